What follows belongs to an exercise in optimizing a design on an open flow for small area and a short achievable clock period; a production flow would make more cautious choices. The RTL was checked by simulation tests, not by an equivalence proof against the original design. Order is by start time. A run may have started before the one above it ended, and the first run may already hold edits. Some runs may be left out. An edit can pass the tests and still lose a function that they never use.

`design/flow/config.mk`:
```
export PLATFORM = sky130hd
export DESIGN_NAME = pipe5_core
export DESIGN_NICKNAME = pipe5_core
export VERILOG_FILES = /design/flow/design.v
export SDC_FILE = /design/flow/constraint.sdc
export NUM_CORES = 4
export LEC_CHECK = 0
export CAP_MARGIN = 20
export CORE_MARGIN = 2
export CORE_UTILIZATION = 40
export PLACE_DENSITY = 0.6
export SLEW_MARGIN = 20
```
`design/flow/constraint.sdc`:
```
create_clock -name core_clock -period 11.0 [get_ports {clk}]
set_input_delay 2.2000 -clock core_clock [delete_from_list [all_inputs] [get_ports {clk}]]
set_output_delay 2.2000 -clock core_clock [all_outputs]
set_load 0.01 [all_outputs]
```
`design/flow/design.v`:
```
module pipe5_core (
    input  wire        clk,
    input  wire        rst,
    output wire        imem_en,
    output wire [9:0]  imem_addr,
    input  wire [31:0] imem_data,
    output wire        dmem_req,
    output wire        dmem_we,
    output wire [19:0] dmem_addr,
    output wire [31:0] dmem_wdata,
    input  wire        dmem_ready,
    input  wire [31:0] dmem_rdata,
    output wire        retire,
    output wire        wb_we,
    output wire [3:0]  wb_rd,
    output wire [31:0] wb_data,
    output wire        halted
);
    localparam [7:0] OP_MUL = 8'd5,  OP_SLL = 8'd6, OP_SRA = 8'd7, OP_SRL = 8'd8;
    localparam [7:0] OP_BEQ = 8'd9,  OP_BNE = 8'd10, OP_BLT = 8'd11, OP_BGT = 8'd12;
    localparam [7:0] OP_BLE = 8'd13, OP_BGE = 8'd14, OP_JAL = 8'd15;
    localparam [7:0] OP_LW  = 8'd16, OP_SW  = 8'd17, OP_HALT = 8'd20;
    reg [9:0]  pc;
    reg        redir_pend;
    reg [9:0]  redir_tgt_q;
    reg        stop_fetch;
    reg        halted_q;
    reg        id_v;
    reg [31:0] id_ir;
    reg [9:0]  id_pc;
    reg        ex_v;
    reg [31:0] ex_ir;
    reg [9:0]  ex_pc;
    reg        mem_v;
    reg [31:0] mem_ir;
    reg [31:0] mem_res;
    reg        wb_v;
    reg [31:0] wb_ir;
    reg [31:0] wb_res;
    reg [31:0] x [2:15];
    function [31:0] sext12;
        input [31:0] ir;
        sext12 = {{20{ir[11]}}, ir[11:0]};
    endfunction
    function [3:0] dest;
        input        v;
        input [31:0] ir;
        reg   [3:0]  d;
        begin
            if (!v)
                d = 4'd0;
            else if (ir[31:24] <= OP_SRL || ir[31:24] == OP_LW)
                d = ir[23:20];
            else if (ir[31:24] == OP_JAL)
                d = 4'd15;
            else
                d = 4'd0;
            dest = (d == 4'd1) ? 4'd0 : d;
        end
    endfunction
    function [31:0] rdreg;
        input [3:0]  n;
        input [31:0] ir;
        begin
            if (n == 4'd0)
                rdreg = 32'd0;
            else if (n == 4'd1)
                rdreg = sext12(ir);
            else
                rdreg = x[n];
        end
    endfunction
    wire [7:0] id_op = id_ir[31:24];
    wire [3:0] id_rd = id_ir[23:20];
    wire [3:0] id_rs = id_ir[19:16];
    wire [3:0] id_rt = id_ir[15:12];
    wire id_reads_rd = (id_op >= OP_BEQ && id_op <= OP_JAL) || id_op == OP_SW;
    wire [3:0] ex_dest  = dest(ex_v,  ex_ir);
    wire [3:0] mem_dest = dest(mem_v, mem_ir);
    wire [3:0] wb_dest  = dest(wb_v,  wb_ir);
    function hz;
        input [3:0] d;
        begin
            hz = (d != 4'd0) &&
                 (d == id_rs || d == id_rt || (id_reads_rd && d == id_rd));
        end
    endfunction
    wire dec_stall = id_v && (hz(ex_dest) || hz(mem_dest) || hz(wb_dest));
    wire [31:0] br_a = rdreg(id_rs, id_ir);
    wire [31:0] br_b = rdreg(id_rt, id_ir);
    wire [31:0] br_t = rdreg(id_rd, id_ir);
    reg taken;
    always @(*) begin
        case (id_op)
            OP_BEQ:  taken = (br_a == br_b);
            OP_BNE:  taken = (br_a != br_b);
            OP_BLT:  taken = ($signed(br_a) <  $signed(br_b));
            OP_BGT:  taken = ($signed(br_a) >  $signed(br_b));
            OP_BLE:  taken = ($signed(br_a) <= $signed(br_b));
            OP_BGE:  taken = ($signed(br_a) >= $signed(br_b));
            OP_JAL:  taken = 1'b1;
            default: taken = 1'b0;
        endcase
    end
    wire       redir_now = id_v && !dec_stall && taken;
    wire       halt_now  = id_v && !dec_stall && id_op == OP_HALT;
    wire [7:0]  ex_op = ex_ir[31:24];
    wire [31:0] ex_a  = rdreg(ex_ir[19:16], ex_ir);
    wire [31:0] ex_b  = rdreg(ex_ir[15:12], ex_ir);
    wire [4:0]  ex_sh = ex_b[4:0];
    wire [9:0]  ex_link = ex_pc + 10'd1;
    reg [31:0] ex_result;
    always @(*) begin
        case (ex_op)
            8'd0:    ex_result = ex_a + ex_b;
            8'd1:    ex_result = ex_a - ex_b;
            8'd2:    ex_result = ex_a & ex_b;
            8'd3:    ex_result = ex_a | ex_b;
            8'd4:    ex_result = ex_a ^ ex_b;
            OP_MUL:  ex_result = ex_a * ex_b;
            OP_SLL:  ex_result = ex_a << ex_sh;
            OP_SRA:  ex_result = $signed(ex_a) >>> ex_sh;
            OP_SRL:  ex_result = ex_a >> ex_sh;
            OP_JAL:  ex_result = {22'd0, ex_link};
            OP_LW, OP_SW: begin
                ex_result = ex_a + ex_b;
                ex_result = {12'd0, ex_result[19:0]};
            end
            default: ex_result = 32'd0;
        endcase
    end
    wire [7:0] mem_op  = mem_ir[31:24];
    wire       mem_acc = mem_v && (mem_op == OP_LW || mem_op == OP_SW);
    wire       mem_stall = mem_acc && !dmem_ready;
    wire [31:0] mem_result = (mem_op == OP_LW) ? dmem_rdata : mem_res;
    assign dmem_req   = mem_acc;
    assign dmem_we    = mem_acc && mem_op == OP_SW;
    assign dmem_addr  = mem_res[19:0];
    assign dmem_wdata = rdreg(mem_ir[23:20], mem_ir);
    wire       fetch_en = !mem_stall && !dec_stall && !stop_fetch && !halt_now && !halted_q;
    wire       redir_valid = redir_pend || redir_now;
    wire [9:0] redir_tgt = redir_now ? br_t[9:0] : redir_tgt_q;
    assign imem_en   = fetch_en;
    assign imem_addr = pc;
    assign retire  = wb_v;
    assign wb_we   = wb_dest != 4'd0;
    assign wb_rd   = wb_dest;
    assign wb_data = wb_res;
    assign halted  = halted_q;
    integer i;
    always @(posedge clk) begin
        if (rst) begin
            pc          <= 10'd0;
            redir_pend  <= 1'b0;
            redir_tgt_q <= 10'd0;
            stop_fetch  <= 1'b0;
            halted_q    <= 1'b0;
            id_v  <= 1'b0; id_ir  <= 32'd0; id_pc <= 10'd0;
            ex_v  <= 1'b0; ex_ir  <= 32'd0; ex_pc <= 10'd0;
            mem_v <= 1'b0; mem_ir <= 32'd0; mem_res <= 32'd0;
            wb_v  <= 1'b0; wb_ir  <= 32'd0; wb_res  <= 32'd0;
            for (i = 2; i < 16; i = i + 1)
                x[i] <= 32'd0;
        end else begin
            if (mem_stall) begin
                wb_v <= 1'b0;
            end else begin
                wb_v   <= mem_v;
                wb_ir  <= mem_ir;
                wb_res <= mem_result;
                mem_v   <= ex_v;
                mem_ir  <= ex_ir;
                mem_res <= ex_result;
                if (dec_stall) begin
                    ex_v <= 1'b0;
                end else begin
                    ex_v  <= id_v;
                    ex_ir <= id_ir;
                    ex_pc <= id_pc;
                    id_v  <= fetch_en;
                    id_ir <= imem_data;
                    id_pc <= pc;
                end
            end
            if (fetch_en) begin
                pc         <= redir_valid ? redir_tgt : pc + 10'd1;
                redir_pend <= 1'b0;
            end else begin
                redir_pend  <= redir_valid;
                redir_tgt_q <= redir_tgt;
            end
            if (halt_now)
                stop_fetch <= 1'b1;
            if (wb_v && wb_ir[31:24] == OP_HALT)
                halted_q <= 1'b1;
            if (wb_dest != 4'd0)
                x[wb_dest] <= wb_res;
        end
    end
endmodule
```
`design/flow/run.sh`:
```
#!/bin/bash
# synth_recipe.tcl (not shown) runs the flow's synth.tcl, then flattens the netlist and writes it again
# the make line also repeats each setting of config.mk as NAME=value (left out here)
make -C /OpenROAD-flow-scripts/flow DESIGN_CONFIG=/design/flow/config.mk WORK_HOME=/design/flow/orfs CLKGATE_MAP_FILE= SYNTH_SCRIPT=/design/flow/synth_recipe.tcl finish
```
==> results.cfg, run 1 <==
[clock_tree]
numCtsBuffers = 86
clkTransAtPathRegs_ns = 0.07
cts_setup_buffers = 0
htree_num_levels = 3
cts_resized = 0
clkSinkCount = 747
cts_buffer_depth = 3
clock_latency_ns = 0.74
cts_root_buf = clkbuf_16
cts_tree = done
hold_buffers = 0

[worst_setup_path]
critPathKind = reg -> reg
crit_required_ns = 11.61
max_stage_delay_ns = 0.82
start_kind = flip-flop
crit_arrival_ns = 11.30
crit_slowest_cell = dfxtp_4
crit_path_max_fanout = 41
worst_setup_path_end_kind = flip-flop
crit_path_frequent_cell = fa_1

[placement]
place.gp.congestion = 1.027
dp_hpwl_um = 237200
postPlaceCellArea_mm2 = 0.08006
port_buffers = 170

[status]
outcome = finished clean

[logic_synthesis]
yosysWarningCount = 1
synth_edf_count = 512
yosys.area_share.xor_xnor_pct = 1.301
synth.top_cell.area_share_pct = 22.70
synthArstFlopShare_pct = 0
netlist_area_mm2 = 0.07491
synthFlopType = edfxtp_1
yosysTopAreaCell = mux4_2
synthTopCellsByCount = mux4_2 (755), nor2_1 (640), nand2_1 (601)
synthSimpleGateAreaFrac_pct = 12.93
synth_comb_area_leader = multiplexers
ys_seq_elements = 747
synth.most_common_cell = mux4_2
synth_fa_ha_area_share_pct = 15.18
ys_seq_area_share_pct = 26.80
synth_compound_area_share_pct = 8.740
yosys.cell_types.count = 113
synth.area.mux_share_pct = 28.66
ys_top_cells_by_area = mux4_2 (23%), edfxtp_1 (21%), fa_1 (11%), dfxtp_1 (6.3%), mux2i_1 (4.7%)
syn_avg_cell_area_um2 = 10.98
postSynthCellCount = 6823

[drt]
drcViolationCount = 0
ant_nets = 0
via_per_inst = 6.664
first_pass_iters = 6
drt_iter0_markers = 9821
vias = 62747
drt_wl_total_um = 339500
wire_per_inst_um = 36.06

[floorplan]
fp-row-count = 158
die_w_um = 436.8
die_h_um = 436.8
io_pins = 171
core-area_mm2 = 0.1858
initial_core_util_pct = 40.31
die-area_mm2 = 0.1908

[sta]
grt_setup_unrepaired = false
hold_viol = 0
period_needed_ns = 10.68
post-route-period-util_pct = 97.11
fin_skew_ns = 0.04230
slew_viol_final = 0
worst_pin_slew_ns = 1.210
relSlewSlack_pct = 19.34
max_freq_mhz = 93.61
setup-tns-final_ns = 0
setup_viol = 0

[global_route]
grt_usage_pct = 35.04
grt_max_degree = 154
grt_pass1_vias = 61509
antenna_found_initial = 19
overflow = 0
grt_pass1_wl_um = 475800

[cells_and_area]
finish.instance_area_mm2 = 0.08305
layout-drive-gt1-share_pct = 19.98
syn2layout_area_growth_pct = 10.86
nets = 7587
n_fill_cell = 17297
post-route-util_pct = 44.69

[flow_run]
drv_cap = 0

[hold_path]
hold_path_class = reg -> reg
state kept, by name (all words and copies together) (netlist names), named ones only:
signal       cells
ex_pc           10
wb_res          32
stop_fetch       1
id_v             1
mem_v            1
ex_ir           32
x              512
redir_tgt_q     10
id_pc           10
wb_ir           12
ex_v             1
pc              10
halted_q         1
redir_pend       1
mem_ir          24
wb_v             1
id_ir           32
mem_res         32
worst max-delay path, delay by kind of cell (launching register included):
family | cells | cell delay, ns
AOI/OAI and AO/OA | 11 | 2.98
adders and majority gates | 9 | 3.86
buffers and inverters | 5 | 1.12
xor gates and xnor gates | 1 | 0.23
muxes | 2 | 0.82
and+or+nand+nor | 2 | 0.58
DFF | 1 | 0.82
per-stage QoR:
step | worst slack [ns] | hold slack (ns) | instances
floorplan | 1.775 | 0.4255 | 6886
global placement | 0.5924 | 0.4358 | 9249
detailed placement | 0.5507 | 0.4438 | 9249
CTS | 0.5667 | 0.4514 | 9406
global route | 0.1007 | 0.4654 | 9407
finish | 0.3177 | 0.4510 | 9416
per-layer routing:
layer	wire length, µm	track usage [%]	vias to the layer above
li1	-	-	24905
met4	28890	24.18	12
met2	150200	53.49	4910
met3	39880	8.950	1185
met1	120500	43.62	31735
met5	85	0	-
worst paths after layout:
| path | start | to | slack (ns) | cells past startpoint |
|---|---|---|---|---|
| worst min-delay path | mem_ir[5] | mem_ir[5] | 0.45 | 2 |
| worst max register to register | flip-flop | mem_res[21] | 0.32 | 30 |
| worst min register to register | mem_ir[5] | mem_ir[5] | 0.45 | 2 |
| worst max-delay path | flip-flop | mem_res[21] | 0.32 | 30 |
cell families after synthesis:
| family | after synthesis |
|---|---|
| muxes | 1156 |
| DFF | 747 |
| xor gates and xnor gates | 108 |
| other | 1 |
| buffers and inverters | 1113 |
| and+or+nand+nor | 2056 |
| adders and majority gates | 663 |
| AOI/OAI and AO/OA | 979 |
cell type report:
type	instances	area [µm²]	share of cell area (%)
clock inverters	58	691.9	0.8331
diodes	10	25.02	0.03013
repair buffers	474	4148	4.994
clock buffers	99	2262	2.724
well taps	2480	3103	3.736
flip-flops and latches	747	20140	24.25
inverters	522	1959	2.359
multi-input cells	5026	50720	61.07
placed cells by master (no fill, tap or decap), types with 18 or more instances in the layout:
cell type          n
nand2_1          601
dfxtp_1          215
mux4_1            25
xnor2_1           81
ha_1             253
a31oi_1           23
edfxtp_1         512
nor2b_1           19
mux2_2            23
buf_4            291
xor2_1            24
or3_1             32
mux2i_1          352
o21ai_0          142
nand3_1           81
mux4_2           755
a211oi_1          66
conb_1            64
o22ai_1           34
clkdlybuf4s50_1  169
nor3_1            55
nor2_1           621
o221ai_1          22
nand2b_1          29
and2_1           460
a21oi_1          296
fa_1             410
a21o_1            45
a22oi_1           36
and3_1            42
a22o_1            30
clkbuf_16         87
clkinv_1          18
a221oi_1          32
inv_1            500
o211ai_1          38
Power of run 1 is not shown: the default activity estimate is doubtful for this run.
==> run 2, diff against run 1 <==
==> design/flow/design.v (replaced) <==
module pipe5_core (
    input  wire        clk,
    input  wire        rst,
    output wire        imem_en,
    output wire [9:0]  imem_addr,
    input  wire [31:0] imem_data,
    output wire        dmem_req,
    output wire        dmem_we,
    output wire [19:0] dmem_addr,
    output wire [31:0] dmem_wdata,
    input  wire        dmem_ready,
    input  wire [31:0] dmem_rdata,
    output wire        retire,
    output wire        wb_we,
    output wire [3:0]  wb_rd,
    output wire [31:0] wb_data,
    output wire        halted
);
    localparam [7:0] OP_SUB = 8'd1, OP_AND = 8'd2, OP_OR = 8'd3, OP_XOR = 8'd4;
    localparam [7:0] OP_MUL = 8'd5,  OP_SLL = 8'd6, OP_SRA = 8'd7, OP_SRL = 8'd8;
    localparam [7:0] OP_BEQ = 8'd9,  OP_BNE = 8'd10, OP_BLT = 8'd11, OP_BGT = 8'd12;
    localparam [7:0] OP_BLE = 8'd13, OP_BGE = 8'd14, OP_JAL = 8'd15;
    localparam [7:0] OP_LW  = 8'd16, OP_SW  = 8'd17, OP_HALT = 8'd20;
    reg [9:0]  pc;
    reg        redir_pend;
    reg [9:0]  redir_tgt_q;
    reg        stop_fetch;
    reg        halted_q;
    reg        id_v;
    reg [31:0] id_ir;
    reg [9:0]  id_link;      
    reg        ex_v;
    reg [3:0]  ex_dest;      
    reg        ex_lw, ex_sw, ex_halt;
    reg        ex_mul, ex_and, ex_or, ex_xor, ex_shr, ex_sra;
    reg [31:0] ea, eb;
    reg        mem_v;
    reg [3:0]  mem_dest;
    reg        mem_lw, mem_sw, mem_halt;
    reg [31:0] ms, mc;       
    reg        wb_v;
    reg [3:0]  wb_dest;
    reg        wb_halt;
    reg [31:0] wb_res;
    reg [31:0] x [2:15];
    wire [7:0] id_op = id_ir[31:24];
    wire [3:0] id_rd = id_ir[23:20];
    wire [3:0] id_rs = id_ir[19:16];
    wire [3:0] id_rt = id_ir[15:12];
    wire [31:0] id_imm = {{20{id_ir[11]}}, id_ir[11:0]};
    wire id_reads_rd = (id_op >= OP_BEQ && id_op <= OP_JAL) || id_op == OP_SW;
    function hz;
        input [3:0] d;
        input [31:0] ir;
        input        rrd;
        begin
            hz = (d != 4'd0) &&
                 (d == ir[19:16] || d == ir[15:12] || (rrd && d == ir[23:20]));
        end
    endfunction
    wire dec_stall = id_v && (hz(ex_dest, id_ir, id_reads_rd) ||
                              hz(mem_dest, id_ir, id_reads_rd) ||
                              hz(wb_dest, id_ir, id_reads_rd));
    wire [3:0] id_dest_raw = (id_op <= OP_SRL || id_op == OP_LW) ? id_rd :
                             (id_op == OP_JAL) ? 4'd15 : 4'd0;
    wire [3:0] id_dest = (id_dest_raw == 4'd1) ? 4'd0 : id_dest_raw;
    wire [15:0] sel_a = 16'd1 << id_rs;
    wire [15:0] sel_b = 16'd1 << id_rt;
    wire [15:0] sel_d = 16'd1 << id_rd;
    wire [31:0] op_a, op_b, op_d;
    genvar gb;
    generate
        for (gb = 0; gb < 32; gb = gb + 1) begin : rf_rd
            wire [14:0] col = {x[15][gb], x[14][gb], x[13][gb], x[12][gb], x[11][gb],
                               x[10][gb], x[9][gb], x[8][gb], x[7][gb], x[6][gb],
                               x[5][gb], x[4][gb], x[3][gb], x[2][gb], id_imm[gb]};
            rbit u_ra (.d(col), .s(sel_a[15:1]), .o(op_a[gb]));
            rbit u_rb (.d(col), .s(sel_b[15:1]), .o(op_b[gb]));
            rbit u_rd (.d(col), .s(sel_d[15:1]), .o(op_d[gb]));
        end
    endgenerate
    wire        id_br  = id_op >= OP_BEQ && id_op <= OP_BGE;
    wire        id_inv = id_op == OP_SUB || id_br;
    wire [31:0] id_sum = op_a + (op_b ^ {32{id_inv}}) + {31'd0, id_inv};
    wire        br_eq  = op_a == op_b;
    wire        br_lt  = (op_a[31] ^ op_b[31]) ? op_a[31] : id_sum[31];
    reg taken;
    always @(*) begin
        case (id_op)
            OP_BEQ:  taken = br_eq;
            OP_BNE:  taken = !br_eq;
            OP_BLT:  taken = br_lt;
            OP_BGT:  taken = !br_lt && !br_eq;
            OP_BLE:  taken = br_lt || br_eq;
            OP_BGE:  taken = !br_lt;
            OP_JAL:  taken = 1'b1;
            default: taken = 1'b0;
        endcase
    end
    wire redir_now = id_v && !dec_stall && taken;
    wire halt_now  = id_v && !dec_stall && id_op == OP_HALT;
    wire        id_addlike = id_op <= OP_SUB || id_op == OP_LW || id_op == OP_SW;
    wire        id_jal = id_op == OP_JAL;
    wire [31:0] ea_in = id_addlike ? id_sum :
                        id_jal ? {22'd0, id_link} : op_a;
    wire [31:0] eb_in = (id_op == OP_SW)  ? op_d :
                        (id_op == OP_SLL) ? (32'd1 << op_b[4:0]) : op_b;
    wire [31:0] mul_s, mul_c;
    wire bo0 = eb[0] ^ 1'b0;
    wire bt0 = (eb[1] & ~eb[0] & ~1'b0) | (~eb[1] & eb[0] & 1'b0);
    wire bn0 = eb[1];
    wire [31:0] pp0;
    bpp u_pp0_0 (.a(ea[0]), .am1(1'b0), .one(bo0), .two(bt0), .neg(bn0), .p(pp0[0]));
    bpp u_pp0_1 (.a(ea[1]), .am1(ea[0]), .one(bo0), .two(bt0), .neg(bn0), .p(pp0[1]));
    bpp u_pp0_2 (.a(ea[2]), .am1(ea[1]), .one(bo0), .two(bt0), .neg(bn0), .p(pp0[2]));
    bpp u_pp0_3 (.a(ea[3]), .am1(ea[2]), .one(bo0), .two(bt0), .neg(bn0), .p(pp0[3]));
    bpp u_pp0_4 (.a(ea[4]), .am1(ea[3]), .one(bo0), .two(bt0), .neg(bn0), .p(pp0[4]));
    bpp u_pp0_5 (.a(ea[5]), .am1(ea[4]), .one(bo0), .two(bt0), .neg(bn0), .p(pp0[5]));
    bpp u_pp0_6 (.a(ea[6]), .am1(ea[5]), .one(bo0), .two(bt0), .neg(bn0), .p(pp0[6]));
    bpp u_pp0_7 (.a(ea[7]), .am1(ea[6]), .one(bo0), .two(bt0), .neg(bn0), .p(pp0[7]));
    bpp u_pp0_8 (.a(ea[8]), .am1(ea[7]), .one(bo0), .two(bt0), .neg(bn0), .p(pp0[8]));
    bpp u_pp0_9 (.a(ea[9]), .am1(ea[8]), .one(bo0), .two(bt0), .neg(bn0), .p(pp0[9]));
    bpp u_pp0_10 (.a(ea[10]), .am1(ea[9]), .one(bo0), .two(bt0), .neg(bn0), .p(pp0[10]));
    bpp u_pp0_11 (.a(ea[11]), .am1(ea[10]), .one(bo0), .two(bt0), .neg(bn0), .p(pp0[11]));
    bpp u_pp0_12 (.a(ea[12]), .am1(ea[11]), .one(bo0), .two(bt0), .neg(bn0), .p(pp0[12]));
    bpp u_pp0_13 (.a(ea[13]), .am1(ea[12]), .one(bo0), .two(bt0), .neg(bn0), .p(pp0[13]));
    bpp u_pp0_14 (.a(ea[14]), .am1(ea[13]), .one(bo0), .two(bt0), .neg(bn0), .p(pp0[14]));
    bpp u_pp0_15 (.a(ea[15]), .am1(ea[14]), .one(bo0), .two(bt0), .neg(bn0), .p(pp0[15]));
    bpp u_pp0_16 (.a(ea[16]), .am1(ea[15]), .one(bo0), .two(bt0), .neg(bn0), .p(pp0[16]));
    bpp u_pp0_17 (.a(ea[17]), .am1(ea[16]), .one(bo0), .two(bt0), .neg(bn0), .p(pp0[17]));
    bpp u_pp0_18 (.a(ea[18]), .am1(ea[17]), .one(bo0), .two(bt0), .neg(bn0), .p(pp0[18]));
    bpp u_pp0_19 (.a(ea[19]), .am1(ea[18]), .one(bo0), .two(bt0), .neg(bn0), .p(pp0[19]));
    bpp u_pp0_20 (.a(ea[20]), .am1(ea[19]), .one(bo0), .two(bt0), .neg(bn0), .p(pp0[20]));
    bpp u_pp0_21 (.a(ea[21]), .am1(ea[20]), .one(bo0), .two(bt0), .neg(bn0), .p(pp0[21]));
    bpp u_pp0_22 (.a(ea[22]), .am1(ea[21]), .one(bo0), .two(bt0), .neg(bn0), .p(pp0[22]));
    bpp u_pp0_23 (.a(ea[23]), .am1(ea[22]), .one(bo0), .two(bt0), .neg(bn0), .p(pp0[23]));
    bpp u_pp0_24 (.a(ea[24]), .am1(ea[23]), .one(bo0), .two(bt0), .neg(bn0), .p(pp0[24]));
    bpp u_pp0_25 (.a(ea[25]), .am1(ea[24]), .one(bo0), .two(bt0), .neg(bn0), .p(pp0[25]));
    bpp u_pp0_26 (.a(ea[26]), .am1(ea[25]), .one(bo0), .two(bt0), .neg(bn0), .p(pp0[26]));
    bpp u_pp0_27 (.a(ea[27]), .am1(ea[26]), .one(bo0), .two(bt0), .neg(bn0), .p(pp0[27]));
    bpp u_pp0_28 (.a(ea[28]), .am1(ea[27]), .one(bo0), .two(bt0), .neg(bn0), .p(pp0[28]));
    bpp u_pp0_29 (.a(ea[29]), .am1(ea[28]), .one(bo0), .two(bt0), .neg(bn0), .p(pp0[29]));
    bpp u_pp0_30 (.a(ea[30]), .am1(ea[29]), .one(bo0), .two(bt0), .neg(bn0), .p(pp0[30]));
    bpp u_pp0_31 (.a(ea[31]), .am1(ea[30]), .one(bo0), .two(bt0), .neg(bn0), .p(pp0[31]));
    wire bo1 = eb[2] ^ eb[1];
    wire bt1 = (eb[3] & ~eb[2] & ~eb[1]) | (~eb[3] & eb[2] & eb[1]);
    wire bn1 = eb[3];
    wire [29:0] pp1;
    bpp u_pp1_0 (.a(ea[0]), .am1(1'b0), .one(bo1), .two(bt1), .neg(bn1), .p(pp1[0]));
    bpp u_pp1_1 (.a(ea[1]), .am1(ea[0]), .one(bo1), .two(bt1), .neg(bn1), .p(pp1[1]));
    bpp u_pp1_2 (.a(ea[2]), .am1(ea[1]), .one(bo1), .two(bt1), .neg(bn1), .p(pp1[2]));
    bpp u_pp1_3 (.a(ea[3]), .am1(ea[2]), .one(bo1), .two(bt1), .neg(bn1), .p(pp1[3]));
    bpp u_pp1_4 (.a(ea[4]), .am1(ea[3]), .one(bo1), .two(bt1), .neg(bn1), .p(pp1[4]));
    bpp u_pp1_5 (.a(ea[5]), .am1(ea[4]), .one(bo1), .two(bt1), .neg(bn1), .p(pp1[5]));
    bpp u_pp1_6 (.a(ea[6]), .am1(ea[5]), .one(bo1), .two(bt1), .neg(bn1), .p(pp1[6]));
    bpp u_pp1_7 (.a(ea[7]), .am1(ea[6]), .one(bo1), .two(bt1), .neg(bn1), .p(pp1[7]));
    bpp u_pp1_8 (.a(ea[8]), .am1(ea[7]), .one(bo1), .two(bt1), .neg(bn1), .p(pp1[8]));
    bpp u_pp1_9 (.a(ea[9]), .am1(ea[8]), .one(bo1), .two(bt1), .neg(bn1), .p(pp1[9]));
    bpp u_pp1_10 (.a(ea[10]), .am1(ea[9]), .one(bo1), .two(bt1), .neg(bn1), .p(pp1[10]));
    bpp u_pp1_11 (.a(ea[11]), .am1(ea[10]), .one(bo1), .two(bt1), .neg(bn1), .p(pp1[11]));
    bpp u_pp1_12 (.a(ea[12]), .am1(ea[11]), .one(bo1), .two(bt1), .neg(bn1), .p(pp1[12]));
    bpp u_pp1_13 (.a(ea[13]), .am1(ea[12]), .one(bo1), .two(bt1), .neg(bn1), .p(pp1[13]));
    bpp u_pp1_14 (.a(ea[14]), .am1(ea[13]), .one(bo1), .two(bt1), .neg(bn1), .p(pp1[14]));
    bpp u_pp1_15 (.a(ea[15]), .am1(ea[14]), .one(bo1), .two(bt1), .neg(bn1), .p(pp1[15]));
    bpp u_pp1_16 (.a(ea[16]), .am1(ea[15]), .one(bo1), .two(bt1), .neg(bn1), .p(pp1[16]));
    bpp u_pp1_17 (.a(ea[17]), .am1(ea[16]), .one(bo1), .two(bt1), .neg(bn1), .p(pp1[17]));
    bpp u_pp1_18 (.a(ea[18]), .am1(ea[17]), .one(bo1), .two(bt1), .neg(bn1), .p(pp1[18]));
    bpp u_pp1_19 (.a(ea[19]), .am1(ea[18]), .one(bo1), .two(bt1), .neg(bn1), .p(pp1[19]));
    bpp u_pp1_20 (.a(ea[20]), .am1(ea[19]), .one(bo1), .two(bt1), .neg(bn1), .p(pp1[20]));
    bpp u_pp1_21 (.a(ea[21]), .am1(ea[20]), .one(bo1), .two(bt1), .neg(bn1), .p(pp1[21]));
    bpp u_pp1_22 (.a(ea[22]), .am1(ea[21]), .one(bo1), .two(bt1), .neg(bn1), .p(pp1[22]));
    bpp u_pp1_23 (.a(ea[23]), .am1(ea[22]), .one(bo1), .two(bt1), .neg(bn1), .p(pp1[23]));
    bpp u_pp1_24 (.a(ea[24]), .am1(ea[23]), .one(bo1), .two(bt1), .neg(bn1), .p(pp1[24]));
    bpp u_pp1_25 (.a(ea[25]), .am1(ea[24]), .one(bo1), .two(bt1), .neg(bn1), .p(pp1[25]));
    bpp u_pp1_26 (.a(ea[26]), .am1(ea[25]), .one(bo1), .two(bt1), .neg(bn1), .p(pp1[26]));
    bpp u_pp1_27 (.a(ea[27]), .am1(ea[26]), .one(bo1), .two(bt1), .neg(bn1), .p(pp1[27]));
    bpp u_pp1_28 (.a(ea[28]), .am1(ea[27]), .one(bo1), .two(bt1), .neg(bn1), .p(pp1[28]));
    bpp u_pp1_29 (.a(ea[29]), .am1(ea[28]), .one(bo1), .two(bt1), .neg(bn1), .p(pp1[29]));
    wire bo2 = eb[4] ^ eb[3];
    wire bt2 = (eb[5] & ~eb[4] & ~eb[3]) | (~eb[5] & eb[4] & eb[3]);
    wire bn2 = eb[5];
    wire [27:0] pp2;
    bpp u_pp2_0 (.a(ea[0]), .am1(1'b0), .one(bo2), .two(bt2), .neg(bn2), .p(pp2[0]));
    bpp u_pp2_1 (.a(ea[1]), .am1(ea[0]), .one(bo2), .two(bt2), .neg(bn2), .p(pp2[1]));
    bpp u_pp2_2 (.a(ea[2]), .am1(ea[1]), .one(bo2), .two(bt2), .neg(bn2), .p(pp2[2]));
    bpp u_pp2_3 (.a(ea[3]), .am1(ea[2]), .one(bo2), .two(bt2), .neg(bn2), .p(pp2[3]));
    bpp u_pp2_4 (.a(ea[4]), .am1(ea[3]), .one(bo2), .two(bt2), .neg(bn2), .p(pp2[4]));
    bpp u_pp2_5 (.a(ea[5]), .am1(ea[4]), .one(bo2), .two(bt2), .neg(bn2), .p(pp2[5]));
    bpp u_pp2_6 (.a(ea[6]), .am1(ea[5]), .one(bo2), .two(bt2), .neg(bn2), .p(pp2[6]));
    bpp u_pp2_7 (.a(ea[7]), .am1(ea[6]), .one(bo2), .two(bt2), .neg(bn2), .p(pp2[7]));
    bpp u_pp2_8 (.a(ea[8]), .am1(ea[7]), .one(bo2), .two(bt2), .neg(bn2), .p(pp2[8]));
    bpp u_pp2_9 (.a(ea[9]), .am1(ea[8]), .one(bo2), .two(bt2), .neg(bn2), .p(pp2[9]));
    bpp u_pp2_10 (.a(ea[10]), .am1(ea[9]), .one(bo2), .two(bt2), .neg(bn2), .p(pp2[10]));
    bpp u_pp2_11 (.a(ea[11]), .am1(ea[10]), .one(bo2), .two(bt2), .neg(bn2), .p(pp2[11]));
    bpp u_pp2_12 (.a(ea[12]), .am1(ea[11]), .one(bo2), .two(bt2), .neg(bn2), .p(pp2[12]));
    bpp u_pp2_13 (.a(ea[13]), .am1(ea[12]), .one(bo2), .two(bt2), .neg(bn2), .p(pp2[13]));
    bpp u_pp2_14 (.a(ea[14]), .am1(ea[13]), .one(bo2), .two(bt2), .neg(bn2), .p(pp2[14]));
    bpp u_pp2_15 (.a(ea[15]), .am1(ea[14]), .one(bo2), .two(bt2), .neg(bn2), .p(pp2[15]));
    bpp u_pp2_16 (.a(ea[16]), .am1(ea[15]), .one(bo2), .two(bt2), .neg(bn2), .p(pp2[16]));
    bpp u_pp2_17 (.a(ea[17]), .am1(ea[16]), .one(bo2), .two(bt2), .neg(bn2), .p(pp2[17]));
    bpp u_pp2_18 (.a(ea[18]), .am1(ea[17]), .one(bo2), .two(bt2), .neg(bn2), .p(pp2[18]));
    bpp u_pp2_19 (.a(ea[19]), .am1(ea[18]), .one(bo2), .two(bt2), .neg(bn2), .p(pp2[19]));
    bpp u_pp2_20 (.a(ea[20]), .am1(ea[19]), .one(bo2), .two(bt2), .neg(bn2), .p(pp2[20]));
    bpp u_pp2_21 (.a(ea[21]), .am1(ea[20]), .one(bo2), .two(bt2), .neg(bn2), .p(pp2[21]));
    bpp u_pp2_22 (.a(ea[22]), .am1(ea[21]), .one(bo2), .two(bt2), .neg(bn2), .p(pp2[22]));
    bpp u_pp2_23 (.a(ea[23]), .am1(ea[22]), .one(bo2), .two(bt2), .neg(bn2), .p(pp2[23]));
    bpp u_pp2_24 (.a(ea[24]), .am1(ea[23]), .one(bo2), .two(bt2), .neg(bn2), .p(pp2[24]));
    bpp u_pp2_25 (.a(ea[25]), .am1(ea[24]), .one(bo2), .two(bt2), .neg(bn2), .p(pp2[25]));
    bpp u_pp2_26 (.a(ea[26]), .am1(ea[25]), .one(bo2), .two(bt2), .neg(bn2), .p(pp2[26]));
    bpp u_pp2_27 (.a(ea[27]), .am1(ea[26]), .one(bo2), .two(bt2), .neg(bn2), .p(pp2[27]));
    wire bo3 = eb[6] ^ eb[5];
    wire bt3 = (eb[7] & ~eb[6] & ~eb[5]) | (~eb[7] & eb[6] & eb[5]);
    wire bn3 = eb[7];
    wire [25:0] pp3;
    bpp u_pp3_0 (.a(ea[0]), .am1(1'b0), .one(bo3), .two(bt3), .neg(bn3), .p(pp3[0]));
    bpp u_pp3_1 (.a(ea[1]), .am1(ea[0]), .one(bo3), .two(bt3), .neg(bn3), .p(pp3[1]));
    bpp u_pp3_2 (.a(ea[2]), .am1(ea[1]), .one(bo3), .two(bt3), .neg(bn3), .p(pp3[2]));
    bpp u_pp3_3 (.a(ea[3]), .am1(ea[2]), .one(bo3), .two(bt3), .neg(bn3), .p(pp3[3]));
    bpp u_pp3_4 (.a(ea[4]), .am1(ea[3]), .one(bo3), .two(bt3), .neg(bn3), .p(pp3[4]));
    bpp u_pp3_5 (.a(ea[5]), .am1(ea[4]), .one(bo3), .two(bt3), .neg(bn3), .p(pp3[5]));
    bpp u_pp3_6 (.a(ea[6]), .am1(ea[5]), .one(bo3), .two(bt3), .neg(bn3), .p(pp3[6]));
    bpp u_pp3_7 (.a(ea[7]), .am1(ea[6]), .one(bo3), .two(bt3), .neg(bn3), .p(pp3[7]));
    bpp u_pp3_8 (.a(ea[8]), .am1(ea[7]), .one(bo3), .two(bt3), .neg(bn3), .p(pp3[8]));
    bpp u_pp3_9 (.a(ea[9]), .am1(ea[8]), .one(bo3), .two(bt3), .neg(bn3), .p(pp3[9]));
    bpp u_pp3_10 (.a(ea[10]), .am1(ea[9]), .one(bo3), .two(bt3), .neg(bn3), .p(pp3[10]));
    bpp u_pp3_11 (.a(ea[11]), .am1(ea[10]), .one(bo3), .two(bt3), .neg(bn3), .p(pp3[11]));
    bpp u_pp3_12 (.a(ea[12]), .am1(ea[11]), .one(bo3), .two(bt3), .neg(bn3), .p(pp3[12]));
    bpp u_pp3_13 (.a(ea[13]), .am1(ea[12]), .one(bo3), .two(bt3), .neg(bn3), .p(pp3[13]));
    bpp u_pp3_14 (.a(ea[14]), .am1(ea[13]), .one(bo3), .two(bt3), .neg(bn3), .p(pp3[14]));
    bpp u_pp3_15 (.a(ea[15]), .am1(ea[14]), .one(bo3), .two(bt3), .neg(bn3), .p(pp3[15]));
    bpp u_pp3_16 (.a(ea[16]), .am1(ea[15]), .one(bo3), .two(bt3), .neg(bn3), .p(pp3[16]));
    bpp u_pp3_17 (.a(ea[17]), .am1(ea[16]), .one(bo3), .two(bt3), .neg(bn3), .p(pp3[17]));
    bpp u_pp3_18 (.a(ea[18]), .am1(ea[17]), .one(bo3), .two(bt3), .neg(bn3), .p(pp3[18]));
    bpp u_pp3_19 (.a(ea[19]), .am1(ea[18]), .one(bo3), .two(bt3), .neg(bn3), .p(pp3[19]));
    bpp u_pp3_20 (.a(ea[20]), .am1(ea[19]), .one(bo3), .two(bt3), .neg(bn3), .p(pp3[20]));
    bpp u_pp3_21 (.a(ea[21]), .am1(ea[20]), .one(bo3), .two(bt3), .neg(bn3), .p(pp3[21]));
    bpp u_pp3_22 (.a(ea[22]), .am1(ea[21]), .one(bo3), .two(bt3), .neg(bn3), .p(pp3[22]));
    bpp u_pp3_23 (.a(ea[23]), .am1(ea[22]), .one(bo3), .two(bt3), .neg(bn3), .p(pp3[23]));
    bpp u_pp3_24 (.a(ea[24]), .am1(ea[23]), .one(bo3), .two(bt3), .neg(bn3), .p(pp3[24]));
    bpp u_pp3_25 (.a(ea[25]), .am1(ea[24]), .one(bo3), .two(bt3), .neg(bn3), .p(pp3[25]));
    wire bo4 = eb[8] ^ eb[7];
    wire bt4 = (eb[9] & ~eb[8] & ~eb[7]) | (~eb[9] & eb[8] & eb[7]);
    wire bn4 = eb[9];
    wire [23:0] pp4;
    bpp u_pp4_0 (.a(ea[0]), .am1(1'b0), .one(bo4), .two(bt4), .neg(bn4), .p(pp4[0]));
    bpp u_pp4_1 (.a(ea[1]), .am1(ea[0]), .one(bo4), .two(bt4), .neg(bn4), .p(pp4[1]));
    bpp u_pp4_2 (.a(ea[2]), .am1(ea[1]), .one(bo4), .two(bt4), .neg(bn4), .p(pp4[2]));
    bpp u_pp4_3 (.a(ea[3]), .am1(ea[2]), .one(bo4), .two(bt4), .neg(bn4), .p(pp4[3]));
    bpp u_pp4_4 (.a(ea[4]), .am1(ea[3]), .one(bo4), .two(bt4), .neg(bn4), .p(pp4[4]));
    bpp u_pp4_5 (.a(ea[5]), .am1(ea[4]), .one(bo4), .two(bt4), .neg(bn4), .p(pp4[5]));
    bpp u_pp4_6 (.a(ea[6]), .am1(ea[5]), .one(bo4), .two(bt4), .neg(bn4), .p(pp4[6]));
    bpp u_pp4_7 (.a(ea[7]), .am1(ea[6]), .one(bo4), .two(bt4), .neg(bn4), .p(pp4[7]));
    bpp u_pp4_8 (.a(ea[8]), .am1(ea[7]), .one(bo4), .two(bt4), .neg(bn4), .p(pp4[8]));
    bpp u_pp4_9 (.a(ea[9]), .am1(ea[8]), .one(bo4), .two(bt4), .neg(bn4), .p(pp4[9]));
    bpp u_pp4_10 (.a(ea[10]), .am1(ea[9]), .one(bo4), .two(bt4), .neg(bn4), .p(pp4[10]));
    bpp u_pp4_11 (.a(ea[11]), .am1(ea[10]), .one(bo4), .two(bt4), .neg(bn4), .p(pp4[11]));
    bpp u_pp4_12 (.a(ea[12]), .am1(ea[11]), .one(bo4), .two(bt4), .neg(bn4), .p(pp4[12]));
    bpp u_pp4_13 (.a(ea[13]), .am1(ea[12]), .one(bo4), .two(bt4), .neg(bn4), .p(pp4[13]));
    bpp u_pp4_14 (.a(ea[14]), .am1(ea[13]), .one(bo4), .two(bt4), .neg(bn4), .p(pp4[14]));
    bpp u_pp4_15 (.a(ea[15]), .am1(ea[14]), .one(bo4), .two(bt4), .neg(bn4), .p(pp4[15]));
    bpp u_pp4_16 (.a(ea[16]), .am1(ea[15]), .one(bo4), .two(bt4), .neg(bn4), .p(pp4[16]));
    bpp u_pp4_17 (.a(ea[17]), .am1(ea[16]), .one(bo4), .two(bt4), .neg(bn4), .p(pp4[17]));
    bpp u_pp4_18 (.a(ea[18]), .am1(ea[17]), .one(bo4), .two(bt4), .neg(bn4), .p(pp4[18]));
    bpp u_pp4_19 (.a(ea[19]), .am1(ea[18]), .one(bo4), .two(bt4), .neg(bn4), .p(pp4[19]));
    bpp u_pp4_20 (.a(ea[20]), .am1(ea[19]), .one(bo4), .two(bt4), .neg(bn4), .p(pp4[20]));
    bpp u_pp4_21 (.a(ea[21]), .am1(ea[20]), .one(bo4), .two(bt4), .neg(bn4), .p(pp4[21]));
    bpp u_pp4_22 (.a(ea[22]), .am1(ea[21]), .one(bo4), .two(bt4), .neg(bn4), .p(pp4[22]));
    bpp u_pp4_23 (.a(ea[23]), .am1(ea[22]), .one(bo4), .two(bt4), .neg(bn4), .p(pp4[23]));
    wire bo5 = eb[10] ^ eb[9];
    wire bt5 = (eb[11] & ~eb[10] & ~eb[9]) | (~eb[11] & eb[10] & eb[9]);
    wire bn5 = eb[11];
    wire [21:0] pp5;
    bpp u_pp5_0 (.a(ea[0]), .am1(1'b0), .one(bo5), .two(bt5), .neg(bn5), .p(pp5[0]));
    bpp u_pp5_1 (.a(ea[1]), .am1(ea[0]), .one(bo5), .two(bt5), .neg(bn5), .p(pp5[1]));
    bpp u_pp5_2 (.a(ea[2]), .am1(ea[1]), .one(bo5), .two(bt5), .neg(bn5), .p(pp5[2]));
    bpp u_pp5_3 (.a(ea[3]), .am1(ea[2]), .one(bo5), .two(bt5), .neg(bn5), .p(pp5[3]));
    bpp u_pp5_4 (.a(ea[4]), .am1(ea[3]), .one(bo5), .two(bt5), .neg(bn5), .p(pp5[4]));
    bpp u_pp5_5 (.a(ea[5]), .am1(ea[4]), .one(bo5), .two(bt5), .neg(bn5), .p(pp5[5]));
    bpp u_pp5_6 (.a(ea[6]), .am1(ea[5]), .one(bo5), .two(bt5), .neg(bn5), .p(pp5[6]));
    bpp u_pp5_7 (.a(ea[7]), .am1(ea[6]), .one(bo5), .two(bt5), .neg(bn5), .p(pp5[7]));
    bpp u_pp5_8 (.a(ea[8]), .am1(ea[7]), .one(bo5), .two(bt5), .neg(bn5), .p(pp5[8]));
    bpp u_pp5_9 (.a(ea[9]), .am1(ea[8]), .one(bo5), .two(bt5), .neg(bn5), .p(pp5[9]));
    bpp u_pp5_10 (.a(ea[10]), .am1(ea[9]), .one(bo5), .two(bt5), .neg(bn5), .p(pp5[10]));
    bpp u_pp5_11 (.a(ea[11]), .am1(ea[10]), .one(bo5), .two(bt5), .neg(bn5), .p(pp5[11]));
    bpp u_pp5_12 (.a(ea[12]), .am1(ea[11]), .one(bo5), .two(bt5), .neg(bn5), .p(pp5[12]));
    bpp u_pp5_13 (.a(ea[13]), .am1(ea[12]), .one(bo5), .two(bt5), .neg(bn5), .p(pp5[13]));
    bpp u_pp5_14 (.a(ea[14]), .am1(ea[13]), .one(bo5), .two(bt5), .neg(bn5), .p(pp5[14]));
    bpp u_pp5_15 (.a(ea[15]), .am1(ea[14]), .one(bo5), .two(bt5), .neg(bn5), .p(pp5[15]));
    bpp u_pp5_16 (.a(ea[16]), .am1(ea[15]), .one(bo5), .two(bt5), .neg(bn5), .p(pp5[16]));
    bpp u_pp5_17 (.a(ea[17]), .am1(ea[16]), .one(bo5), .two(bt5), .neg(bn5), .p(pp5[17]));
    bpp u_pp5_18 (.a(ea[18]), .am1(ea[17]), .one(bo5), .two(bt5), .neg(bn5), .p(pp5[18]));
    bpp u_pp5_19 (.a(ea[19]), .am1(ea[18]), .one(bo5), .two(bt5), .neg(bn5), .p(pp5[19]));
    bpp u_pp5_20 (.a(ea[20]), .am1(ea[19]), .one(bo5), .two(bt5), .neg(bn5), .p(pp5[20]));
    bpp u_pp5_21 (.a(ea[21]), .am1(ea[20]), .one(bo5), .two(bt5), .neg(bn5), .p(pp5[21]));
    wire bo6 = eb[12] ^ eb[11];
    wire bt6 = (eb[13] & ~eb[12] & ~eb[11]) | (~eb[13] & eb[12] & eb[11]);
    wire bn6 = eb[13];
    wire [19:0] pp6;
    bpp u_pp6_0 (.a(ea[0]), .am1(1'b0), .one(bo6), .two(bt6), .neg(bn6), .p(pp6[0]));
    bpp u_pp6_1 (.a(ea[1]), .am1(ea[0]), .one(bo6), .two(bt6), .neg(bn6), .p(pp6[1]));
    bpp u_pp6_2 (.a(ea[2]), .am1(ea[1]), .one(bo6), .two(bt6), .neg(bn6), .p(pp6[2]));
    bpp u_pp6_3 (.a(ea[3]), .am1(ea[2]), .one(bo6), .two(bt6), .neg(bn6), .p(pp6[3]));
    bpp u_pp6_4 (.a(ea[4]), .am1(ea[3]), .one(bo6), .two(bt6), .neg(bn6), .p(pp6[4]));
    bpp u_pp6_5 (.a(ea[5]), .am1(ea[4]), .one(bo6), .two(bt6), .neg(bn6), .p(pp6[5]));
    bpp u_pp6_6 (.a(ea[6]), .am1(ea[5]), .one(bo6), .two(bt6), .neg(bn6), .p(pp6[6]));
    bpp u_pp6_7 (.a(ea[7]), .am1(ea[6]), .one(bo6), .two(bt6), .neg(bn6), .p(pp6[7]));
    bpp u_pp6_8 (.a(ea[8]), .am1(ea[7]), .one(bo6), .two(bt6), .neg(bn6), .p(pp6[8]));
    bpp u_pp6_9 (.a(ea[9]), .am1(ea[8]), .one(bo6), .two(bt6), .neg(bn6), .p(pp6[9]));
    bpp u_pp6_10 (.a(ea[10]), .am1(ea[9]), .one(bo6), .two(bt6), .neg(bn6), .p(pp6[10]));
    bpp u_pp6_11 (.a(ea[11]), .am1(ea[10]), .one(bo6), .two(bt6), .neg(bn6), .p(pp6[11]));
    bpp u_pp6_12 (.a(ea[12]), .am1(ea[11]), .one(bo6), .two(bt6), .neg(bn6), .p(pp6[12]));
    bpp u_pp6_13 (.a(ea[13]), .am1(ea[12]), .one(bo6), .two(bt6), .neg(bn6), .p(pp6[13]));
    bpp u_pp6_14 (.a(ea[14]), .am1(ea[13]), .one(bo6), .two(bt6), .neg(bn6), .p(pp6[14]));
    bpp u_pp6_15 (.a(ea[15]), .am1(ea[14]), .one(bo6), .two(bt6), .neg(bn6), .p(pp6[15]));
    bpp u_pp6_16 (.a(ea[16]), .am1(ea[15]), .one(bo6), .two(bt6), .neg(bn6), .p(pp6[16]));
    bpp u_pp6_17 (.a(ea[17]), .am1(ea[16]), .one(bo6), .two(bt6), .neg(bn6), .p(pp6[17]));
    bpp u_pp6_18 (.a(ea[18]), .am1(ea[17]), .one(bo6), .two(bt6), .neg(bn6), .p(pp6[18]));
    bpp u_pp6_19 (.a(ea[19]), .am1(ea[18]), .one(bo6), .two(bt6), .neg(bn6), .p(pp6[19]));
    wire bo7 = eb[14] ^ eb[13];
    wire bt7 = (eb[15] & ~eb[14] & ~eb[13]) | (~eb[15] & eb[14] & eb[13]);
    wire bn7 = eb[15];
    wire [17:0] pp7;
    bpp u_pp7_0 (.a(ea[0]), .am1(1'b0), .one(bo7), .two(bt7), .neg(bn7), .p(pp7[0]));
    bpp u_pp7_1 (.a(ea[1]), .am1(ea[0]), .one(bo7), .two(bt7), .neg(bn7), .p(pp7[1]));
    bpp u_pp7_2 (.a(ea[2]), .am1(ea[1]), .one(bo7), .two(bt7), .neg(bn7), .p(pp7[2]));
    bpp u_pp7_3 (.a(ea[3]), .am1(ea[2]), .one(bo7), .two(bt7), .neg(bn7), .p(pp7[3]));
    bpp u_pp7_4 (.a(ea[4]), .am1(ea[3]), .one(bo7), .two(bt7), .neg(bn7), .p(pp7[4]));
    bpp u_pp7_5 (.a(ea[5]), .am1(ea[4]), .one(bo7), .two(bt7), .neg(bn7), .p(pp7[5]));
    bpp u_pp7_6 (.a(ea[6]), .am1(ea[5]), .one(bo7), .two(bt7), .neg(bn7), .p(pp7[6]));
    bpp u_pp7_7 (.a(ea[7]), .am1(ea[6]), .one(bo7), .two(bt7), .neg(bn7), .p(pp7[7]));
    bpp u_pp7_8 (.a(ea[8]), .am1(ea[7]), .one(bo7), .two(bt7), .neg(bn7), .p(pp7[8]));
    bpp u_pp7_9 (.a(ea[9]), .am1(ea[8]), .one(bo7), .two(bt7), .neg(bn7), .p(pp7[9]));
    bpp u_pp7_10 (.a(ea[10]), .am1(ea[9]), .one(bo7), .two(bt7), .neg(bn7), .p(pp7[10]));
    bpp u_pp7_11 (.a(ea[11]), .am1(ea[10]), .one(bo7), .two(bt7), .neg(bn7), .p(pp7[11]));
    bpp u_pp7_12 (.a(ea[12]), .am1(ea[11]), .one(bo7), .two(bt7), .neg(bn7), .p(pp7[12]));
    bpp u_pp7_13 (.a(ea[13]), .am1(ea[12]), .one(bo7), .two(bt7), .neg(bn7), .p(pp7[13]));
    bpp u_pp7_14 (.a(ea[14]), .am1(ea[13]), .one(bo7), .two(bt7), .neg(bn7), .p(pp7[14]));
    bpp u_pp7_15 (.a(ea[15]), .am1(ea[14]), .one(bo7), .two(bt7), .neg(bn7), .p(pp7[15]));
    bpp u_pp7_16 (.a(ea[16]), .am1(ea[15]), .one(bo7), .two(bt7), .neg(bn7), .p(pp7[16]));
    bpp u_pp7_17 (.a(ea[17]), .am1(ea[16]), .one(bo7), .two(bt7), .neg(bn7), .p(pp7[17]));
    wire bo8 = eb[16] ^ eb[15];
    wire bt8 = (eb[17] & ~eb[16] & ~eb[15]) | (~eb[17] & eb[16] & eb[15]);
    wire bn8 = eb[17];
    wire [15:0] pp8;
    bpp u_pp8_0 (.a(ea[0]), .am1(1'b0), .one(bo8), .two(bt8), .neg(bn8), .p(pp8[0]));
    bpp u_pp8_1 (.a(ea[1]), .am1(ea[0]), .one(bo8), .two(bt8), .neg(bn8), .p(pp8[1]));
    bpp u_pp8_2 (.a(ea[2]), .am1(ea[1]), .one(bo8), .two(bt8), .neg(bn8), .p(pp8[2]));
    bpp u_pp8_3 (.a(ea[3]), .am1(ea[2]), .one(bo8), .two(bt8), .neg(bn8), .p(pp8[3]));
    bpp u_pp8_4 (.a(ea[4]), .am1(ea[3]), .one(bo8), .two(bt8), .neg(bn8), .p(pp8[4]));
    bpp u_pp8_5 (.a(ea[5]), .am1(ea[4]), .one(bo8), .two(bt8), .neg(bn8), .p(pp8[5]));
    bpp u_pp8_6 (.a(ea[6]), .am1(ea[5]), .one(bo8), .two(bt8), .neg(bn8), .p(pp8[6]));
    bpp u_pp8_7 (.a(ea[7]), .am1(ea[6]), .one(bo8), .two(bt8), .neg(bn8), .p(pp8[7]));
    bpp u_pp8_8 (.a(ea[8]), .am1(ea[7]), .one(bo8), .two(bt8), .neg(bn8), .p(pp8[8]));
    bpp u_pp8_9 (.a(ea[9]), .am1(ea[8]), .one(bo8), .two(bt8), .neg(bn8), .p(pp8[9]));
    bpp u_pp8_10 (.a(ea[10]), .am1(ea[9]), .one(bo8), .two(bt8), .neg(bn8), .p(pp8[10]));
    bpp u_pp8_11 (.a(ea[11]), .am1(ea[10]), .one(bo8), .two(bt8), .neg(bn8), .p(pp8[11]));
    bpp u_pp8_12 (.a(ea[12]), .am1(ea[11]), .one(bo8), .two(bt8), .neg(bn8), .p(pp8[12]));
    bpp u_pp8_13 (.a(ea[13]), .am1(ea[12]), .one(bo8), .two(bt8), .neg(bn8), .p(pp8[13]));
    bpp u_pp8_14 (.a(ea[14]), .am1(ea[13]), .one(bo8), .two(bt8), .neg(bn8), .p(pp8[14]));
    bpp u_pp8_15 (.a(ea[15]), .am1(ea[14]), .one(bo8), .two(bt8), .neg(bn8), .p(pp8[15]));
    wire bo9 = eb[18] ^ eb[17];
    wire bt9 = (eb[19] & ~eb[18] & ~eb[17]) | (~eb[19] & eb[18] & eb[17]);
    wire bn9 = eb[19];
    wire [13:0] pp9;
    bpp u_pp9_0 (.a(ea[0]), .am1(1'b0), .one(bo9), .two(bt9), .neg(bn9), .p(pp9[0]));
    bpp u_pp9_1 (.a(ea[1]), .am1(ea[0]), .one(bo9), .two(bt9), .neg(bn9), .p(pp9[1]));
    bpp u_pp9_2 (.a(ea[2]), .am1(ea[1]), .one(bo9), .two(bt9), .neg(bn9), .p(pp9[2]));
    bpp u_pp9_3 (.a(ea[3]), .am1(ea[2]), .one(bo9), .two(bt9), .neg(bn9), .p(pp9[3]));
    bpp u_pp9_4 (.a(ea[4]), .am1(ea[3]), .one(bo9), .two(bt9), .neg(bn9), .p(pp9[4]));
    bpp u_pp9_5 (.a(ea[5]), .am1(ea[4]), .one(bo9), .two(bt9), .neg(bn9), .p(pp9[5]));
    bpp u_pp9_6 (.a(ea[6]), .am1(ea[5]), .one(bo9), .two(bt9), .neg(bn9), .p(pp9[6]));
    bpp u_pp9_7 (.a(ea[7]), .am1(ea[6]), .one(bo9), .two(bt9), .neg(bn9), .p(pp9[7]));
    bpp u_pp9_8 (.a(ea[8]), .am1(ea[7]), .one(bo9), .two(bt9), .neg(bn9), .p(pp9[8]));
    bpp u_pp9_9 (.a(ea[9]), .am1(ea[8]), .one(bo9), .two(bt9), .neg(bn9), .p(pp9[9]));
    bpp u_pp9_10 (.a(ea[10]), .am1(ea[9]), .one(bo9), .two(bt9), .neg(bn9), .p(pp9[10]));
    bpp u_pp9_11 (.a(ea[11]), .am1(ea[10]), .one(bo9), .two(bt9), .neg(bn9), .p(pp9[11]));
    bpp u_pp9_12 (.a(ea[12]), .am1(ea[11]), .one(bo9), .two(bt9), .neg(bn9), .p(pp9[12]));
    bpp u_pp9_13 (.a(ea[13]), .am1(ea[12]), .one(bo9), .two(bt9), .neg(bn9), .p(pp9[13]));
    wire bo10 = eb[20] ^ eb[19];
    wire bt10 = (eb[21] & ~eb[20] & ~eb[19]) | (~eb[21] & eb[20] & eb[19]);
    wire bn10 = eb[21];
    wire [11:0] pp10;
    bpp u_pp10_0 (.a(ea[0]), .am1(1'b0), .one(bo10), .two(bt10), .neg(bn10), .p(pp10[0]));
    bpp u_pp10_1 (.a(ea[1]), .am1(ea[0]), .one(bo10), .two(bt10), .neg(bn10), .p(pp10[1]));
    bpp u_pp10_2 (.a(ea[2]), .am1(ea[1]), .one(bo10), .two(bt10), .neg(bn10), .p(pp10[2]));
    bpp u_pp10_3 (.a(ea[3]), .am1(ea[2]), .one(bo10), .two(bt10), .neg(bn10), .p(pp10[3]));
    bpp u_pp10_4 (.a(ea[4]), .am1(ea[3]), .one(bo10), .two(bt10), .neg(bn10), .p(pp10[4]));
    bpp u_pp10_5 (.a(ea[5]), .am1(ea[4]), .one(bo10), .two(bt10), .neg(bn10), .p(pp10[5]));
    bpp u_pp10_6 (.a(ea[6]), .am1(ea[5]), .one(bo10), .two(bt10), .neg(bn10), .p(pp10[6]));
    bpp u_pp10_7 (.a(ea[7]), .am1(ea[6]), .one(bo10), .two(bt10), .neg(bn10), .p(pp10[7]));
    bpp u_pp10_8 (.a(ea[8]), .am1(ea[7]), .one(bo10), .two(bt10), .neg(bn10), .p(pp10[8]));
    bpp u_pp10_9 (.a(ea[9]), .am1(ea[8]), .one(bo10), .two(bt10), .neg(bn10), .p(pp10[9]));
    bpp u_pp10_10 (.a(ea[10]), .am1(ea[9]), .one(bo10), .two(bt10), .neg(bn10), .p(pp10[10]));
    bpp u_pp10_11 (.a(ea[11]), .am1(ea[10]), .one(bo10), .two(bt10), .neg(bn10), .p(pp10[11]));
    wire bo11 = eb[22] ^ eb[21];
    wire bt11 = (eb[23] & ~eb[22] & ~eb[21]) | (~eb[23] & eb[22] & eb[21]);
    wire bn11 = eb[23];
    wire [9:0] pp11;
    bpp u_pp11_0 (.a(ea[0]), .am1(1'b0), .one(bo11), .two(bt11), .neg(bn11), .p(pp11[0]));
    bpp u_pp11_1 (.a(ea[1]), .am1(ea[0]), .one(bo11), .two(bt11), .neg(bn11), .p(pp11[1]));
    bpp u_pp11_2 (.a(ea[2]), .am1(ea[1]), .one(bo11), .two(bt11), .neg(bn11), .p(pp11[2]));
    bpp u_pp11_3 (.a(ea[3]), .am1(ea[2]), .one(bo11), .two(bt11), .neg(bn11), .p(pp11[3]));
    bpp u_pp11_4 (.a(ea[4]), .am1(ea[3]), .one(bo11), .two(bt11), .neg(bn11), .p(pp11[4]));
    bpp u_pp11_5 (.a(ea[5]), .am1(ea[4]), .one(bo11), .two(bt11), .neg(bn11), .p(pp11[5]));
    bpp u_pp11_6 (.a(ea[6]), .am1(ea[5]), .one(bo11), .two(bt11), .neg(bn11), .p(pp11[6]));
    bpp u_pp11_7 (.a(ea[7]), .am1(ea[6]), .one(bo11), .two(bt11), .neg(bn11), .p(pp11[7]));
    bpp u_pp11_8 (.a(ea[8]), .am1(ea[7]), .one(bo11), .two(bt11), .neg(bn11), .p(pp11[8]));
    bpp u_pp11_9 (.a(ea[9]), .am1(ea[8]), .one(bo11), .two(bt11), .neg(bn11), .p(pp11[9]));
    wire bo12 = eb[24] ^ eb[23];
    wire bt12 = (eb[25] & ~eb[24] & ~eb[23]) | (~eb[25] & eb[24] & eb[23]);
    wire bn12 = eb[25];
    wire [7:0] pp12;
    bpp u_pp12_0 (.a(ea[0]), .am1(1'b0), .one(bo12), .two(bt12), .neg(bn12), .p(pp12[0]));
    bpp u_pp12_1 (.a(ea[1]), .am1(ea[0]), .one(bo12), .two(bt12), .neg(bn12), .p(pp12[1]));
    bpp u_pp12_2 (.a(ea[2]), .am1(ea[1]), .one(bo12), .two(bt12), .neg(bn12), .p(pp12[2]));
    bpp u_pp12_3 (.a(ea[3]), .am1(ea[2]), .one(bo12), .two(bt12), .neg(bn12), .p(pp12[3]));
    bpp u_pp12_4 (.a(ea[4]), .am1(ea[3]), .one(bo12), .two(bt12), .neg(bn12), .p(pp12[4]));
    bpp u_pp12_5 (.a(ea[5]), .am1(ea[4]), .one(bo12), .two(bt12), .neg(bn12), .p(pp12[5]));
    bpp u_pp12_6 (.a(ea[6]), .am1(ea[5]), .one(bo12), .two(bt12), .neg(bn12), .p(pp12[6]));
    bpp u_pp12_7 (.a(ea[7]), .am1(ea[6]), .one(bo12), .two(bt12), .neg(bn12), .p(pp12[7]));
    wire bo13 = eb[26] ^ eb[25];
    wire bt13 = (eb[27] & ~eb[26] & ~eb[25]) | (~eb[27] & eb[26] & eb[25]);
    wire bn13 = eb[27];
    wire [5:0] pp13;
    bpp u_pp13_0 (.a(ea[0]), .am1(1'b0), .one(bo13), .two(bt13), .neg(bn13), .p(pp13[0]));
    bpp u_pp13_1 (.a(ea[1]), .am1(ea[0]), .one(bo13), .two(bt13), .neg(bn13), .p(pp13[1]));
    bpp u_pp13_2 (.a(ea[2]), .am1(ea[1]), .one(bo13), .two(bt13), .neg(bn13), .p(pp13[2]));
    bpp u_pp13_3 (.a(ea[3]), .am1(ea[2]), .one(bo13), .two(bt13), .neg(bn13), .p(pp13[3]));
    bpp u_pp13_4 (.a(ea[4]), .am1(ea[3]), .one(bo13), .two(bt13), .neg(bn13), .p(pp13[4]));
    bpp u_pp13_5 (.a(ea[5]), .am1(ea[4]), .one(bo13), .two(bt13), .neg(bn13), .p(pp13[5]));
    wire bo14 = eb[28] ^ eb[27];
    wire bt14 = (eb[29] & ~eb[28] & ~eb[27]) | (~eb[29] & eb[28] & eb[27]);
    wire bn14 = eb[29];
    wire [3:0] pp14;
    bpp u_pp14_0 (.a(ea[0]), .am1(1'b0), .one(bo14), .two(bt14), .neg(bn14), .p(pp14[0]));
    bpp u_pp14_1 (.a(ea[1]), .am1(ea[0]), .one(bo14), .two(bt14), .neg(bn14), .p(pp14[1]));
    bpp u_pp14_2 (.a(ea[2]), .am1(ea[1]), .one(bo14), .two(bt14), .neg(bn14), .p(pp14[2]));
    bpp u_pp14_3 (.a(ea[3]), .am1(ea[2]), .one(bo14), .two(bt14), .neg(bn14), .p(pp14[3]));
    wire bo15 = eb[30] ^ eb[29];
    wire bt15 = (eb[31] & ~eb[30] & ~eb[29]) | (~eb[31] & eb[30] & eb[29]);
    wire bn15 = eb[31];
    wire [1:0] pp15;
    bpp u_pp15_0 (.a(ea[0]), .am1(1'b0), .one(bo15), .two(bt15), .neg(bn15), .p(pp15[0]));
    bpp u_pp15_1 (.a(ea[1]), .am1(ea[0]), .one(bo15), .two(bt15), .neg(bn15), .p(pp15[1]));
    wire t0s = pp0[24] ^ pp1[22];
    wire t0c = pp0[24] & pp1[22];
    wire t1s = pp0[25] ^ pp1[23];
    wire t1c = pp0[25] & pp1[23];
    wire t2s, t2c;
    fa3 u_fa2 (.a(pp0[26]), .b(pp1[24]), .c(pp2[22]), .s(t2s), .co(t2c));
    wire t3s = pp3[20] ^ pp4[18];
    wire t3c = pp3[20] & pp4[18];
    wire t4s, t4c;
    fa3 u_fa4 (.a(pp0[27]), .b(pp1[25]), .c(pp2[23]), .s(t4s), .co(t4c));
    wire t5s = pp3[21] ^ pp4[19];
    wire t5c = pp3[21] & pp4[19];
    wire t6s, t6c;
    fa3 u_fa6 (.a(pp0[28]), .b(pp1[26]), .c(pp2[24]), .s(t6s), .co(t6c));
    wire t7s, t7c;
    fa3 u_fa7 (.a(pp3[22]), .b(pp4[20]), .c(pp5[18]), .s(t7s), .co(t7c));
    wire t8s = pp6[16] ^ pp7[14];
    wire t8c = pp6[16] & pp7[14];
    wire t9s, t9c;
    fa3 u_fa9 (.a(pp0[29]), .b(pp1[27]), .c(pp2[25]), .s(t9s), .co(t9c));
    wire t10s, t10c;
    fa3 u_fa10 (.a(pp3[23]), .b(pp4[21]), .c(pp5[19]), .s(t10s), .co(t10c));
    wire t11s = pp6[17] ^ pp7[15];
    wire t11c = pp6[17] & pp7[15];
    wire t12s, t12c;
    fa3 u_fa12 (.a(pp0[30]), .b(pp1[28]), .c(pp2[26]), .s(t12s), .co(t12c));
    wire t13s, t13c;
    fa3 u_fa13 (.a(pp3[24]), .b(pp4[22]), .c(pp5[20]), .s(t13s), .co(t13c));
    wire t14s, t14c;
    fa3 u_fa14 (.a(pp6[18]), .b(pp7[16]), .c(pp8[14]), .s(t14s), .co(t14c));
    wire t15s = pp9[12] ^ pp10[10];
    wire t15c = pp9[12] & pp10[10];
    wire t16s = pp0[31] ^ pp1[29] ^ pp2[27];
    wire t17s = pp3[25] ^ pp4[23] ^ pp5[21];
    wire t18s = pp6[19] ^ pp7[17] ^ pp8[15];
    wire t19s = pp9[13] ^ pp10[11];
    wire t20s = pp0[16] ^ pp1[14];
    wire t20c = pp0[16] & pp1[14];
    wire t21s = pp0[17] ^ pp1[15];
    wire t21c = pp0[17] & pp1[15];
    wire t22s, t22c;
    fa3 u_fa22 (.a(pp0[18]), .b(pp1[16]), .c(pp2[14]), .s(t22s), .co(t22c));
    wire t23s = pp3[12] ^ pp4[10];
    wire t23c = pp3[12] & pp4[10];
    wire t24s, t24c;
    fa3 u_fa24 (.a(pp0[19]), .b(pp1[17]), .c(pp2[15]), .s(t24s), .co(t24c));
    wire t25s = pp3[13] ^ pp4[11];
    wire t25c = pp3[13] & pp4[11];
    wire t26s, t26c;
    fa3 u_fa26 (.a(pp0[20]), .b(pp1[18]), .c(pp2[16]), .s(t26s), .co(t26c));
    wire t27s, t27c;
    fa3 u_fa27 (.a(pp3[14]), .b(pp4[12]), .c(pp5[10]), .s(t27s), .co(t27c));
    wire t28s = pp6[8] ^ pp7[6];
    wire t28c = pp6[8] & pp7[6];
    wire t29s, t29c;
    fa3 u_fa29 (.a(pp0[21]), .b(pp1[19]), .c(pp2[17]), .s(t29s), .co(t29c));
    wire t30s, t30c;
    fa3 u_fa30 (.a(pp3[15]), .b(pp4[13]), .c(pp5[11]), .s(t30s), .co(t30c));
    wire t31s = pp6[9] ^ pp7[7];
    wire t31c = pp6[9] & pp7[7];
    wire t32s, t32c;
    fa3 u_fa32 (.a(pp0[22]), .b(pp1[20]), .c(pp2[18]), .s(t32s), .co(t32c));
    wire t33s, t33c;
    fa3 u_fa33 (.a(pp3[16]), .b(pp4[14]), .c(pp5[12]), .s(t33s), .co(t33c));
    wire t34s, t34c;
    fa3 u_fa34 (.a(pp6[10]), .b(pp7[8]), .c(pp8[6]), .s(t34s), .co(t34c));
    wire t35s = pp9[4] ^ pp10[2];
    wire t35c = pp9[4] & pp10[2];
    wire t36s, t36c;
    fa3 u_fa36 (.a(pp0[23]), .b(pp1[21]), .c(pp2[19]), .s(t36s), .co(t36c));
    wire t37s, t37c;
    fa3 u_fa37 (.a(pp3[17]), .b(pp4[15]), .c(pp5[13]), .s(t37s), .co(t37c));
    wire t38s, t38c;
    fa3 u_fa38 (.a(pp6[11]), .b(pp7[9]), .c(pp8[7]), .s(t38s), .co(t38c));
    wire t39s = pp9[5] ^ pp10[3];
    wire t39c = pp9[5] & pp10[3];
    wire t40s, t40c;
    fa3 u_fa40 (.a(t0s), .b(pp2[20]), .c(pp3[18]), .s(t40s), .co(t40c));
    wire t41s, t41c;
    fa3 u_fa41 (.a(pp4[16]), .b(pp5[14]), .c(pp6[12]), .s(t41s), .co(t41c));
    wire t42s, t42c;
    fa3 u_fa42 (.a(pp7[10]), .b(pp8[8]), .c(pp9[6]), .s(t42s), .co(t42c));
    wire t43s, t43c;
    fa3 u_fa43 (.a(pp10[4]), .b(pp11[2]), .c(pp12[0]), .s(t43s), .co(t43c));
    wire t44s, t44c;
    fa3 u_fa44 (.a(t0c), .b(t1s), .c(pp2[21]), .s(t44s), .co(t44c));
    wire t45s, t45c;
    fa3 u_fa45 (.a(pp3[19]), .b(pp4[17]), .c(pp5[15]), .s(t45s), .co(t45c));
    wire t46s, t46c;
    fa3 u_fa46 (.a(pp6[13]), .b(pp7[11]), .c(pp8[9]), .s(t46s), .co(t46c));
    wire t47s, t47c;
    fa3 u_fa47 (.a(pp9[7]), .b(pp10[5]), .c(pp11[3]), .s(t47s), .co(t47c));
    wire t48s, t48c;
    fa3 u_fa48 (.a(t1c), .b(t2s), .c(t3s), .s(t48s), .co(t48c));
    wire t49s, t49c;
    fa3 u_fa49 (.a(pp5[16]), .b(pp6[14]), .c(pp7[12]), .s(t49s), .co(t49c));
    wire t50s, t50c;
    fa3 u_fa50 (.a(pp8[10]), .b(pp9[8]), .c(pp10[6]), .s(t50s), .co(t50c));
    wire t51s, t51c;
    fa3 u_fa51 (.a(pp11[4]), .b(pp12[2]), .c(pp13[0]), .s(t51s), .co(t51c));
    wire t52s, t52c;
    fa3 u_fa52 (.a(t2c), .b(t3c), .c(t4s), .s(t52s), .co(t52c));
    wire t53s, t53c;
    fa3 u_fa53 (.a(t5s), .b(pp5[17]), .c(pp6[15]), .s(t53s), .co(t53c));
    wire t54s, t54c;
    fa3 u_fa54 (.a(pp7[13]), .b(pp8[11]), .c(pp9[9]), .s(t54s), .co(t54c));
    wire t55s, t55c;
    fa3 u_fa55 (.a(pp10[7]), .b(pp11[5]), .c(pp12[3]), .s(t55s), .co(t55c));
    wire t56s, t56c;
    fa3 u_fa56 (.a(t4c), .b(t5c), .c(t6s), .s(t56s), .co(t56c));
    wire t57s, t57c;
    fa3 u_fa57 (.a(t7s), .b(t8s), .c(pp8[12]), .s(t57s), .co(t57c));
    wire t58s, t58c;
    fa3 u_fa58 (.a(pp9[10]), .b(pp10[8]), .c(pp11[6]), .s(t58s), .co(t58c));
    wire t59s, t59c;
    fa3 u_fa59 (.a(pp12[4]), .b(pp13[2]), .c(pp14[0]), .s(t59s), .co(t59c));
    wire t60s, t60c;
    fa3 u_fa60 (.a(t6c), .b(t7c), .c(t8c), .s(t60s), .co(t60c));
    wire t61s, t61c;
    fa3 u_fa61 (.a(t9s), .b(t10s), .c(t11s), .s(t61s), .co(t61c));
    wire t62s, t62c;
    fa3 u_fa62 (.a(pp8[13]), .b(pp9[11]), .c(pp10[9]), .s(t62s), .co(t62c));
    wire t63s, t63c;
    fa3 u_fa63 (.a(pp11[7]), .b(pp12[5]), .c(pp13[3]), .s(t63s), .co(t63c));
    wire t64s, t64c;
    fa3 u_fa64 (.a(t9c), .b(t10c), .c(t11c), .s(t64s), .co(t64c));
    wire t65s, t65c;
    fa3 u_fa65 (.a(t12s), .b(t13s), .c(t14s), .s(t65s), .co(t65c));
    wire t66s, t66c;
    fa3 u_fa66 (.a(t15s), .b(pp11[8]), .c(pp12[6]), .s(t66s), .co(t66c));
    wire t67s, t67c;
    fa3 u_fa67 (.a(pp13[4]), .b(pp14[2]), .c(pp15[0]), .s(t67s), .co(t67c));
    wire t68s = t12c ^ t13c ^ t14c;
    wire t69s = t15c ^ t16s ^ t17s;
    wire t70s = t18s ^ t19s ^ pp11[9];
    wire t71s = pp12[7] ^ pp13[5] ^ pp14[3];
    wire t72s = pp0[10] ^ pp1[8];
    wire t72c = pp0[10] & pp1[8];
    wire t73s = pp0[11] ^ pp1[9];
    wire t73c = pp0[11] & pp1[9];
    wire t74s, t74c;
    fa3 u_fa74 (.a(pp0[12]), .b(pp1[10]), .c(pp2[8]), .s(t74s), .co(t74c));
    wire t75s = pp3[6] ^ pp4[4];
    wire t75c = pp3[6] & pp4[4];
    wire t76s, t76c;
    fa3 u_fa76 (.a(pp0[13]), .b(pp1[11]), .c(pp2[9]), .s(t76s), .co(t76c));
    wire t77s = pp3[7] ^ pp4[5];
    wire t77c = pp3[7] & pp4[5];
    wire t78s, t78c;
    fa3 u_fa78 (.a(pp0[14]), .b(pp1[12]), .c(pp2[10]), .s(t78s), .co(t78c));
    wire t79s, t79c;
    fa3 u_fa79 (.a(pp3[8]), .b(pp4[6]), .c(pp5[4]), .s(t79s), .co(t79c));
    wire t80s = pp6[2] ^ pp7[0];
    wire t80c = pp6[2] & pp7[0];
    wire t81s, t81c;
    fa3 u_fa81 (.a(pp0[15]), .b(pp1[13]), .c(pp2[11]), .s(t81s), .co(t81c));
    wire t82s, t82c;
    fa3 u_fa82 (.a(pp3[9]), .b(pp4[7]), .c(pp5[5]), .s(t82s), .co(t82c));
    wire t83s = pp6[3] ^ pp7[1];
    wire t83c = pp6[3] & pp7[1];
    wire t84s, t84c;
    fa3 u_fa84 (.a(t20s), .b(pp2[12]), .c(pp3[10]), .s(t84s), .co(t84c));
    wire t85s, t85c;
    fa3 u_fa85 (.a(pp4[8]), .b(pp5[6]), .c(pp6[4]), .s(t85s), .co(t85c));
    wire t86s, t86c;
    fa3 u_fa86 (.a(pp7[2]), .b(pp8[0]), .c(bn8), .s(t86s), .co(t86c));
    wire t87s, t87c;
    fa3 u_fa87 (.a(t20c), .b(t21s), .c(pp2[13]), .s(t87s), .co(t87c));
    wire t88s, t88c;
    fa3 u_fa88 (.a(pp3[11]), .b(pp4[9]), .c(pp5[7]), .s(t88s), .co(t88c));
    wire t89s, t89c;
    fa3 u_fa89 (.a(pp6[5]), .b(pp7[3]), .c(pp8[1]), .s(t89s), .co(t89c));
    wire t90s, t90c;
    fa3 u_fa90 (.a(t21c), .b(t22s), .c(t23s), .s(t90s), .co(t90c));
    wire t91s, t91c;
    fa3 u_fa91 (.a(pp5[8]), .b(pp6[6]), .c(pp7[4]), .s(t91s), .co(t91c));
    wire t92s, t92c;
    fa3 u_fa92 (.a(pp8[2]), .b(pp9[0]), .c(bn9), .s(t92s), .co(t92c));
    wire t93s, t93c;
    fa3 u_fa93 (.a(t22c), .b(t23c), .c(t24s), .s(t93s), .co(t93c));
    wire t94s, t94c;
    fa3 u_fa94 (.a(t25s), .b(pp5[9]), .c(pp6[7]), .s(t94s), .co(t94c));
    wire t95s, t95c;
    fa3 u_fa95 (.a(pp7[5]), .b(pp8[3]), .c(pp9[1]), .s(t95s), .co(t95c));
    wire t96s, t96c;
    fa3 u_fa96 (.a(t24c), .b(t25c), .c(t26s), .s(t96s), .co(t96c));
    wire t97s, t97c;
    fa3 u_fa97 (.a(t27s), .b(t28s), .c(pp8[4]), .s(t97s), .co(t97c));
    wire t98s, t98c;
    fa3 u_fa98 (.a(pp9[2]), .b(pp10[0]), .c(bn10), .s(t98s), .co(t98c));
    wire t99s, t99c;
    fa3 u_fa99 (.a(t26c), .b(t27c), .c(t28c), .s(t99s), .co(t99c));
    wire t100s, t100c;
    fa3 u_fa100 (.a(t29s), .b(t30s), .c(t31s), .s(t100s), .co(t100c));
    wire t101s, t101c;
    fa3 u_fa101 (.a(pp8[5]), .b(pp9[3]), .c(pp10[1]), .s(t101s), .co(t101c));
    wire t102s, t102c;
    fa3 u_fa102 (.a(t29c), .b(t30c), .c(t31c), .s(t102s), .co(t102c));
    wire t103s, t103c;
    fa3 u_fa103 (.a(t32s), .b(t33s), .c(t34s), .s(t103s), .co(t103c));
    wire t104s, t104c;
    fa3 u_fa104 (.a(t35s), .b(pp11[0]), .c(bn11), .s(t104s), .co(t104c));
    wire t105s, t105c;
    fa3 u_fa105 (.a(t32c), .b(t33c), .c(t34c), .s(t105s), .co(t105c));
    wire t106s, t106c;
    fa3 u_fa106 (.a(t35c), .b(t36s), .c(t37s), .s(t106s), .co(t106c));
    wire t107s, t107c;
    fa3 u_fa107 (.a(t38s), .b(t39s), .c(pp11[1]), .s(t107s), .co(t107c));
    wire t108s, t108c;
    fa3 u_fa108 (.a(t36c), .b(t37c), .c(t38c), .s(t108s), .co(t108c));
    wire t109s, t109c;
    fa3 u_fa109 (.a(t39c), .b(t40s), .c(t41s), .s(t109s), .co(t109c));
    wire t110s, t110c;
    fa3 u_fa110 (.a(t42s), .b(t43s), .c(bn12), .s(t110s), .co(t110c));
    wire t111s, t111c;
    fa3 u_fa111 (.a(t40c), .b(t41c), .c(t42c), .s(t111s), .co(t111c));
    wire t112s, t112c;
    fa3 u_fa112 (.a(t43c), .b(t44s), .c(t45s), .s(t112s), .co(t112c));
    wire t113s, t113c;
    fa3 u_fa113 (.a(t46s), .b(t47s), .c(pp12[1]), .s(t113s), .co(t113c));
    wire t114s, t114c;
    fa3 u_fa114 (.a(t44c), .b(t45c), .c(t46c), .s(t114s), .co(t114c));
    wire t115s, t115c;
    fa3 u_fa115 (.a(t47c), .b(t48s), .c(t49s), .s(t115s), .co(t115c));
    wire t116s, t116c;
    fa3 u_fa116 (.a(t50s), .b(t51s), .c(bn13), .s(t116s), .co(t116c));
    wire t117s, t117c;
    fa3 u_fa117 (.a(t48c), .b(t49c), .c(t50c), .s(t117s), .co(t117c));
    wire t118s, t118c;
    fa3 u_fa118 (.a(t51c), .b(t52s), .c(t53s), .s(t118s), .co(t118c));
    wire t119s, t119c;
    fa3 u_fa119 (.a(t54s), .b(t55s), .c(pp13[1]), .s(t119s), .co(t119c));
    wire t120s, t120c;
    fa3 u_fa120 (.a(t52c), .b(t53c), .c(t54c), .s(t120s), .co(t120c));
    wire t121s, t121c;
    fa3 u_fa121 (.a(t55c), .b(t56s), .c(t57s), .s(t121s), .co(t121c));
    wire t122s, t122c;
    fa3 u_fa122 (.a(t58s), .b(t59s), .c(bn14), .s(t122s), .co(t122c));
    wire t123s, t123c;
    fa3 u_fa123 (.a(t56c), .b(t57c), .c(t58c), .s(t123s), .co(t123c));
    wire t124s, t124c;
    fa3 u_fa124 (.a(t59c), .b(t60s), .c(t61s), .s(t124s), .co(t124c));
    wire t125s, t125c;
    fa3 u_fa125 (.a(t62s), .b(t63s), .c(pp14[1]), .s(t125s), .co(t125c));
    wire t126s, t126c;
    fa3 u_fa126 (.a(t60c), .b(t61c), .c(t62c), .s(t126s), .co(t126c));
    wire t127s, t127c;
    fa3 u_fa127 (.a(t63c), .b(t64s), .c(t65s), .s(t127s), .co(t127c));
    wire t128s, t128c;
    fa3 u_fa128 (.a(t66s), .b(t67s), .c(bn15), .s(t128s), .co(t128c));
    wire t129s = t64c ^ t65c ^ t66c;
    wire t130s = t67c ^ t68s ^ t69s;
    wire t131s = t70s ^ t71s ^ pp15[1];
    wire t132s = pp0[6] ^ pp1[4];
    wire t132c = pp0[6] & pp1[4];
    wire t133s = pp0[7] ^ pp1[5];
    wire t133c = pp0[7] & pp1[5];
    wire t134s, t134c;
    fa3 u_fa134 (.a(pp0[8]), .b(pp1[6]), .c(pp2[4]), .s(t134s), .co(t134c));
    wire t135s = pp3[2] ^ pp4[0];
    wire t135c = pp3[2] & pp4[0];
    wire t136s, t136c;
    fa3 u_fa136 (.a(pp0[9]), .b(pp1[7]), .c(pp2[5]), .s(t136s), .co(t136c));
    wire t137s = pp3[3] ^ pp4[1];
    wire t137c = pp3[3] & pp4[1];
    wire t138s, t138c;
    fa3 u_fa138 (.a(t72s), .b(pp2[6]), .c(pp3[4]), .s(t138s), .co(t138c));
    wire t139s, t139c;
    fa3 u_fa139 (.a(pp4[2]), .b(pp5[0]), .c(bn5), .s(t139s), .co(t139c));
    wire t140s, t140c;
    fa3 u_fa140 (.a(t72c), .b(t73s), .c(pp2[7]), .s(t140s), .co(t140c));
    wire t141s, t141c;
    fa3 u_fa141 (.a(pp3[5]), .b(pp4[3]), .c(pp5[1]), .s(t141s), .co(t141c));
    wire t142s, t142c;
    fa3 u_fa142 (.a(t73c), .b(t74s), .c(t75s), .s(t142s), .co(t142c));
    wire t143s, t143c;
    fa3 u_fa143 (.a(pp5[2]), .b(pp6[0]), .c(bn6), .s(t143s), .co(t143c));
    wire t144s, t144c;
    fa3 u_fa144 (.a(t74c), .b(t75c), .c(t76s), .s(t144s), .co(t144c));
    wire t145s, t145c;
    fa3 u_fa145 (.a(t77s), .b(pp5[3]), .c(pp6[1]), .s(t145s), .co(t145c));
    wire t146s, t146c;
    fa3 u_fa146 (.a(t76c), .b(t77c), .c(t78s), .s(t146s), .co(t146c));
    wire t147s, t147c;
    fa3 u_fa147 (.a(t79s), .b(t80s), .c(bn7), .s(t147s), .co(t147c));
    wire t148s, t148c;
    fa3 u_fa148 (.a(t78c), .b(t79c), .c(t80c), .s(t148s), .co(t148c));
    wire t149s, t149c;
    fa3 u_fa149 (.a(t81s), .b(t82s), .c(t83s), .s(t149s), .co(t149c));
    wire t150s, t150c;
    fa3 u_fa150 (.a(t81c), .b(t82c), .c(t83c), .s(t150s), .co(t150c));
    wire t151s, t151c;
    fa3 u_fa151 (.a(t84s), .b(t85s), .c(t86s), .s(t151s), .co(t151c));
    wire t152s, t152c;
    fa3 u_fa152 (.a(t84c), .b(t85c), .c(t86c), .s(t152s), .co(t152c));
    wire t153s, t153c;
    fa3 u_fa153 (.a(t87s), .b(t88s), .c(t89s), .s(t153s), .co(t153c));
    wire t154s, t154c;
    fa3 u_fa154 (.a(t87c), .b(t88c), .c(t89c), .s(t154s), .co(t154c));
    wire t155s, t155c;
    fa3 u_fa155 (.a(t90s), .b(t91s), .c(t92s), .s(t155s), .co(t155c));
    wire t156s, t156c;
    fa3 u_fa156 (.a(t90c), .b(t91c), .c(t92c), .s(t156s), .co(t156c));
    wire t157s, t157c;
    fa3 u_fa157 (.a(t93s), .b(t94s), .c(t95s), .s(t157s), .co(t157c));
    wire t158s, t158c;
    fa3 u_fa158 (.a(t93c), .b(t94c), .c(t95c), .s(t158s), .co(t158c));
    wire t159s, t159c;
    fa3 u_fa159 (.a(t96s), .b(t97s), .c(t98s), .s(t159s), .co(t159c));
    wire t160s, t160c;
    fa3 u_fa160 (.a(t96c), .b(t97c), .c(t98c), .s(t160s), .co(t160c));
    wire t161s, t161c;
    fa3 u_fa161 (.a(t99s), .b(t100s), .c(t101s), .s(t161s), .co(t161c));
    wire t162s, t162c;
    fa3 u_fa162 (.a(t99c), .b(t100c), .c(t101c), .s(t162s), .co(t162c));
    wire t163s, t163c;
    fa3 u_fa163 (.a(t102s), .b(t103s), .c(t104s), .s(t163s), .co(t163c));
    wire t164s, t164c;
    fa3 u_fa164 (.a(t102c), .b(t103c), .c(t104c), .s(t164s), .co(t164c));
    wire t165s, t165c;
    fa3 u_fa165 (.a(t105s), .b(t106s), .c(t107s), .s(t165s), .co(t165c));
    wire t166s, t166c;
    fa3 u_fa166 (.a(t105c), .b(t106c), .c(t107c), .s(t166s), .co(t166c));
    wire t167s, t167c;
    fa3 u_fa167 (.a(t108s), .b(t109s), .c(t110s), .s(t167s), .co(t167c));
    wire t168s, t168c;
    fa3 u_fa168 (.a(t108c), .b(t109c), .c(t110c), .s(t168s), .co(t168c));
    wire t169s, t169c;
    fa3 u_fa169 (.a(t111s), .b(t112s), .c(t113s), .s(t169s), .co(t169c));
    wire t170s, t170c;
    fa3 u_fa170 (.a(t111c), .b(t112c), .c(t113c), .s(t170s), .co(t170c));
    wire t171s, t171c;
    fa3 u_fa171 (.a(t114s), .b(t115s), .c(t116s), .s(t171s), .co(t171c));
    wire t172s, t172c;
    fa3 u_fa172 (.a(t114c), .b(t115c), .c(t116c), .s(t172s), .co(t172c));
    wire t173s, t173c;
    fa3 u_fa173 (.a(t117s), .b(t118s), .c(t119s), .s(t173s), .co(t173c));
    wire t174s, t174c;
    fa3 u_fa174 (.a(t117c), .b(t118c), .c(t119c), .s(t174s), .co(t174c));
    wire t175s, t175c;
    fa3 u_fa175 (.a(t120s), .b(t121s), .c(t122s), .s(t175s), .co(t175c));
    wire t176s, t176c;
    fa3 u_fa176 (.a(t120c), .b(t121c), .c(t122c), .s(t176s), .co(t176c));
    wire t177s, t177c;
    fa3 u_fa177 (.a(t123s), .b(t124s), .c(t125s), .s(t177s), .co(t177c));
    wire t178s, t178c;
    fa3 u_fa178 (.a(t123c), .b(t124c), .c(t125c), .s(t178s), .co(t178c));
    wire t179s, t179c;
    fa3 u_fa179 (.a(t126s), .b(t127s), .c(t128s), .s(t179s), .co(t179c));
    wire t180s = t126c ^ t127c ^ t128c;
    wire t181s = t129s ^ t130s ^ t131s;
    wire t182s = pp0[4] ^ pp1[2];
    wire t182c = pp0[4] & pp1[2];
    wire t183s = pp0[5] ^ pp1[3];
    wire t183c = pp0[5] & pp1[3];
    wire t184s, t184c;
    fa3 u_fa184 (.a(t132s), .b(pp2[2]), .c(pp3[0]), .s(t184s), .co(t184c));
    wire t185s, t185c;
    fa3 u_fa185 (.a(t132c), .b(t133s), .c(pp2[3]), .s(t185s), .co(t185c));
    wire t186s, t186c;
    fa3 u_fa186 (.a(t133c), .b(t134s), .c(t135s), .s(t186s), .co(t186c));
    wire t187s, t187c;
    fa3 u_fa187 (.a(t134c), .b(t135c), .c(t136s), .s(t187s), .co(t187c));
    wire t188s, t188c;
    fa3 u_fa188 (.a(t136c), .b(t137c), .c(t138s), .s(t188s), .co(t188c));
    wire t189s, t189c;
    fa3 u_fa189 (.a(t138c), .b(t139c), .c(t140s), .s(t189s), .co(t189c));
    wire t190s, t190c;
    fa3 u_fa190 (.a(t140c), .b(t141c), .c(t142s), .s(t190s), .co(t190c));
    wire t191s, t191c;
    fa3 u_fa191 (.a(t142c), .b(t143c), .c(t144s), .s(t191s), .co(t191c));
    wire t192s, t192c;
    fa3 u_fa192 (.a(t144c), .b(t145c), .c(t146s), .s(t192s), .co(t192c));
    wire t193s, t193c;
    fa3 u_fa193 (.a(t146c), .b(t147c), .c(t148s), .s(t193s), .co(t193c));
    wire t194s, t194c;
    fa3 u_fa194 (.a(t148c), .b(t149c), .c(t150s), .s(t194s), .co(t194c));
    wire t195s, t195c;
    fa3 u_fa195 (.a(t150c), .b(t151c), .c(t152s), .s(t195s), .co(t195c));
    wire t196s, t196c;
    fa3 u_fa196 (.a(t152c), .b(t153c), .c(t154s), .s(t196s), .co(t196c));
    wire t197s, t197c;
    fa3 u_fa197 (.a(t154c), .b(t155c), .c(t156s), .s(t197s), .co(t197c));
    wire t198s, t198c;
    fa3 u_fa198 (.a(t156c), .b(t157c), .c(t158s), .s(t198s), .co(t198c));
    wire t199s, t199c;
    fa3 u_fa199 (.a(t158c), .b(t159c), .c(t160s), .s(t199s), .co(t199c));
    wire t200s, t200c;
    fa3 u_fa200 (.a(t160c), .b(t161c), .c(t162s), .s(t200s), .co(t200c));
    wire t201s, t201c;
    fa3 u_fa201 (.a(t162c), .b(t163c), .c(t164s), .s(t201s), .co(t201c));
    wire t202s, t202c;
    fa3 u_fa202 (.a(t164c), .b(t165c), .c(t166s), .s(t202s), .co(t202c));
    wire t203s, t203c;
    fa3 u_fa203 (.a(t166c), .b(t167c), .c(t168s), .s(t203s), .co(t203c));
    wire t204s, t204c;
    fa3 u_fa204 (.a(t168c), .b(t169c), .c(t170s), .s(t204s), .co(t204c));
    wire t205s, t205c;
    fa3 u_fa205 (.a(t170c), .b(t171c), .c(t172s), .s(t205s), .co(t205c));
    wire t206s, t206c;
    fa3 u_fa206 (.a(t172c), .b(t173c), .c(t174s), .s(t206s), .co(t206c));
    wire t207s, t207c;
    fa3 u_fa207 (.a(t174c), .b(t175c), .c(t176s), .s(t207s), .co(t207c));
    wire t208s, t208c;
    fa3 u_fa208 (.a(t176c), .b(t177c), .c(t178s), .s(t208s), .co(t208c));
    wire t209s = t178c ^ t179c ^ t180s;
    wire t210s = pp0[2] ^ pp1[0];
    wire t210c = pp0[2] & pp1[0];
    wire t211s = pp0[3] ^ pp1[1];
    wire t211c = pp0[3] & pp1[1];
    wire t212s, t212c;
    fa3 u_fa212 (.a(t182s), .b(pp2[0]), .c(bn2), .s(t212s), .co(t212c));
    wire t213s, t213c;
    fa3 u_fa213 (.a(t182c), .b(t183s), .c(pp2[1]), .s(t213s), .co(t213c));
    wire t214s, t214c;
    fa3 u_fa214 (.a(t183c), .b(t184s), .c(bn3), .s(t214s), .co(t214c));
    wire t215s, t215c;
    fa3 u_fa215 (.a(t184c), .b(t185s), .c(pp3[1]), .s(t215s), .co(t215c));
    wire t216s, t216c;
    fa3 u_fa216 (.a(t185c), .b(t186s), .c(bn4), .s(t216s), .co(t216c));
    wire t217s, t217c;
    fa3 u_fa217 (.a(t186c), .b(t187s), .c(t137s), .s(t217s), .co(t217c));
    wire t218s, t218c;
    fa3 u_fa218 (.a(t187c), .b(t188s), .c(t139s), .s(t218s), .co(t218c));
    wire t219s, t219c;
    fa3 u_fa219 (.a(t188c), .b(t189s), .c(t141s), .s(t219s), .co(t219c));
    wire t220s, t220c;
    fa3 u_fa220 (.a(t189c), .b(t190s), .c(t143s), .s(t220s), .co(t220c));
    wire t221s, t221c;
    fa3 u_fa221 (.a(t190c), .b(t191s), .c(t145s), .s(t221s), .co(t221c));
    wire t222s, t222c;
    fa3 u_fa222 (.a(t191c), .b(t192s), .c(t147s), .s(t222s), .co(t222c));
    wire t223s, t223c;
    fa3 u_fa223 (.a(t192c), .b(t193s), .c(t149s), .s(t223s), .co(t223c));
    wire t224s, t224c;
    fa3 u_fa224 (.a(t193c), .b(t194s), .c(t151s), .s(t224s), .co(t224c));
    wire t225s, t225c;
    fa3 u_fa225 (.a(t194c), .b(t195s), .c(t153s), .s(t225s), .co(t225c));
    wire t226s, t226c;
    fa3 u_fa226 (.a(t195c), .b(t196s), .c(t155s), .s(t226s), .co(t226c));
    wire t227s, t227c;
    fa3 u_fa227 (.a(t196c), .b(t197s), .c(t157s), .s(t227s), .co(t227c));
    wire t228s, t228c;
    fa3 u_fa228 (.a(t197c), .b(t198s), .c(t159s), .s(t228s), .co(t228c));
    wire t229s, t229c;
    fa3 u_fa229 (.a(t198c), .b(t199s), .c(t161s), .s(t229s), .co(t229c));
    wire t230s, t230c;
    fa3 u_fa230 (.a(t199c), .b(t200s), .c(t163s), .s(t230s), .co(t230c));
    wire t231s, t231c;
    fa3 u_fa231 (.a(t200c), .b(t201s), .c(t165s), .s(t231s), .co(t231c));
    wire t232s, t232c;
    fa3 u_fa232 (.a(t201c), .b(t202s), .c(t167s), .s(t232s), .co(t232c));
    wire t233s, t233c;
    fa3 u_fa233 (.a(t202c), .b(t203s), .c(t169s), .s(t233s), .co(t233c));
    wire t234s, t234c;
    fa3 u_fa234 (.a(t203c), .b(t204s), .c(t171s), .s(t234s), .co(t234c));
    wire t235s, t235c;
    fa3 u_fa235 (.a(t204c), .b(t205s), .c(t173s), .s(t235s), .co(t235c));
    wire t236s, t236c;
    fa3 u_fa236 (.a(t205c), .b(t206s), .c(t175s), .s(t236s), .co(t236c));
    wire t237s, t237c;
    fa3 u_fa237 (.a(t206c), .b(t207s), .c(t177s), .s(t237s), .co(t237c));
    wire t238s, t238c;
    fa3 u_fa238 (.a(t207c), .b(t208s), .c(t179s), .s(t238s), .co(t238c));
    wire t239s = t208c ^ t209s ^ t181s;
    assign mul_s[0] = pp0[0];
    assign mul_c[0] = bn0;
    assign mul_s[1] = pp0[1];
    assign mul_c[1] = 1'b0;
    assign mul_s[2] = t210s;
    assign mul_c[2] = bn1;
    assign mul_s[3] = t210c;
    assign mul_c[3] = t211s;
    assign mul_s[4] = t211c;
    assign mul_c[4] = t212s;
    assign mul_s[5] = t212c;
    assign mul_c[5] = t213s;
    assign mul_s[6] = t213c;
    assign mul_c[6] = t214s;
    assign mul_s[7] = t214c;
    assign mul_c[7] = t215s;
    assign mul_s[8] = t215c;
    assign mul_c[8] = t216s;
    assign mul_s[9] = t216c;
    assign mul_c[9] = t217s;
    assign mul_s[10] = t217c;
    assign mul_c[10] = t218s;
    assign mul_s[11] = t218c;
    assign mul_c[11] = t219s;
    assign mul_s[12] = t219c;
    assign mul_c[12] = t220s;
    assign mul_s[13] = t220c;
    assign mul_c[13] = t221s;
    assign mul_s[14] = t221c;
    assign mul_c[14] = t222s;
    assign mul_s[15] = t222c;
    assign mul_c[15] = t223s;
    assign mul_s[16] = t223c;
    assign mul_c[16] = t224s;
    assign mul_s[17] = t224c;
    assign mul_c[17] = t225s;
    assign mul_s[18] = t225c;
    assign mul_c[18] = t226s;
    assign mul_s[19] = t226c;
    assign mul_c[19] = t227s;
    assign mul_s[20] = t227c;
    assign mul_c[20] = t228s;
    assign mul_s[21] = t228c;
    assign mul_c[21] = t229s;
    assign mul_s[22] = t229c;
    assign mul_c[22] = t230s;
    assign mul_s[23] = t230c;
    assign mul_c[23] = t231s;
    assign mul_s[24] = t231c;
    assign mul_c[24] = t232s;
    assign mul_s[25] = t232c;
    assign mul_c[25] = t233s;
    assign mul_s[26] = t233c;
    assign mul_c[26] = t234s;
    assign mul_s[27] = t234c;
    assign mul_c[27] = t235s;
    assign mul_s[28] = t235c;
    assign mul_c[28] = t236s;
    assign mul_s[29] = t236c;
    assign mul_c[29] = t237s;
    assign mul_s[30] = t237c;
    assign mul_c[30] = t238s;
    assign mul_s[31] = t238c;
    assign mul_c[31] = t239s;
    wire [4:0]  sh = eb[4:0];
    wire [31:0] shr_res = $signed({ex_sra & ea[31], ea}) >>> sh;
    wire [31:0] ms_in = ex_mul ? mul_s :
                        ex_and ? (ea & eb) :
                        ex_or  ? (ea | eb) :
                        ex_xor ? (ea ^ eb) :
                        ex_shr ? shr_res : ea;
    wire [31:0] mc_in = ex_mul ? mul_c : ex_sw ? eb : 32'd0;
    wire        mem_acc   = mem_lw || mem_sw;
    wire        mem_stall = mem_acc && !dmem_ready;
    wire [31:0] mem_result = mem_lw ? dmem_rdata : ms + mc;
    assign dmem_req   = mem_acc;
    assign dmem_we    = mem_sw;
    assign dmem_addr  = ms[19:0];
    assign dmem_wdata = mc;
    wire       fetch_en = !mem_stall && !dec_stall && !stop_fetch && !halt_now && !halted_q;
    wire       redir_valid = redir_pend || redir_now;
    wire [9:0] redir_tgt = redir_now ? op_d[9:0] : redir_tgt_q;
    wire [9:0] pc_inc = pc + 10'd1;
    assign imem_en   = fetch_en;
    assign imem_addr = pc;
    assign retire  = wb_v;
    assign wb_we   = wb_dest != 4'd0;
    assign wb_rd   = wb_dest;
    assign wb_data = wb_res;
    assign halted  = halted_q;
    always @(posedge clk) begin
        wb_res <= mem_result;
        if (!mem_stall) begin
            ms <= ms_in;
            mc <= mc_in;
            ea <= ea_in;
            eb <= eb_in;
            ex_mul <= id_op == OP_MUL || id_op == OP_SLL;
            ex_and <= id_op == OP_AND;
            ex_or  <= id_op == OP_OR;
            ex_xor <= id_op == OP_XOR;
            ex_shr <= id_op == OP_SRA || id_op == OP_SRL;
            ex_sra <= id_op == OP_SRA;
            if (!dec_stall) begin
                id_ir   <= imem_data;
                id_link <= pc_inc;
            end
        end
    end
    wire [31:0] x_wd;
    zmask u_xwd (.z(rst), .d(wb_res), .q(x_wd));
    genvar gr;
    generate
        for (gr = 2; gr < 16; gr = gr + 1) begin : rf_wr
            always @(posedge clk)
                if (rst || wb_dest == gr)
                    x[gr] <= x_wd;
        end
    endgenerate
    always @(posedge clk) begin
        if (rst) begin
            pc          <= 10'd0;
            redir_pend  <= 1'b0;
            redir_tgt_q <= 10'd0;
            stop_fetch  <= 1'b0;
            halted_q    <= 1'b0;
            id_v  <= 1'b0;
            ex_v  <= 1'b0; ex_dest  <= 4'd0; ex_lw  <= 1'b0; ex_sw  <= 1'b0; ex_halt  <= 1'b0;
            mem_v <= 1'b0; mem_dest <= 4'd0; mem_lw <= 1'b0; mem_sw <= 1'b0; mem_halt <= 1'b0;
            wb_v  <= 1'b0; wb_dest  <= 4'd0; wb_halt <= 1'b0;
        end else begin
            if (mem_stall) begin
                wb_v <= 1'b0;
                wb_dest <= 4'd0;
                wb_halt <= 1'b0;
            end else begin
                wb_v     <= mem_v;
                wb_dest  <= mem_dest;
                wb_halt  <= mem_halt;
                mem_v    <= ex_v;
                mem_dest <= ex_dest;
                mem_lw   <= ex_lw;
                mem_sw   <= ex_sw;
                mem_halt <= ex_halt;
                if (dec_stall) begin
                    ex_v <= 1'b0; ex_dest <= 4'd0;
                    ex_lw <= 1'b0; ex_sw <= 1'b0; ex_halt <= 1'b0;
                end else begin
                    ex_v    <= id_v;
                    ex_dest <= id_v ? id_dest : 4'd0;
                    ex_lw   <= id_v && id_op == OP_LW;
                    ex_sw   <= id_v && id_op == OP_SW;
                    ex_halt <= id_v && id_op == OP_HALT;
                    id_v    <= fetch_en;
                end
            end
            if (fetch_en) begin
                pc         <= redir_valid ? redir_tgt : pc_inc;
                redir_pend <= 1'b0;
            end else begin
                redir_pend  <= redir_valid;
                redir_tgt_q <= redir_tgt;
            end
            if (halt_now)
                stop_fetch <= 1'b1;
            if (wb_halt)
                halted_q <= 1'b1;
        end
    end
endmodule
module fa3 (input wire a, input wire b, input wire c, output wire s, output wire co);
    assign s  = a ^ b ^ c;
    assign co = (a & b) | (a & c) | (b & c);
endmodule
module bpp (input wire a, input wire am1, input wire one, input wire two, input wire neg,
            output wire p);
    assign p = ((one & a) | (two & am1)) ^ neg;
endmodule
module zmask (input wire z, input wire [31:0] d, output wire [31:0] q);
    assign q = d & {32{~z}};
endmodule
module rbit (input wire [14:0] d, input wire [14:0] s, output wire o);
    assign o = |(d & s);
endmodule
--- a/design/flow/config.mk
+++ b/design/flow/config.mk
@@ -10,3 +10,4 @@
 export CORE_UTILIZATION = 40
 export PLACE_DENSITY = 0.6
 export SLEW_MARGIN = 20
+export SYNTH_HIERARCHICAL = 1
==> run 2 against run 1 <==
Die area decreased by 33%. Maximum frequency grew 55%. Clock skew up 0.018 ns. Non-clock buffer count is 152 lower. Register-to-register slack better by 4.1 ns. Flip-flop and latch count decreased by 45. Critical path type is now reg -> out. Critical endpoint is now imem_en.
==> results.cfg, run 2 <==
[sta]
worst_pin_slew_ns = 1.278
setup_viol = 0
period_needed_ns = 6.905
relSlewSlack_pct = 14.63
hold_viol = 0
setup-tns-final_ns = 0
fin_skew_ns = 0.06057
max_freq_mhz = 144.8
grt_setup_unrepaired = false
slew_viol_final = 0
post-route-period-util_pct = 62.77

[cells_and_area]
finish.instance_area_mm2 = 0.05753
final_cell_mix = edfxtp_1 (624), xnor2_1 (420), a22oi_1 (410)
layout-drive-gt1-share_pct = 15.22
final_common_cell = edfxtp_1
top_register = x
largest_reg_flops = 448
fin_cells = 6308
post-route-util_pct = 46.35
syn2layout_area_growth_pct = 14.58
nets = 5024

[placement]
dp_hpwl_um = 131800
dp.cells = 6155
port_buffers = 170
postPlaceCellArea_mm2 = 0.05477
place.gp.congestion = 0.9392

[floorplan]
die_w_um = 358.3
io_pins = 171
die_h_um = 358.3
core-area_mm2 = 0.1241
fp-row-count = 129
initial_core_util_pct = 40.46
die-area_mm2 = 0.1284

[worst_setup_path]
worst_setup_path_end_kind = output pin
crit_path_max_fanout = 29
critPathKind = reg -> out
crit_slowest_cell = a32oi_1
max_stage_delay_ns = 0.60
path_cells = or3_4 > a32oi_1 > o211ai_1 > o41ai_1 > nand3_1 > a31o_2 > a2111oi_4 > buf_4 > clkdlybuf4s50_1
crit_arrival_ns = 4.71
start_kind = flip-flop
crit_required_ns = 8.80

[status]
outcome = finished clean

[global_route]
grt_pass1_wl_um = 286600
met3_usage_pct = 7.766
grt_pass1_vias = 41258
busiest_layer = met2
grtUsageMet2_pct = 49.78
antenna_found_initial = 8
grtUsageMet1_pct = 38.36
grt_max_degree = 80
grt_usage_pct = 30.66
overflow = 0

[logic_synthesis]
synth_compound_area_share_pct = 25.94
synthTopCellsByCount = edfxtp_1 (624), xnor2_1 (420), a22oi_1 (410)
synthSimpleGateAreaFrac_pct = 8.514
synthFlopType = edfxtp_1
synth_comb_area_leader = compound AO/OA/AOI/OAI gates
synth.top_cell.area_share_pct = 37.32
syn_avg_cell_area_um2 = 11.52
synth.most_common_cell = edfxtp_1
yosys.area_share.xor_xnor_pct = 8.303
ys_top_cells_by_area = edfxtp_1 (37%), fa_1 (7.9%), xnor2_1 (7.3%), a22oi_2 (6.8%), a22oi_1 (6.1%)
yosysTopAreaCell = edfxtp_1
synth.area.mux_share_pct = 2.641
netlist_area_mm2 = 0.05021
synthArstFlopShare_pct = 0
yosysWarningCount = 8
ys_seq_elements = 702
ys_seq_area_share_pct = 40.43
yosys.cell_types.count = 79
synth_fa_ha_area_share_pct = 11.76
synth_edf_count = 624
postSynthCellCount = 4358

[drt]
via_per_inst = 6.686
drt_wl_total_um = 201500
first_pass_iters = 10
vias = 42178
ant_nets = 0
wire_per_inst_um = 31.94
drcViolationCount = 0
drt_iter0_markers = 6692

[clock_tree]
cts_resized = 0
hold_buffers = 0
cts_tree = done
clkSinkCount = 702
cts_root_buf = clkbuf_16
clkTransAtPathRegs_ns = 0.06
cts_setup_buffers = 0
numCtsBuffers = 82
htree_num_levels = 3
clock_latency_ns = 0.73
cts_buffer_depth = 3

[flow_run]
drv_cap = 0

[hold_path]
hold_path_class = reg -> reg
-- run 2: kinds of logic (layout without fill, tap and decap cells) --
kind of cell,after synthesis,count (layout)
AO/OA/AOI/OAI,1573,1573
XOR/XNOR,476,476
adder cells (fa/ha/maj),353,353
buffers and inverters,294,591
flip-flops,702,702
multiplexers,93,93
other,1,17
AND/OR/NAND/NOR,866,866
-- run 2: metrics by stage --
stage,worst slack [ns],hold slack (ns)
final,4.095,0.4362
after global routing,3.906,0.4506
after CTS,4.143,0.4381
after detailed placement,4.489,0.4233
after global placement,4.489,0.4165
after floorplan,2.140,0.4114
-- run 2: critical path, delay by kind of cell, from the launching register on --
kind / cells / cell delay [ns]
buffers and inverters: 2 / 0.94
and+or+nand+nor: 2 / 0.87
DFF: 1 / 0.57
AOI/OAI and AO/OA: 5 / 1.59
-- run 2: worst paths after layout --
check / from / to / slack [ns] / cells after the start
setup reg to reg: eb[3] / mc[31] / 4.42 / 19
hold / removal: wb_halt / halted_q / 0.44 / 2
setup / recovery: id_ir[24] / imem_en / 4.09 / 9
hold reg to reg: wb_halt / halted_q / 0.44 / 2
-- run 2: layout make-up --
class                   instances  area, µm²
repair buffers                322       2848
inverters                     119      451.7
flip-flops and latches        702      20300
well taps                    1637       2048
fillers                     11402      66590
multi-input cells            3377      29160
clock inverters                45      523.0
diodes                          1      2.502
clock buffers                 105       2200
-- run 2: modules after synthesis (local to each module, per instance) --
module | area [µm²] | cells inside | flip-flops and latches | times used
bpp | 21.27 | 2 | 0 | 272
fa3 | 20.02 | 1 | 0 | 196
pipe5_core | 33550 | 2719 | 702 | 1
rbit | 70.07 | 9 | 0 | 96
zmask | 222.7 | 35 | 0 | 1
-- run 2: per-layer routing --
layer  wire (µm)  part of all wire (%)
met3       21300                    11
met1       76350                    38
met5          48                 0.024
met4       10400                   5.2
met2       93410                    46
Power of run 2 is not shown: the default activity estimate is doubtful for this run.
==> run 3, diff against run 2 <==
--- a/design/flow/config.mk
+++ b/design/flow/config.mk
@@ -9,5 +9,6 @@
 export CORE_MARGIN = 2
 export CORE_UTILIZATION = 40
 export PLACE_DENSITY = 0.6
+export SETUP_SLACK_MARGIN = 5
 export SLEW_MARGIN = 20
 export SYNTH_HIERARCHICAL = 1
==> run 3 against run 2 <==
Largest cell class unchanged. Worst hold slack got worse by 0.00054 ns. Cell count up 0.84%. Die area unchanged. First-iteration DRC count down 2.1%. Design area is 1.0% higher. Synthesized cell count unchanged. Still clean on timing, DRC and antenna. Sequential share of layout area shrank 0.35 points. Global-route usage rose by 0.16 points. Via count rose by 1.4%.
==> results.cfg, run 3 <==
[flow_run]
drv_cap = 0

[drt]
ant_nets = 0
drt_wl_total_um = 203400
wire_per_inst_um = 31.98
via_per_inst = 6.721
first_pass_iters = 14
drt_iter0_markers = 6554
drcViolationCount = 0
vias = 42754

[cells_and_area]
layout-drive-gt1-share_pct = 17.08
nets = 5073
top_register = x
final_cell_mix = edfxtp_1 (624), xnor2_1 (420), a22oi_1 (410)
fin_cells = 6361
multi_input_area_mm2 = 0.02934
syn2layout_area_growth_pct = 15.74
final_common_cell = edfxtp_1
n_fill_cell = 11319
largest_reg_flops = 448
regArea_mm2 = 0.02030

[sta]
max_freq_mhz = 169.3
period_needed_ns = 5.908
post-route-period-util_pct = 53.71
grt_setup_unrepaired = false
setup_viol = 0
fin_skew_ns = 0.04609
setup-tns-final_ns = 0
hold_viol = 0
slew_viol_final = 0
worst_pin_slew_ns = 1.257
relSlewSlack_pct = 15.43

[placement]
port_buffers = 170
dp_hpwl_um = 133600
dp.cells = 6166
place.gp.congestion = 0.9806

[worst_setup_path]
crit_required_ns = 11.61
rrSetupSlack_ns = 5.09
worst_setup_path_end_kind = flip-flop
critPathKind = reg -> reg
crit_path_max_fanout = 18
worstRegToRegCells = 20
start_kind = flip-flop
crit_arrival_ns = 6.52

[global_route]
grt_pass1_wl_um = 288300
antenna_found_initial = 8
grt_max_degree = 80
overflow = 0
grt_usage_pct = 30.82
grt_pass1_vias = 41862

[logic_synthesis]
synth.top_cell.area_share_pct = 37.32
synth.most_common_cell = edfxtp_1
syn_avg_cell_area_um2 = 11.52
ys_seq_elements = 702
synthArstFlopShare_pct = 0
ys_top_cells_by_area = edfxtp_1 (37%), fa_1 (7.9%), xnor2_1 (7.3%), a22oi_2 (6.8%), a22oi_1 (6.1%)
yosys.cell_types.count = 79
synthFlopType = edfxtp_1
yosysTopAreaCell = edfxtp_1
netlist_area_mm2 = 0.05021
postSynthCellCount = 4358
synth_edf_count = 624
yosysWarningCount = 8
ys_seq_area_share_pct = 40.43
synthTopCellsByCount = edfxtp_1 (624), xnor2_1 (420), a22oi_1 (410)

[clock_tree]
cts_buffer_depth = 3
clkSinkCount = 702
clkTransAtPathRegs_ns = 0.06
htree_num_levels = 3
numCtsBuffers = 80
cts_tree = done
hold_buffers = 0
cts_root_buf = clkbuf_16
clock_latency_ns = 0.72

[floorplan]
die-area_mm2 = 0.1284
fp-row-count = 129
die_h_um = 358.3
io_pins = 171
initial_core_util_pct = 40.46
core-area_mm2 = 0.1241
die_w_um = 358.3

[status]
outcome = finished clean

[hold_path]
min_path_cells = 2
hold_path_class = reg -> reg
## run 3: critical path, stage by stage, from the launching register on
cell and delay, ns:
edfxtp_1 0.60, nand2b_1 0.30, nor2_2 0.06, buf_4 0.22
buf_4 0.27, a222oi_1 0.35, and3_1 0.22, nand4_1 0.39
ha_1 0.46, a31o_2 0.21, a21oi_1 0.17, o21ai_2 0.11
a221o_1 0.46, a31oi_4 0.38, o2111ai_1 0.17, nand4_1 0.14
xor2_1 0.48, a31oi_4 0.18, buf_12 0.21, mux2i_1 0.12
a211oi_1 0.26
## run 3: worst paths after layout
kind / end / startpoint
min: halted_q / wb_halt
max reg2reg: pc[7] / id_ir[19]
max: pc[7] / id_ir[19]
min reg2reg: halted_q / wb_halt
## run 3: logic make-up after synthesis
logic type / share of synthesized area, %
AOI/OAI and AO/OA: 25.94
DFF: 40.43
and+or+nand+nor: 8.514
other: 0.007468
muxes: 2.641
buffers and inverters: 2.410
xor gates and xnor gates: 8.303
adders and majority gates: 11.76
## run 3: metal layers
layer,track usage (%),up-vias,wire (µm)
li1,-,17988,-
met1,37.98,21176,75570
met2,49.33,2814,93760
met3,7.381,774,21150
met4,17.92,2,12900
met5,0,-,13
## run 3: layout make-up
| type | count | share of cell area [%] |
|---|---|---|
| well taps | 1637 | 3.524 |
| multi-input cells | 3378 | 50.49 |
| clock buffers | 104 | 3.722 |
| inverters | 119 | 0.7901 |
| diodes | 4 | 0.01722 |
| flip-flops and latches | 702 | 34.93 |
| repair buffers | 371 | 5.593 |
| repair inverters | 1 | 0.008612 |
| clock inverters | 45 | 0.9257 |
## run 3: repair_timing
item / in CTS / in global routing
setup buffers: 11 / 28
setup endpoints to repair: 33 / 34
gates cloned: 2 / 1
pin swaps: 3 / 5
resized for setup: 7 / 15
## run 3: stage by stage
stage                     util [%]  hold WS [ns]  setup slack [ns]  cell area (µm²)
final                        46.82        0.4357             5.092            58120
after global routing         46.82        0.4679             4.972            58110
after CTS                    46.57        0.4401             4.834            57810
after detailed placement     44.28        0.4248             4.318            54960
after global placement       44.27        0.4190             4.421            54950
after floorplan                  -        0.4114             4.607            50520
## run 3: modules after synthesis, one instance, submodules excluded
module      times used  cells
rbit                96      9
pipe5_core           1   2719
fa3                196      1
bpp                272      2
zmask                1     35
Power of run 3 is not shown: the default activity estimate is doubtful for this run.
==> run 4, diff against run 3 <==
--- a/design/flow/design.v
+++ b/design/flow/design.v
@@ -26,6 +26,8 @@
     reg [9:0]  redir_tgt_q;
     reg        stop_fetch;
     reg        halted_q;
+    reg        dec_stall;    
+    reg        fe_base;      
     reg        id_v;
     reg [31:0] id_ir;
     reg [9:0]  id_link;      
@@ -34,36 +36,39 @@
     reg        ex_lw, ex_sw, ex_halt;
     reg        ex_mul, ex_and, ex_or, ex_xor, ex_shr, ex_sra;
     reg [31:0] ea, eb;
+    reg [4:0]  es;           
     reg        mem_v;
     reg [3:0]  mem_dest;
-    reg        mem_lw, mem_sw, mem_halt;
+    reg        mem_lw, mem_sw, mem_acc, mem_halt;
     reg [31:0] ms, mc;       
     reg        wb_v;
     reg [3:0]  wb_dest;
+    reg        wb_we_q;
     reg        wb_halt;
     reg [31:0] wb_res;
     reg [31:0] x [2:15];
-    wire [7:0] id_op = id_ir[31:24];
-    wire [3:0] id_rd = id_ir[23:20];
-    wire [3:0] id_rs = id_ir[19:16];
-    wire [3:0] id_rt = id_ir[15:12];
-    wire [31:0] id_imm = {{20{id_ir[11]}}, id_ir[11:0]};
-    wire id_reads_rd = (id_op >= OP_BEQ && id_op <= OP_JAL) || id_op == OP_SW;
+    function rrd;
+        input [7:0] op;
+        rrd = (op >= OP_BEQ && op <= OP_JAL) || op == OP_SW;
+    endfunction
     function hz;
-        input [3:0] d;
+        input [3:0]  d;
         input [31:0] ir;
-        input        rrd;
         begin
             hz = (d != 4'd0) &&
-                 (d == ir[19:16] || d == ir[15:12] || (rrd && d == ir[23:20]));
+                 (d == ir[19:16] || d == ir[15:12] ||
+                  (rrd(ir[31:24]) && d == ir[23:20]));
         end
     endfunction
-    wire dec_stall = id_v && (hz(ex_dest, id_ir, id_reads_rd) ||
-                              hz(mem_dest, id_ir, id_reads_rd) ||
-                              hz(wb_dest, id_ir, id_reads_rd));
+    wire [7:0] id_op = id_ir[31:24];
+    wire [3:0] id_rd = id_ir[23:20];
+    wire [3:0] id_rs = id_ir[19:16];
+    wire [3:0] id_rt = id_ir[15:12];
+    wire [31:0] id_imm = {{20{id_ir[11]}}, id_ir[11:0]};
     wire [3:0] id_dest_raw = (id_op <= OP_SRL || id_op == OP_LW) ? id_rd :
                              (id_op == OP_JAL) ? 4'd15 : 4'd0;
     wire [3:0] id_dest = (id_dest_raw == 4'd1) ? 4'd0 : id_dest_raw;
+    wire [3:0] id_dest_v = id_v ? id_dest : 4'd0;
     wire [15:0] sel_a = 16'd1 << id_rs;
     wire [15:0] sel_b = 16'd1 << id_rt;
     wire [15:0] sel_d = 16'd1 << id_rd;
@@ -442,558 +447,580 @@
     wire [1:0] pp15;
     bpp u_pp15_0 (.a(ea[0]), .am1(1'b0), .one(bo15), .two(bt15), .neg(bn15), .p(pp15[0]));
     bpp u_pp15_1 (.a(ea[1]), .am1(ea[0]), .one(bo15), .two(bt15), .neg(bn15), .p(pp15[1]));
-    wire t0s = pp0[24] ^ pp1[22];
-    wire t0c = pp0[24] & pp1[22];
-    wire t1s = pp0[25] ^ pp1[23];
-    wire t1c = pp0[25] & pp1[23];
+    wire t0s = bn12 ^ pp0[24];
+    wire t0c = bn12 & pp0[24];
+    wire t1s = pp0[25] ^ pp10[5];
+    wire t1c = pp0[25] & pp10[5];
     wire t2s, t2c;
-    fa3 u_fa2 (.a(pp0[26]), .b(pp1[24]), .c(pp2[22]), .s(t2s), .co(t2c));
-    wire t3s = pp3[20] ^ pp4[18];
-    wire t3c = pp3[20] & pp4[18];
+    fa3 u_fa2 (.a(bn13), .b(pp0[26]), .c(pp10[6]), .s(t2s), .co(t2c));
+    wire t3s = pp11[4] ^ pp12[2];
+    wire t3c = pp11[4] & pp12[2];
     wire t4s, t4c;
-    fa3 u_fa4 (.a(pp0[27]), .b(pp1[25]), .c(pp2[23]), .s(t4s), .co(t4c));
-    wire t5s = pp3[21] ^ pp4[19];
-    wire t5c = pp3[21] & pp4[19];
+    fa3 u_fa4 (.a(pp0[27]), .b(pp10[7]), .c(pp11[5]), .s(t4s), .co(t4c));
+    wire t5s = pp12[3] ^ pp13[1];
+    wire t5c = pp12[3] & pp13[1];
     wire t6s, t6c;
-    fa3 u_fa6 (.a(pp0[28]), .b(pp1[26]), .c(pp2[24]), .s(t6s), .co(t6c));
+    fa3 u_fa6 (.a(bn14), .b(pp0[28]), .c(pp10[8]), .s(t6s), .co(t6c));
     wire t7s, t7c;
-    fa3 u_fa7 (.a(pp3[22]), .b(pp4[20]), .c(pp5[18]), .s(t7s), .co(t7c));
-    wire t8s = pp6[16] ^ pp7[14];
-    wire t8c = pp6[16] & pp7[14];
+    fa3 u_fa7 (.a(pp11[6]), .b(pp12[4]), .c(pp13[2]), .s(t7s), .co(t7c));
+    wire t8s = pp14[0] ^ pp1[26];
+    wire t8c = pp14[0] & pp1[26];
     wire t9s, t9c;
-    fa3 u_fa9 (.a(pp0[29]), .b(pp1[27]), .c(pp2[25]), .s(t9s), .co(t9c));
+    fa3 u_fa9 (.a(pp0[29]), .b(pp10[9]), .c(pp11[7]), .s(t9s), .co(t9c));
     wire t10s, t10c;
-    fa3 u_fa10 (.a(pp3[23]), .b(pp4[21]), .c(pp5[19]), .s(t10s), .co(t10c));
-    wire t11s = pp6[17] ^ pp7[15];
-    wire t11c = pp6[17] & pp7[15];
+    fa3 u_fa10 (.a(pp12[5]), .b(pp13[3]), .c(pp14[1]), .s(t10s), .co(t10c));
+    wire t11s = pp1[27] ^ pp2[25];
+    wire t11c = pp1[27] & pp2[25];
     wire t12s, t12c;
-    fa3 u_fa12 (.a(pp0[30]), .b(pp1[28]), .c(pp2[26]), .s(t12s), .co(t12c));
+    fa3 u_fa12 (.a(bn15), .b(pp0[30]), .c(pp10[10]), .s(t12s), .co(t12c));
     wire t13s, t13c;
-    fa3 u_fa13 (.a(pp3[24]), .b(pp4[22]), .c(pp5[20]), .s(t13s), .co(t13c));
+    fa3 u_fa13 (.a(pp11[8]), .b(pp12[6]), .c(pp13[4]), .s(t13s), .co(t13c));
     wire t14s, t14c;
-    fa3 u_fa14 (.a(pp6[18]), .b(pp7[16]), .c(pp8[14]), .s(t14s), .co(t14c));
-    wire t15s = pp9[12] ^ pp10[10];
-    wire t15c = pp9[12] & pp10[10];
-    wire t16s = pp0[31] ^ pp1[29] ^ pp2[27];
-    wire t17s = pp3[25] ^ pp4[23] ^ pp5[21];
-    wire t18s = pp6[19] ^ pp7[17] ^ pp8[15];
-    wire t19s = pp9[13] ^ pp10[11];
-    wire t20s = pp0[16] ^ pp1[14];
-    wire t20c = pp0[16] & pp1[14];
-    wire t21s = pp0[17] ^ pp1[15];
-    wire t21c = pp0[17] & pp1[15];
+    fa3 u_fa14 (.a(pp14[2]), .b(pp15[0]), .c(pp1[28]), .s(t14s), .co(t14c));
+    wire t15s = pp2[26] ^ pp3[24];
+    wire t15c = pp2[26] & pp3[24];
+    wire t16s = bn8 ^ pp0[16];
+    wire t16c = bn8 & pp0[16];
+    wire t17s = pp0[17] ^ pp1[15];
+    wire t17c = pp0[17] & pp1[15];
+    wire t18s, t18c;
+    fa3 u_fa18 (.a(bn9), .b(pp0[18]), .c(pp1[16]), .s(t18s), .co(t18c));
+    wire t19s = pp2[14] ^ pp3[12];
+    wire t19c = pp2[14] & pp3[12];
+    wire t20s, t20c;
+    fa3 u_fa20 (.a(pp0[19]), .b(pp1[17]), .c(pp2[15]), .s(t20s), .co(t20c));
+    wire t21s = pp3[13] ^ pp4[11];
+    wire t21c = pp3[13] & pp4[11];
     wire t22s, t22c;
-    fa3 u_fa22 (.a(pp0[18]), .b(pp1[16]), .c(pp2[14]), .s(t22s), .co(t22c));
-    wire t23s = pp3[12] ^ pp4[10];
-    wire t23c = pp3[12] & pp4[10];
-    wire t24s, t24c;
-    fa3 u_fa24 (.a(pp0[19]), .b(pp1[17]), .c(pp2[15]), .s(t24s), .co(t24c));
-    wire t25s = pp3[13] ^ pp4[11];
-    wire t25c = pp3[13] & pp4[11];
+    fa3 u_fa22 (.a(bn10), .b(pp0[20]), .c(pp10[0]), .s(t22s), .co(t22c));
+    wire t23s, t23c;
+    fa3 u_fa23 (.a(pp1[18]), .b(pp2[16]), .c(pp3[14]), .s(t23s), .co(t23c));
+    wire t24s = pp4[12] ^ pp5[10];
+    wire t24c = pp4[12] & pp5[10];
+    wire t25s, t25c;
+    fa3 u_fa25 (.a(pp0[21]), .b(pp10[1]), .c(pp1[19]), .s(t25s), .co(t25c));
     wire t26s, t26c;
-    fa3 u_fa26 (.a(pp0[20]), .b(pp1[18]), .c(pp2[16]), .s(t26s), .co(t26c));
-    wire t27s, t27c;
-    fa3 u_fa27 (.a(pp3[14]), .b(pp4[12]), .c(pp5[10]), .s(t27s), .co(t27c));
-    wire t28s = pp6[8] ^ pp7[6];
-    wire t28c = pp6[8] & pp7[6];
+    fa3 u_fa26 (.a(pp2[17]), .b(pp3[15]), .c(pp4[13]), .s(t26s), .co(t26c));
+    wire t27s = pp5[11] ^ pp6[9];
+    wire t27c = pp5[11] & pp6[9];
+    wire t28s, t28c;
+    fa3 u_fa28 (.a(bn11), .b(pp0[22]), .c(pp10[2]), .s(t28s), .co(t28c));
     wire t29s, t29c;
-    fa3 u_fa29 (.a(pp0[21]), .b(pp1[19]), .c(pp2[17]), .s(t29s), .co(t29c));
+    fa3 u_fa29 (.a(pp11[0]), .b(pp1[20]), .c(pp2[18]), .s(t29s), .co(t29c));
     wire t30s, t30c;
-    fa3 u_fa30 (.a(pp3[15]), .b(pp4[13]), .c(pp5[11]), .s(t30s), .co(t30c));
-    wire t31s = pp6[9] ^ pp7[7];
-    wire t31c = pp6[9] & pp7[7];
+    fa3 u_fa30 (.a(pp3[16]), .b(pp4[14]), .c(pp5[12]), .s(t30s), .co(t30c));
+    wire t31s = pp6[10] ^ pp7[8];
+    wire t31c = pp6[10] & pp7[8];
     wire t32s, t32c;
-    fa3 u_fa32 (.a(pp0[22]), .b(pp1[20]), .c(pp2[18]), .s(t32s), .co(t32c));
+    fa3 u_fa32 (.a(pp0[23]), .b(pp10[3]), .c(pp11[1]), .s(t32s), .co(t32c));
     wire t33s, t33c;
-    fa3 u_fa33 (.a(pp3[16]), .b(pp4[14]), .c(pp5[12]), .s(t33s), .co(t33c));
+    fa3 u_fa33 (.a(pp1[21]), .b(pp2[19]), .c(pp3[17]), .s(t33s), .co(t33c));
     wire t34s, t34c;
-    fa3 u_fa34 (.a(pp6[10]), .b(pp7[8]), .c(pp8[6]), .s(t34s), .co(t34c));
-    wire t35s = pp9[4] ^ pp10[2];
-    wire t35c = pp9[4] & pp10[2];
+    fa3 u_fa34 (.a(pp4[15]), .b(pp5[13]), .c(pp6[11]), .s(t34s), .co(t34c));
+    wire t35s = pp7[9] ^ pp8[7];
+    wire t35c = pp7[9] & pp8[7];
     wire t36s, t36c;
-    fa3 u_fa36 (.a(pp0[23]), .b(pp1[21]), .c(pp2[19]), .s(t36s), .co(t36c));
+    fa3 u_fa36 (.a(pp10[4]), .b(pp11[2]), .c(pp12[0]), .s(t36s), .co(t36c));
     wire t37s, t37c;
-    fa3 u_fa37 (.a(pp3[17]), .b(pp4[15]), .c(pp5[13]), .s(t37s), .co(t37c));
+    fa3 u_fa37 (.a(pp1[22]), .b(pp2[20]), .c(pp3[18]), .s(t37s), .co(t37c));
     wire t38s, t38c;
-    fa3 u_fa38 (.a(pp6[11]), .b(pp7[9]), .c(pp8[7]), .s(t38s), .co(t38c));
-    wire t39s = pp9[5] ^ pp10[3];
-    wire t39c = pp9[5] & pp10[3];
+    fa3 u_fa38 (.a(pp4[16]), .b(pp5[14]), .c(pp6[12]), .s(t38s), .co(t38c));
+    wire t39s, t39c;
+    fa3 u_fa39 (.a(pp7[10]), .b(pp8[8]), .c(pp9[6]), .s(t39s), .co(t39c));
     wire t40s, t40c;
-    fa3 u_fa40 (.a(t0s), .b(pp2[20]), .c(pp3[18]), .s(t40s), .co(t40c));
+    fa3 u_fa40 (.a(pp11[3]), .b(pp12[1]), .c(pp1[23]), .s(t40s), .co(t40c));
     wire t41s, t41c;
-    fa3 u_fa41 (.a(pp4[16]), .b(pp5[14]), .c(pp6[12]), .s(t41s), .co(t41c));
+    fa3 u_fa41 (.a(pp2[21]), .b(pp3[19]), .c(pp4[17]), .s(t41s), .co(t41c));
     wire t42s, t42c;
-    fa3 u_fa42 (.a(pp7[10]), .b(pp8[8]), .c(pp9[6]), .s(t42s), .co(t42c));
+    fa3 u_fa42 (.a(pp5[15]), .b(pp6[13]), .c(pp7[11]), .s(t42s), .co(t42c));
     wire t43s, t43c;
-    fa3 u_fa43 (.a(pp10[4]), .b(pp11[2]), .c(pp12[0]), .s(t43s), .co(t43c));
+    fa3 u_fa43 (.a(pp8[9]), .b(pp9[7]), .c(t0c), .s(t43s), .co(t43c));
     wire t44s, t44c;
-    fa3 u_fa44 (.a(t0c), .b(t1s), .c(pp2[21]), .s(t44s), .co(t44c));
+    fa3 u_fa44 (.a(pp13[0]), .b(pp1[24]), .c(pp2[22]), .s(t44s), .co(t44c));
     wire t45s, t45c;
-    fa3 u_fa45 (.a(pp3[19]), .b(pp4[17]), .c(pp5[15]), .s(t45s), .co(t45c));
+    fa3 u_fa45 (.a(pp3[20]), .b(pp4[18]), .c(pp5[16]), .s(t45s), .co(t45c));
     wire t46s, t46c;
-    fa3 u_fa46 (.a(pp6[13]), .b(pp7[11]), .c(pp8[9]), .s(t46s), .co(t46c));
+    fa3 u_fa46 (.a(pp6[14]), .b(pp7[12]), .c(pp8[10]), .s(t46s), .co(t46c));
     wire t47s, t47c;
-    fa3 u_fa47 (.a(pp9[7]), .b(pp10[5]), .c(pp11[3]), .s(t47s), .co(t47c));
+    fa3 u_fa47 (.a(pp9[8]), .b(t1c), .c(t3s), .s(t47s), .co(t47c));
     wire t48s, t48c;
-    fa3 u_fa48 (.a(t1c), .b(t2s), .c(t3s), .s(t48s), .co(t48c));
+    fa3 u_fa48 (.a(pp1[25]), .b(pp2[23]), .c(pp3[21]), .s(t48s), .co(t48c));
     wire t49s, t49c;
-    fa3 u_fa49 (.a(pp5[16]), .b(pp6[14]), .c(pp7[12]), .s(t49s), .co(t49c));
+    fa3 u_fa49 (.a(pp4[19]), .b(pp5[17]), .c(pp6[15]), .s(t49s), .co(t49c));
     wire t50s, t50c;
-    fa3 u_fa50 (.a(pp8[10]), .b(pp9[8]), .c(pp10[6]), .s(t50s), .co(t50c));
+    fa3 u_fa50 (.a(pp7[13]), .b(pp8[11]), .c(pp9[9]), .s(t50s), .co(t50c));
     wire t51s, t51c;
-    fa3 u_fa51 (.a(pp11[4]), .b(pp12[2]), .c(pp13[0]), .s(t51s), .co(t51c));
+    fa3 u_fa51 (.a(t3c), .b(t5s), .c(t2c), .s(t51s), .co(t51c));
     wire t52s, t52c;
-    fa3 u_fa52 (.a(t2c), .b(t3c), .c(t4s), .s(t52s), .co(t52c));
+    fa3 u_fa52 (.a(pp2[24]), .b(pp3[22]), .c(pp4[20]), .s(t52s), .co(t52c));
     wire t53s, t53c;
-    fa3 u_fa53 (.a(t5s), .b(pp5[17]), .c(pp6[15]), .s(t53s), .co(t53c));
+    fa3 u_fa53 (.a(pp5[18]), .b(pp6[16]), .c(pp7[14]), .s(t53s), .co(t53c));
     wire t54s, t54c;
-    fa3 u_fa54 (.a(pp7[13]), .b(pp8[11]), .c(pp9[9]), .s(t54s), .co(t54c));
+    fa3 u_fa54 (.a(pp8[12]), .b(pp9[10]), .c(t5c), .s(t54s), .co(t54c));
     wire t55s, t55c;
-    fa3 u_fa55 (.a(pp10[7]), .b(pp11[5]), .c(pp12[3]), .s(t55s), .co(t55c));
+    fa3 u_fa55 (.a(t8s), .b(t4c), .c(t6s), .s(t55s), .co(t55c));
     wire t56s, t56c;
-    fa3 u_fa56 (.a(t4c), .b(t5c), .c(t6s), .s(t56s), .co(t56c));
+    fa3 u_fa56 (.a(pp3[23]), .b(pp4[21]), .c(pp5[19]), .s(t56s), .co(t56c));
     wire t57s, t57c;
-    fa3 u_fa57 (.a(t7s), .b(t8s), .c(pp8[12]), .s(t57s), .co(t57c));
+    fa3 u_fa57 (.a(pp6[17]), .b(pp7[15]), .c(pp8[13]), .s(t57s), .co(t57c));
     wire t58s, t58c;
-    fa3 u_fa58 (.a(pp9[10]), .b(pp10[8]), .c(pp11[6]), .s(t58s), .co(t58c));
+    fa3 u_fa58 (.a(pp9[11]), .b(t11s), .c(t8c), .s(t58s), .co(t58c));
     wire t59s, t59c;
-    fa3 u_fa59 (.a(pp12[4]), .b(pp13[2]), .c(pp14[0]), .s(t59s), .co(t59c));
+    fa3 u_fa59 (.a(t6c), .b(t7c), .c(t10s), .s(t59s), .co(t59c));
     wire t60s, t60c;
-    fa3 u_fa60 (.a(t6c), .b(t7c), .c(t8c), .s(t60s), .co(t60c));
+    fa3 u_fa60 (.a(pp4[22]), .b(pp5[20]), .c(pp6[18]), .s(t60s), .co(t60c));
     wire t61s, t61c;
-    fa3 u_fa61 (.a(t9s), .b(t10s), .c(t11s), .s(t61s), .co(t61c));
+    fa3 u_fa61 (.a(pp7[16]), .b(pp8[14]), .c(pp9[12]), .s(t61s), .co(t61c));
     wire t62s, t62c;
-    fa3 u_fa62 (.a(pp8[13]), .b(pp9[11]), .c(pp10[9]), .s(t62s), .co(t62c));
+    fa3 u_fa62 (.a(t11c), .b(t15s), .c(t10c), .s(t62s), .co(t62c));
     wire t63s, t63c;
-    fa3 u_fa63 (.a(pp11[7]), .b(pp12[5]), .c(pp13[3]), .s(t63s), .co(t63c));
-    wire t64s, t64c;
-    fa3 u_fa64 (.a(t9c), .b(t10c), .c(t11c), .s(t64s), .co(t64c));
-    wire t65s, t65c;
-    fa3 u_fa65 (.a(t12s), .b(t13s), .c(t14s), .s(t65s), .co(t65c));
+    fa3 u_fa63 (.a(t9c), .b(t12s), .c(t13s), .s(t63s), .co(t63c));
+    wire t64s = bn5 ^ pp0[10];
+    wire t64c = bn5 & pp0[10];
+    wire t65s = pp0[11] ^ pp1[9];
+    wire t65c = pp0[11] & pp1[9];
     wire t66s, t66c;
-    fa3 u_fa66 (.a(t15s), .b(pp11[8]), .c(pp12[6]), .s(t66s), .co(t66c));
-    wire t67s, t67c;
-    fa3 u_fa67 (.a(pp13[4]), .b(pp14[2]), .c(pp15[0]), .s(t67s), .co(t67c));
-    wire t68s = t12c ^ t13c ^ t14c;
-    wire t69s = t15c ^ t16s ^ t17s;
-    wire t70s = t18s ^ t19s ^ pp11[9];
-    wire t71s = pp12[7] ^ pp13[5] ^ pp14[3];
-    wire t72s = pp0[10] ^ pp1[8];
-    wire t72c = pp0[10] & pp1[8];
-    wire t73s = pp0[11] ^ pp1[9];
-    wire t73c = pp0[11] & pp1[9];
+    fa3 u_fa66 (.a(bn6), .b(pp0[12]), .c(pp1[10]), .s(t66s), .co(t66c));
+    wire t67s = pp2[8] ^ pp3[6];
+    wire t67c = pp2[8] & pp3[6];
+    wire t68s, t68c;
+    fa3 u_fa68 (.a(pp0[13]), .b(pp1[11]), .c(pp2[9]), .s(t68s), .co(t68c));
+    wire t69s = pp3[7] ^ pp4[5];
+    wire t69c = pp3[7] & pp4[5];
+    wire t70s, t70c;
+    fa3 u_fa70 (.a(bn7), .b(pp0[14]), .c(pp1[12]), .s(t70s), .co(t70c));
+    wire t71s, t71c;
+    fa3 u_fa71 (.a(pp2[10]), .b(pp3[8]), .c(pp4[6]), .s(t71s), .co(t71c));
+    wire t72s = pp5[4] ^ pp6[2];
+    wire t72c = pp5[4] & pp6[2];
+    wire t73s, t73c;
+    fa3 u_fa73 (.a(pp0[15]), .b(pp1[13]), .c(pp2[11]), .s(t73s), .co(t73c));
     wire t74s, t74c;
-    fa3 u_fa74 (.a(pp0[12]), .b(pp1[10]), .c(pp2[8]), .s(t74s), .co(t74c));
-    wire t75s = pp3[6] ^ pp4[4];
-    wire t75c = pp3[6] & pp4[4];
+    fa3 u_fa74 (.a(pp3[9]), .b(pp4[7]), .c(pp5[5]), .s(t74s), .co(t74c));
+    wire t75s = pp6[3] ^ pp7[1];
+    wire t75c = pp6[3] & pp7[1];
     wire t76s, t76c;
-    fa3 u_fa76 (.a(pp0[13]), .b(pp1[11]), .c(pp2[9]), .s(t76s), .co(t76c));
-    wire t77s = pp3[7] ^ pp4[5];
-    wire t77c = pp3[7] & pp4[5];
+    fa3 u_fa76 (.a(pp1[14]), .b(pp2[12]), .c(pp3[10]), .s(t76s), .co(t76c));
+    wire t77s, t77c;
+    fa3 u_fa77 (.a(pp4[8]), .b(pp5[6]), .c(pp6[4]), .s(t77s), .co(t77c));
     wire t78s, t78c;
-    fa3 u_fa78 (.a(pp0[14]), .b(pp1[12]), .c(pp2[10]), .s(t78s), .co(t78c));
+    fa3 u_fa78 (.a(pp7[2]), .b(pp8[0]), .c(t16s), .s(t78s), .co(t78c));
     wire t79s, t79c;
-    fa3 u_fa79 (.a(pp3[8]), .b(pp4[6]), .c(pp5[4]), .s(t79s), .co(t79c));
-    wire t80s = pp6[2] ^ pp7[0];
-    wire t80c = pp6[2] & pp7[0];
+    fa3 u_fa79 (.a(pp2[13]), .b(pp3[11]), .c(pp4[9]), .s(t79s), .co(t79c));
+    wire t80s, t80c;
+    fa3 u_fa80 (.a(pp5[7]), .b(pp6[5]), .c(pp7[3]), .s(t80s), .co(t80c));
     wire t81s, t81c;
-    fa3 u_fa81 (.a(pp0[15]), .b(pp1[13]), .c(pp2[11]), .s(t81s), .co(t81c));
+    fa3 u_fa81 (.a(pp8[1]), .b(t16c), .c(t17s), .s(t81s), .co(t81c));
     wire t82s, t82c;
-    fa3 u_fa82 (.a(pp3[9]), .b(pp4[7]), .c(pp5[5]), .s(t82s), .co(t82c));
-    wire t83s = pp6[3] ^ pp7[1];
-    wire t83c = pp6[3] & pp7[1];
+    fa3 u_fa82 (.a(pp4[10]), .b(pp5[8]), .c(pp6[6]), .s(t82s), .co(t82c));
+    wire t83s, t83c;
+    fa3 u_fa83 (.a(pp7[4]), .b(pp8[2]), .c(pp9[0]), .s(t83s), .co(t83c));
     wire t84s, t84c;
-    fa3 u_fa84 (.a(t20s), .b(pp2[12]), .c(pp3[10]), .s(t84s), .co(t84c));
+    fa3 u_fa84 (.a(t17c), .b(t19s), .c(t18s), .s(t84s), .co(t84c));
     wire t85s, t85c;
-    fa3 u_fa85 (.a(pp4[8]), .b(pp5[6]), .c(pp6[4]), .s(t85s), .co(t85c));
+    fa3 u_fa85 (.a(pp5[9]), .b(pp6[7]), .c(pp7[5]), .s(t85s), .co(t85c));
     wire t86s, t86c;
-    fa3 u_fa86 (.a(pp7[2]), .b(pp8[0]), .c(bn8), .s(t86s), .co(t86c));
+    fa3 u_fa86 (.a(pp8[3]), .b(pp9[1]), .c(t19c), .s(t86s), .co(t86c));
     wire t87s, t87c;
-    fa3 u_fa87 (.a(t20c), .b(t21s), .c(pp2[13]), .s(t87s), .co(t87c));
+    fa3 u_fa87 (.a(t21s), .b(t18c), .c(t20s), .s(t87s), .co(t87c));
     wire t88s, t88c;
-    fa3 u_fa88 (.a(pp3[11]), .b(pp4[9]), .c(pp5[7]), .s(t88s), .co(t88c));
+    fa3 u_fa88 (.a(pp6[8]), .b(pp7[6]), .c(pp8[4]), .s(t88s), .co(t88c));
     wire t89s, t89c;
-    fa3 u_fa89 (.a(pp6[5]), .b(pp7[3]), .c(pp8[1]), .s(t89s), .co(t89c));
+    fa3 u_fa89 (.a(pp9[2]), .b(t21c), .c(t24s), .s(t89s), .co(t89c));
     wire t90s, t90c;
-    fa3 u_fa90 (.a(t21c), .b(t22s), .c(t23s), .s(t90s), .co(t90c));
+    fa3 u_fa90 (.a(t20c), .b(t22s), .c(t23s), .s(t90s), .co(t90c));
     wire t91s, t91c;
-    fa3 u_fa91 (.a(pp5[8]), .b(pp6[6]), .c(pp7[4]), .s(t91s), .co(t91c));
+    fa3 u_fa91 (.a(pp7[7]), .b(pp8[5]), .c(pp9[3]), .s(t91s), .co(t91c));
     wire t92s, t92c;
-    fa3 u_fa92 (.a(pp8[2]), .b(pp9[0]), .c(bn9), .s(t92s), .co(t92c));
+    fa3 u_fa92 (.a(t24c), .b(t27s), .c(t22c), .s(t92s), .co(t92c));
     wire t93s, t93c;
-    fa3 u_fa93 (.a(t22c), .b(t23c), .c(t24s), .s(t93s), .co(t93c));
+    fa3 u_fa93 (.a(t23c), .b(t25s), .c(t26s), .s(t93s), .co(t93c));
     wire t94s, t94c;
-    fa3 u_fa94 (.a(t25s), .b(pp5[9]), .c(pp6[7]), .s(t94s), .co(t94c));
+    fa3 u_fa94 (.a(pp8[6]), .b(pp9[4]), .c(t27c), .s(t94s), .co(t94c));
     wire t95s, t95c;
-    fa3 u_fa95 (.a(pp7[5]), .b(pp8[3]), .c(pp9[1]), .s(t95s), .co(t95c));
+    fa3 u_fa95 (.a(t31s), .b(t25c), .c(t26c), .s(t95s), .co(t95c));
     wire t96s, t96c;
-    fa3 u_fa96 (.a(t24c), .b(t25c), .c(t26s), .s(t96s), .co(t96c));
+    fa3 u_fa96 (.a(t28s), .b(t29s), .c(t30s), .s(t96s), .co(t96c));
     wire t97s, t97c;
-    fa3 u_fa97 (.a(t27s), .b(t28s), .c(pp8[4]), .s(t97s), .co(t97c));
+    fa3 u_fa97 (.a(pp9[5]), .b(t31c), .c(t35s), .s(t97s), .co(t97c));
     wire t98s, t98c;
-    fa3 u_fa98 (.a(pp9[2]), .b(pp10[0]), .c(bn10), .s(t98s), .co(t98c));
+    fa3 u_fa98 (.a(t28c), .b(t29c), .c(t30c), .s(t98s), .co(t98c));
     wire t99s, t99c;
-    fa3 u_fa99 (.a(t26c), .b(t27c), .c(t28c), .s(t99s), .co(t99c));
+    fa3 u_fa99 (.a(t32s), .b(t33s), .c(t34s), .s(t99s), .co(t99c));
     wire t100s, t100c;
-    fa3 u_fa100 (.a(t29s), .b(t30s), .c(t31s), .s(t100s), .co(t100c));
+    fa3 u_fa100 (.a(t0s), .b(t35c), .c(t32c), .s(t100s), .co(t100c));
     wire t101s, t101c;
-    fa3 u_fa101 (.a(pp8[5]), .b(pp9[3]), .c(pp10[1]), .s(t101s), .co(t101c));
+    fa3 u_fa101 (.a(t33c), .b(t34c), .c(t36s), .s(t101s), .co(t101c));
     wire t102s, t102c;
-    fa3 u_fa102 (.a(t29c), .b(t30c), .c(t31c), .s(t102s), .co(t102c));
+    fa3 u_fa102 (.a(t37s), .b(t38s), .c(t39s), .s(t102s), .co(t102c));
     wire t103s, t103c;
-    fa3 u_fa103 (.a(t32s), .b(t33s), .c(t34s), .s(t103s), .co(t103c));
+    fa3 u_fa103 (.a(t1s), .b(t36c), .c(t37c), .s(t103s), .co(t103c));
     wire t104s, t104c;
-    fa3 u_fa104 (.a(t35s), .b(pp11[0]), .c(bn11), .s(t104s), .co(t104c));
+    fa3 u_fa104 (.a(t38c), .b(t39c), .c(t40s), .s(t104s), .co(t104c));
     wire t105s, t105c;
-    fa3 u_fa105 (.a(t32c), .b(t33c), .c(t34c), .s(t105s), .co(t105c));
+    fa3 u_fa105 (.a(t41s), .b(t42s), .c(t43s), .s(t105s), .co(t105c));
     wire t106s, t106c;
-    fa3 u_fa106 (.a(t35c), .b(t36s), .c(t37s), .s(t106s), .co(t106c));
+    fa3 u_fa106 (.a(t40c), .b(t41c), .c(t42c), .s(t106s), .co(t106c));
     wire t107s, t107c;
-    fa3 u_fa107 (.a(t38s), .b(t39s), .c(pp11[1]), .s(t107s), .co(t107c));
+    fa3 u_fa107 (.a(t2s), .b(t44s), .c(t45s), .s(t107s), .co(t107c));
     wire t108s, t108c;
-    fa3 u_fa108 (.a(t36c), .b(t37c), .c(t38c), .s(t108s), .co(t108c));
+    fa3 u_fa108 (.a(t46s), .b(t43c), .c(t47s), .s(t108s), .co(t108c));
     wire t109s, t109c;
-    fa3 u_fa109 (.a(t39c), .b(t40s), .c(t41s), .s(t109s), .co(t109c));
+    fa3 u_fa109 (.a(t44c), .b(t45c), .c(t46c), .s(t109s), .co(t109c));
     wire t110s, t110c;
-    fa3 u_fa110 (.a(t42s), .b(t43s), .c(bn12), .s(t110s), .co(t110c));
+    fa3 u_fa110 (.a(t48s), .b(t49s), .c(t4s), .s(t110s), .co(t110c));
     wire t111s, t111c;
-    fa3 u_fa111 (.a(t40c), .b(t41c), .c(t42c), .s(t111s), .co(t111c));
+    fa3 u_fa111 (.a(t50s), .b(t47c), .c(t51s), .s(t111s), .co(t111c));
     wire t112s, t112c;
-    fa3 u_fa112 (.a(t43c), .b(t44s), .c(t45s), .s(t112s), .co(t112c));
+    fa3 u_fa112 (.a(t48c), .b(t49c), .c(t50c), .s(t112s), .co(t112c));
     wire t113s, t113c;
-    fa3 u_fa113 (.a(t46s), .b(t47s), .c(pp12[1]), .s(t113s), .co(t113c));
+    fa3 u_fa113 (.a(t52s), .b(t53s), .c(t7s), .s(t113s), .co(t113c));
     wire t114s, t114c;
-    fa3 u_fa114 (.a(t44c), .b(t45c), .c(t46c), .s(t114s), .co(t114c));
+    fa3 u_fa114 (.a(t54s), .b(t51c), .c(t55s), .s(t114s), .co(t114c));
     wire t115s, t115c;
-    fa3 u_fa115 (.a(t47c), .b(t48s), .c(t49s), .s(t115s), .co(t115c));
+    fa3 u_fa115 (.a(t52c), .b(t53c), .c(t56s), .s(t115s), .co(t115c));
     wire t116s, t116c;
-    fa3 u_fa116 (.a(t50s), .b(t51s), .c(bn13), .s(t116s), .co(t116c));
+    fa3 u_fa116 (.a(t57s), .b(t9s), .c(t54c), .s(t116s), .co(t116c));
     wire t117s, t117c;
-    fa3 u_fa117 (.a(t48c), .b(t49c), .c(t50c), .s(t117s), .co(t117c));
+    fa3 u_fa117 (.a(t58s), .b(t55c), .c(t59s), .s(t117s), .co(t117c));
     wire t118s, t118c;
-    fa3 u_fa118 (.a(t51c), .b(t52s), .c(t53s), .s(t118s), .co(t118c));
+    fa3 u_fa118 (.a(t56c), .b(t57c), .c(t14s), .s(t118s), .co(t118c));
     wire t119s, t119c;
-    fa3 u_fa119 (.a(t54s), .b(t55s), .c(pp13[1]), .s(t119s), .co(t119c));
+    fa3 u_fa119 (.a(t60s), .b(t61s), .c(t58c), .s(t119s), .co(t119c));
     wire t120s, t120c;
-    fa3 u_fa120 (.a(t52c), .b(t53c), .c(t54c), .s(t120s), .co(t120c));
-    wire t121s, t121c;
-    fa3 u_fa121 (.a(t55c), .b(t56s), .c(t57s), .s(t121s), .co(t121c));
-    wire t122s, t122c;
-    fa3 u_fa122 (.a(t58s), .b(t59s), .c(bn14), .s(t122s), .co(t122c));
+    fa3 u_fa120 (.a(t59c), .b(t62s), .c(t63s), .s(t120s), .co(t120c));
+    wire t121s = bn3 ^ pp0[6];
+    wire t121c = bn3 & pp0[6];
+    wire t122s = pp0[7] ^ pp1[5];
+    wire t122c = pp0[7] & pp1[5];
     wire t123s, t123c;
-    fa3 u_fa123 (.a(t56c), .b(t57c), .c(t58c), .s(t123s), .co(t123c));
-    wire t124s, t124c;
-    fa3 u_fa124 (.a(t59c), .b(t60s), .c(t61s), .s(t124s), .co(t124c));
+    fa3 u_fa123 (.a(bn4), .b(pp0[8]), .c(pp1[6]), .s(t123s), .co(t123c));
+    wire t124s = pp2[4] ^ pp3[2];
+    wire t124c = pp2[4] & pp3[2];
     wire t125s, t125c;
-    fa3 u_fa125 (.a(t62s), .b(t63s), .c(pp14[1]), .s(t125s), .co(t125c));
-    wire t126s, t126c;
-    fa3 u_fa126 (.a(t60c), .b(t61c), .c(t62c), .s(t126s), .co(t126c));
+    fa3 u_fa125 (.a(pp0[9]), .b(pp1[7]), .c(pp2[5]), .s(t125s), .co(t125c));
+    wire t126s = pp3[3] ^ pp4[1];
+    wire t126c = pp3[3] & pp4[1];
     wire t127s, t127c;
-    fa3 u_fa127 (.a(t63c), .b(t64s), .c(t65s), .s(t127s), .co(t127c));
+    fa3 u_fa127 (.a(pp1[8]), .b(pp2[6]), .c(pp3[4]), .s(t127s), .co(t127c));
     wire t128s, t128c;
-    fa3 u_fa128 (.a(t66s), .b(t67s), .c(bn15), .s(t128s), .co(t128c));
-    wire t129s = t64c ^ t65c ^ t66c;
-    wire t130s = t67c ^ t68s ^ t69s;
-    wire t131s = t70s ^ t71s ^ pp15[1];
-    wire t132s = pp0[6] ^ pp1[4];
-    wire t132c = pp0[6] & pp1[4];
-    wire t133s = pp0[7] ^ pp1[5];
-    wire t133c = pp0[7] & pp1[5];
+    fa3 u_fa128 (.a(pp4[2]), .b(pp5[0]), .c(t64s), .s(t128s), .co(t128c));
+    wire t129s, t129c;
+    fa3 u_fa129 (.a(pp2[7]), .b(pp3[5]), .c(pp4[3]), .s(t129s), .co(t129c));
+    wire t130s, t130c;
+    fa3 u_fa130 (.a(pp5[1]), .b(t64c), .c(t65s), .s(t130s), .co(t130c));
+    wire t131s, t131c;
+    fa3 u_fa131 (.a(pp4[4]), .b(pp5[2]), .c(pp6[0]), .s(t131s), .co(t131c));
+    wire t132s, t132c;
+    fa3 u_fa132 (.a(t65c), .b(t67s), .c(t66s), .s(t132s), .co(t132c));
+    wire t133s, t133c;
+    fa3 u_fa133 (.a(pp5[3]), .b(pp6[1]), .c(t67c), .s(t133s), .co(t133c));
     wire t134s, t134c;
-    fa3 u_fa134 (.a(pp0[8]), .b(pp1[6]), .c(pp2[4]), .s(t134s), .co(t134c));
-    wire t135s = pp3[2] ^ pp4[0];
-    wire t135c = pp3[2] & pp4[0];
+    fa3 u_fa134 (.a(t69s), .b(t66c), .c(t68s), .s(t134s), .co(t134c));
+    wire t135s, t135c;
+    fa3 u_fa135 (.a(pp7[0]), .b(t69c), .c(t72s), .s(t135s), .co(t135c));
     wire t136s, t136c;
-    fa3 u_fa136 (.a(pp0[9]), .b(pp1[7]), .c(pp2[5]), .s(t136s), .co(t136c));
-    wire t137s = pp3[3] ^ pp4[1];
-    wire t137c = pp3[3] & pp4[1];
+    fa3 u_fa136 (.a(t68c), .b(t70s), .c(t71s), .s(t136s), .co(t136c));
+    wire t137s, t137c;
+    fa3 u_fa137 (.a(t72c), .b(t75s), .c(t70c), .s(t137s), .co(t137c));
     wire t138s, t138c;
-    fa3 u_fa138 (.a(t72s), .b(pp2[6]), .c(pp3[4]), .s(t138s), .co(t138c));
+    fa3 u_fa138 (.a(t71c), .b(t73s), .c(t74s), .s(t138s), .co(t138c));
     wire t139s, t139c;
-    fa3 u_fa139 (.a(pp4[2]), .b(pp5[0]), .c(bn5), .s(t139s), .co(t139c));
+    fa3 u_fa139 (.a(t75c), .b(t73c), .c(t74c), .s(t139s), .co(t139c));
     wire t140s, t140c;
-    fa3 u_fa140 (.a(t72c), .b(t73s), .c(pp2[7]), .s(t140s), .co(t140c));
+    fa3 u_fa140 (.a(t76s), .b(t77s), .c(t78s), .s(t140s), .co(t140c));
     wire t141s, t141c;
-    fa3 u_fa141 (.a(pp3[5]), .b(pp4[3]), .c(pp5[1]), .s(t141s), .co(t141c));
+    fa3 u_fa141 (.a(t76c), .b(t77c), .c(t79s), .s(t141s), .co(t141c));
     wire t142s, t142c;
-    fa3 u_fa142 (.a(t73c), .b(t74s), .c(t75s), .s(t142s), .co(t142c));
+    fa3 u_fa142 (.a(t80s), .b(t78c), .c(t81s), .s(t142s), .co(t142c));
     wire t143s, t143c;
-    fa3 u_fa143 (.a(pp5[2]), .b(pp6[0]), .c(bn6), .s(t143s), .co(t143c));
+    fa3 u_fa143 (.a(t79c), .b(t80c), .c(t82s), .s(t143s), .co(t143c));
     wire t144s, t144c;
-    fa3 u_fa144 (.a(t74c), .b(t75c), .c(t76s), .s(t144s), .co(t144c));
+    fa3 u_fa144 (.a(t83s), .b(t81c), .c(t84s), .s(t144s), .co(t144c));
     wire t145s, t145c;
-    fa3 u_fa145 (.a(t77s), .b(pp5[3]), .c(pp6[1]), .s(t145s), .co(t145c));
+    fa3 u_fa145 (.a(t82c), .b(t83c), .c(t85s), .s(t145s), .co(t145c));
     wire t146s, t146c;
-    fa3 u_fa146 (.a(t76c), .b(t77c), .c(t78s), .s(t146s), .co(t146c));
+    fa3 u_fa146 (.a(t86s), .b(t84c), .c(t87s), .s(t146s), .co(t146c));
     wire t147s, t147c;
-    fa3 u_fa147 (.a(t79s), .b(t80s), .c(bn7), .s(t147s), .co(t147c));
+    fa3 u_fa147 (.a(t85c), .b(t88s), .c(t86c), .s(t147s), .co(t147c));
     wire t148s, t148c;
-    fa3 u_fa148 (.a(t78c), .b(t79c), .c(t80c), .s(t148s), .co(t148c));
+    fa3 u_fa148 (.a(t89s), .b(t87c), .c(t90s), .s(t148s), .co(t148c));
     wire t149s, t149c;
-    fa3 u_fa149 (.a(t81s), .b(t82s), .c(t83s), .s(t149s), .co(t149c));
+    fa3 u_fa149 (.a(t88c), .b(t91s), .c(t89c), .s(t149s), .co(t149c));
     wire t150s, t150c;
-    fa3 u_fa150 (.a(t81c), .b(t82c), .c(t83c), .s(t150s), .co(t150c));
+    fa3 u_fa150 (.a(t90c), .b(t92s), .c(t93s), .s(t150s), .co(t150c));
     wire t151s, t151c;
-    fa3 u_fa151 (.a(t84s), .b(t85s), .c(t86s), .s(t151s), .co(t151c));
+    fa3 u_fa151 (.a(t91c), .b(t94s), .c(t92c), .s(t151s), .co(t151c));
     wire t152s, t152c;
-    fa3 u_fa152 (.a(t84c), .b(t85c), .c(t86c), .s(t152s), .co(t152c));
+    fa3 u_fa152 (.a(t93c), .b(t95s), .c(t96s), .s(t152s), .co(t152c));
     wire t153s, t153c;
-    fa3 u_fa153 (.a(t87s), .b(t88s), .c(t89s), .s(t153s), .co(t153c));
+    fa3 u_fa153 (.a(t94c), .b(t97s), .c(t95c), .s(t153s), .co(t153c));
     wire t154s, t154c;
-    fa3 u_fa154 (.a(t87c), .b(t88c), .c(t89c), .s(t154s), .co(t154c));
+    fa3 u_fa154 (.a(t96c), .b(t98s), .c(t99s), .s(t154s), .co(t154c));
     wire t155s, t155c;
-    fa3 u_fa155 (.a(t90s), .b(t91s), .c(t92s), .s(t155s), .co(t155c));
+    fa3 u_fa155 (.a(t97c), .b(t98c), .c(t100s), .s(t155s), .co(t155c));
     wire t156s, t156c;
-    fa3 u_fa156 (.a(t90c), .b(t91c), .c(t92c), .s(t156s), .co(t156c));
+    fa3 u_fa156 (.a(t99c), .b(t101s), .c(t102s), .s(t156s), .co(t156c));
     wire t157s, t157c;
-    fa3 u_fa157 (.a(t93s), .b(t94s), .c(t95s), .s(t157s), .co(t157c));
+    fa3 u_fa157 (.a(t100c), .b(t101c), .c(t102c), .s(t157s), .co(t157c));
     wire t158s, t158c;
-    fa3 u_fa158 (.a(t93c), .b(t94c), .c(t95c), .s(t158s), .co(t158c));
+    fa3 u_fa158 (.a(t103s), .b(t104s), .c(t105s), .s(t158s), .co(t158c));
     wire t159s, t159c;
-    fa3 u_fa159 (.a(t96s), .b(t97s), .c(t98s), .s(t159s), .co(t159c));
+    fa3 u_fa159 (.a(t103c), .b(t104c), .c(t106s), .s(t159s), .co(t159c));
     wire t160s, t160c;
-    fa3 u_fa160 (.a(t96c), .b(t97c), .c(t98c), .s(t160s), .co(t160c));
+    fa3 u_fa160 (.a(t107s), .b(t105c), .c(t108s), .s(t160s), .co(t160c));
     wire t161s, t161c;
-    fa3 u_fa161 (.a(t99s), .b(t100s), .c(t101s), .s(t161s), .co(t161c));
+    fa3 u_fa161 (.a(t106c), .b(t107c), .c(t109s), .s(t161s), .co(t161c));
     wire t162s, t162c;
-    fa3 u_fa162 (.a(t99c), .b(t100c), .c(t101c), .s(t162s), .co(t162c));
+    fa3 u_fa162 (.a(t110s), .b(t108c), .c(t111s), .s(t162s), .co(t162c));
     wire t163s, t163c;
-    fa3 u_fa163 (.a(t102s), .b(t103s), .c(t104s), .s(t163s), .co(t163c));
+    fa3 u_fa163 (.a(t109c), .b(t110c), .c(t112s), .s(t163s), .co(t163c));
     wire t164s, t164c;
-    fa3 u_fa164 (.a(t102c), .b(t103c), .c(t104c), .s(t164s), .co(t164c));
+    fa3 u_fa164 (.a(t113s), .b(t111c), .c(t114s), .s(t164s), .co(t164c));
     wire t165s, t165c;
-    fa3 u_fa165 (.a(t105s), .b(t106s), .c(t107s), .s(t165s), .co(t165c));
+    fa3 u_fa165 (.a(t112c), .b(t113c), .c(t115s), .s(t165s), .co(t165c));
     wire t166s, t166c;
-    fa3 u_fa166 (.a(t105c), .b(t106c), .c(t107c), .s(t166s), .co(t166c));
+    fa3 u_fa166 (.a(t116s), .b(t114c), .c(t117s), .s(t166s), .co(t166c));
     wire t167s, t167c;
-    fa3 u_fa167 (.a(t108s), .b(t109s), .c(t110s), .s(t167s), .co(t167c));
+    fa3 u_fa167 (.a(t115c), .b(t118s), .c(t116c), .s(t167s), .co(t167c));
     wire t168s, t168c;
-    fa3 u_fa168 (.a(t108c), .b(t109c), .c(t110c), .s(t168s), .co(t168c));
-    wire t169s, t169c;
-    fa3 u_fa169 (.a(t111s), .b(t112s), .c(t113s), .s(t169s), .co(t169c));
-    wire t170s, t170c;
-    fa3 u_fa170 (.a(t111c), .b(t112c), .c(t113c), .s(t170s), .co(t170c));
+    fa3 u_fa168 (.a(t119s), .b(t117c), .c(t120s), .s(t168s), .co(t168c));
+    wire t169s = bn2 ^ pp0[4];
+    wire t169c = bn2 & pp0[4];
+    wire t170s = pp0[5] ^ pp1[3];
+    wire t170c = pp0[5] & pp1[3];
     wire t171s, t171c;
-    fa3 u_fa171 (.a(t114s), .b(t115s), .c(t116s), .s(t171s), .co(t171c));
+    fa3 u_fa171 (.a(pp1[4]), .b(pp2[2]), .c(pp3[0]), .s(t171s), .co(t171c));
     wire t172s, t172c;
-    fa3 u_fa172 (.a(t114c), .b(t115c), .c(t116c), .s(t172s), .co(t172c));
+    fa3 u_fa172 (.a(pp2[3]), .b(pp3[1]), .c(t121c), .s(t172s), .co(t172c));
     wire t173s, t173c;
-    fa3 u_fa173 (.a(t117s), .b(t118s), .c(t119s), .s(t173s), .co(t173c));
+    fa3 u_fa173 (.a(pp4[0]), .b(t122c), .c(t124s), .s(t173s), .co(t173c));
     wire t174s, t174c;
-    fa3 u_fa174 (.a(t117c), .b(t118c), .c(t119c), .s(t174s), .co(t174c));
+    fa3 u_fa174 (.a(t124c), .b(t126s), .c(t123c), .s(t174s), .co(t174c));
     wire t175s, t175c;
-    fa3 u_fa175 (.a(t120s), .b(t121s), .c(t122s), .s(t175s), .co(t175c));
+    fa3 u_fa175 (.a(t126c), .b(t125c), .c(t127s), .s(t175s), .co(t175c));
     wire t176s, t176c;
-    fa3 u_fa176 (.a(t120c), .b(t121c), .c(t122c), .s(t176s), .co(t176c));
+    fa3 u_fa176 (.a(t127c), .b(t129s), .c(t128c), .s(t176s), .co(t176c));
     wire t177s, t177c;
-    fa3 u_fa177 (.a(t123s), .b(t124s), .c(t125s), .s(t177s), .co(t177c));
+    fa3 u_fa177 (.a(t129c), .b(t131s), .c(t130c), .s(t177s), .co(t177c));
     wire t178s, t178c;
-    fa3 u_fa178 (.a(t123c), .b(t124c), .c(t125c), .s(t178s), .co(t178c));
+    fa3 u_fa178 (.a(t131c), .b(t133s), .c(t132c), .s(t178s), .co(t178c));
     wire t179s, t179c;
-    fa3 u_fa179 (.a(t126s), .b(t127s), .c(t128s), .s(t179s), .co(t179c));
-    wire t180s = t126c ^ t127c ^ t128c;
-    wire t181s = t129s ^ t130s ^ t131s;
-    wire t182s = pp0[4] ^ pp1[2];
-    wire t182c = pp0[4] & pp1[2];
-    wire t183s = pp0[5] ^ pp1[3];
-    wire t183c = pp0[5] & pp1[3];
+    fa3 u_fa179 (.a(t133c), .b(t135s), .c(t134c), .s(t179s), .co(t179c));
+    wire t180s, t180c;
+    fa3 u_fa180 (.a(t135c), .b(t136c), .c(t137s), .s(t180s), .co(t180c));
+    wire t181s, t181c;
+    fa3 u_fa181 (.a(t137c), .b(t138c), .c(t139s), .s(t181s), .co(t181c));
+    wire t182s, t182c;
+    fa3 u_fa182 (.a(t139c), .b(t141s), .c(t140c), .s(t182s), .co(t182c));
+    wire t183s, t183c;
+    fa3 u_fa183 (.a(t141c), .b(t143s), .c(t142c), .s(t183s), .co(t183c));
     wire t184s, t184c;
-    fa3 u_fa184 (.a(t132s), .b(pp2[2]), .c(pp3[0]), .s(t184s), .co(t184c));
+    fa3 u_fa184 (.a(t143c), .b(t145s), .c(t144c), .s(t184s), .co(t184c));
     wire t185s, t185c;
-    fa3 u_fa185 (.a(t132c), .b(t133s), .c(pp2[3]), .s(t185s), .co(t185c));
+    fa3 u_fa185 (.a(t145c), .b(t147s), .c(t146c), .s(t185s), .co(t185c));
     wire t186s, t186c;
-    fa3 u_fa186 (.a(t133c), .b(t134s), .c(t135s), .s(t186s), .co(t186c));
+    fa3 u_fa186 (.a(t147c), .b(t149s), .c(t148c), .s(t186s), .co(t186c));
     wire t187s, t187c;
-    fa3 u_fa187 (.a(t134c), .b(t135c), .c(t136s), .s(t187s), .co(t187c));
+    fa3 u_fa187 (.a(t149c), .b(t151s), .c(t150c), .s(t187s), .co(t187c));
     wire t188s, t188c;
-    fa3 u_fa188 (.a(t136c), .b(t137c), .c(t138s), .s(t188s), .co(t188c));
+    fa3 u_fa188 (.a(t151c), .b(t153s), .c(t152c), .s(t188s), .co(t188c));
     wire t189s, t189c;
-    fa3 u_fa189 (.a(t138c), .b(t139c), .c(t140s), .s(t189s), .co(t189c));
+    fa3 u_fa189 (.a(t153c), .b(t154c), .c(t155s), .s(t189s), .co(t189c));
     wire t190s, t190c;
-    fa3 u_fa190 (.a(t140c), .b(t141c), .c(t142s), .s(t190s), .co(t190c));
+    fa3 u_fa190 (.a(t155c), .b(t156c), .c(t157s), .s(t190s), .co(t190c));
     wire t191s, t191c;
-    fa3 u_fa191 (.a(t142c), .b(t143c), .c(t144s), .s(t191s), .co(t191c));
+    fa3 u_fa191 (.a(t157c), .b(t159s), .c(t158c), .s(t191s), .co(t191c));
     wire t192s, t192c;
-    fa3 u_fa192 (.a(t144c), .b(t145c), .c(t146s), .s(t192s), .co(t192c));
+    fa3 u_fa192 (.a(t159c), .b(t161s), .c(t160c), .s(t192s), .co(t192c));
     wire t193s, t193c;
-    fa3 u_fa193 (.a(t146c), .b(t147c), .c(t148s), .s(t193s), .co(t193c));
+    fa3 u_fa193 (.a(t161c), .b(t163s), .c(t162c), .s(t193s), .co(t193c));
     wire t194s, t194c;
-    fa3 u_fa194 (.a(t148c), .b(t149c), .c(t150s), .s(t194s), .co(t194c));
+    fa3 u_fa194 (.a(t163c), .b(t165s), .c(t164c), .s(t194s), .co(t194c));
     wire t195s, t195c;
-    fa3 u_fa195 (.a(t150c), .b(t151c), .c(t152s), .s(t195s), .co(t195c));
-    wire t196s, t196c;
-    fa3 u_fa196 (.a(t152c), .b(t153c), .c(t154s), .s(t196s), .co(t196c));
-    wire t197s, t197c;
-    fa3 u_fa197 (.a(t154c), .b(t155c), .c(t156s), .s(t197s), .co(t197c));
+    fa3 u_fa195 (.a(t165c), .b(t167s), .c(t166c), .s(t195s), .co(t195c));
+    wire t196s = bn1 ^ pp0[2];
+    wire t196c = bn1 & pp0[2];
+    wire t197s = pp0[3] ^ pp1[1];
+    wire t197c = pp0[3] & pp1[1];
     wire t198s, t198c;
-    fa3 u_fa198 (.a(t156c), .b(t157c), .c(t158s), .s(t198s), .co(t198c));
+    fa3 u_fa198 (.a(pp1[2]), .b(pp2[0]), .c(t169s), .s(t198s), .co(t198c));
     wire t199s, t199c;
-    fa3 u_fa199 (.a(t158c), .b(t159c), .c(t160s), .s(t199s), .co(t199c));
+    fa3 u_fa199 (.a(pp2[1]), .b(t169c), .c(t170s), .s(t199s), .co(t199c));
     wire t200s, t200c;
-    fa3 u_fa200 (.a(t160c), .b(t161c), .c(t162s), .s(t200s), .co(t200c));
+    fa3 u_fa200 (.a(t121s), .b(t170c), .c(t171s), .s(t200s), .co(t200c));
     wire t201s, t201c;
-    fa3 u_fa201 (.a(t162c), .b(t163c), .c(t164s), .s(t201s), .co(t201c));
+    fa3 u_fa201 (.a(t122s), .b(t171c), .c(t172s), .s(t201s), .co(t201c));
     wire t202s, t202c;
-    fa3 u_fa202 (.a(t164c), .b(t165c), .c(t166s), .s(t202s), .co(t202c));
+    fa3 u_fa202 (.a(t123s), .b(t172c), .c(t173s), .s(t202s), .co(t202c));
     wire t203s, t203c;
-    fa3 u_fa203 (.a(t166c), .b(t167c), .c(t168s), .s(t203s), .co(t203c));
+    fa3 u_fa203 (.a(t125s), .b(t173c), .c(t174s), .s(t203s), .co(t203c));
     wire t204s, t204c;
-    fa3 u_fa204 (.a(t168c), .b(t169c), .c(t170s), .s(t204s), .co(t204c));
+    fa3 u_fa204 (.a(t128s), .b(t174c), .c(t175s), .s(t204s), .co(t204c));
     wire t205s, t205c;
-    fa3 u_fa205 (.a(t170c), .b(t171c), .c(t172s), .s(t205s), .co(t205c));
+    fa3 u_fa205 (.a(t130s), .b(t175c), .c(t176s), .s(t205s), .co(t205c));
     wire t206s, t206c;
-    fa3 u_fa206 (.a(t172c), .b(t173c), .c(t174s), .s(t206s), .co(t206c));
+    fa3 u_fa206 (.a(t132s), .b(t176c), .c(t177s), .s(t206s), .co(t206c));
     wire t207s, t207c;
-    fa3 u_fa207 (.a(t174c), .b(t175c), .c(t176s), .s(t207s), .co(t207c));
+    fa3 u_fa207 (.a(t134s), .b(t177c), .c(t178s), .s(t207s), .co(t207c));
     wire t208s, t208c;
-    fa3 u_fa208 (.a(t176c), .b(t177c), .c(t178s), .s(t208s), .co(t208c));
-    wire t209s = t178c ^ t179c ^ t180s;
-    wire t210s = pp0[2] ^ pp1[0];
-    wire t210c = pp0[2] & pp1[0];
-    wire t211s = pp0[3] ^ pp1[1];
-    wire t211c = pp0[3] & pp1[1];
+    fa3 u_fa208 (.a(t136s), .b(t178c), .c(t179s), .s(t208s), .co(t208c));
+    wire t209s, t209c;
+    fa3 u_fa209 (.a(t138s), .b(t179c), .c(t180s), .s(t209s), .co(t209c));
+    wire t210s, t210c;
+    fa3 u_fa210 (.a(t140s), .b(t180c), .c(t181s), .s(t210s), .co(t210c));
+    wire t211s, t211c;
+    fa3 u_fa211 (.a(t142s), .b(t181c), .c(t182s), .s(t211s), .co(t211c));
     wire t212s, t212c;
-    fa3 u_fa212 (.a(t182s), .b(pp2[0]), .c(bn2), .s(t212s), .co(t212c));
+    fa3 u_fa212 (.a(t144s), .b(t182c), .c(t183s), .s(t212s), .co(t212c));
     wire t213s, t213c;
-    fa3 u_fa213 (.a(t182c), .b(t183s), .c(pp2[1]), .s(t213s), .co(t213c));
+    fa3 u_fa213 (.a(t146s), .b(t183c), .c(t184s), .s(t213s), .co(t213c));
     wire t214s, t214c;
-    fa3 u_fa214 (.a(t183c), .b(t184s), .c(bn3), .s(t214s), .co(t214c));
+    fa3 u_fa214 (.a(t148s), .b(t184c), .c(t185s), .s(t214s), .co(t214c));
     wire t215s, t215c;
-    fa3 u_fa215 (.a(t184c), .b(t185s), .c(pp3[1]), .s(t215s), .co(t215c));
+    fa3 u_fa215 (.a(t150s), .b(t185c), .c(t186s), .s(t215s), .co(t215c));
     wire t216s, t216c;
-    fa3 u_fa216 (.a(t185c), .b(t186s), .c(bn4), .s(t216s), .co(t216c));
+    fa3 u_fa216 (.a(t152s), .b(t186c), .c(t187s), .s(t216s), .co(t216c));
     wire t217s, t217c;
-    fa3 u_fa217 (.a(t186c), .b(t187s), .c(t137s), .s(t217s), .co(t217c));
+    fa3 u_fa217 (.a(t154s), .b(t187c), .c(t188s), .s(t217s), .co(t217c));
     wire t218s, t218c;
-    fa3 u_fa218 (.a(t187c), .b(t188s), .c(t139s), .s(t218s), .co(t218c));
+    fa3 u_fa218 (.a(t156s), .b(t188c), .c(t189s), .s(t218s), .co(t218c));
     wire t219s, t219c;
-    fa3 u_fa219 (.a(t188c), .b(t189s), .c(t141s), .s(t219s), .co(t219c));
+    fa3 u_fa219 (.a(t158s), .b(t189c), .c(t190s), .s(t219s), .co(t219c));
     wire t220s, t220c;
-    fa3 u_fa220 (.a(t189c), .b(t190s), .c(t143s), .s(t220s), .co(t220c));
+    fa3 u_fa220 (.a(t160s), .b(t190c), .c(t191s), .s(t220s), .co(t220c));
     wire t221s, t221c;
-    fa3 u_fa221 (.a(t190c), .b(t191s), .c(t145s), .s(t221s), .co(t221c));
+    fa3 u_fa221 (.a(t162s), .b(t191c), .c(t192s), .s(t221s), .co(t221c));
     wire t222s, t222c;
-    fa3 u_fa222 (.a(t191c), .b(t192s), .c(t147s), .s(t222s), .co(t222c));
+    fa3 u_fa222 (.a(t164s), .b(t192c), .c(t193s), .s(t222s), .co(t222c));
     wire t223s, t223c;
-    fa3 u_fa223 (.a(t192c), .b(t193s), .c(t149s), .s(t223s), .co(t223c));
+    fa3 u_fa223 (.a(t166s), .b(t193c), .c(t194s), .s(t223s), .co(t223c));
     wire t224s, t224c;
-    fa3 u_fa224 (.a(t193c), .b(t194s), .c(t151s), .s(t224s), .co(t224c));
-    wire t225s, t225c;
-    fa3 u_fa225 (.a(t194c), .b(t195s), .c(t153s), .s(t225s), .co(t225c));
-    wire t226s, t226c;
-    fa3 u_fa226 (.a(t195c), .b(t196s), .c(t155s), .s(t226s), .co(t226c));
-    wire t227s, t227c;
-    fa3 u_fa227 (.a(t196c), .b(t197s), .c(t157s), .s(t227s), .co(t227c));
-    wire t228s, t228c;
-    fa3 u_fa228 (.a(t197c), .b(t198s), .c(t159s), .s(t228s), .co(t228c));
-    wire t229s, t229c;
-    fa3 u_fa229 (.a(t198c), .b(t199s), .c(t161s), .s(t229s), .co(t229c));
-    wire t230s, t230c;
-    fa3 u_fa230 (.a(t199c), .b(t200s), .c(t163s), .s(t230s), .co(t230c));
-    wire t231s, t231c;
-    fa3 u_fa231 (.a(t200c), .b(t201s), .c(t165s), .s(t231s), .co(t231c));
-    wire t232s, t232c;
-    fa3 u_fa232 (.a(t201c), .b(t202s), .c(t167s), .s(t232s), .co(t232c));
-    wire t233s, t233c;
-    fa3 u_fa233 (.a(t202c), .b(t203s), .c(t169s), .s(t233s), .co(t233c));
-    wire t234s, t234c;
-    fa3 u_fa234 (.a(t203c), .b(t204s), .c(t171s), .s(t234s), .co(t234c));
-    wire t235s, t235c;
-    fa3 u_fa235 (.a(t204c), .b(t205s), .c(t173s), .s(t235s), .co(t235c));
-    wire t236s, t236c;
-    fa3 u_fa236 (.a(t205c), .b(t206s), .c(t175s), .s(t236s), .co(t236c));
-    wire t237s, t237c;
-    fa3 u_fa237 (.a(t206c), .b(t207s), .c(t177s), .s(t237s), .co(t237c));
-    wire t238s, t238c;
-    fa3 u_fa238 (.a(t207c), .b(t208s), .c(t179s), .s(t238s), .co(t238c));
-    wire t239s = t208c ^ t209s ^ t181s;
-    assign mul_s[0] = pp0[0];
-    assign mul_c[0] = bn0;
+    fa3 u_fa224 (.a(t168s), .b(t194c), .c(t195s), .s(t224s), .co(t224c));
+    wire x225 = pp0[31] ^ pp10[11];
+    wire x226 = pp11[9] ^ pp12[7];
+    wire x227 = pp13[5] ^ pp14[3];
+    wire x228 = pp15[1] ^ pp1[29];
+    wire x229 = pp2[27] ^ pp3[25];
+    wire x230 = pp4[23] ^ pp5[21];
+    wire x231 = pp6[19] ^ pp7[17];
+    wire x232 = pp8[15] ^ pp9[13];
+    wire x233 = x225 ^ x226;
+    wire x234 = x227 ^ x228;
+    wire x235 = x229 ^ x230;
+    wire x236 = x231 ^ x232;
+    wire x237 = t15c ^ x233;
+    wire x238 = x234 ^ x235;
+    wire x239 = x236 ^ t12c;
+    wire x240 = t13c ^ t14c;
+    wire x241 = t60c ^ t61c;
+    wire x242 = x237 ^ x238;
+    wire x243 = x239 ^ x240;
+    wire x244 = x241 ^ x242;
+    wire x245 = x243 ^ t62c;
+    wire x246 = t118c ^ t63c;
+    wire x247 = x244 ^ x245;
+    wire x248 = x246 ^ t119c;
+    wire x249 = x247 ^ x248;
+    wire x250 = t120c ^ x249;
+    wire x251 = t167c ^ x250;
+    wire x252 = t168c ^ x251;
+    wire x253 = x252 ^ t195c;
+    wire x254 = x253 ^ t224c;
+    assign mul_s[0] = bn0;
+    assign mul_c[0] = pp0[0];
     assign mul_s[1] = pp0[1];
     assign mul_c[1] = 1'b0;
-    assign mul_s[2] = t210s;
-    assign mul_c[2] = bn1;
-    assign mul_s[3] = t210c;
-    assign mul_c[3] = t211s;
-    assign mul_s[4] = t211c;
-    assign mul_c[4] = t212s;
-    assign mul_s[5] = t212c;
-    assign mul_c[5] = t213s;
-    assign mul_s[6] = t213c;
-    assign mul_c[6] = t214s;
-    assign mul_s[7] = t214c;
-    assign mul_c[7] = t215s;
-    assign mul_s[8] = t215c;
-    assign mul_c[8] = t216s;
-    assign mul_s[9] = t216c;
-    assign mul_c[9] = t217s;
-    assign mul_s[10] = t217c;
-    assign mul_c[10] = t218s;
-    assign mul_s[11] = t218c;
-    assign mul_c[11] = t219s;
-    assign mul_s[12] = t219c;
-    assign mul_c[12] = t220s;
-    assign mul_s[13] = t220c;
-    assign mul_c[13] = t221s;
-    assign mul_s[14] = t221c;
-    assign mul_c[14] = t222s;
-    assign mul_s[15] = t222c;
-    assign mul_c[15] = t223s;
-    assign mul_s[16] = t223c;
-    assign mul_c[16] = t224s;
-    assign mul_s[17] = t224c;
-    assign mul_c[17] = t225s;
-    assign mul_s[18] = t225c;
-    assign mul_c[18] = t226s;
-    assign mul_s[19] = t226c;
-    assign mul_c[19] = t227s;
-    assign mul_s[20] = t227c;
-    assign mul_c[20] = t228s;
-    assign mul_s[21] = t228c;
-    assign mul_c[21] = t229s;
-    assign mul_s[22] = t229c;
-    assign mul_c[22] = t230s;
-    assign mul_s[23] = t230c;
-    assign mul_c[23] = t231s;
-    assign mul_s[24] = t231c;
-    assign mul_c[24] = t232s;
-    assign mul_s[25] = t232c;
-    assign mul_c[25] = t233s;
-    assign mul_s[26] = t233c;
-    assign mul_c[26] = t234s;
-    assign mul_s[27] = t234c;
-    assign mul_c[27] = t235s;
-    assign mul_s[28] = t235c;
-    assign mul_c[28] = t236s;
-    assign mul_s[29] = t236c;
-    assign mul_c[29] = t237s;
-    assign mul_s[30] = t237c;
-    assign mul_c[30] = t238s;
-    assign mul_s[31] = t238c;
-    assign mul_c[31] = t239s;
-    wire [4:0]  sh = eb[4:0];
-    wire [31:0] shr_res = $signed({ex_sra & ea[31], ea}) >>> sh;
+    assign mul_s[2] = pp1[0];
+    assign mul_c[2] = t196s;
+    assign mul_s[3] = t196c;
+    assign mul_c[3] = t197s;
+    assign mul_s[4] = t197c;
+    assign mul_c[4] = t198s;
+    assign mul_s[5] = t198c;
+    assign mul_c[5] = t199s;
+    assign mul_s[6] = t199c;
+    assign mul_c[6] = t200s;
+    assign mul_s[7] = t200c;
+    assign mul_c[7] = t201s;
+    assign mul_s[8] = t201c;
+    assign mul_c[8] = t202s;
+    assign mul_s[9] = t202c;
+    assign mul_c[9] = t203s;
+    assign mul_s[10] = t203c;
+    assign mul_c[10] = t204s;
+    assign mul_s[11] = t204c;
+    assign mul_c[11] = t205s;
+    assign mul_s[12] = t205c;
+    assign mul_c[12] = t206s;
+    assign mul_s[13] = t206c;
+    assign mul_c[13] = t207s;
+    assign mul_s[14] = t207c;
+    assign mul_c[14] = t208s;
+    assign mul_s[15] = t208c;
+    assign mul_c[15] = t209s;
+    assign mul_s[16] = t209c;
+    assign mul_c[16] = t210s;
+    assign mul_s[17] = t210c;
+    assign mul_c[17] = t211s;
+    assign mul_s[18] = t211c;
+    assign mul_c[18] = t212s;
+    assign mul_s[19] = t212c;
+    assign mul_c[19] = t213s;
+    assign mul_s[20] = t213c;
+    assign mul_c[20] = t214s;
+    assign mul_s[21] = t214c;
+    assign mul_c[21] = t215s;
+    assign mul_s[22] = t215c;
+    assign mul_c[22] = t216s;
+    assign mul_s[23] = t216c;
+    assign mul_c[23] = t217s;
+    assign mul_s[24] = t217c;
+    assign mul_c[24] = t218s;
+    assign mul_s[25] = t218c;
+    assign mul_c[25] = t219s;
+    assign mul_s[26] = t219c;
+    assign mul_c[26] = t220s;
+    assign mul_s[27] = t220c;
+    assign mul_c[27] = t221s;
+    assign mul_s[28] = t221c;
+    assign mul_c[28] = t222s;
+    assign mul_s[29] = t222c;
+    assign mul_c[29] = t223s;
+    assign mul_s[30] = t223c;
+    assign mul_c[30] = t224s;
+    assign mul_s[31] = x254;
+    assign mul_c[31] = 1'b0;
+    wire [31:0] shr_res = $signed({ex_sra & ea[31], ea}) >>> es;
     wire [31:0] ms_in = ex_mul ? mul_s :
                         ex_and ? (ea & eb) :
                         ex_or  ? (ea | eb) :
                         ex_xor ? (ea ^ eb) :
                         ex_shr ? shr_res : ea;
     wire [31:0] mc_in = ex_mul ? mul_c : ex_sw ? eb : 32'd0;
-    wire        mem_acc   = mem_lw || mem_sw;
-    wire        mem_stall = mem_acc && !dmem_ready;
+    wire        mem_stall  = mem_acc && !dmem_ready;
     wire [31:0] mem_result = mem_lw ? dmem_rdata : ms + mc;
     assign dmem_req   = mem_acc;
     assign dmem_we    = mem_sw;
     assign dmem_addr  = ms[19:0];
     assign dmem_wdata = mc;
-    wire       fetch_en = !mem_stall && !dec_stall && !stop_fetch && !halt_now && !halted_q;
+    wire       fetch_en = fe_base && !mem_stall;
     wire       redir_valid = redir_pend || redir_now;
     wire [9:0] redir_tgt = redir_now ? op_d[9:0] : redir_tgt_q;
     wire [9:0] pc_inc = pc + 10'd1;
     assign imem_en   = fetch_en;
     assign imem_addr = pc;
+    wire hold      = mem_stall || dec_stall;
+    wire stall_old = id_v && (hz(ex_dest, id_ir) || hz(mem_dest, id_ir));
+    wire stall_new = fe_base && (hz(id_dest_v, imem_data) || hz(ex_dest, imem_data) ||
+                                 hz(mem_dest, imem_data));
+    wire dec_stall_nx = hold ? stall_old : stall_new;
+    wire id_v_nx      = hold ? id_v : fe_base;
+    wire halt_nx      = hold ? (id_op == OP_HALT) : (imem_data[31:24] == OP_HALT);
+    wire fe_base_nx   = !(stop_fetch || halt_now) && !(halted_q || wb_halt) &&
+                        !dec_stall_nx && !(id_v_nx && halt_nx);
     assign retire  = wb_v;
-    assign wb_we   = wb_dest != 4'd0;
+    assign wb_we   = wb_we_q;
     assign wb_rd   = wb_dest;
     assign wb_data = wb_res;
     assign halted  = halted_q;
@@ -1004,6 +1031,7 @@
             mc <= mc_in;
             ea <= ea_in;
             eb <= eb_in;
+            es <= op_b[4:0];
             ex_mul <= id_op == OP_MUL || id_op == OP_SLL;
             ex_and <= id_op == OP_AND;
             ex_or  <= id_op == OP_OR;
@@ -1033,30 +1061,38 @@
             redir_tgt_q <= 10'd0;
             stop_fetch  <= 1'b0;
             halted_q    <= 1'b0;
+            dec_stall   <= 1'b0;
+            fe_base     <= 1'b1;
             id_v  <= 1'b0;
             ex_v  <= 1'b0; ex_dest  <= 4'd0; ex_lw  <= 1'b0; ex_sw  <= 1'b0; ex_halt  <= 1'b0;
-            mem_v <= 1'b0; mem_dest <= 4'd0; mem_lw <= 1'b0; mem_sw <= 1'b0; mem_halt <= 1'b0;
-            wb_v  <= 1'b0; wb_dest  <= 4'd0; wb_halt <= 1'b0;
+            mem_v <= 1'b0; mem_dest <= 4'd0; mem_lw <= 1'b0; mem_sw <= 1'b0; mem_acc <= 1'b0;
+            mem_halt <= 1'b0;
+            wb_v  <= 1'b0; wb_dest  <= 4'd0; wb_we_q <= 1'b0; wb_halt <= 1'b0;
         end else begin
+            dec_stall <= dec_stall_nx;
+            fe_base   <= fe_base_nx;
             if (mem_stall) begin
                 wb_v <= 1'b0;
                 wb_dest <= 4'd0;
+                wb_we_q <= 1'b0;
                 wb_halt <= 1'b0;
             end else begin
                 wb_v     <= mem_v;
                 wb_dest  <= mem_dest;
+                wb_we_q  <= mem_dest != 4'd0;
                 wb_halt  <= mem_halt;
                 mem_v    <= ex_v;
                 mem_dest <= ex_dest;
                 mem_lw   <= ex_lw;
                 mem_sw   <= ex_sw;
+                mem_acc  <= ex_lw || ex_sw;
                 mem_halt <= ex_halt;
                 if (dec_stall) begin
                     ex_v <= 1'b0; ex_dest <= 4'd0;
                     ex_lw <= 1'b0; ex_sw <= 1'b0; ex_halt <= 1'b0;
                 end else begin
                     ex_v    <= id_v;
-                    ex_dest <= id_v ? id_dest : 4'd0;
+                    ex_dest <= id_dest_v;
                     ex_lw   <= id_v && id_op == OP_LW;
                     ex_sw   <= id_v && id_op == OP_SW;
                     ex_halt <= id_v && id_op == OP_HALT;
--- a/design/flow/config.mk
+++ b/design/flow/config.mk
@@ -7,8 +7,8 @@
 export LEC_CHECK = 0
 export CAP_MARGIN = 20
 export CORE_MARGIN = 2
-export CORE_UTILIZATION = 40
-export PLACE_DENSITY = 0.6
+export CORE_UTILIZATION = 60
+export PLACE_DENSITY = 0.7
 export SETUP_SLACK_MARGIN = 5
 export SLEW_MARGIN = 20
 export SYNTH_HIERARCHICAL = 1
==> run 4 against run 3 <==
Die area down 32%. Synthesized cell count rose by 0.18%. First-iteration DRC count up 17%. Sequential share of layout area up 0.49 points. Design area decreased by 0.27%. Worst setup slack better by 0.082 ns. Wire length is 1.7% lower. Non-clock buffer count grew 1. Clock-buffer cell count down 5. Core utilization rose by 22 points. Clock skew shrank 0.013 ns. Critical path type unchanged. Critical endpoint is now redir_tgt_q[5].
==> results.cfg, run 4 <==
[status]
outcome = finished clean

[sta]
grt_setup_unrepaired = true
max_freq_mhz = 171.7
relSlewSlack_pct = 18.49
slew_viol_final = 0
hold_viol = 0
setup-tns-final_ns = 0
post-route-period-util_pct = 52.96
setup_ws_ns = 5.175
period_needed_ns = 5.825
worst_pin_slew_ns = 1.223
fin_skew_ns = 0.03312
setup_viol = 0

[logic_synthesis]
yosysWarningCount = 8
ys_seq_area_share_pct = 40.39
ys_seq_elements = 711
synth_edf_count = 629
syn_avg_cell_area_um2 = 11.64
postSynthCellCount = 4366
synth.most_common_cell = edfxtp_1
netlist_area_mm2 = 0.05082
yosys.cell_types.count = 85
ys_top_cells_by_area = edfxtp_1 (37%), fa_1 (7.8%), xnor2_1 (7.4%), a22oi_2 (6.7%), a22oi_1 (6.1%)
synthFlopType = edfxtp_1
synthTopCellsByCount = edfxtp_1 (629), xnor2_1 (428), a22oi_1 (410)
synthArstFlopShare_pct = 0
synth.top_cell.area_share_pct = 37.16
yosysTopAreaCell = edfxtp_1

[floorplan]
io_pins = 171
initial_core_util_pct = 60.63
die-area_mm2 = 0.08705
core-area_mm2 = 0.08382
fp-row-count = 106
die_h_um = 295.0
die_w_um = 295.0

[drt]
ant_nets = 0
drcViolationCount = 0
drt_iter0_markers = 7678
drt_wl_total_um = 200000
first_pass_iters = 9
vias = 44317
wire_per_inst_um = 34.08
via_per_inst = 7.552

[worst_setup_path]
crit_path_max_fanout = 32
start_kind = flip-flop
crit_required_ns = 11.55
crit_arrival_ns = 6.37
worst_setup_path_end_kind = flip-flop
critPathKind = reg -> reg

[cells_and_area]
post-route-util_pct = 69.15
nets = 5087
regArea_mm2 = 0.02053
multi_input_area_mm2 = 0.02962
top_register = x
final_common_cell = edfxtp_1
n_fill_cell = 6300
layout-drive-gt1-share_pct = 16.24
largest_reg_flops = 448
final_cell_mix = edfxtp_1 (629), xnor2_1 (423), a22oi_1 (410)
syn2layout_area_growth_pct = 14.05

[clock_tree]
htree_num_levels = 3
cts_root_buf = clkbuf_16
clkSinkCount = 711
cts_tree = done
clkTransAtPathRegs_ns = 0.06
cts_buffer_depth = 3
clock_latency_ns = 0.66
numCtsBuffers = 78

[placement]
place_ws_ns = 4.097
dp_hpwl_um = 125500
port_buffers = 170
place.gp.congestion = 0.9928

[hold_path]
hold_path_class = reg -> reg

[global_route]
grt_pass1_wl_um = 285900
grt_max_degree = 73
grt_usage_pct = 45.38
antenna_found_initial = 8
overflow = 0
grt_pass1_vias = 43122

[flow_run]
drv_cap = 0
==> run 4: kinds of logic (layout without fill, tap and decap cells) <==
kind of cell	Yosys count	count (layout)	synth area share (%)
compound gates	1580	1580	25.85
flops	711	711	40.39
buf+inv	300	649	2.427
mux	97	97	2.767
simple gates	823	823	8.306
other cells	1	20	0.007379
fa+ha+maj	354	354	11.63
xor+xnor	500	500	8.617
==> run 4: area by class of cell <==
type	instances	share of cell area, %
clock buffer	99	3.737
inverter	133	0.8958
multi-input combinational	3370	51.11
tap	1134	2.448
clock inverter	44	0.6541
timing repair buffer	372	5.705
sequential	711	35.42
antenna	4	0.01727
timing repair inverter	1	0.01511
==> run 4: per-module statistics from Yosys (local to each module, per instance) <==
module | times used | area (µm²) | flops+latches
rbit | 96 | 70.07 | 0
fa3 | 196 | 20.02 | 0
zmask | 1 | 222.7 | 0
pipe5_core | 1 | 34160 | 711
bpp | 272 | 21.27 | 0
==> run 4: worst max-delay path: stages, from the launching register on <==
cell      delay [ns]
edfxtp_1        0.55
nand2b_1        0.34
nor2_2          0.07
buf_4           0.31
a222oi_1        0.32
and3_1          0.23
nand4_1         0.37
ha_1            0.52
a21o_1          0.22
a21oi_1         0.13
o21ai_0         0.16
o41a_1          0.41
o21ai_4         0.34
a31oi_1         0.18
a2111o_1        0.48
or3_4           0.46
and2_1          0.29
a22o_1          0.27
==> run 4: timing repair <==
| item | in CTS | in global routing |
|---|---|---|
| endpoints found under the setup margin | 25 | 26 |
| resized for setup | 16 | 20 |
| hold buffers | 0 | 0 |
| pin swaps | 7 | 4 |
| gates cloned | 2 | 0 |
| setup buffers | 31 | 21 |
==> run 4: path summary, 6_finish.rpt <==
kind	from	to	slack [ns]	cells past startpoint
setup / recovery	id_ir[16]	redir_tgt_q[5]	5.17	17
hold / removal	mem_lw	mem_lw	0.45	2
setup reg to reg	id_ir[16]	redir_tgt_q[5]	5.17	17
hold reg to reg	mem_lw	mem_lw	0.45	2
==> run 4: metrics by stage <==
step | hold WS (ns) | area [µm²] | cells
after global routing | 0.4856 | 57950 | 5864
final | 0.4500 | 57960 | 5868
after CTS | 0.4535 | 57700 | 5843
after floorplan | 0.4222 | 50970 | 4381
after global placement | 0.4412 | 54780 | 5667
after detailed placement | 0.4445 | 54780 | 5667
==> run 4: per-layer routing <==
layer | up-vias | GRT usage (%) | share of wire, %
met5 | - | 0 | 0.016
met4 | 6 | 34.36 | 8.9
met3 | 1141 | 14.71 | 13
met2 | 3733 | 69.53 | 44
met1 | 21313 | 53.33 | 34
li1 | 18124 | - | -
Power of run 4 is not shown: the default activity estimate is doubtful for this run.
==> run 5, diff against run 4 <==
==> design/flow/flow/run.sh (new file) <==
#!/bin/bash
# Layout: the standard flow (standard synthesis, floorplan, place, CTS,
# route, finish) with two changes:
# - the input and output ports are buffered with sky130_fd_sc_hd__buf_2
#   cells instead of the clkdlybuf4s50_1 delay cells that buffer_ports picks
#   by default (every port still gets its own buffer);
# - timing repair aims for 6 ns of setup slack at the design's period
#   (config.mk's SETUP_SLACK_MARGIN stops at 5).
# The clock, its period and the I/O constraints are the standard flow's, unchanged.
# The make output goes to standard.log; ORFS keeps each step's log under
# orfs/logs.
set -euo pipefail
bash standard.sh "BUFFER_PORTS_ARGS=-buffer_cell sky130_fd_sc_hd__buf_2" \
    SETUP_SLACK_MARGIN=6 finish > standard.log 2>&1
==> design/flow/standard.sh (new file) <==
#!/bin/bash
# synth_recipe.tcl (not shown) runs the flow's synth.tcl, then flattens the netlist and writes it again
# the make line also repeats each setting of config.mk as NAME=value (left out here)
make -C /OpenROAD-flow-scripts/flow DESIGN_CONFIG=/design/flow/config.mk WORK_HOME=/design/flow/orfs CLKGATE_MAP_FILE= SYNTH_SCRIPT=/design/flow/synth_recipe.tcl "${@:-finish}"
removed: design/flow/run.sh
==> run 5 against run 4 <==
Die area unchanged. Area after synthesis unchanged. Worst setup slack better by 0.45 ns. Non-clock buffer count up 172. Sequential share of layout area down 1.1 points. Register-to-register slack better by 0.45 ns. Wire length up 5.6%. Worst hold slack worse by 0.0043 ns. Critical path depth up 3. Core utilization up 2.2 points.
==> results.cfg, run 5 <==
[floorplan]
die_w_um = 295.0
die_h_um = 295.0
io_pins = 171
initial_core_util_pct = 60.63
fp-row-count = 106
core-area_mm2 = 0.08382
die-area_mm2 = 0.08705

[logic_synthesis]
postSynthCellCount = 4366
synth_edf_count = 629
netlist_area_mm2 = 0.05082
yosys.cell_types.count = 85
yosysWarningCount = 8
syn_avg_cell_area_um2 = 11.64
synthTopCellsByCount = edfxtp_1 (629), xnor2_1 (428), a22oi_1 (410)
synthArstFlopShare_pct = 0
yosysTopAreaCell = edfxtp_1
synthFlopType = edfxtp_1
ys_top_cells_by_area = edfxtp_1 (37%), fa_1 (7.8%), xnor2_1 (7.4%), a22oi_2 (6.7%), a22oi_1 (6.1%)
ys_seq_elements = 711
synth.top_cell.area_share_pct = 37.16
synth.most_common_cell = edfxtp_1
ys_seq_area_share_pct = 40.39

[cells_and_area]
layout-drive-gt1-share_pct = 25.23
regArea_mm2 = 0.02053
largest_reg_flops = 448
syn2layout_area_growth_pct = 17.61
top_register = x
multi_input_area_mm2 = 0.03037
nets = 5266
final_cell_mix = edfxtp_1 (629), xnor2_1 (412), a22oi_1 (410)
final_common_cell = edfxtp_1
n_fill_cell = 6107

[drt]
wire_per_inst_um = 34.94
via_per_inst = 7.632
drt_wl_total_um = 211100
drt_iter0_markers = 7921
drcViolationCount = 0
ant_nets = 0
first_pass_iters = 11
vias = 46102

[sta]
worst_pin_slew_ns = 1.261
max_freq_mhz = 185.9
fin_skew_ns = 0.04137
period_needed_ns = 5.379
post-route-period-util_pct = 48.90
setup_viol = 0
relSlewSlack_pct = 15.79
setup-tns-final_ns = 0
slew_viol_final = 0
hold_viol = 0
grt_setup_unrepaired = true

[worst_setup_path]
reg2reg_from = id_ir[14]
rrSetupSlack_ns = 5.62
path_cells = buf_4 > nand2_4 > nor2_4 > buf_6 > a22o_1 > a221oi_2 > nand4_1 > xnor2_1 > ha_1 > a21o_1 > a21oi_2 > o21ai_2 > o41a_1 > o21ai_4 > a31oi_4 > a2111o_1 > buf_4 > or3_4 > and2_4 > a22o_1
crit_arrival_ns = 5.93
crit_path_max_fanout = 32
critPathKind = reg -> reg
crit_path_start = id_ir[14]
worstRegToRegCells = 20
worst_setup_path_end_kind = flip-flop
r2r_end = redir_tgt_q[3]
start_kind = flip-flop
crit_slowest_cell = edfxtp_1
max_stage_delay_ns = 0.46
crit_end = redir_tgt_q[3]
crit_required_ns = 11.56

[clock_tree]
clkSinkCount = 711
cts_root_buf = clkbuf_16
cts_tree = done
clock_latency_ns = 0.68
cts_buffer_depth = 3
clkTransAtPathRegs_ns = 0.06
htree_num_levels = 3
numCtsBuffers = 78
hold_buffers = 0

[global_route]
busiest_layer = met2
met3_usage_pct = 18.83
overflow = 0
grt_pass1_vias = 44702
grtUsageMet2_pct = 70.20
grt_pass1_wl_um = 300000
grt_usage_pct = 47.77
grtUsageMet1_pct = 56.37
antenna_found_initial = 11
grt_max_degree = 67

[hold_path]
min_path_cells = 2
hold_path_class = reg -> reg

[placement]
port_buffers = 170
dp_hpwl_um = 124900
place.gp.congestion = 0.9658

[status]
outcome = finished clean

[flow_run]
drv_cap = 0
run 5: layer usage:
metal  part of all wire [%]  wire [µm]
met1                     33      69270
met2                     43      90050
met3                     15      31220
met4                    9.6      20180
met5                   0.17        367
run 5: worst min-delay path by stage:
stage                  start  endpoint  slack [ns]
finish                mem_lw    mem_lw        0.45
global route          mem_lw    mem_lw        0.47
CTS                   mem_lw    mem_lw        0.45
detailed placement    mem_sw    mem_sw        0.44
global placement    mem_halt  mem_halt        0.44
floorplan            wb_halt  halted_q        0.42
run 5: per-module statistics from Yosys, one instance, submodules excluded:
module      cell area, µm²  times used  cells
pipe5_core           34160           1   2727
rbit                 70.07          96      9
zmask                222.7           1     35
bpp                  21.27         272      2
fa3                  20.02         196      1
run 5: cells by family after synthesis:
logic type,synth area share (%)
mux,2.767
simple gates,8.306
other cells,0.007379
compound gates,25.85
flops,40.39
buf+inv,2.427
xor+xnor,8.617
fa+ha+maj,11.63
run 5: stage by stage:
stage | cells | utilization, % | setup WS (ns) | cell area (µm²) | hold WS (ns)
after floorplan | 4381 | - | 4.539 | 51450 | 0.4222
after global placement | 5663 | 64.61 | 4.281 | 54160 | 0.4366
after detailed placement | 5665 | 64.67 | 4.428 | 54200 | 0.4426
after CTS | 5987 | 70.50 | 5.698 | 59100 | 0.4494
after global routing | 6037 | 71.30 | 5.519 | 59760 | 0.4689
final | 6041 | 71.31 | 5.621 | 59770 | 0.4457
run 5: what timing repair did:
item,CTS,global route
setup buffers,171,48
endpoints found under the hold margin,0,0
setup endpoints to repair,67,32
resized for setup,179,57
gates cloned,14,1
pin swaps,76,65
run 5: final cells by class:
cell class                      count  area share, %
Multi-Input combinational cell   3375          50.80
Timing Repair inverter              3        0.04396
Antenna cell                        4        0.01675
Clock inverter                     42         0.6782
Tap cell                         1134          2.374
Inverter                          133         0.8750
Timing Repair Buffer              544          7.387
Sequential cell                   711          34.35
Clock buffer                       95          3.475
run 5: critical path, delay by kind of cell, from the launching register on:
| family | cells | cell delay (ns) |
|---|---|---|
| AND/OR/NAND/NOR | 5 | 1.06 |
| buffers and inverters | 3 | 0.56 |
| AO/OA/AOI/OAI | 10 | 2.50 |
| XOR/XNOR | 1 | 0.22 |
| flip-flops | 1 | 0.46 |
| adder cells (fa/ha/maj) | 1 | 0.37 |
Power of run 5 is not shown: the default activity estimate is doubtful for this run.
==> run 6, diff against run 5 <==
==> design/flow/flow/run.sh (replaced) <==
#!/bin/bash
# Layout: the standard flow with these changes:
# - after the standard synthesis, every combinational cell is set to the
#   smallest drive of its family (flow/downsize.py; the logic is unchanged,
#   flip-flops are untouched); timing repair later upsizes what needs it;
# - the input and output ports are buffered with sky130_fd_sc_hd__buf_2
#   cells instead of the clkdlybuf4s50_1 delay cells that buffer_ports picks
#   by default (every port still gets its own buffer);
# - timing repair aims for 6 ns of setup slack at the design's period
#   (config.mk's SETUP_SLACK_MARGIN stops at 5).
# The clock, its period and the I/O constraints are the standard flow's, unchanged.
# Logs: synth.log, downsize.log and standard.log here, and each ORFS step's
# log under orfs/logs.
set -euo pipefail
ARGS=("BUFFER_PORTS_ARGS=-buffer_cell sky130_fd_sc_hd__buf_2" SETUP_SLACK_MARGIN=6)
bash standard.sh "${ARGS[@]}" synth > synth.log 2>&1
R=$PWD/orfs/results/$FLOW_PLATFORM/pipe5_core/base
cp "$R/1_2_yosys.v" "$R/1_2_yosys.std.v"
python3 flow/downsize.py "$FLOW_HOME/platforms/$FLOW_PLATFORM/lib/sky130_fd_sc_hd__tt_025C_1v80.lib" "$R/1_2_yosys.v" > downsize.log 2>&1
rm -f "$R/1_synth.odb" "$R/1_synth.sdc"
bash standard.sh "${ARGS[@]}" finish > standard.log 2>&1
==> design/flow/flow/downsize.py (new file) <==
#!/usr/bin/env python3
# Rewrites the synthesized netlist so that every combinational cell is the
# smallest-area cell of its family (same function and pins, e.g. a22oi_2 ->
# a22oi_1). Flip-flops, latches and tie cells are left alone. Timing repair
# later upsizes the cells that need it.
# usage: downsize.py LIB NETLIST
import re, sys
lib, net = sys.argv[1], sys.argv[2]
t = open(lib).read()
area = {}
for m in re.finditer(r'cell \("(sky130_fd_sc_hd__\w+)"\)', t):
    a = re.search(r'area\s*:\s*([\d.]+)', t[m.end():m.end() + 20000])
    if a:
        area[m.group(1)] = float(a.group(1))
fam = {}
for c in area:
    m = re.match(r'(.*)_(\d+)$', c)
    if m:
        fam.setdefault(m.group(1), []).append(c)
keep = re.compile(r'sky130_fd_sc_hd__(e?dfx|dfr|dfs|dfb|sdf|sedf|dl|conb|lpflow|tap|fill|decap|probe|clk)')
v = open(net).read()
out = []
changed = 0
for line in v.split('\n'):
    m = re.match(r'^(\s*)(sky130_fd_sc_hd__\w+)(\s.*)$', line)
    if m:
        c = m.group(2)
        f = re.match(r'(.*)_(\d+)$', c)
        if not keep.match(c) and f and f.group(1) in fam:
            best = min(fam[f.group(1)], key=lambda x: (area[x], x))
            if area[best] < area[c]:
                line = m.group(1) + best + m.group(3)
                changed += 1
    out.append(line)
open(net, 'w').write('\n'.join(out))
print(f"downsize: {changed} cells changed")
--- a/design/flow/config.mk
+++ b/design/flow/config.mk
@@ -7,8 +7,10 @@
 export LEC_CHECK = 0
 export CAP_MARGIN = 20
 export CORE_MARGIN = 2
-export CORE_UTILIZATION = 60
-export PLACE_DENSITY = 0.7
+export CORE_UTILIZATION = 45
+export CTS_BUF_LIST = sky130_fd_sc_hd__clkbuf_8
+export CTS_CLUSTER_SIZE = 24
+export PLACE_DENSITY = 0.65
 export SETUP_SLACK_MARGIN = 5
 export SLEW_MARGIN = 20
 export SYNTH_HIERARCHICAL = 1
==> run 6 against run 5 <==
Still clean on timing, DRC and antenna. Non-clock buffer count increased by 4. Die area is 29% higher. Design area is 0.80% lower. Worst setup slack worse by 0.22 ns. Register-to-register slack worse by 0.22 ns.
==> results.cfg, run 6 <==
[floorplan]
die_h_um = 334.8
initial_core_util_pct = 45.31
core-area_mm2 = 0.1087
die-area_mm2 = 0.1121
die_w_um = 334.8
io_pins = 171
fp-row-count = 121

[worst_setup_path]
worst_setup_path_end_kind = flip-flop
path_cells = buf_4 > nand2b_4 > buf_4 > nor2_4 > buf_4 > a221oi_1 > nand4_1 > xnor2_1 > ha_1 > nand2_1 > o21ai_2 > o41a_1 > o21ai_4 > a31oi_4 > a2111o_1 > or3_4 > mux2_4 > a211oi_2
crit_arrival_ns = 6.34
max_stage_delay_ns = 0.56
crit_path_frequent_cell = buf_4
crit_required_ns = 11.74
r2r_end = pc[4]
critPathKind = reg -> reg
crit_path_max_fanout = 7
rrSetupSlack_ns = 5.40
crit_path_start = id_ir[13]
start_kind = flip-flop
reg2reg_from = id_ir[13]
crit_slowest_cell = a221oi_1
worstRegToRegCells = 18

[global_route]
antenna_found_initial = 14
overflow = 0
grt_pass1_wl_um = 296400
grt_pass1_vias = 43476
grt_max_degree = 70
grt_usage_pct = 35.95

[sta]
hold_viol = 0
grt_setup_unrepaired = true
fin_skew_ns = 0.05169
worst_pin_slew_ns = 1.235
slew_viol_final = 0
setup-tns-final_ns = 0
post-route-period-util_pct = 50.89
relSlewSlack_pct = 17.57
setup_viol = 0
max_freq_mhz = 178.6
period_needed_ns = 5.598

[cells_and_area]
regArea_mm2 = 0.02053
largest_reg_flops = 448
syn2layout_area_growth_pct = 20.40
final_common_cell = a22oi_1
n_fill_cell = 9281
final_cell_mix = a22oi_1 (676), edfxtp_1 (629), xnor2_1 (415)
top_register = x
nets = 5333
multi_input_area_mm2 = 0.02930
finish.instance_area_mm2 = 0.05929
layout-drive-gt1-share_pct = 21.23

[clock_tree]
cts_root_buf = clkbuf_8
htree_num_levels = 4
numCtsBuffers = 130
clkTransAtPathRegs_ns = 0.06
clock_latency_ns = 0.86
hold_buffers = 0
clkSinkCount = 711
cts_buffer_depth = 3
cts_tree = done

[status]
outcome = finished clean

[drt]
wire_per_inst_um = 32.27
ant_nets = 0
drt_iter0_markers = 7785
drt_wl_total_um = 207700
via_per_inst = 7.052
vias = 45380
first_pass_iters = 14
drcViolationCount = 0

[placement]
dp_hpwl_um = 125600
place.gp.congestion = 0.9663
postPlaceCellArea_mm2 = 0.05302
port_buffers = 170

[hold_path]
min_path_cells = 2
min_to = mem_sw
min_from = mem_sw
hold_path_class = reg -> reg

[logic_synthesis]
yosysWarningCount = 8
netlist_area_mm2 = 0.04925
syn_avg_cell_area_um2 = 11.28
postSynthCellCount = 4366

[flow_run]
drv_cap = 0
[run 6: area by class of cell]
cell class / instances / share of cell area [%]
Timing Repair inverter: 3 / 0.04431
Clock buffer: 139 / 3.226
Antenna cell: 4 / 0.01688
Tap cell: 1414 / 2.984
Timing Repair Buffer: 548 / 7.689
Multi-Input combinational cell: 3386 / 49.42
Inverter: 133 / 0.8905
Clock inverter: 97 / 1.104
Sequential cell: 711 / 34.63
[run 6: through the flow]
step | hold WS (ns) | utilization, % | std cells | worst slack, ns
floorplan | 0.4222 | - | 4381 | 4.931
global placement | 0.4393 | 48.72 | 5923 | 4.163
detailed placement | 0.4430 | 48.77 | 5925 | 4.400
CTS | 0.4547 | 53.98 | 6396 | 5.762
global route | 0.4708 | 54.54 | 6433 | 5.403
finish | 0.4519 | 54.55 | 6435 | 5.402
[run 6: repair_timing]
action | CTS | global route
gates resized for setup | 181 | 63
setup buffers | 210 | 30
pin swaps | 91 | 37
endpoints found under the setup margin | 68 | 31
gates cloned | 25 | 4
[run 6: worst max-delay path by stage]
stage             end  slack [ns]  depth (start not counted)
3_3_place_gp    pc[4]        4.16                         16
6_report        pc[4]        5.40                         18
3_5_place_dp    pc[5]        4.40                         16
5_1_grt         pc[9]        5.40                         20
4_1_cts         pc[4]        5.76                         21
2_1_floorplan  ms[31]        4.93                         16
[run 6: metal layers]
metal / wire length (µm) / track usage [%] / vias to the layer above / part of all wire, %
li1: - / - / 18658 / -
met1: 72730 / 44.26 / 21982 / 35
met2: 90140 / 54.34 / 3726 / 43
met3: 27800 / 11.36 / 996 / 13
met4: 16780 / 23.64 / 18 / 8.1
met5: 207 / 0 / - / 0.10
[run 6: critical path, delay by kind of cell, from the launching register on]
family          cells  cell delay, ns
simple gates        5            1.21
xor+xnor            1            0.25
mux                 1            0.33
compound gates      7            2.27
flops               1            0.44
fa+ha+maj           1            0.40
buf+inv             3            0.57
Power of run 6 is not shown: the default activity estimate is doubtful for this run.
==> run 7, diff against run 6 <==
--- a/design/flow/design.v
+++ b/design/flow/design.v
@@ -84,11 +84,10 @@
             rbit u_rd (.d(col), .s(sel_d[15:1]), .o(op_d[gb]));
         end
     endgenerate
-    wire        id_br  = id_op >= OP_BEQ && id_op <= OP_BGE;
-    wire        id_inv = id_op == OP_SUB || id_br;
+    wire        id_inv = id_op == OP_SUB;
     wire [31:0] id_sum = op_a + (op_b ^ {32{id_inv}}) + {31'd0, id_inv};
     wire        br_eq  = op_a == op_b;
-    wire        br_lt  = (op_a[31] ^ op_b[31]) ? op_a[31] : id_sum[31];
+    wire        br_lt  = $signed(op_a) < $signed(op_b);
     reg taken;
     always @(*) begin
         case (id_op)
@@ -1100,7 +1099,7 @@
                 end
             end
             if (fetch_en) begin
-                pc         <= redir_valid ? redir_tgt : pc_inc;
+                pc         <= redir_now ? op_d[9:0] : redir_pend ? redir_tgt_q : pc_inc;
                 redir_pend <= 1'b0;
             end else begin
                 redir_pend  <= redir_valid;
==> run 7 against run 6 <==
Global-route usage about the same. Largest cell class unchanged. Still clean on timing, DRC and antenna. Worst hold slack worse by 0.016 ns. Core utilization down 1.4 points. Maximum frequency is 7.3% higher. Cell count grew 1.0%. Non-clock buffer count fell by 91. Wire length rose by 1.0%.
==> results.cfg, run 7 <==
[sta]
hold_viol = 0
max_freq_mhz = 191.6
worst_pin_slew_ns = 1.181
grt_setup_unrepaired = true
fin_skew_ns = 0.05779
period_needed_ns = 5.219
slew_viol_final = 0
setup-tns-final_ns = 0
post-route-period-util_pct = 47.45
setup_viol = 0
relSlewSlack_pct = 21.08

[drt]
drt_iter0_markers = 7783
drcViolationCount = 0
via_per_inst = 6.984
ant_nets = 0
wire_per_inst_um = 32.27
drt_wl_total_um = 209800
vias = 45405
first_pass_iters = 11

[global_route]
overflow = 0
grt_pass1_wl_um = 295000
grtUsageMet2_pct = 55.16
grt_pass1_vias = 43343
grt_usage_pct = 35.91
antenna_found_initial = 12
met3_usage_pct = 11.82
grt_max_degree = 73
grtUsageMet1_pct = 42.51
busiest_layer = met2

[cells_and_area]
post-route-util_pct = 53.18
layout-drive-gt1-share_pct = 17.53
nets = 5373
fin_cells = 6501
syn2layout_area_growth_pct = 16.76
top_register = x
finish.instance_area_mm2 = 0.05805
n_fill_cell = 9593
final_cell_mix = a22oi_1 (679), edfxtp_1 (629), xnor2_1 (378)
largest_reg_flops = 448
final_common_cell = a22oi_1

[worst_setup_path]
rrSetupSlack_ns = 5.78
crit_path_max_fanout = 6
r2r_end = ms[31]
crit_arrival_ns = 5.78
crit_required_ns = 11.56
worst_setup_path_end_kind = flip-flop
reg2reg_from = eb[25]
start_kind = flip-flop
worstRegToRegCells = 16
critPathKind = reg -> reg

[floorplan]
io_pins = 171
die-area_mm2 = 0.1132
initial_core_util_pct = 45.54
fp-row-count = 121
core-area_mm2 = 0.1092
die_w_um = 336.4
die_h_um = 336.4

[clock_tree]
cts_buffer_depth = 3
numCtsBuffers = 130
hold_buffers = 0
clkTransAtPathRegs_ns = 0.07
cts_tree = done
cts_root_buf = clkbuf_8
clock_latency_ns = 0.87
clkSinkCount = 711
htree_num_levels = 4

[placement]
dp_hpwl_um = 129700
place.gp.congestion = 0.9957
dp.cells = 6112
postPlaceCellArea_mm2 = 0.05341
port_buffers = 170

[logic_synthesis]
netlist_area_mm2 = 0.04971
postSynthCellCount = 4480
yosysWarningCount = 8
syn_avg_cell_area_um2 = 11.10

[status]
outcome = finished clean

[hold_path]
min_to = mem_halt
min_path_cells = 2
min_from = ex_halt
hold_path_class = reg -> reg

[flow_run]
drv_cap = 0
[run 7: worst max-delay path, stage by stage, from the launching register on]
cell,delay [ns]
edfxtp_1,0.54
buf_6,0.20
xor2_4,0.18
a22oi_2,0.23
xnor2_2,0.12
fa_1,0.57
fa_1,0.46
fa_1,0.51
fa_2,0.36
fa_1,0.47
fa_2,0.37
xor2_2,0.17
xnor2_2,0.16
xnor2_1,0.20
xnor2_1,0.16
xnor2_1,0.14
a21oi_1,0.10
[run 7: routing by layer]
metal  part of all wire (%)  up-vias
met2                     44     3679
met1                     34    21900
met5                  0.022        -
met3                     13     1001
li1                       -    18817
met4                    8.1        8
[run 7: how the worst max path moves through the flow]
stage,cells past startpoint,to,startpoint
after floorplan,15,ms[31],eb[1]
after global placement,7,imem_en,dmem_ready
after detailed placement,7,imem_en,dmem_ready
after CTS,16,ms[31],eb[25]
after global routing,16,ms[31],eb[25]
final,16,ms[31],eb[25]
[run 7: through the flow]
stage | hold WS, ns | setup slack, ns
floorplan | 0.4273 | 4.555
global placement | 0.4364 | 4.315
detailed placement | 0.4430 | 4.310
CTS | 0.4171 | 5.887
global route | 0.4692 | 5.625
finish | 0.4359 | 5.781
[run 7: cell type report]
class / instances / area [µm²] / area share [%]
Timing Repair inverter: 4 / 31.28 / 0.05389
Antenna cell: 6 / 15.01 / 0.02587
Multi-Input combinational cell: 3466 / 29070 / 50.08
Timing Repair Buffer: 457 / 3462 / 5.964
Clock inverter: 95 / 644.4 / 1.110
Tap cell: 1476 / 1847 / 3.182
Sequential cell: 711 / 20530 / 35.37
Inverter: 151 / 586.8 / 1.011
Clock buffer: 135 / 1858 / 3.201
[run 7: repair_timing]
item / CTS / global route
pin swaps: 30 / 51
setup endpoints to repair: 61 / 45
gates cloned: 8 / 3
setup buffers: 76 / 66
resized for setup: 103 / 78
Power of run 7 is not shown: the default activity estimate is doubtful for this run.
==> run 8, diff against run 7 <==
--- a/design/flow/flow/run.sh
+++ b/design/flow/flow/run.sh
@@ -7,12 +7,14 @@
 #   cells instead of the clkdlybuf4s50_1 delay cells that buffer_ports picks
 #   by default (every port still gets its own buffer);
 # - timing repair aims for 6 ns of setup slack at the design's period
-#   (config.mk's SETUP_SLACK_MARGIN stops at 5).
+#   (config.mk's SETUP_SLACK_MARGIN stops at 5);
+# - clock tree synthesis does not add dummy loads.
 # The clock, its period and the I/O constraints are the standard flow's, unchanged.
 # Logs: synth.log, downsize.log and standard.log here, and each ORFS step's
 # log under orfs/logs.
 set -euo pipefail
-ARGS=("BUFFER_PORTS_ARGS=-buffer_cell sky130_fd_sc_hd__buf_2" SETUP_SLACK_MARGIN=6)
+ARGS=("BUFFER_PORTS_ARGS=-buffer_cell sky130_fd_sc_hd__buf_2" SETUP_SLACK_MARGIN=6
+      "CTS_ARGS=-sink_clustering_enable -repair_clock_nets -dont_use_dummy_load")
 bash standard.sh "${ARGS[@]}" synth > synth.log 2>&1
 R=$PWD/orfs/results/$FLOW_PLATFORM/pipe5_core/base
 cp "$R/1_2_yosys.v" "$R/1_2_yosys.std.v"
--- a/design/flow/config.mk
+++ b/design/flow/config.mk
@@ -8,8 +8,6 @@
 export CAP_MARGIN = 20
 export CORE_MARGIN = 2
 export CORE_UTILIZATION = 45
-export CTS_BUF_LIST = sky130_fd_sc_hd__clkbuf_8
-export CTS_CLUSTER_SIZE = 24
 export PLACE_DENSITY = 0.65
 export SETUP_SLACK_MARGIN = 5
 export SLEW_MARGIN = 20
==> run 8 against run 7 <==
Synthesized cell count did not move. Worst hold slack improved by 0.016 ns. Global-route usage fell by 0.38 points. Still clean on timing, DRC and antenna. Core utilization fell by 0.17 points. Sequential share of layout area rose by 0.11 points. Critical endpoint unchanged. Design area fell by 0.31%. Non-clock buffer count rose by 27. First-iteration DRC count fell by 3.8%.
==> results.cfg, run 8 <==
[status]
outcome = finished clean

[sta]
setup_ws_ns = 5.744
setup-tns-final_ns = 0
relSlewSlack_pct = 21.13
grt_setup_unrepaired = true
setup_viol = 0
slew_viol_final = 0
worst_pin_slew_ns = 1.181
fin_skew_ns = 0.1048
period_needed_ns = 5.256
post-route-period-util_pct = 47.78
hold_viol = 0
max_freq_mhz = 190.3

[cells_and_area]
final_cell_mix = a22oi_1 (676), edfxtp_1 (629), xnor2_1 (374)
layout-drive-gt1-share_pct = 17.10
regArea_mm2 = 0.02053
n_fill_cell = 9485
final_common_cell = a22oi_1
top_register = x
syn2layout_area_growth_pct = 16.39
nets = 5349
largest_reg_flops = 448
multi_input_area_mm2 = 0.02915

[logic_synthesis]
yosysWarningCount = 8
postSynthCellCount = 4480
syn_avg_cell_area_um2 = 11.10
netlist_area_mm2 = 0.04971

[drt]
wire_per_inst_um = 32.84
first_pass_iters = 14
drt_wl_total_um = 209400
ant_nets = 0
drt_iter0_markers = 7488
vias = 45218
via_per_inst = 7.091
drcViolationCount = 0

[worst_setup_path]
cp.buffers_inverters = 3
start_kind = flip-flop
reg2reg_from = eb[19]
rrSetupSlack_ns = 5.74
worst_setup_path_end_kind = flip-flop
worstRegToRegCells = 19
crit_required_ns = 11.37
path_cells = buf_12 > inv_1 > nand3_1 > o21ai_0 > buf_4 > a22oi_2 > xnor2_2 > fa_2 > fa_1 > fa_1 > fa_2 > fa_1 > fa_2 > xor2_2 > xnor2_2 > xnor2_1 > xnor2_1 > xnor2_1 > a21oi_1
crit_slowest_cell = fa_1
max_stage_delay_ns = 0.53
r2r_end = ms[31]
crit_family = adder cells
critPathKind = reg -> reg
crit_arrival_ns = 5.62
crit_path_max_fanout = 6

[floorplan]
io_pins = 171
fp-row-count = 121
core-area_mm2 = 0.1092
initial_core_util_pct = 45.54
die_h_um = 336.4
die-area_mm2 = 0.1132
die_w_um = 336.4

[clock_tree]
clkSinkCount = 711
numCtsBuffers = 79
cts_buffer_depth = 3
clkTransAtPathRegs_ns = 0.06
clock_latency_ns = 0.68
htree_num_levels = 3
cts_tree = done
cts_root_buf = clkbuf_16

[placement]
dp_hpwl_um = 129700
place_ws_ns = 4.310
place.gp.congestion = 0.9957
port_buffers = 170

[flow_run]
drv_cap = 0

[global_route]
grt_pass1_wl_um = 292400
antenna_found_initial = 11
grt_max_degree = 73
overflow = 0
grt_pass1_vias = 42627
grt_usage_pct = 35.53

[hold_path]
min_to = mem_halt
min_from = mem_halt
min_path_cells = 2
hold_path_class = reg -> reg
-- run 8: tightest hold or removal path: stages (launching register included) --
cell	delay, ns
dfxtp_1	0.30
nand2_1	0.05
a21oi_1	0.05
-- run 8: worst max-delay path by stage --
stage | start | endpoint | slack [ns] | depth (start not counted)
after CTS | eb[25] | ms[31] | 5.87 | 16
final | eb[19] | ms[31] | 5.74 | 19
after detailed placement | dmem_ready | imem_en | 4.31 | 7
after floorplan | eb[1] | ms[31] | 4.55 | 15
after global routing | eb[19] | ms[31] | 5.58 | 19
after global placement | dmem_ready | imem_en | 4.32 | 7
-- run 8: stage by stage --
stage / cells / hold WS [ns] / instance area [µm²] / utilization (%)
floorplan: 4495 / 0.4273 / 50110 / -
global placement: 6112 / 0.4364 / 53410 / 48.93
detailed placement: 6112 / 0.4430 / 53410 / 48.93
CTS: 6280 / 0.4559 / 56640 / 51.89
global route: 6373 / 0.4687 / 57850 / 53.00
finish: 6377 / 0.4520 / 57860 / 53.01
-- run 8: per-layer routing --
metal / up-vias / wire (µm) / GRT usage (%)
met5: - / 48 / 0
met4: 8 / 16900 / 22.57
met3: 993 / 27850 / 10.53
met2: 3687 / 92610 / 55.54
met1: 21820 / 71990 / 42.91
li1: 18710 / - / -
-- run 8: layout make-up --
type,instances,area share (%)
Multi-Input combinational cell,3466,50.38
Sequential cell,711,35.48
Timing Repair Buffer,484,6.439
Clock buffer,79,3.416
Tap cell,1476,3.192
Inverter,151,1.014
Timing Repair inverter,4,0.05406
Antenna cell,6,0.02595
-- run 8: what timing repair did --
item	CTS	global route
cloned	8	7
pin swaps	34	83
setup buffers	81	84
setup endpoints to repair	61	46
hold buffers	0	0
gates resized for setup	101	108
Power of run 8 is not shown: the default activity estimate is doubtful for this run.
==> run 9, diff against run 8 <==
--- a/design/flow/design.v
+++ b/design/flow/design.v
@@ -896,36 +896,66 @@
     fa3 u_fa223 (.a(t166s), .b(t193c), .c(t194s), .s(t223s), .co(t223c));
     wire t224s, t224c;
     fa3 u_fa224 (.a(t168s), .b(t194c), .c(t195s), .s(t224s), .co(t224c));
-    wire x225 = pp0[31] ^ pp10[11];
-    wire x226 = pp11[9] ^ pp12[7];
-    wire x227 = pp13[5] ^ pp14[3];
-    wire x228 = pp15[1] ^ pp1[29];
-    wire x229 = pp2[27] ^ pp3[25];
-    wire x230 = pp4[23] ^ pp5[21];
-    wire x231 = pp6[19] ^ pp7[17];
-    wire x232 = pp8[15] ^ pp9[13];
-    wire x233 = x225 ^ x226;
-    wire x234 = x227 ^ x228;
-    wire x235 = x229 ^ x230;
-    wire x236 = x231 ^ x232;
-    wire x237 = t15c ^ x233;
-    wire x238 = x234 ^ x235;
-    wire x239 = x236 ^ t12c;
-    wire x240 = t13c ^ t14c;
-    wire x241 = t60c ^ t61c;
-    wire x242 = x237 ^ x238;
-    wire x243 = x239 ^ x240;
-    wire x244 = x241 ^ x242;
-    wire x245 = x243 ^ t62c;
-    wire x246 = t118c ^ t63c;
-    wire x247 = x244 ^ x245;
-    wire x248 = x246 ^ t119c;
-    wire x249 = x247 ^ x248;
-    wire x250 = t120c ^ x249;
-    wire x251 = t167c ^ x250;
-    wire x252 = t168c ^ x251;
-    wire x253 = x252 ^ t195c;
-    wire x254 = x253 ^ t224c;
+    wire x225;
+    xo2 u_x225 (.a(pp0[31]), .b(pp10[11]), .y(x225));
+    wire x226;
+    xo2 u_x226 (.a(pp11[9]), .b(pp12[7]), .y(x226));
+    wire x227;
+    xo2 u_x227 (.a(pp13[5]), .b(pp14[3]), .y(x227));
+    wire x228;
+    xo2 u_x228 (.a(pp15[1]), .b(pp1[29]), .y(x228));
+    wire x229;
+    xo2 u_x229 (.a(pp2[27]), .b(pp3[25]), .y(x229));
+    wire x230;
+    xo2 u_x230 (.a(pp4[23]), .b(pp5[21]), .y(x230));
+    wire x231;
+    xo2 u_x231 (.a(pp6[19]), .b(pp7[17]), .y(x231));
+    wire x232;
+    xo2 u_x232 (.a(pp8[15]), .b(pp9[13]), .y(x232));
+    wire x233;
+    xo2 u_x233 (.a(x225), .b(x226), .y(x233));
+    wire x234;
+    xo2 u_x234 (.a(x227), .b(x228), .y(x234));
+    wire x235;
+    xo2 u_x235 (.a(x229), .b(x230), .y(x235));
+    wire x236;
+    xo2 u_x236 (.a(x231), .b(x232), .y(x236));
+    wire x237;
+    xo2 u_x237 (.a(t15c), .b(x233), .y(x237));
+    wire x238;
+    xo2 u_x238 (.a(x234), .b(x235), .y(x238));
+    wire x239;
+    xo2 u_x239 (.a(x236), .b(t12c), .y(x239));
+    wire x240;
+    xo2 u_x240 (.a(t13c), .b(t14c), .y(x240));
+    wire x241;
+    xo2 u_x241 (.a(t60c), .b(t61c), .y(x241));
+    wire x242;
+    xo2 u_x242 (.a(x237), .b(x238), .y(x242));
+    wire x243;
+    xo2 u_x243 (.a(x239), .b(x240), .y(x243));
+    wire x244;
+    xo2 u_x244 (.a(x241), .b(x242), .y(x244));
+    wire x245;
+    xo2 u_x245 (.a(x243), .b(t62c), .y(x245));
+    wire x246;
+    xo2 u_x246 (.a(t118c), .b(t63c), .y(x246));
+    wire x247;
+    xo2 u_x247 (.a(x244), .b(x245), .y(x247));
+    wire x248;
+    xo2 u_x248 (.a(x246), .b(t119c), .y(x248));
+    wire x249;
+    xo2 u_x249 (.a(x247), .b(x248), .y(x249));
+    wire x250;
+    xo2 u_x250 (.a(t120c), .b(x249), .y(x250));
+    wire x251;
+    xo2 u_x251 (.a(t167c), .b(x250), .y(x251));
+    wire x252;
+    xo2 u_x252 (.a(t168c), .b(x251), .y(x252));
+    wire x253;
+    xo2 u_x253 (.a(x252), .b(t195c), .y(x253));
+    wire x254;
+    xo2 u_x254 (.a(x253), .b(t224c), .y(x254));
     assign mul_s[0] = bn0;
     assign mul_c[0] = pp0[0];
     assign mul_s[1] = pp0[1];
@@ -1007,7 +1037,7 @@
     wire       redir_valid = redir_pend || redir_now;
     wire [9:0] redir_tgt = redir_now ? op_d[9:0] : redir_tgt_q;
     wire [9:0] pc_inc = pc + 10'd1;
-    assign imem_en   = fetch_en;
+    fen u_fen (.fe_base(fe_base), .mem_acc(mem_acc), .ready(dmem_ready), .en(imem_en));
     assign imem_addr = pc;
     wire hold      = mem_stall || dec_stall;
     wire stall_old = id_v && (hz(ex_dest, id_ir) || hz(mem_dest, id_ir));
@@ -1120,6 +1150,12 @@
             output wire p);
     assign p = ((one & a) | (two & am1)) ^ neg;
 endmodule
+module xo2 (input wire a, input wire b, output wire y);
+    assign y = a ^ b;
+endmodule
+module fen (input wire fe_base, input wire mem_acc, input wire ready, output wire en);
+    assign en = fe_base & (ready | ~mem_acc);
+endmodule
 module zmask (input wire z, input wire [31:0] d, output wire [31:0] q);
     assign q = d & {32{~z}};
 endmodule
--- a/design/flow/config.mk
+++ b/design/flow/config.mk
@@ -7,8 +7,8 @@
 export LEC_CHECK = 0
 export CAP_MARGIN = 20
 export CORE_MARGIN = 2
-export CORE_UTILIZATION = 45
-export PLACE_DENSITY = 0.65
+export CORE_UTILIZATION = 60
+export PLACE_DENSITY = 0.7
 export SETUP_SLACK_MARGIN = 5
 export SLEW_MARGIN = 20
 export SYNTH_HIERARCHICAL = 1
==> run 9 against run 8 <==
Worst hold slack worse by 0.0095 ns. Critical path depth fell by 6. Design area fell by 2.8%. Critical endpoint is now ms[30]. Maximum frequency increased by 4.6%. Register-to-register slack improved by 0.23 ns.
==> results.cfg, run 9 <==
[clock_tree]
cts_tree = done
cts_root_buf = clkbuf_16
clkSinkCount = 711
htree_num_levels = 3
clkTransAtPathRegs_ns = 0.06
cts_buffer_depth = 3
numCtsBuffers = 77
clock_latency_ns = 0.66
hold_buffers = 0

[placement]
dp_hpwl_um = 128400
port_buffers = 170
place.gp.congestion = 1.023
postPlaceCellArea_mm2 = 0.05325

[worst_setup_path]
path_cells = buf_6 > xor2_2 > buf_4 > a22oi_1 > xnor2_1 > ha_1 > fa_2 > fa_1 > fa_2 > fa_2 > fa_1 > nand2_1 > o21ai_1
crit_arrival_ns = 5.33
crit_family = adder cells
crit_slowest_cell = fa_2
cp.buffers_inverters = 2
crit_path_frequent_cell = fa_2
crit_required_ns = 11.31
start_kind = flip-flop
worst_setup_path_end_kind = flip-flop
max_stage_delay_ns = 0.59
critPathKind = reg -> reg
crit_path_max_fanout = 31

[drt]
drt_wl_total_um = 195100
vias = 44763
drt_iter0_markers = 8131
first_pass_iters = 13
wire_per_inst_um = 33.13
via_per_inst = 7.601
ant_nets = 0
drcViolationCount = 0

[global_route]
antenna_found_initial = 14
grt_pass1_wl_um = 281900
grt_usage_pct = 44.57
grt_max_degree = 82
grt_pass1_vias = 42642
overflow = 0

[status]
outcome = finished clean

[cells_and_area]
final_cell_mix = a22oi_1 (695), edfxtp_1 (629), xnor2_1 (363)
n_fill_cell = 6388
multi_input_area_mm2 = 0.02910
top_register = x
largest_reg_flops = 448
finish.instance_area_mm2 = 0.05627
syn2layout_area_growth_pct = 12.66
nets = 5272
post-route-util_pct = 68.42
final_common_cell = a22oi_1
layout-drive-gt1-share_pct = 15.11
regArea_mm2 = 0.02053

[sta]
post-route-period-util_pct = 45.67
worst_pin_slew_ns = 1.342
max_freq_mhz = 199.0
hold_viol = 0
relSlewSlack_pct = 9.836
setup_viol = 0
slew_viol_final = 0
period_needed_ns = 5.024
grt_setup_unrepaired = true
setup-tns-final_ns = 0
fin_skew_ns = 0.08331

[logic_synthesis]
syn_avg_cell_area_um2 = 11.13
netlist_area_mm2 = 0.04994
postSynthCellCount = 4486
yosysWarningCount = 8

[floorplan]
die_h_um = 292.5
initial_core_util_pct = 60.73
io_pins = 171
die-area_mm2 = 0.08557
die_w_um = 292.5
fp-row-count = 105
core-area_mm2 = 0.08224

[flow_run]
drv_cap = 0

[hold_path]
hold_path_class = reg -> reg
[run 9: cell types whose count changed in the layout (fill, tap and decap cells not counted), moves of 12 or more]
cell / change
buf_4: -39
a21oi_1: -23
buf_6: -20
a22oi_1: +19
o21ai_0: +18
nor3_1: +15
and3_1: -12
inv_1: -12
mux4_2: +12
xor2_1: +12
[run 9: path summary, 6_finish.rpt]
path,to,slack (ns),cells past startpoint,from
worst max-delay path,ms[30],5.98,13,eb[1]
worst min-delay path,mem_v,0.44,2,mem_v
worst max register to register,ms[30],5.98,13,eb[1]
worst min register to register,mem_v,0.44,2,mem_v
[run 9: stage by stage]
stage	worst slack (ns)	cells	hold slack, ns
2_1_floorplan	5.073	4501	0.4273
3_3_place_gp	5.270	5725	0.4364
3_5_place_dp	5.190	5726	0.4400
4_1_cts	5.959	5843	0.4451
5_1_grt	5.933	5888	0.4614
6_report	5.976	5889	0.4426
[run 9: layout make-up]
type / instances / share of cell area [%]
antenna: 1 / 0.004447
sequential: 711 / 36.49
multi-input combinational: 3486 / 51.72
inverter: 135 / 0.9095
timing repair buffer: 409 / 5.076
clock buffer: 77 / 3.424
tap: 1070 / 2.379
[run 9: worst reg2reg max path, stage by stage (launching register included)]
cell and delay [ns]:
edfxtp_1 0.45, buf_6 0.39, xor2_2 0.21, buf_4 0.38
a22oi_1 0.20, xnor2_1 0.24, ha_1 0.29, fa_2 0.59
fa_1 0.42, fa_2 0.35, fa_2 0.42, fa_1 0.36
nand2_1 0.13, o21ai_1 0.28
[run 9: repair_timing]
action	CTS	global route
endpoints found under the setup margin	72	49
resized for setup	43	56
setup buffers	37	44
pin swaps	8	30
gates cloned	3	1
[run 9: metal layers]
layer	global-route usage, %	share of wire [%]
met5	0.3971	0.070
met4	28.69	7.9
met3	12.98	14
met2	67.31	44
met1	56.21	34
Power of run 9 is not shown: the default activity estimate is doubtful for this run.
==> run 10, diff against run 9 <==
--- a/design/flow/flow/run.sh
+++ b/design/flow/flow/run.sh
@@ -6,14 +6,14 @@
 # - the input and output ports are buffered with sky130_fd_sc_hd__buf_2
 #   cells instead of the clkdlybuf4s50_1 delay cells that buffer_ports picks
 #   by default (every port still gets its own buffer);
-# - timing repair aims for 6 ns of setup slack at the design's period
+# - timing repair aims for 6.4 ns of setup slack at the design's period
 #   (config.mk's SETUP_SLACK_MARGIN stops at 5);
 # - clock tree synthesis does not add dummy loads.
 # The clock, its period and the I/O constraints are the standard flow's, unchanged.
 # Logs: synth.log, downsize.log and standard.log here, and each ORFS step's
 # log under orfs/logs.
 set -euo pipefail
-ARGS=("BUFFER_PORTS_ARGS=-buffer_cell sky130_fd_sc_hd__buf_2" SETUP_SLACK_MARGIN=6
+ARGS=("BUFFER_PORTS_ARGS=-buffer_cell sky130_fd_sc_hd__buf_2" SETUP_SLACK_MARGIN=6.4
       "CTS_ARGS=-sink_clustering_enable -repair_clock_nets -dont_use_dummy_load")
 bash standard.sh "${ARGS[@]}" synth > synth.log 2>&1
 R=$PWD/orfs/results/$FLOW_PLATFORM/pipe5_core/base
==> run 10 against run 9 <==
Wire length rose by 6.6%. Via count rose by 4.3%. Clock-buffer cell count rose by 1. Clock skew rose by 0.017 ns. Critical endpoint is now pc[1]. Worst hold slack improved by 0.014 ns. Largest cell class unchanged. Core utilization rose by 2.6 points. Cell count rose by 2.4%. Die area did not move. Sequential share of layout area fell by 1.3 points. Worst setup slack improved by 0.19 ns.
==> results.cfg, run 10 <==
[logic_synthesis]
syn_avg_cell_area_um2 = 11.13
yosysWarningCount = 8
netlist_area_mm2 = 0.04994
postSynthCellCount = 4486

[drt]
first_pass_iters = 12
vias = 46698
drcViolationCount = 0
drt_wl_total_um = 208000
via_per_inst = 7.747
ant_nets = 0
wire_per_inst_um = 34.51
drt_iter0_markers = 8486

[floorplan]
die-area_mm2 = 0.08557
fp-row-count = 105
initial_core_util_pct = 60.73
die_h_um = 292.5
die_w_um = 292.5
io_pins = 171
core-area_mm2 = 0.08224

[worst_setup_path]
crit_path_max_fanout = 32
critPathKind = reg -> reg
start_kind = flip-flop
worst_setup_path_end_kind = flip-flop
crit_arrival_ns = 5.33
crit_required_ns = 11.50
rrSetupSlack_ns = 6.16

[status]
outcome = finished clean

[cells_and_area]
top_register = x
layout-drive-gt1-share_pct = 18.67
largest_reg_flops = 448
nets = 5404
finish.instance_area_mm2 = 0.05838
syn2layout_area_growth_pct = 16.89
final_common_cell = a22oi_1
final_cell_mix = a22oi_1 (685), edfxtp_1 (629), xnor2_1 (357)

[sta]
slew_viol_final = 0
relSlewSlack_pct = 7.461
setup_ws_ns = 6.161
max_freq_mhz = 206.7
worst_pin_slew_ns = 1.377
hold_viol = 0
period_needed_ns = 4.839
setup_viol = 0
fin_skew_ns = 0.1003
grt_setup_unrepaired = true
setup-tns-final_ns = 0
post-route-period-util_pct = 43.99

[global_route]
overflow = 0
grt_usage_pct = 46.40
grt_max_degree = 79
antenna_found_initial = 10
grt_pass1_wl_um = 291000
grt_pass1_vias = 44491

[clock_tree]
clkTransAtPathRegs_ns = 0.06
cts_tree = done
clock_latency_ns = 0.67
clkSinkCount = 711
numCtsBuffers = 78
cts_buffer_depth = 3
cts_root_buf = clkbuf_16
htree_num_levels = 3

[placement]
postPlaceCellArea_mm2 = 0.05318
place_ws_ns = 5.192
place.gp.congestion = 1.003
dp_hpwl_um = 127100
port_buffers = 170

[hold_path]
hold_path_class = reg -> reg

[flow_run]
drv_cap = 0
==> run 10: changes by cell type in the layout (fill, tap and decap cells not counted), sizes merged, moves of 2 or more <==
| cell | change |
|---|---|
| clkbuf | +8 |
| buf | +123 |
| nor2 | -2 |
| bufbuf | +2 |
| diode | +7 |
==> run 10: layout make-up <==
cell class	count	area, µm²
antenna	8	20.02
fill	6026	23860
timing repair buffer	541	4365
inverter	135	515.5
multi-input combinational	3485	29660
tap	1070	1339
clock buffer	78	1952
sequential	711	20530
==> run 10: layer usage <==
layer	vias up	part of all wire, %	global-route usage (%)	routed length, µm
li1	18856	-	-	-
met4	8	9.8	37.64	20310
met3	1257	14	14.67	28750
met2	4274	44	70.83	90990
met1	22303	33	53.98	67910
met5	-	0.023	0	48
==> run 10: worst paths after layout <==
| check | cells past startpoint | start | endpoint |
|---|---|---|---|
| max | 17 | id_ir[19] | pc[1] |
| min reg2reg | 1 | mem_v | wb_v |
| min | 1 | mem_v | wb_v |
| max reg2reg | 17 | id_ir[19] | pc[1] |
==> run 10: repair_timing <==
item                                    4_1_cts  5_1_grt
gates cloned                                  5       10
gates resized for setup                     129      140
hold buffers                                  0        0
pin swaps                                    54       84
endpoints found under the hold margin         0        0
endpoints found under the setup margin       81       58
setup buffers                               119       97
==> run 10: critical path: stages (launching register included) <==
cell,delay (ns)
edfxtp_1,0.46
buf_4,0.19
buf_4,0.16
nor3_4,0.14
buf_4,0.56
a22oi_1,0.21
nand4_1,0.31
ha_1,0.31
a21o_1,0.18
a21o_1,0.21
a221oi_4,0.34
o21ai_4,0.17
a21o_1,0.20
a2111o_1,0.48
buf_4,0.17
o21a_4,0.28
o211ai_1,0.19
a21oi_1,0.08
==> run 10: through the flow <==
stage          cells  util [%]  hold slack, ns
2_1_floorplan   4501         -          0.4273
3_3_place_gp    5710     64.67          0.4345
3_5_place_dp    5710     64.67          0.4437
4_1_cts         5912     69.02          0.4511
5_1_grt         6021     70.97          0.4696
6_report        6028     70.99          0.4561
Power of run 10 is not shown: the default activity estimate is doubtful for this run.
==> run 11, diff against run 10 <==
--- a/design/flow/design.v
+++ b/design/flow/design.v
@@ -1160,5 +1160,17 @@
     assign q = d & {32{~z}};
 endmodule
 module rbit (input wire [14:0] d, input wire [14:0] s, output wire o);
-    assign o = |(d & s);
+    wire [4:0] y;
+    genvar g;
+    generate
+        for (g = 0; g < 5; g = g + 1) begin : grp
+            aoi222 u (.a0(d[3*g]), .b0(s[3*g]), .a1(d[3*g+1]), .b1(s[3*g+1]),
+                      .a2(d[3*g+2]), .b2(s[3*g+2]), .y(y[g]));
+        end
+    endgenerate
+    assign o = ~&y;
+endmodule
+module aoi222 (input wire a0, input wire b0, input wire a1, input wire b1,
+               input wire a2, input wire b2, output wire y);
+    assign y = ~((a0 & b0) | (a1 & b1) | (a2 & b2));
 endmodule
--- a/design/flow/flow/run.sh
+++ b/design/flow/flow/run.sh
@@ -6,14 +6,14 @@
 # - the input and output ports are buffered with sky130_fd_sc_hd__buf_2
 #   cells instead of the clkdlybuf4s50_1 delay cells that buffer_ports picks
 #   by default (every port still gets its own buffer);
-# - timing repair aims for 6.4 ns of setup slack at the design's period
+# - timing repair aims for 6 ns of setup slack at the design's period
 #   (config.mk's SETUP_SLACK_MARGIN stops at 5);
 # - clock tree synthesis does not add dummy loads.
 # The clock, its period and the I/O constraints are the standard flow's, unchanged.
 # Logs: synth.log, downsize.log and standard.log here, and each ORFS step's
 # log under orfs/logs.
 set -euo pipefail
-ARGS=("BUFFER_PORTS_ARGS=-buffer_cell sky130_fd_sc_hd__buf_2" SETUP_SLACK_MARGIN=6.4
+ARGS=("BUFFER_PORTS_ARGS=-buffer_cell sky130_fd_sc_hd__buf_2" SETUP_SLACK_MARGIN=6
       "CTS_ARGS=-sink_clustering_enable -repair_clock_nets -dont_use_dummy_load")
 bash standard.sh "${ARGS[@]}" synth > synth.log 2>&1
 R=$PWD/orfs/results/$FLOW_PLATFORM/pipe5_core/base
==> run 11 against run 10 <==
First-iteration DRC count grew 25%. Clock skew increased by 0.017 ns. Synthesized cell count down 4.3%. Maximum frequency is 3.6% lower. Wire length shrank 5.8%. Global-route usage shrank 1.5 points. Cell count is 5.8% lower. Largest cell class unchanged. Worst setup slack worse by 0.18 ns. Area after synthesis fell by 1.7%. Clock-buffer cell count unchanged. Critical endpoint is now mc[26]. Worst hold slack worse by 0.0084 ns.
==> results.cfg, run 11 <==
[status]
outcome = finished clean

[sta]
worst_pin_slew_ns = 1.306
whs_ns = 0.4478
relSlewSlack_pct = 12.78
fin_skew_ns = 0.1168
setup_viol = 0
hold_viol = 0
post-route-period-util_pct = 45.65
setup-tns-final_ns = 0
grt_setup_unrepaired = true
period_needed_ns = 5.021
max_freq_mhz = 199.2
slew_viol_final = 0

[clock_tree]
numCtsBuffers = 78
clock_latency_ns = 0.69
htree_num_levels = 3
clkSinkCount = 711
clkTransAtPathRegs_ns = 0.06
cts_tree = done
cts_buffer_depth = 3
cts_root_buf = clkbuf_16

[logic_synthesis]
netlist_area_mm2 = 0.04910
yosysWarningCount = 8
syn_avg_cell_area_um2 = 11.44
postSynthCellCount = 4294

[drt]
wl_met2_um = 87090
wl_met3_um = 26770
drt_iter0_markers = 10572
ant_nets = 0
drt_wl_total_um = 196000
met1_length_um = 65760
vias = 44606
drcViolationCount = 0
first_pass_iters = 17
via_per_inst = 7.859
top_layer_used = met5
wire_per_inst_um = 34.54

[global_route]
grt_pass1_wl_um = 280400
antenna_found_initial = 6
grt_max_degree = 81
grt_usage_pct = 44.85
grt_pass1_vias = 42218
overflow = 0

[flow_run]
drv_cap = 0

[worst_setup_path]
critPathKind = reg -> reg
crit_required_ns = 11.26
worst_setup_path_end_kind = flip-flop
crit_path_max_fanout = 37
crit_arrival_ns = 5.28
worstRegToRegCells = 12
start_kind = flip-flop

[cells_and_area]
final_common_cell = edfxtp_1
nets = 5068
syn2layout_area_growth_pct = 13.28
post-route-util_pct = 68.83
layout-drive-gt1-share_pct = 16.32
fin_cells = 5676
largest_reg_flops = 448
top_register = x
final_cell_mix = edfxtp_1 (629), a222oi_1 (480), xnor2_1 (362)

[floorplan]
initial_core_util_pct = 60.77
io_pins = 171
core-area_mm2 = 0.08081
die_h_um = 290.1
die-area_mm2 = 0.08414
fp-row-count = 104
die_w_um = 290.1

[placement]
port_buffers = 170
place.gp.congestion = 0.9877
dp.cells = 5514
dp_hpwl_um = 126500

[hold_path]
min_path_cells = 2
hold_path_class = reg -> reg
## run 11: cell types whose count changed in the layout (fill, tap and decap cells not counted), moves of 17 or more
cell,delta
nand4_1,-96
a222oi_1,+384
nand3_2,+17
buf_6,-17
a221oi_1,-93
a22o_1,-96
nand3_1,+78
buf_4,-101
a22oi_1,-374
## run 11: final cells by class
cell class,count,area (µm²)
Multi-Input combinational cell,3298,28520
Fill cell,6029,25180
Sequential cell,711,20530
Timing Repair Buffer,392,2781
Clock buffer,78,1952
Tap cell,1060,1326
Inverter,135,511.7
Antenna cell,2,5.005
## run 11: routing by layer
layer	vias to the layer above	track usage [%]
met2	4039	68.98
met5	-	0
met4	10	29.41
met3	1029	11.72
met1	21340	56.31
li1	18188	-
## run 11: worst max-delay path: stages (launching register included)
cell      delay (ns)
edfxtp_1        0.37
buf_12          0.29
xor2_2          0.15
buf_4           0.45
a22oi_1         0.20
xnor2_1         0.22
fa_1            0.48
fa_1            0.54
fa_1            0.44
fa_1            0.54
fa_2            0.45
nand2_1         0.17
o21ai_0         0.26
## run 11: through the flow
step           setup WS, ns  instance area, µm²
2_1_floorplan         5.074               49450
3_3_place_gp          5.237               52270
3_5_place_dp          5.061               52280
4_1_cts               6.000               54910
5_1_grt               5.905               55620
6_report              5.979               55620
## run 11: final timing paths
check / slack (ns) / start / to
hold / removal: 0.45 / mem_v / mem_v
hold reg to reg: 0.45 / mem_v / mem_v
setup / recovery: 5.98 / eb[3] / mc[26]
setup reg to reg: 5.98 / eb[3] / mc[26]
## run 11: repair_timing
action                                  CTS  global route
hold buffers                              0             0
pin swaps                                 8            39
gates resized for setup                  66            92
endpoints found under the setup margin   69            42
setup buffers                            42            32
gates cloned                              5             3
Power of run 11 is not shown: the default activity estimate is doubtful for this run.

[separate check: timing with driven ports]
The results above use ideal ports. As a check the final layouts listed here were re-extracted and re-timed, cells and wires unchanged.
Step 1 assumes that a clkbuf_16 drives the clock port and a buf_2 every other input.
Step 2 times the ports against the registers' clock, not the clock port: input delays grow and output delays shrink by t, the midpoint of the rising clock arrivals with the driver on.
Three values: no drivers, after step 1, after step 2; two values: the first two.
run	t (ns)	slack for setup (ns)	latest minus earliest clock arrival (ns)	worst slew at a driven data input, ns	cell pins on the clock port's net
run 1	0.802	0.318 / 0.318 / 0.318	0.046 / 0.045	0.06	1
run 2	0.774	4.095 / 4.017 / 4.418	0.062 / 0.061	0.06	1
run 3	0.772	5.092 / 5.092 / 5.092	0.046 / 0.046	0.09	1
run 4	0.717	5.175 / 5.175 / 5.175	0.034 / 0.034	0.10	1
run 5	0.724	5.621 / 5.621 / 5.621	0.045 / 0.045	0.06	1
run 6	0.911	5.402 / 5.402 / 5.402	0.054 / 0.055	0.08	1
run 7	0.909	5.781 / 5.781 / 5.781	0.069 / 0.069	0.08	1
run 8	0.698	5.744 / 5.744 / 5.744	0.106 / 0.105	0.08	1
run 9	0.689	5.976 / 5.976 / 5.976	0.084 / 0.083	0.06	1
run 10	0.689	6.161 / 6.161 / 6.161	0.101 / 0.101	0.05	1
run 11	0.704	5.979 / 5.979 / 5.979	0.117 / 0.117	0.08	1
After both steps every run listed still meets setup and hold.
